Background: an optimization exercise with open tools, aiming at small area, a short achievable clock period and few clock cycles per item. Do not read the settings as production practice.
Where RTL was checked, it was by simulation tests only, not by an equivalence proof against the original.
Runs are listed by start time; runs that overlapped did not see each other's results, and the first one shown may already differ from the original design.
Some runs may be left out. An edit can pass the tests and still lose a function that they never use.
The RTL of runs 4 and 6 was laid out without a check of its function.

==> design.v <==
module pwm_engine (
    input             clk,
    input             rst,         
    input             bus_valid,
    input             bus_write,
    input      [3:0]  bus_addr,    
    input      [1:0]  bus_size,    
    input      [31:0] bus_wdata,
    output            bus_ready,
    output     [31:0] bus_rdata,
    output            bus_err,
    output reg        ev_valid,
    output reg [3:0]  ev_kind,
    output reg [7:0]  ev_tmr,
    output reg [2:0]  ev_ch,
    output reg [31:0] ev_data,
    input             ev_ready
);
    localparam N_DESC  = 20;
    localparam N_TIMER = 4;
    localparam [3:0] C_OK    = 4'd0;
    localparam [3:0] C_SKIP  = 4'd1;
    localparam [3:0] C_INV   = 4'd2;
    localparam [3:0] C_OOR   = 4'd3;
    localparam [3:0] C_CAP   = 4'd4;
    localparam [3:0] C_DBZ   = 4'd5;
    localparam [3:0] C_ILL   = 4'd6;
    localparam [3:0] OP_CONFIG  = 4'h1;
    localparam [3:0] OP_INIT    = 4'h2;
    localparam [3:0] OP_DEINIT  = 4'h3;
    localparam [3:0] OP_START   = 4'h4;
    localparam [3:0] OP_STOP    = 4'h5;
    localparam [3:0] OP_SETPER  = 4'h6;
    localparam [3:0] OP_SETDUTY = 4'h7;
    localparam [3:0] OP_SETFREQ = 4'h8;
    localparam [3:0] OP_RDDESC  = 4'h9;
    localparam [3:0] OP_RDENG   = 4'hA;
    localparam [3:0] E_HOOK_INIT   = 4'd1;
    localparam [3:0] E_HOOK_DEINIT = 4'd2;
    localparam [3:0] E_PWM_START   = 4'd3;
    localparam [3:0] E_PWM_STOP    = 4'd4;
    localparam [3:0] E_WR_RELOAD   = 4'd5;
    localparam [3:0] E_WR_COMPARE  = 4'd6;
    localparam [3:0] E_CS_ENTER    = 4'd7;
    localparam [3:0] E_CS_EXIT     = 4'd8;
    localparam [3:0] E_BARRIER     = 4'd9;
    localparam [3:0] S_IDLE   = 4'd0;
    localparam [3:0] S_EXEC   = 4'd1;
    localparam [3:0] S_CALC   = 4'd2;
    localparam [3:0] S_CMP0   = 4'd3;
    localparam [3:0] S_CSE    = 4'd4;
    localparam [3:0] S_RLD    = 4'd5;
    localparam [3:0] S_SCAN   = 4'd6;
    localparam [3:0] S_CSX    = 4'd7;
    localparam [3:0] S_BAR    = 4'd8;
    localparam [3:0] S_PSTART = 4'd9;
    localparam [3:0] S_SINGLE = 4'd10;
    localparam [3:0] S_DUTY   = 4'd11;
    localparam [3:0] S_DBAR   = 4'd12;
    localparam [3:0] S_DONE   = 4'd13;
    localparam [3:0] S_FDIV1  = 4'd14;   
    localparam [3:0] S_FDIV2  = 4'd15;   
    reg [2:0]  d_ch   [0:N_DESC-1];
    reg [1:0]  d_tmr  [0:N_DESC-1];
    reg [31:0] d_cs   [0:N_DESC-1];
    reg [31:0] d_per  [0:N_DESC-1];
    reg [9:0]  d_duty [0:N_DESC-1];
    reg [N_DESC-1:0] d_cfg;
    reg [N_DESC-1:0] d_act;
    reg [4:0]  reg_slot [0:15];
    reg [4:0]  reg_cnt;
    reg [31:0] shadow [0:N_TIMER-1];
    reg [31:0] operand_r;
    reg [31:0] command_r;
    reg [31:0] rdata_r;
    reg [3:0]  code_r;
    reg [3:0]  lastop_r;
    reg [3:0]  st;
    reg [3:0]  res_code;    
    reg [4:0]  cur_i;       
    reg [1:0]  cur_t;       
    reg [2:0]  cur_ch;      
    reg        is_start;    
    reg [31:0] per_r;       
    reg [31:0] rel_r;       
    reg [9:0]  p_r;         
    reg [4:0]  k_r;         
    reg        cmp_wait;    
    reg [5:0]  div_cnt;     
    reg [41:0] div_quo;     
    reg [31:0] div_rem;
    reg [31:0] div_den;
    wire [32:0] div_sh  = {div_rem, div_quo[41]};
    wire [32:0] div_sub = div_sh - {1'b0, div_den};
    integer n;
    wire [3:0]  c_op   = command_r[31:28];
    wire [3:0]  c_rsv1 = command_r[27:24];
    wire [7:0]  c_desc = command_r[23:16];
    wire [7:0]  c_tmr  = command_r[15:8];
    wire [4:0]  c_rsv2 = command_r[7:3];
    wire [2:0]  c_chf  = command_r[2:0];
    wire [31:0] c_v    = operand_r;
    wire        c_illegal = (c_rsv1 != 4'd0) || (c_rsv2 != 5'd0) ||
                            (c_op == 4'h0) || (c_op >= 4'hB) ||
                            ((c_op != OP_CONFIG) && ((c_tmr != 8'd0) || (c_chf != 3'd0))) ||
                            ((c_op == OP_RDENG) && (c_desc != 8'd0));
    wire        c_idx_ok  = (c_desc < N_DESC);
    wire [4:0]  c_i       = c_desc[4:0];
    wire        c_present = c_idx_ok && d_cfg[c_i];
    reg         c_registered;
    always @* begin
        c_registered = 1'b0;
        for (n = 0; n < 16; n = n + 1)
            if ((n < reg_cnt) && (reg_slot[n] == c_i))
                c_registered = 1'b1;
    end
    wire        f_sign = c_v[31];
    wire [7:0]  f_exp  = c_v[30:23];
    wire [22:0] f_frac = c_v[22:0];
    wire [23:0] f_mant = (f_exp == 8'd0) ? {1'b0, f_frac} : {1'b1, f_frac};
    wire [7:0]  f_expe = (f_exp == 8'd0) ? 8'd1 : f_exp;
    wire [27:0] f_m10  = f_mant * 28'd10;
    wire [7:0]  f_k    = 8'd150 - f_expe;                
    wire [39:0] f_rnd  = ({12'd0, f_m10} + (40'd1 << (f_k - 8'd1))) >> f_k;
    reg  [27:0] f_perm;
    reg         f_bad;
    always @* begin
        f_perm = 28'd0;
        f_bad  = 1'b0;
        if (f_exp == 8'hFF)
            f_bad = 1'b1;                                
        else if (f_expe >= 8'd150)
            f_bad = 1'b1;                                
        else begin
            if (f_k >= 8'd30)
                f_perm = 28'd0;
            else
                f_perm = f_rnd[27:0];
            if (f_perm > 28'd1000)
                f_bad = 1'b1;
            if (f_sign && (f_perm != 28'd0))
                f_bad = 1'b1;
        end
    end
    wire        freq_dbz = (c_v < 32'd10);
    wire [31:0] desc_word = {8'd0, 6'd0, d_tmr[c_i], 5'd0, d_ch[c_i],
                             5'd0, c_registered, d_cfg[c_i], d_act[c_i]};
    reg  [31:0] rd_desc;
    reg         rd_desc_bad;
    always @* begin
        rd_desc     = 32'd0;
        rd_desc_bad = 1'b0;
        case (c_v)
            32'd0: rd_desc = desc_word;
            32'd1: rd_desc = {22'd0, d_duty[c_i]};
            32'd2: rd_desc = d_per[c_i];
            32'd3: rd_desc = d_cs[c_i];
            32'd4: rd_desc = d_cfg[c_i] ? shadow[d_tmr[c_i]] : 32'd0;
            default: rd_desc_bad = 1'b1;
        endcase
    end
    reg  [31:0] rd_eng;
    reg         rd_eng_bad;
    always @* begin
        rd_eng     = 32'd0;
        rd_eng_bad = 1'b0;
        if (c_v == 32'h000)
            rd_eng = {27'd0, reg_cnt};
        else if ((c_v >= 32'h100) && (c_v <= 32'h10F))
            rd_eng = ({1'b0, c_v[3:0]} < reg_cnt) ? {27'd0, reg_slot[c_v[3:0]]} : 32'hFFFF_FFFF;
        else if ((c_v >= 32'h200) && (c_v < 32'h200 + N_TIMER))
            rd_eng = shadow[c_v[1:0]];
        else
            rd_eng_bad = 1'b1;
    end
    wire [4:0]  scan_j   = reg_slot[k_r[3:0]];
    wire        scan_sib = (d_tmr[scan_j] == cur_t) && d_act[scan_j];
    wire [9:0]  cmp_d    = (st == S_DUTY) ? p_r : d_duty[scan_j];
    wire [31:0] cmp_r    = (st == S_DUTY) ? shadow[cur_t] : rel_r;
    wire [41:0] cmp_prod = cmp_d * cmp_r;
    wire        cmp_zero = (cmp_d == 10'd0);
    wire        cmp_full = (cmp_d == 10'd1000);
    wire [31:0] cmp_fix  = cmp_zero ? 32'd0 : cmp_r + 32'd100;   
    wire [31:0] cmp_div  = div_quo[31:0] + 32'd1;                
    wire acc_bad   = (bus_size != 2'd2) || (bus_addr[1:0] != 2'd0);
    wire acc_cmd   = bus_write && !acc_bad && (bus_addr[3:2] == 2'd1);
    assign bus_ready = ((st == S_IDLE) && bus_valid && !acc_cmd) || (st == S_DONE);
    assign bus_err   = (st == S_IDLE) && acc_bad;
    reg [31:0] rd_mux;
    always @* begin
        case (bus_addr[3:2])
            2'd0: rd_mux = operand_r;
            2'd1: rd_mux = command_r;
            2'd2: rd_mux = {19'd0, reg_cnt, lastop_r, code_r};
            default: rd_mux = rdata_r;
        endcase
    end
    assign bus_rdata = ((st == S_IDLE) && !acc_bad && !bus_write) ? rd_mux : 32'd0;
    task emit;
        input [3:0]  kind;
        input [2:0]  ch;
        input [31:0] data;
        begin
            ev_valid <= 1'b1;
            ev_kind  <= kind;
            ev_tmr   <= (kind <= E_WR_COMPARE) ? {6'd0, cur_t} : 8'd0;
            ev_ch    <= ch;
            ev_data  <= data;
        end
    endtask
    always @(posedge clk) begin
        if (rst) begin
            for (n = 0; n < N_DESC; n = n + 1) begin
                d_ch[n]   <= 3'd0;
                d_tmr[n]  <= 2'd0;
                d_cs[n]   <= 32'd0;
                d_per[n]  <= 32'd0;
                d_duty[n] <= 10'd0;
            end
            d_cfg <= {N_DESC{1'b0}};
            d_act <= {N_DESC{1'b0}};
            for (n = 0; n < 16; n = n + 1)
                reg_slot[n] <= 5'd0;
            reg_cnt <= 5'd0;
            for (n = 0; n < N_TIMER; n = n + 1)
                shadow[n] <= 32'd0;
            operand_r <= 32'd0;
            command_r <= 32'd0;
            rdata_r   <= 32'd0;
            code_r    <= 4'd0;
            lastop_r  <= 4'd0;
            st        <= S_IDLE;
            res_code  <= 4'd0;
            cur_i     <= 5'd0;
            cur_t     <= 2'd0;
            cur_ch    <= 3'd0;
            is_start  <= 1'b0;
            per_r     <= 32'd0;
            rel_r     <= 32'd0;
            p_r       <= 10'd0;
            k_r       <= 5'd0;
            cmp_wait  <= 1'b0;
            div_cnt   <= 6'd0;
            div_quo   <= 42'd0;
            div_rem   <= 32'd0;
            div_den   <= 32'd0;
            ev_valid  <= 1'b0;
            ev_kind   <= 4'd0;
            ev_tmr    <= 8'd0;
            ev_ch     <= 3'd0;
            ev_data   <= 32'd0;
        end else begin
            if (div_cnt != 6'd0) begin
                if (!div_sub[32]) begin
                    div_rem <= div_sub[31:0];
                    div_quo <= {div_quo[40:0], 1'b1};
                end else begin
                    div_rem <= div_sh[31:0];
                    div_quo <= {div_quo[40:0], 1'b0};
                end
                div_cnt <= div_cnt - 6'd1;
            end
            case (st)
            S_IDLE: begin
                if (bus_valid && bus_write && !acc_bad) begin
                    if (bus_addr[3:2] == 2'd0)
                        operand_r <= bus_wdata;
                    else if (bus_addr[3:2] == 2'd1) begin
                        command_r <= bus_wdata;
                        st        <= S_EXEC;
                    end
                end
            end
            S_EXEC: begin
                cur_i    <= c_i;
                cur_t    <= d_tmr[c_i];
                cur_ch   <= d_ch[c_i];
                is_start <= 1'b0;
                res_code <= C_OK;
                st       <= S_DONE;
                if (c_illegal)
                    res_code <= C_ILL;
                else begin
                    case (c_op)
                    OP_CONFIG: begin
                        if (!c_idx_ok || (c_tmr >= N_TIMER) || (c_chf < 3'd1) ||
                            (c_chf > 3'd5) || d_act[c_i])
                            res_code <= C_INV;
                        else begin
                            d_ch[c_i]  <= c_chf;
                            d_tmr[c_i] <= c_tmr[1:0];
                            d_cs[c_i]  <= c_v;
                            d_cfg[c_i] <= 1'b1;
                        end
                    end
                    OP_INIT: begin
                        if (!c_present)
                            res_code <= C_INV;
                        else if (!c_registered && (reg_cnt == 5'd16))
                            res_code <= C_CAP;
                        else begin
                            d_per[c_i]  <= 32'd0;
                            d_duty[c_i] <= 10'd0;
                            d_act[c_i]  <= 1'b0;
                            if (!c_registered) begin
                                reg_slot[reg_cnt[3:0]] <= c_i;
                                reg_cnt <= reg_cnt + 5'd1;
                            end
                            st <= S_SINGLE;
                        end
                    end
                    OP_DEINIT, OP_STOP: begin
                        if (!c_present)
                            res_code <= C_INV;
                        else begin
                            d_act[c_i] <= 1'b0;
                            if (c_op == OP_DEINIT) begin
                                d_per[c_i]  <= 32'd0;
                                d_duty[c_i] <= 10'd0;
                            end
                            st <= S_SINGLE;
                        end
                    end
                    OP_START: begin
                        if (!c_present)
                            res_code <= C_INV;
                        else if (d_act[c_i])
                            res_code <= C_SKIP;
                        else begin
                            d_per[c_i]  <= 32'd0;
                            d_duty[c_i] <= 10'd0;
                            per_r       <= 32'd100;
                            is_start    <= 1'b1;
                            st          <= S_CALC;
                        end
                    end
                    OP_SETPER: begin
                        if (!c_present)
                            res_code <= C_INV;
                        else begin
                            d_per[c_i] <= c_v;
                            per_r      <= c_v;
                            st         <= S_CALC;
                        end
                    end
                    OP_SETDUTY: begin
                        if (!c_present)
                            res_code <= C_INV;
                        else if (f_bad)
                            res_code <= C_OOR;
                        else if (f_perm[9:0] == d_duty[c_i])
                            res_code <= C_SKIP;
                        else begin
                            d_duty[c_i] <= f_perm[9:0];
                            p_r         <= f_perm[9:0];
                            st          <= S_DUTY;
                        end
                    end
                    OP_SETFREQ: begin
                        if (!c_present)
                            res_code <= C_INV;
                        else if (freq_dbz)
                            res_code <= C_DBZ;
                        else begin
                            div_quo <= {10'd0, c_v};
                            div_den <= 32'd10;
                            div_rem <= 32'd0;
                            div_cnt <= 6'd42;
                            st      <= S_FDIV1;
                        end
                    end
                    OP_RDDESC: begin
                        if (!c_idx_ok || rd_desc_bad)
                            res_code <= C_INV;
                        else
                            rdata_r <= rd_desc;
                    end
                    OP_RDENG: begin
                        if (rd_eng_bad)
                            res_code <= C_INV;
                        else
                            rdata_r <= rd_eng;
                    end
                    default: res_code <= C_ILL;
                    endcase
                end
            end
            S_FDIV1: begin
                if (div_cnt == 6'd0) begin
                    div_den <= div_quo[31:0];
                    div_quo <= 42'd100000;
                    div_rem <= 32'd0;
                    div_cnt <= 6'd42;
                    st      <= S_FDIV2;
                end
            end
            S_FDIV2: begin
                if (div_cnt == 6'd0) begin
                    d_per[cur_i] <= div_quo[31:0];
                    per_r        <= div_quo[31:0];
                    st           <= S_CALC;
                end
            end
            S_CALC: begin
                rel_r <= per_r * d_cs[cur_i] + 32'd2;
                k_r   <= 5'd0;
                st    <= is_start ? S_CMP0 : S_CSE;
            end
            S_CMP0: begin
                if (!ev_valid)
                    emit(E_WR_COMPARE, cur_ch, 32'd0);
                else if (ev_ready) begin
                    ev_valid <= 1'b0;
                    st       <= S_CSE;
                end
            end
            S_CSE: begin
                if (!ev_valid)
                    emit(E_CS_ENTER, 3'd0, 32'd0);
                else if (ev_ready) begin
                    ev_valid <= 1'b0;
                    st       <= S_RLD;
                end
            end
            S_RLD: begin
                if (!ev_valid)
                    emit(E_WR_RELOAD, 3'd0, rel_r);
                else if (ev_ready) begin
                    ev_valid      <= 1'b0;
                    shadow[cur_t] <= rel_r;
                    st            <= S_SCAN;
                end
            end
            S_SCAN: begin
                if (!ev_valid) begin
                    if (k_r == reg_cnt)
                        st <= S_CSX;
                    else if (!scan_sib)
                        k_r <= k_r + 5'd1;
                    else if (cmp_zero || cmp_full)
                        emit(E_WR_COMPARE, d_ch[scan_j], cmp_fix);
                    else if (!cmp_wait) begin
                        div_quo  <= cmp_prod;
                        div_den  <= 32'd1000;
                        div_rem  <= 32'd0;
                        div_cnt  <= 6'd42;
                        cmp_wait <= 1'b1;
                    end else if (div_cnt == 6'd0) begin
                        emit(E_WR_COMPARE, d_ch[scan_j], cmp_div);
                        cmp_wait <= 1'b0;
                    end
                end else if (ev_ready) begin
                    ev_valid <= 1'b0;
                    k_r      <= k_r + 5'd1;
                end
            end
            S_CSX: begin
                if (!ev_valid)
                    emit(E_CS_EXIT, 3'd0, 32'd0);
                else if (ev_ready) begin
                    ev_valid <= 1'b0;
                    st       <= S_BAR;
                end
            end
            S_BAR: begin
                if (!ev_valid)
                    emit(E_BARRIER, 3'd0, 32'd0);
                else if (ev_ready) begin
                    ev_valid <= 1'b0;
                    st       <= is_start ? S_PSTART : S_DONE;
                end
            end
            S_PSTART: begin
                if (!ev_valid)
                    emit(E_PWM_START, cur_ch, 32'd0);
                else if (ev_ready) begin
                    ev_valid     <= 1'b0;
                    d_act[cur_i] <= 1'b1;
                    st           <= S_DONE;
                end
            end
            S_SINGLE: begin
                if (!ev_valid)
                    emit((c_op == OP_INIT)   ? E_HOOK_INIT :
                         (c_op == OP_DEINIT) ? E_HOOK_DEINIT : E_PWM_STOP,
                         cur_ch, 32'd0);
                else if (ev_ready) begin
                    ev_valid <= 1'b0;
                    st       <= S_DONE;
                end
            end
            S_DUTY: begin
                if (!ev_valid) begin
                    if (cmp_zero || cmp_full)
                        emit(E_WR_COMPARE, cur_ch, cmp_fix);
                    else if (!cmp_wait) begin
                        div_quo  <= cmp_prod;
                        div_den  <= 32'd1000;
                        div_rem  <= 32'd0;
                        div_cnt  <= 6'd42;
                        cmp_wait <= 1'b1;
                    end else if (div_cnt == 6'd0) begin
                        emit(E_WR_COMPARE, cur_ch, cmp_div);
                        cmp_wait <= 1'b0;
                    end
                end else if (ev_ready) begin
                    ev_valid <= 1'b0;
                    st       <= S_DBAR;
                end
            end
            S_DBAR: begin
                if (!ev_valid)
                    emit(E_BARRIER, 3'd0, 32'd0);
                else if (ev_ready) begin
                    ev_valid <= 1'b0;
                    st       <= S_DONE;
                end
            end
            S_DONE: begin
                code_r   <= res_code;
                lastop_r <= c_op;
                st       <= S_IDLE;
            end
            default: st <= S_IDLE;
            endcase
        end
    end
endmodule
==> run.sh <==
#!/bin/bash
# synth_recipe.tcl (not shown) runs the flow's synth.tcl, then flattens the netlist and writes it again
# the make line also repeats each setting of config.mk as NAME=value (left out here)
make -C /OpenROAD-flow-scripts/flow DESIGN_CONFIG=/design/flow/config.mk WORK_HOME=/design/flow/orfs CLKGATE_MAP_FILE= SYNTH_SCRIPT=/design/flow/synth_recipe.tcl finish
==> config.mk <==
export PLATFORM = sky130hd
export DESIGN_NAME = pwm_engine
export DESIGN_NICKNAME = pwm_engine
export VERILOG_FILES = /design/flow/design.v
export SDC_FILE = /design/flow/constraint.sdc
export NUM_CORES = 4
export LEC_CHECK = 0
export CAP_MARGIN = 20
export CORE_MARGIN = 2
export CORE_UTILIZATION = 40
export SLEW_MARGIN = 20
==> constraint.sdc <==
create_clock -name core_clock -period 25.0 [get_ports {clk}]
set_input_delay 5.0000 -clock core_clock [delete_from_list [all_inputs] [get_ports {clk}]]
set_output_delay 5.0000 -clock core_clock [all_outputs]
set_load 0.01 [all_outputs]
==> results of run 1 <==
## worst max-delay path, stage by stage
cell	delay [ns]
clkdlybuf4s50_1	0.40
or4b_2	0.72
or3_1	0.76
nor2b_1	0.27
clkdlybuf4s50_1	0.56
## how the worst max path moves through the flow
stage | start | end | slack [ns] | cells after the start
floorplan | bus_addr[2] | bus_rdata[13] | 13.30 | 7
global placement | bus_size[0] | bus_rdata[14] | 12.33 | 5
detailed placement | bus_size[0] | bus_rdata[10] | 12.28 | 5
CTS | bus_size[0] | bus_rdata[10] | 12.27 | 5
global route | flip-flop | div_quo[41] | 12.02 | 35
finish | bus_size[0] | bus_rdata[10] | 12.29 | 5
## metrics by stage
step,hold slack [ns],worst slack [ns]
global route,0.459,12.02
CTS,0.417,12.27
floorplan,0.427,13.30
finish,0.410,12.29
global placement,0.441,12.33
detailed placement,0.442,12.28
## Yosys cell counts, types with 67 or more instances
library cell  instances
nor2b_1             141
mux2i_1             300
a21o_1               68
and3_1              112
ha_1                325
a221oi_1             74
nand2_1            1440
a22oi_1             107
fa_1                650
nor2_1             1333
a21oi_1             509
and2_1              828
xnor2_1             224
o21ai_0             241
nor3_1              391
edfxtp_1           2736
nand3_1             222
a211oi_1            217
mux4_2             1274
nor3_2              170
clkbuf_1            997
nand2b_1             91
inv_1               929
buf_2               105
buf_1               146
xor2_1              104
o22ai_1              67
dfxtp_1             420
## area by class of cell
cell class              count  area (sq um)
fillers                 42800        259000
multi-input cells       10400         93000
flip-flops and latches   3156         90700
clock buffers             463          9520
well taps                6223          7790
repair buffers            665          5540
inverters                 935          3510
clock inverters           165          1530
diodes                     27          67.6
## metal layers
layer	vias up	routed length [um]	share of wire (%)	global-route usage, %
met3	1532	85700	13	7.84
li1	55700	-	-	-
met4	36	40700	6.0	14.3
met5	-	228	0.033	0
met1	68700	254000	37	36.8
met2	8269	301000	44	42.1
## kinds of logic (layout without fill, tap and decap cells)
logic type      after synthesis  in the layout
simple gates               5005           5005
flops                      3156           3156
buf+inv                    2249           2228
compound gates             1862           1862
mux                        1635           1635
fa+ha+maj                   976            976
xor+xnor                    330            330
other cells                   1            597
==> impl_metrics.tcl, run 1 <==
set metrics [dict create \
    place_inst 21400 \
    wl_per_cell_um 31.0 \
    synthesis.area_sq_um 189000 \
    finClkSkew_ns 0.109 \
    die_h_um 692 \
    slew_headroom_pct 7.23 \
    start_util_pct 40.2 \
    vias 134000 \
    period_needed_ns 12.71 \
    tightestPinTransition_ns 1.35 \
    finalInstanceArea_sq_um 212000 \
    cts_max_level 5 \
    dieArea_sq_um 479000 \
    rr_worst_depth 36 \
    syn_inst 15200 \
    whs_endpoint "code_r[1]" \
    first_iter_violations 18300 \
    die_x_um 692 \
    start_kind "primary input" \
    dpl.hpwl_mm 458 \
    ctsHoldBuffers 0 \
    cts_tree "done" \
    grt_overflow_total 0 \
    antenna_left 0 \
    crit_arrival_ns 7.71 \
    synth_compound_area_share_pct 6.80 \
    worst_ep_required_time_ns 20.00 \
    drc 0 \
    final_cell_mix "edfxtp_1 (2736), nand2_1 (1422), nor2_1 (1296), mux4_2 (1274), inv_1 (928)" \
    setup_violations 0 \
    synthAdderAreaFrac_pct 9.03 \
    syn2layout_area_growth_pct 11.9 \
    drive_above_1_share_pct 18.4 \
    insertion_delay_ns 0.99 \
    endpoint_kind "output pin" \
    timing.rr.end "div_quo[41]" \
    cts.sinks 3156 \
    synth_top_area_share_pct 43.4 \
    rrSetupSlack_ns 12.54 \
    placed_area_sq_um 200000 \
    synth_seq_cells 3156 \
    synthDistinctLibCells 126 \
    fmaxAchievable_ghz 0.0787 \
    port_buffers 118 \
    layout.nets 16500 \
    track_usage_pct 27.9 \
    grt_first_pass_wirelength_mm 967 \
    coreArea_sq_um 471000 \
    cts-buffers-inserted 347 \
    min_path_cells 2 \
    synth.mux.area_fraction_pct 17.1 \
    antenna_found_initial 58 \
    drt_wl_total_mm 682 \
    cts-root-buf "clkbuf_16" \
    grt_max_degree 125 \
    layout_commonest_cell "edfxtp_1" \
    grt_pass1_vias 131000 \
    dr.pass1.iters 12 \
    synth_comb_area_leader "multiplexers" \
    post-route-period-util_pct 50.9 \
    rsz0062_at_grt "false" \
    setup_tns_ns 0 \
    path_class "in2out" \
    synth_warnings 1 \
    hold_start "res_code[1]" \
    top_regs "d_cs x1024, d_per x1024, d_duty x320" \
    slew_violations 0 \
    async_flop_share_pct 0 \
    rows 252 \
    syn_avg_cell_area_sq_um 12.4 \
    layoutNonFillerInstCount 22000 \
    ys_seq_area_share_pct 47.9 \
    clock_path_buffers 4 \
    clkTransAtPathRegs_ns 0.07 \
    io_pins 125 \
    min_path_type "reg2reg" \
    post_cts.repair.setup_buffers 0 \
    status "no timing/DRC/antenna violations" \
    maxCapViolations 0 \
    cp_max_fo 32 \
    postSynth.topFlopCell "edfxtp_1" \
    final_hold_viol_count 0 \
    vias_per_cell 6.10 \
    synthSimpleGateAreaFrac_pct 12.9 \
    cts-resized-gates 0 \
    gp_congestion 0.979 \
    yosys.area.top_type "edfxtp_1" \
    synth-edff-count 2736 \
    post-route-util_pct 44.9 \
    synth_xor_area_share_pct 1.54 \
    synthTopCellsByArea "edfxtp_1 (43%), mux4_2 (15%), fa_1 (6.9%), dfxtp_1 (4.4%), nand2_1 (2.9%)" \
]
Testbench counts, summed over its fixed seeds: cycles 194,416, commands 3,712.
Power of run 1 is not shown: the default activity estimate is doubtful for this run.
==> inputs of run 2 (changes only) <==
==> design.v (replaced) <==
module pwm_engine (
    input             clk,
    input             rst,         
    input             bus_valid,
    input             bus_write,
    input      [3:0]  bus_addr,    
    input      [1:0]  bus_size,    
    input      [31:0] bus_wdata,
    output            bus_ready,
    output     [31:0] bus_rdata,
    output            bus_err,
    output reg        ev_valid,
    output reg [3:0]  ev_kind,
    output reg [7:0]  ev_tmr,
    output reg [2:0]  ev_ch,
    output reg [31:0] ev_data,
    input             ev_ready
);
    localparam N_DESC  = 20;
    localparam [3:0] C_OK    = 4'd0;
    localparam [3:0] C_SKIP  = 4'd1;
    localparam [3:0] C_INV   = 4'd2;
    localparam [3:0] C_OOR   = 4'd3;
    localparam [3:0] C_CAP   = 4'd4;
    localparam [3:0] C_DBZ   = 4'd5;
    localparam [3:0] C_ILL   = 4'd6;
    localparam [3:0] OP_CONFIG  = 4'h1;
    localparam [3:0] OP_INIT    = 4'h2;
    localparam [3:0] OP_DEINIT  = 4'h3;
    localparam [3:0] OP_START   = 4'h4;
    localparam [3:0] OP_STOP    = 4'h5;
    localparam [3:0] OP_SETPER  = 4'h6;
    localparam [3:0] OP_SETDUTY = 4'h7;
    localparam [3:0] OP_SETFREQ = 4'h8;
    localparam [3:0] OP_RDDESC  = 4'h9;
    localparam [3:0] OP_RDENG   = 4'hA;
    localparam [3:0] E_HOOK_INIT   = 4'd1;
    localparam [3:0] E_HOOK_DEINIT = 4'd2;
    localparam [3:0] E_PWM_START   = 4'd3;
    localparam [3:0] E_PWM_STOP    = 4'd4;
    localparam [3:0] E_WR_RELOAD   = 4'd5;
    localparam [3:0] E_WR_COMPARE  = 4'd6;
    localparam [3:0] E_CS_ENTER    = 4'd7;
    localparam [3:0] E_CS_EXIT     = 4'd8;
    localparam [3:0] E_BARRIER     = 4'd9;
    localparam [2:0] PH_END    = 3'd0;
    localparam [2:0] PH_CSE    = 3'd1;
    localparam [2:0] PH_RLD    = 3'd2;
    localparam [2:0] PH_SCAN   = 3'd3;
    localparam [2:0] PH_BAR    = 3'd4;
    localparam [2:0] PH_PSTART = 3'd5;
    localparam [2:0] PH_DCMP   = 3'd6;
    reg [2:0]  d_ch   [0:N_DESC-1];
    reg [1:0]  d_tmr  [0:N_DESC-1];
    reg [31:0] d_cs   [0:N_DESC-1];
    reg [31:0] d_per  [0:N_DESC-1];
    reg [9:0]  d_duty [0:N_DESC-1];
    reg [N_DESC-1:0] d_cfg;
    reg [N_DESC-1:0] d_act;
    reg [4:0]  reg_slot [0:15];
    reg [4:0]  reg_cnt;
    reg [22:0] sh_q [0:3];       
    reg [9:0]  sh_r [0:3];       
    reg [3:0]  sh_v;             
    reg [31:0] operand_r;
    reg [31:0] command_r;
    reg [31:0] rdata_r;
    reg [3:0]  code_r;
    reg [3:0]  lastop_r;
    reg        busy;
    reg        first;       
    reg [2:0]  ph;
    reg [3:0]  res_code;
    reg [4:0]  cur_i;
    reg [1:0]  cur_t;
    reg [2:0]  cur_ch;
    reg        cur_cfg, cur_act, cur_reg;
    reg [9:0]  cur_duty;
    reg        is_start;
    reg        is_freq;
    reg        scan_on;     
    reg        rel_go;      
    reg        rel_ok;      
    reg [31:0] rel_r;
    reg [9:0]  cmp_d;       
    reg [2:0]  s1_ch;
    reg        s1_v;
    reg [15:0] mask_r;
    reg        dv_busy;
    reg        dv_half;
    reg [9:0]  dv_rem;
    reg [23:0] dv_sh;
    reg        fq_busy;
    reg [1:0]  fq_cnt;
    reg [28:0] fq_q;
    reg [17:0] fq_rem;
    reg [17:0] fq_sh;       
    integer n;
    wire acc_bad = (bus_size != 2'd2) || (bus_addr[1:0] != 2'd0);
    wire acc_cmd = bus_write && !acc_bad && (bus_addr[3:2] == 2'd1);
    wire out_free = !ev_valid || ev_ready;
    wire done_now = busy && !first && (ph == PH_END) && out_free && !dv_busy;
    assign bus_ready = busy ? done_now : !acc_cmd;
    assign bus_err   = !busy && acc_bad;
    reg [31:0] rd_mux;
    always @* begin
        case (bus_addr[3:2])
            2'd0: rd_mux = operand_r;
            2'd1: rd_mux = command_r;
            2'd2: rd_mux = {19'd0, reg_cnt, lastop_r, code_r};
            default: rd_mux = rdata_r;
        endcase
    end
    assign bus_rdata = acc_bad ? 32'd0 : rd_mux;
    wire [3:0]  w_op   = bus_wdata[31:28];
    wire [7:0]  w_desc = bus_wdata[23:16];
    wire [7:0]  w_tmr  = bus_wdata[15:8];
    wire [2:0]  w_chf  = bus_wdata[2:0];
    wire [31:0] c_v    = operand_r;
    wire w_illegal = (bus_wdata[27:24] != 4'd0) || (bus_wdata[7:3] != 5'd0) ||
                     (w_op == 4'h0) || (w_op >= 4'hB) ||
                     ((w_op != OP_CONFIG) && ((w_tmr != 8'd0) || (w_chf != 3'd0))) ||
                     ((w_op == OP_RDENG) && (w_desc != 8'd0));
    wire       w_idx_ok  = (w_desc < N_DESC);
    wire [4:0] w_i       = w_desc[4:0];
    wire       w_cfg     = w_idx_ok && d_cfg[w_i];
    wire       w_act     = w_idx_ok && d_act[w_i];
    wire [1:0] w_t       = d_tmr[w_i];
    wire [2:0] w_ch      = d_ch[w_i];
    wire [9:0] w_duty    = d_duty[w_i];
    reg w_reg;
    always @* begin
        w_reg = 1'b0;
        for (n = 0; n < 16; n = n + 1)
            if ((n < reg_cnt) && (reg_slot[n] == w_i))
                w_reg = 1'b1;
    end
    wire        f_sign = c_v[31];
    wire [7:0]  f_exp  = c_v[30:23];
    wire [22:0] f_frac = c_v[22:0];
    wire [23:0] f_mant = (f_exp == 8'd0) ? {1'b0, f_frac} : {1'b1, f_frac};
    wire [7:0]  f_expe = (f_exp == 8'd0) ? 8'd1 : f_exp;
    wire [27:0] f_m10  = f_mant * 28'd10;
    wire [7:0]  f_k    = 8'd150 - f_expe;
    wire [39:0] f_rnd  = ({12'd0, f_m10} + (40'd1 << (f_k - 8'd1))) >> f_k;
    reg  [27:0] f_perm;
    reg         f_bad;
    always @* begin
        f_perm = 28'd0;
        f_bad  = 1'b0;
        if (f_exp == 8'hFF)
            f_bad = 1'b1;
        else if (f_expe >= 8'd150)
            f_bad = 1'b1;
        else begin
            if (f_k >= 8'd30)
                f_perm = 28'd0;
            else
                f_perm = f_rnd[27:0];
            if (f_perm > 28'd1000)
                f_bad = 1'b1;
            if (f_sign && (f_perm != 28'd0))
                f_bad = 1'b1;
        end
    end
    function [7:0] dstep10;      
        input [7:0] x;           
        reg   [3:0] qd;
        begin
            qd = x / 8'd10;
            dstep10 = {qd, x[3:0] - {qd[2:0], 1'b0} - {qd[0], 3'b000}};
        end
    endfunction
    reg [31:0] q10;
    reg [3:0]  q10_rem;
    reg [7:0]  q10_t;
    always @* begin
        q10_rem = 4'd0;
        q10 = 32'd0;
        for (n = 7; n >= 0; n = n - 1) begin
            q10_t = dstep10({q10_rem, c_v[4*n +: 4]});
            q10[4*n +: 4] = q10_t[7:4];
            q10_rem = q10_t[3:0];
        end
    end
    wire [22:0] cq   = sh_v[cur_t] ? sh_q[cur_t] : 23'd0;
    wire [9:0]  cr   = sh_v[cur_t] ? sh_r[cur_t] : 10'd0;
    wire [19:0] cdr  = cmp_d * cr;
    wire [39:0] cdrm = cdr * 20'd536871;
    wire [31:0] cA   = cmp_d * cq + {22'd0, cdrm[38:29]};
    wire [31:0] cmp_val = (cmp_d == 10'd0) ? 32'd0 :
                          cA + ((cmp_d == 10'd1000) ? 32'd100 : 32'd1);
    reg [15:0] mask_c;
    always @* begin
        for (n = 0; n < 16; n = n + 1)
            mask_c[n] = (n < reg_cnt) && d_act[reg_slot[n]] && (d_tmr[reg_slot[n]] == cur_t);
    end
    wire [15:0] mask_src = first ? mask_c : mask_r;
    reg  [3:0]  pick_k;
    always @* begin
        pick_k = 4'd0;
        for (n = 15; n >= 0; n = n - 1)
            if (mask_src[n]) pick_k = n;
    end
    wire [4:0]  pick_j   = reg_slot[pick_k];
    wire [15:0] mask_nxt = mask_src & ~(16'd1 << pick_k);
    wire [31:0] fq_p   = fq_sh[16:0];
    wire [31:0] rel_v  = is_start ? 32'd100 : is_freq ? fq_p : operand_r;
    wire [31:0] rel_c  = rel_v * d_cs[cur_i] + 32'd2;
    reg [9:0]  dv_rem_n;
    reg [23:0] dv_sh_n;
    reg [10:0] dv_t;
    always @* begin
        dv_rem_n = dv_rem;
        dv_sh_n  = dv_sh;
        for (n = 0; n < 12; n = n + 1) begin
            dv_t = {dv_rem_n, dv_sh_n[23]};
            dv_sh_n = {dv_sh_n[22:0], (dv_t >= 11'd1000)};
            dv_rem_n = (dv_t >= 11'd1000) ? dv_t - 11'd1000 : dv_t[9:0];
        end
    end
    reg [17:0] fq_rem_n;
    reg [17:0] fq_sh_n;
    reg [18:0] fq_t;
    always @* begin
        fq_rem_n = fq_rem;
        fq_sh_n  = fq_sh;
        for (n = 0; n < 6; n = n + 1) begin
            fq_t = {fq_rem_n, fq_sh_n[17]};
            fq_sh_n = {fq_sh_n[16:0], (fq_t >= {2'd0, fq_q[16:0]})};
            fq_rem_n = (fq_t >= {2'd0, fq_q[16:0]}) ? fq_t[17:0] - {1'b0, fq_q[16:0]} : fq_t[17:0];
        end
    end
    wire [31:0] cmd_v = operand_r;
    reg  [31:0] rd_val;
    always @* begin
        rd_val = 32'd0;
        if (command_r[31:28] == OP_RDDESC) begin
            case (cmd_v[2:0])
                3'd0: rd_val = {8'd0, 6'd0, cur_cfg ? cur_t : 2'd0, 5'd0, cur_cfg ? cur_ch : 3'd0,
                                5'd0, cur_reg, cur_cfg, cur_act};
                3'd1: rd_val = cur_cfg ? {22'd0, cur_duty} : 32'd0;
                3'd2: rd_val = cur_cfg ? d_per[cur_i] : 32'd0;
                3'd3: rd_val = cur_cfg ? d_cs[cur_i] : 32'd0;
                default: rd_val = cur_cfg ? cA : 32'd0;
            endcase
        end else begin
            if (cmd_v[9:8] == 2'd0)
                rd_val = {27'd0, reg_cnt};
            else if (cmd_v[9:8] == 2'd1)
                rd_val = ({1'b0, cmd_v[3:0]} < reg_cnt) ? {27'd0, reg_slot[cmd_v[3:0]]} : 32'hFFFF_FFFF;
            else
                rd_val = cA;
        end
    end
    always @(posedge clk) begin
        if (rst) begin
            d_cfg     <= {N_DESC{1'b0}};
            d_act     <= {N_DESC{1'b0}};
            reg_cnt   <= 5'd0;
            sh_v      <= 4'd0;
            operand_r <= 32'd0;
            command_r <= 32'd0;
            rdata_r   <= 32'd0;
            code_r    <= 4'd0;
            lastop_r  <= 4'd0;
            busy      <= 1'b0;
            first     <= 1'b0;
            ph        <= PH_END;
            rel_go    <= 1'b0;
            rel_ok    <= 1'b0;
            dv_busy   <= 1'b0;
            fq_busy   <= 1'b0;
            s1_v      <= 1'b0;
            ev_valid  <= 1'b0;
        end else begin
            first  <= 1'b0;
            rel_go <= 1'b0;
            if (!busy) begin
                if (bus_valid && bus_write && !acc_bad && (bus_addr[3:2] == 2'd0))
                    operand_r <= bus_wdata;
                if (bus_valid && acc_cmd && !dv_busy) begin
                    command_r <= bus_wdata;
                    busy      <= 1'b1;
                    first     <= 1'b1;
                    cur_i     <= w_i;
                    cur_t     <= w_t;
                    cur_ch    <= w_ch;
                    cur_cfg   <= w_cfg;
                    cur_act   <= w_act;
                    cur_reg   <= w_reg;
                    cur_duty  <= w_duty;
                    is_start  <= 1'b0;
                    is_freq   <= 1'b0;
                    scan_on   <= 1'b0;
                    rel_ok    <= 1'b0;
                    res_code  <= C_OK;
                    ph        <= PH_END;
                    cmp_d     <= 10'd1000;
                    s1_v      <= 1'b0;
                    if (w_illegal)
                        res_code <= C_ILL;
                    else begin
                        case (w_op)
                        OP_CONFIG: begin
                            if (!w_idx_ok || (w_tmr >= 8'd4) || (w_chf < 3'd1) ||
                                (w_chf > 3'd5) || w_act)
                                res_code <= C_INV;
                            else begin
                                d_ch[w_i]  <= w_chf;
                                d_tmr[w_i] <= w_tmr[1:0];
                                d_cs[w_i]  <= c_v;
                                d_cfg[w_i] <= 1'b1;
                                if (!w_cfg) begin
                                    d_per[w_i]  <= 32'd0;
                                    d_duty[w_i] <= 10'd0;
                                end
                            end
                        end
                        OP_INIT: begin
                            if (!w_cfg)
                                res_code <= C_INV;
                            else if (!w_reg && (reg_cnt == 5'd16))
                                res_code <= C_CAP;
                            else begin
                                d_per[w_i]  <= 32'd0;
                                d_duty[w_i] <= 10'd0;
                                d_act[w_i]  <= 1'b0;
                                if (!w_reg) begin
                                    reg_slot[reg_cnt[3:0]] <= w_i;
                                    reg_cnt <= reg_cnt + 5'd1;
                                end
                                ev_valid <= 1'b1;
                                ev_kind  <= E_HOOK_INIT;
                                ev_tmr   <= {6'd0, w_t};
                                ev_ch    <= w_ch;
                                ev_data  <= 32'd0;
                            end
                        end
                        OP_DEINIT, OP_STOP: begin
                            if (!w_cfg)
                                res_code <= C_INV;
                            else begin
                                d_act[w_i] <= 1'b0;
                                if (w_op == OP_DEINIT) begin
                                    d_per[w_i]  <= 32'd0;
                                    d_duty[w_i] <= 10'd0;
                                end
                                ev_valid <= 1'b1;
                                ev_kind  <= (w_op == OP_DEINIT) ? E_HOOK_DEINIT : E_PWM_STOP;
                                ev_tmr   <= {6'd0, w_t};
                                ev_ch    <= w_ch;
                                ev_data  <= 32'd0;
                            end
                        end
                        OP_START: begin
                            if (!w_cfg)
                                res_code <= C_INV;
                            else if (w_act)
                                res_code <= C_SKIP;
                            else begin
                                d_per[w_i]  <= 32'd0;
                                d_duty[w_i] <= 10'd0;
                                is_start    <= 1'b1;
                                scan_on     <= 1'b1;
                                rel_go      <= 1'b1;
                                ph          <= PH_CSE;
                                ev_valid    <= 1'b1;
                                ev_kind     <= E_WR_COMPARE;
                                ev_tmr      <= {6'd0, w_t};
                                ev_ch       <= w_ch;
                                ev_data     <= 32'd0;
                            end
                        end
                        OP_SETPER: begin
                            if (!w_cfg)
                                res_code <= C_INV;
                            else begin
                                d_per[w_i] <= c_v;
                                scan_on    <= 1'b1;
                                rel_go     <= 1'b1;
                                ph         <= PH_RLD;
                                ev_valid   <= 1'b1;
                                ev_kind    <= E_CS_ENTER;
                                ev_tmr     <= 8'd0;
                                ev_ch      <= 3'd0;
                                ev_data    <= 32'd0;
                            end
                        end
                        OP_SETDUTY: begin
                            if (!w_cfg)
                                res_code <= C_INV;
                            else if (f_bad)
                                res_code <= C_OOR;
                            else if (f_perm[9:0] == w_duty)
                                res_code <= C_SKIP;
                            else begin
                                d_duty[w_i] <= f_perm[9:0];
                                cmp_d       <= f_perm[9:0];
                                ph          <= PH_DCMP;
                            end
                        end
                        OP_SETFREQ: begin
                            if (!w_cfg)
                                res_code <= C_INV;
                            else if (c_v < 32'd10)
                                res_code <= C_DBZ;
                            else begin
                                is_freq  <= 1'b1;
                                scan_on  <= 1'b1;
                                fq_busy  <= 1'b1;
                                fq_cnt   <= 2'd0;
                                fq_q     <= q10[28:0];
                                fq_rem   <= 18'd0;
                                fq_sh    <= {1'b0, 17'd100000};
                                ph       <= PH_RLD;
                                ev_valid <= 1'b1;
                                ev_kind  <= E_CS_ENTER;
                                ev_tmr   <= 8'd0;
                                ev_ch    <= 3'd0;
                                ev_data  <= 32'd0;
                            end
                        end
                        OP_RDDESC: begin
                            if (!w_idx_ok || (c_v > 32'd4))
                                res_code <= C_INV;
                        end
                        OP_RDENG: begin
                            if (!((c_v == 32'd0) || ((c_v >= 32'h100) && (c_v <= 32'h10F)) ||
                                  ((c_v >= 32'h200) && (c_v <= 32'h203))))
                                res_code <= C_INV;
                            else
                                cur_t <= c_v[1:0];
                        end
                        default: res_code <= C_ILL;
                        endcase
                    end
                end
            end else begin
                if (fq_busy) begin
                    fq_rem <= fq_rem_n;
                    fq_sh  <= fq_sh_n;
                    fq_cnt <= fq_cnt + 2'd1;
                    if (fq_cnt == 2'd2) begin
                        fq_busy <= 1'b0;
                        rel_go  <= 1'b1;
                        d_per[cur_i] <= {15'd0, fq_sh_n[16:0]};
                    end
                    if (fq_cnt == 2'd0 && fq_q > 29'd100000) begin
                        fq_busy <= 1'b0;
                        rel_go  <= 1'b1;
                        fq_sh   <= 18'd0;
                        d_per[cur_i] <= 32'd0;
                    end
                end
                if (rel_go) begin
                    rel_r   <= rel_c;
                    rel_ok  <= 1'b1;
                    dv_busy <= 1'b1;
                    dv_half <= 1'b0;
                    dv_rem  <= {2'd0, rel_c[31:24]};
                    dv_sh   <= rel_c[23:0];
                end
                if (dv_busy) begin
                    dv_rem  <= dv_rem_n;
                    dv_sh   <= dv_sh_n;
                    dv_half <= 1'b1;
                    if (dv_half) begin
                        dv_busy      <= 1'b0;
                        sh_q[cur_t]  <= dv_sh_n[22:0];
                        sh_r[cur_t]  <= dv_rem_n;
                        sh_v[cur_t]  <= 1'b1;
                    end
                end
                if ((first && scan_on) || (s1_v && out_free && ph == PH_SCAN && !dv_busy && !rel_go)) begin
                    s1_v   <= (mask_src != 16'd0);
                    cmp_d  <= d_duty[pick_j];
                    s1_ch  <= d_ch[pick_j];
                    mask_r <= mask_nxt;
                end
                if (out_free) begin
                    ev_valid <= 1'b0;
                    case (ph)
                    PH_CSE: begin
                        ev_valid <= 1'b1;
                        ev_kind  <= E_CS_ENTER;
                        ev_tmr   <= 8'd0;
                        ev_ch    <= 3'd0;
                        ev_data  <= 32'd0;
                        ph       <= PH_RLD;
                    end
                    PH_RLD: begin
                        if (rel_ok) begin
                            ev_valid <= 1'b1;
                            ev_kind  <= E_WR_RELOAD;
                            ev_tmr   <= {6'd0, cur_t};
                            ev_ch    <= 3'd0;
                            ev_data  <= rel_r;
                            ph       <= PH_SCAN;
                        end
                    end
                    PH_SCAN: begin
                        if (s1_v) begin
                            if (!dv_busy && !rel_go) begin
                                ev_valid <= 1'b1;
                                ev_kind  <= E_WR_COMPARE;
                                ev_tmr   <= {6'd0, cur_t};
                                ev_ch    <= s1_ch;
                                ev_data  <= cmp_val;
                            end
                        end else if (!first) begin
                            ev_valid <= 1'b1;
                            ev_kind  <= E_CS_EXIT;
                            ev_tmr   <= 8'd0;
                            ev_ch    <= 3'd0;
                            ev_data  <= 32'd0;
                            ph       <= PH_BAR;
                        end
                    end
                    PH_DCMP: begin
                        ev_valid <= 1'b1;
                        ev_kind  <= E_WR_COMPARE;
                        ev_tmr   <= {6'd0, cur_t};
                        ev_ch    <= cur_ch;
                        ev_data  <= cmp_val;
                        ph       <= PH_BAR;
                    end
                    PH_BAR: begin
                        ev_valid <= 1'b1;
                        ev_kind  <= E_BARRIER;
                        ev_tmr   <= 8'd0;
                        ev_ch    <= 3'd0;
                        ev_data  <= 32'd0;
                        ph       <= is_start ? PH_PSTART : PH_END;
                    end
                    PH_PSTART: begin
                        ev_valid <= 1'b1;
                        ev_kind  <= E_PWM_START;
                        ev_tmr   <= {6'd0, cur_t};
                        ev_ch    <= cur_ch;
                        ev_data  <= 32'd0;
                        ph       <= PH_END;
                    end
                    default: ;
                    endcase
                end
                if (done_now) begin
                    busy     <= 1'b0;
                    code_r   <= res_code;
                    lastop_r <= command_r[31:28];
                    if (is_start)
                        d_act[cur_i] <= 1'b1;
                    if ((res_code == C_OK) &&
                        ((command_r[31:28] == OP_RDDESC) || (command_r[31:28] == OP_RDENG)))
                        rdata_r <= rd_val;
                end
            end
        end
    end
endmodule
==> run 2 against run 1 <==
  * Utilization decreased by 0.66 points
  * Routed wire length decreased by 28%
  * Critical endpoint is now fq_rem[14]
  * Hold slack improved by 0.042 ns
  * Critical path type is now reg2reg
  * Still clean on timing, DRC and antenna
  * Highest routed layer unchanged
  * Worst setup slack got worse by 11 ns
  * Cell count decreased by 21%
==> impl_metrics.tcl, run 2 <==
set metrics [dict create \
    status "no timing/DRC/antenna violations" \
    synth_seq_cells 2199 \
    syn_inst 12200 \
    antenna_found_initial 47 \
    ys_seq_area_share_pct 43.0 \
    async_flop_share_pct 0 \
    crit_buf_inv 7 \
    synthTopCellsByArea "edfxtp_1 (41%), mux4_2 (14%), fa_1 (9.9%), ha_1 (5.7%), nand2_1 (2.9%)" \
    syn_avg_cell_area_sq_um 12.2 \
    timing.critical_path.slowest_cell_delay_ns 0.60 \
    path_class "reg2reg" \
    drt_wl_total_mm 493 \
    postSynth.topFlopCell "edfxtp_1" \
    synth_warnings 1 \
    min_path_type "reg2reg" \
    synth.mux.area_fraction_pct 15.9 \
    synth_xor_area_share_pct 3.06 \
    post-route-util_pct 44.3 \
    crit_family "compound AO/OA/AOI/OAI gates" \
    synth_compound_area_share_pct 7.91 \
    clkTransAtPathRegs_ns 0.07 \
    cts-root-buf "clkbuf_16" \
    drc 0 \
    endpoint_kind "flip-flop" \
    dpl.hpwl_mm 347 \
    finClkSkew_ns 0.106 \
    finalInstanceArea_sq_um 165000 \
    antenna_left 0 \
    crit_arrival_ns 23.89 \
    die_x_um 616 \
    synth-edff-count 2025 \
    yosysMostFrequentCell "edfxtp_1" \
    synthSimpleGateAreaFrac_pct 9.58 \
    cp_max_fo 24 \
    crit_top_cell "a21o_1" \
    tightestPinTransition_ns 1.33 \
    grt_max_degree 109 \
    layout.nets 13600 \
    slew_headroom_pct 10.8 \
    synth.cells.most_frequent "edfxtp_1 (2025), nand2_1 (1153), inv_1 (1138), mux4_2 (900), nor2_1 (762)" \
    start_util_pct 40.2 \
    grt_pass1_vias 101000 \
    synthDistinctLibCells 120 \
    grt_overflow_total 0 \
    pre_cts_ws_ns 0.308 \
    setup_ws_ns 1.76 \
    cts_tree "done" \
    vias_per_cell 6.00 \
    syn2layout_area_growth_pct 10.1 \
    synth_top_area_share_pct 40.6 \
    placed_area_sq_um 157000 \
    cts-buffers-inserted 224 \
    wl_per_cell_um 28.5 \
    dr.pass1.iters 8 \
    drive_above_1_share_pct 15.8 \
    cts.sinks 2199 \
    final_hold_viol_count 0 \
    nFillCells 34100 \
    io_pins 125 \
    die_h_um 616 \
    cp_slowest_cell "or4_4" \
    port_buffers 118 \
    coreArea_sq_um 372000 \
    rows 224 \
    first_iter_violations 12600 \
    dieArea_sq_um 379000 \
    yosys.area.top_type "edfxtp_1" \
    period_needed_ns 23.24 \
    grt_first_pass_wirelength_mm 716 \
    gp_congestion 0.955 \
    synthAdderAreaFrac_pct 15.6 \
    setup_violations 0 \
    setup_tns_ns 0 \
    ctsHoldBuffers 0 \
    top_regs "d_cs x640, d_per x640, d_duty x200" \
    post-route-period-util_pct 93.0 \
    maxCapViolations 0 \
    vias 104000 \
    clock_path_buffers 4 \
    slew_violations 0 \
    worst_ep_required_time_ns 25.65 \
    start_kind "flip-flop" \
    synthesis.area_sq_um 150000 \
    cts_max_level 4 \
    layout_commonest_cell "edfxtp_1" \
    final_cell_mix "edfxtp_1 (2025), nand2_1 (1152), inv_1 (1138), mux4_2 (900), fa_1 (739)" \
    track_usage_pct 25.7 \
    fmaxAchievable_ghz 0.0430 \
    insertion_delay_ns 0.94 \
    synth_comb_area_leader "multiplexers" \
]
==> run 2: cell type report <==
type	count	area (sq um)	share of cell area, %
flip-flops and latches	2199	64300	39.0
inverters	1156	4350	2.64
multi-input cells	8074	78700	47.7
diodes	28	70.1	0.0425
clock buffers	271	5840	3.55
repair buffers	479	4000	2.43
well taps	4972	6220	3.78
clock inverters	130	1290	0.784
==> run 2: logic make-up after synthesis <==
logic type | Yosys count
buffers and inverters | 1955
other | 1
muxes | 1235
adders and majority gates | 1429
xor gates and xnor gates | 514
and+or+nand+nor | 3077
AOI/OAI and AO/OA | 1812
DFF | 2199
==> run 2: what timing repair did <==
| action | in CTS | in global routing |
|---|---|---|
| endpoints found under the setup margin | 0 | 41 |
| gates resized for setup | 0 | 45 |
| setup buffers | 0 | 3 |
==> run 2: worst register-to-register path: cells and delay by family (launching register included) <==
family | cells | cell delay [ns]
buffers and inverters | 7 | 1.03
adder cells (fa/ha/maj) | 6 | 1.93
AO/OA/AOI/OAI | 81 | 13.06
AND/OR/NAND/NOR | 30 | 4.84
multiplexers | 5 | 1.70
flip-flops | 1 | 0.43
==> run 2: final timing paths <==
check	start	to	slack [ns]	depth (start not counted)
setup / recovery	fq_rem[0]	fq_rem[14]	1.76	129
hold / removal	command_r[18]	command_r[18]	0.45	2
setup reg to reg	fq_rem[0]	fq_rem[14]	1.76	129
hold reg to reg	command_r[18]	command_r[18]	0.45	2
==> run 2: stage by stage <==
| stage | cells | hold slack, ns |
|---|---|---|
| final | 17300 | 0.452 |
| after global routing | 17300 | 0.467 |
| after CTS | 17300 | 0.451 |
| after detailed placement | 16900 | 0.442 |
| after global placement | 16900 | 0.435 |
| after floorplan | 12200 | 0.426 |
==> run 2: per-layer routing <==
layer  vias up  part of all wire, %  wire length, um  GRT usage (%)
met5         -                0.014               69         0.0126
met4        10                  4.8            23700           10.9
met1     53300                   40           198000           35.1
met2      5300                   45           223000           39.6
li1      44300                    -                -              -
met3       941                  9.9            48800           5.57
Testbench counts for the RTL of run 2, summed over its fixed seeds: cycles 26,758, commands 3,712.
Power of run 2 is not shown: the default activity estimate is doubtful for this run.
==> inputs of run 3 (changes only) <==
==> design.v (replaced) <==
module pwm_engine (
    input             clk,
    input             rst,         
    input             bus_valid,
    input             bus_write,
    input      [3:0]  bus_addr,    
    input      [1:0]  bus_size,    
    input      [31:0] bus_wdata,
    output            bus_ready,
    output     [31:0] bus_rdata,
    output            bus_err,
    output            ev_valid,
    output     [3:0]  ev_kind,
    output     [7:0]  ev_tmr,
    output     [2:0]  ev_ch,
    output     [31:0] ev_data,
    input             ev_ready
);
    localparam N_DESC  = 20;
    localparam [3:0] C_OK    = 4'd0;
    localparam [3:0] C_SKIP  = 4'd1;
    localparam [3:0] C_INV   = 4'd2;
    localparam [3:0] C_OOR   = 4'd3;
    localparam [3:0] C_CAP   = 4'd4;
    localparam [3:0] C_DBZ   = 4'd5;
    localparam [3:0] C_ILL   = 4'd6;
    localparam [3:0] OP_CONFIG  = 4'h1;
    localparam [3:0] OP_INIT    = 4'h2;
    localparam [3:0] OP_DEINIT  = 4'h3;
    localparam [3:0] OP_START   = 4'h4;
    localparam [3:0] OP_STOP    = 4'h5;
    localparam [3:0] OP_SETPER  = 4'h6;
    localparam [3:0] OP_SETDUTY = 4'h7;
    localparam [3:0] OP_SETFREQ = 4'h8;
    localparam [3:0] OP_RDDESC  = 4'h9;
    localparam [3:0] OP_RDENG   = 4'hA;
    localparam [3:0] E_HOOK_INIT   = 4'd1;
    localparam [3:0] E_HOOK_DEINIT = 4'd2;
    localparam [3:0] E_PWM_START   = 4'd3;
    localparam [3:0] E_PWM_STOP    = 4'd4;
    localparam [3:0] E_WR_RELOAD   = 4'd5;
    localparam [3:0] E_WR_COMPARE  = 4'd6;
    localparam [3:0] E_CS_ENTER    = 4'd7;
    localparam [3:0] E_CS_EXIT     = 4'd8;
    localparam [3:0] E_BARRIER     = 4'd9;
    localparam [2:0] PH_END    = 3'd0;
    localparam [2:0] PH_CSE    = 3'd1;
    localparam [2:0] PH_RLD    = 3'd2;
    localparam [2:0] PH_SCAN   = 3'd3;
    localparam [2:0] PH_BAR    = 3'd4;
    localparam [2:0] PH_PSTART = 3'd5;
    localparam [2:0] PH_RDSH   = 3'd6;    
    reg [2:0]  d_ch   [0:N_DESC-1];
    reg [1:0]  d_tmr  [0:N_DESC-1];
    reg [31:0] d_cs   [0:N_DESC-1];
    reg [31:0] d_per  [0:N_DESC-1];
    reg [9:0]  d_duty [0:N_DESC-1];
    reg [N_DESC-1:0] d_cfg;
    reg [N_DESC-1:0] d_act;
    reg [4:0]  reg_slot [0:15];
    reg [4:0]  reg_cnt;
    reg [22:0] sh_q [0:3];       
    reg [9:0]  sh_r [0:3];       
    reg [3:0]  sh_v;             
    reg [31:0] operand_r;
    reg [31:0] command_r;
    reg [31:0] rdata_r;
    reg [3:0]  code_r;
    reg [3:0]  lastop_r;
    reg        busy;
    reg        first;       
    reg [2:0]  ph;
    reg [1:0]  cur_t;       
    reg [2:0]  cur_ch;
    reg [9:0]  cur_duty;
    reg        cur_cfg;
    reg        cur_act;
    reg        cur_reg;
    reg        is_start;
    reg        pbad_r;      
    reg        fq_run;      
    reg        rel_go;      
    reg        qr_go;       
    reg        qr_go2;      
    reg [6:0]  qm_r;        
    reg        qr_ok;       
    reg [31:0] rel_r;
    reg [31:0] rm_v;
    reg [31:0] rm_s;
    reg [9:0]  cu_d;
    reg [22:0] cu_q;
    reg [9:0]  cu_r;
    reg        ev_valid_r;
    reg [3:0]  ev_kind_r;
    reg [1:0]  ev_tmr_r;
    reg [2:0]  ev_ch_r;
    reg [31:0] ev_t1;
    reg [9:0]  ev_t2;
    reg [6:0]  ev_k;
    reg        s1_v;
    reg [2:0]  s1_ch;
    reg [15:0] mask_r;
    reg [16:0] q_r;         
    reg        qbig_r;      
    reg        qzero_r;     
    reg [3:0]  fq_cnt;
    reg [19:0] fq_rem;
    reg [19:0] fq_sh;       
    integer n;
    wire acc_bad = (bus_size != 2'd2) || (bus_addr[1:0] != 2'd0);
    wire acc_cmd = bus_write && !acc_bad && (bus_addr[3:2] == 2'd1);
    reg [31:0] rd_mux;
    always @* begin
        case (bus_addr[3:2])
            2'd0: rd_mux = operand_r;
            2'd1: rd_mux = command_r;
            2'd2: rd_mux = {19'd0, reg_cnt, lastop_r, code_r};
            default: rd_mux = rdata_r;
        endcase
    end
    assign bus_rdata = acc_bad ? 32'd0 : rd_mux;
    assign bus_err   = !busy && acc_bad;
    wire [3:0] w_op = bus_wdata[31:28];
    wire [4:0] w_i  = bus_wdata[20:16];
    wire       w_idx_ok = (bus_wdata[23:16] < N_DESC);
    wire [1:0] w_dt = d_tmr[w_i];
    wire [1:0] w_t  = (w_op == OP_RDENG) ? operand_r[1:0] : w_dt;
    reg w_reg;
    always @* begin
        w_reg = 1'b0;
        for (n = 0; n < 16; n = n + 1)
            if ((n < reg_cnt) && (reg_slot[n] == w_i))
                w_reg = 1'b1;
    end
    wire [3:0]  c_op   = command_r[31:28];
    wire [7:0]  c_desc = command_r[23:16];
    wire [7:0]  c_tmrf = command_r[15:8];
    wire [2:0]  c_chf  = command_r[2:0];
    wire [31:0] c_v    = operand_r;
    wire c_illegal = (command_r[27:24] != 4'd0) || (command_r[7:3] != 5'd0) ||
                     (c_op == 4'h0) || (c_op >= 4'hB) ||
                     ((c_op != OP_CONFIG) && ((c_tmrf != 8'd0) || (c_chf != 3'd0))) ||
                     ((c_op == OP_RDENG) && (c_desc != 8'd0));
    wire       c_idx_ok = (c_desc < N_DESC);
    wire [4:0] c_i      = c_desc[4:0];
    wire       c_cfg    = cur_cfg;
    wire       c_act    = cur_act;
    wire [1:0] c_t      = cur_t;
    wire [2:0] c_ch     = cur_ch;
    wire [9:0] c_duty   = cur_duty;
    wire       c_reg    = cur_reg;
    wire rdeng_ok = (c_v == 32'd0) || ((c_v >= 32'h100) && (c_v <= 32'h10F)) ||
                    ((c_v >= 32'h200) && (c_v <= 32'h203));
    reg [3:0] c_code;
    always @* begin
        c_code = C_OK;
        if (c_illegal)
            c_code = C_ILL;
        else case (c_op)
            OP_CONFIG:
                if (!c_idx_ok || (c_tmrf >= 8'd4) || (c_chf < 3'd1) || (c_chf > 3'd5) || c_act)
                    c_code = C_INV;
            OP_INIT:
                if (!c_cfg) c_code = C_INV;
                else if (!c_reg && (reg_cnt == 5'd16)) c_code = C_CAP;
            OP_DEINIT, OP_STOP, OP_SETPER:
                if (!c_cfg) c_code = C_INV;
            OP_START:
                if (!c_cfg) c_code = C_INV;
                else if (c_act) c_code = C_SKIP;
            OP_SETDUTY:
                if (!c_cfg) c_code = C_INV;
                else if (pbad_r) c_code = C_OOR;
                else if (cu_d == c_duty) c_code = C_SKIP;
            OP_SETFREQ:
                if (!c_cfg) c_code = C_INV;
                else if (qzero_r) c_code = C_DBZ;
            OP_RDDESC:
                if (!c_idx_ok || (c_v > 32'd4)) c_code = C_INV;
            OP_RDENG:
                if (!rdeng_ok) c_code = C_INV;
            default: c_code = C_ILL;
        endcase
    end
    wire c_ok = (c_code == C_OK);
    wire c_single = (c_op == OP_INIT) || (c_op == OP_DEINIT) || (c_op == OP_STOP);
    wire c_reload = (c_op == OP_START) || (c_op == OP_SETPER) || (c_op == OP_SETFREQ);
    wire fe_valid = c_ok && (c_single || c_reload);
    wire fe_own   = c_single || (c_op == OP_START);   
    reg [3:0] fe_kind;
    always @* begin
        case (c_op)
            OP_INIT:   fe_kind = E_HOOK_INIT;
            OP_DEINIT: fe_kind = E_HOOK_DEINIT;
            OP_STOP:   fe_kind = E_PWM_STOP;
            OP_START:  fe_kind = E_WR_COMPARE;
            default:   fe_kind = E_CS_ENTER;
        endcase
    end
    wire c_rdsh = c_ok && (((c_op == OP_RDDESC) && (c_v[2:0] == 3'd4) && c_cfg) ||
                           ((c_op == OP_RDENG) && (c_v[9:8] == 2'd2)));
    wire c_quick = !c_ok || (c_op == OP_CONFIG) ||
                   (((c_op == OP_RDDESC) || (c_op == OP_RDENG)) && !c_rdsh);
    assign ev_valid = first ? fe_valid : ev_valid_r;
    assign ev_kind  = first ? fe_kind : ev_kind_r;
    assign ev_tmr   = {6'd0, first ? (fe_own ? c_t : 2'd0) : ev_tmr_r};
    assign ev_ch    = first ? (fe_own ? c_ch : 3'd0) : ev_ch_r;
    wire out_free = !ev_valid_r || ev_ready;
    wire done_now = first ? ((fe_valid && c_single && ev_ready) || c_quick)
                          : ((ph == PH_END) && out_free && !qr_go && !qr_go2) || (ph == PH_RDSH);
    assign bus_ready = busy ? done_now : !acc_cmd;
    wire        f_sign = c_v[31];
    wire [7:0]  f_exp  = c_v[30:23];
    wire [22:0] f_frac = c_v[22:0];
    wire [23:0] f_mant = (f_exp == 8'd0) ? {1'b0, f_frac} : {1'b1, f_frac};
    wire [7:0]  f_expe = (f_exp == 8'd0) ? 8'd1 : f_exp;
    wire [27:0] f_m10  = {f_mant, 3'b000} + {3'b000, f_mant, 1'b0};
    wire [7:0]  f_k    = 8'd150 - f_expe;
    wire [39:0] f_rnd  = ({12'd0, f_m10} + (40'd1 << (f_k - 8'd1))) >> f_k;
    reg  [27:0] f_perm;
    reg         f_bad;
    always @* begin
        f_perm = 28'd0;
        f_bad  = 1'b0;
        if (f_exp == 8'hFF)
            f_bad = 1'b1;
        else if (f_expe >= 8'd150)
            f_bad = 1'b1;
        else begin
            if (f_k >= 8'd30)
                f_perm = 28'd0;
            else
                f_perm = f_rnd[27:0];
            if (f_perm > 28'd1000)
                f_bad = 1'b1;
            if (f_sign && (f_perm != 28'd0))
                f_bad = 1'b1;
        end
    end
    function [7:0] dstep10;      
        input [7:0] x;
        begin
            case (x)
                8'd0: dstep10 = {4'd0, 4'd0};
                8'd1: dstep10 = {4'd0, 4'd1};
                8'd2: dstep10 = {4'd0, 4'd2};
                8'd3: dstep10 = {4'd0, 4'd3};
                8'd4: dstep10 = {4'd0, 4'd4};
                8'd5: dstep10 = {4'd0, 4'd5};
                8'd6: dstep10 = {4'd0, 4'd6};
                8'd7: dstep10 = {4'd0, 4'd7};
                8'd8: dstep10 = {4'd0, 4'd8};
                8'd9: dstep10 = {4'd0, 4'd9};
                8'd10: dstep10 = {4'd1, 4'd0};
                8'd11: dstep10 = {4'd1, 4'd1};
                8'd12: dstep10 = {4'd1, 4'd2};
                8'd13: dstep10 = {4'd1, 4'd3};
                8'd14: dstep10 = {4'd1, 4'd4};
                8'd15: dstep10 = {4'd1, 4'd5};
                8'd16: dstep10 = {4'd1, 4'd6};
                8'd17: dstep10 = {4'd1, 4'd7};
                8'd18: dstep10 = {4'd1, 4'd8};
                8'd19: dstep10 = {4'd1, 4'd9};
                8'd20: dstep10 = {4'd2, 4'd0};
                8'd21: dstep10 = {4'd2, 4'd1};
                8'd22: dstep10 = {4'd2, 4'd2};
                8'd23: dstep10 = {4'd2, 4'd3};
                8'd24: dstep10 = {4'd2, 4'd4};
                8'd25: dstep10 = {4'd2, 4'd5};
                8'd26: dstep10 = {4'd2, 4'd6};
                8'd27: dstep10 = {4'd2, 4'd7};
                8'd28: dstep10 = {4'd2, 4'd8};
                8'd29: dstep10 = {4'd2, 4'd9};
                8'd30: dstep10 = {4'd3, 4'd0};
                8'd31: dstep10 = {4'd3, 4'd1};
                8'd32: dstep10 = {4'd3, 4'd2};
                8'd33: dstep10 = {4'd3, 4'd3};
                8'd34: dstep10 = {4'd3, 4'd4};
                8'd35: dstep10 = {4'd3, 4'd5};
                8'd36: dstep10 = {4'd3, 4'd6};
                8'd37: dstep10 = {4'd3, 4'd7};
                8'd38: dstep10 = {4'd3, 4'd8};
                8'd39: dstep10 = {4'd3, 4'd9};
                8'd40: dstep10 = {4'd4, 4'd0};
                8'd41: dstep10 = {4'd4, 4'd1};
                8'd42: dstep10 = {4'd4, 4'd2};
                8'd43: dstep10 = {4'd4, 4'd3};
                8'd44: dstep10 = {4'd4, 4'd4};
                8'd45: dstep10 = {4'd4, 4'd5};
                8'd46: dstep10 = {4'd4, 4'd6};
                8'd47: dstep10 = {4'd4, 4'd7};
                8'd48: dstep10 = {4'd4, 4'd8};
                8'd49: dstep10 = {4'd4, 4'd9};
                8'd50: dstep10 = {4'd5, 4'd0};
                8'd51: dstep10 = {4'd5, 4'd1};
                8'd52: dstep10 = {4'd5, 4'd2};
                8'd53: dstep10 = {4'd5, 4'd3};
                8'd54: dstep10 = {4'd5, 4'd4};
                8'd55: dstep10 = {4'd5, 4'd5};
                8'd56: dstep10 = {4'd5, 4'd6};
                8'd57: dstep10 = {4'd5, 4'd7};
                8'd58: dstep10 = {4'd5, 4'd8};
                8'd59: dstep10 = {4'd5, 4'd9};
                8'd60: dstep10 = {4'd6, 4'd0};
                8'd61: dstep10 = {4'd6, 4'd1};
                8'd62: dstep10 = {4'd6, 4'd2};
                8'd63: dstep10 = {4'd6, 4'd3};
                8'd64: dstep10 = {4'd6, 4'd4};
                8'd65: dstep10 = {4'd6, 4'd5};
                8'd66: dstep10 = {4'd6, 4'd6};
                8'd67: dstep10 = {4'd6, 4'd7};
                8'd68: dstep10 = {4'd6, 4'd8};
                8'd69: dstep10 = {4'd6, 4'd9};
                8'd70: dstep10 = {4'd7, 4'd0};
                8'd71: dstep10 = {4'd7, 4'd1};
                8'd72: dstep10 = {4'd7, 4'd2};
                8'd73: dstep10 = {4'd7, 4'd3};
                8'd74: dstep10 = {4'd7, 4'd4};
                8'd75: dstep10 = {4'd7, 4'd5};
                8'd76: dstep10 = {4'd7, 4'd6};
                8'd77: dstep10 = {4'd7, 4'd7};
                8'd78: dstep10 = {4'd7, 4'd8};
                8'd79: dstep10 = {4'd7, 4'd9};
                8'd80: dstep10 = {4'd8, 4'd0};
                8'd81: dstep10 = {4'd8, 4'd1};
                8'd82: dstep10 = {4'd8, 4'd2};
                8'd83: dstep10 = {4'd8, 4'd3};
                8'd84: dstep10 = {4'd8, 4'd4};
                8'd85: dstep10 = {4'd8, 4'd5};
                8'd86: dstep10 = {4'd8, 4'd6};
                8'd87: dstep10 = {4'd8, 4'd7};
                8'd88: dstep10 = {4'd8, 4'd8};
                8'd89: dstep10 = {4'd8, 4'd9};
                8'd90: dstep10 = {4'd9, 4'd0};
                8'd91: dstep10 = {4'd9, 4'd1};
                8'd92: dstep10 = {4'd9, 4'd2};
                8'd93: dstep10 = {4'd9, 4'd3};
                8'd94: dstep10 = {4'd9, 4'd4};
                8'd95: dstep10 = {4'd9, 4'd5};
                8'd96: dstep10 = {4'd9, 4'd6};
                8'd97: dstep10 = {4'd9, 4'd7};
                8'd98: dstep10 = {4'd9, 4'd8};
                8'd99: dstep10 = {4'd9, 4'd9};
                8'd100: dstep10 = {4'd10, 4'd0};
                8'd101: dstep10 = {4'd10, 4'd1};
                8'd102: dstep10 = {4'd10, 4'd2};
                8'd103: dstep10 = {4'd10, 4'd3};
                8'd104: dstep10 = {4'd10, 4'd4};
                8'd105: dstep10 = {4'd10, 4'd5};
                8'd106: dstep10 = {4'd10, 4'd6};
                8'd107: dstep10 = {4'd10, 4'd7};
                8'd108: dstep10 = {4'd10, 4'd8};
                8'd109: dstep10 = {4'd10, 4'd9};
                8'd110: dstep10 = {4'd11, 4'd0};
                8'd111: dstep10 = {4'd11, 4'd1};
                8'd112: dstep10 = {4'd11, 4'd2};
                8'd113: dstep10 = {4'd11, 4'd3};
                8'd114: dstep10 = {4'd11, 4'd4};
                8'd115: dstep10 = {4'd11, 4'd5};
                8'd116: dstep10 = {4'd11, 4'd6};
                8'd117: dstep10 = {4'd11, 4'd7};
                8'd118: dstep10 = {4'd11, 4'd8};
                8'd119: dstep10 = {4'd11, 4'd9};
                8'd120: dstep10 = {4'd12, 4'd0};
                8'd121: dstep10 = {4'd12, 4'd1};
                8'd122: dstep10 = {4'd12, 4'd2};
                8'd123: dstep10 = {4'd12, 4'd3};
                8'd124: dstep10 = {4'd12, 4'd4};
                8'd125: dstep10 = {4'd12, 4'd5};
                8'd126: dstep10 = {4'd12, 4'd6};
                8'd127: dstep10 = {4'd12, 4'd7};
                8'd128: dstep10 = {4'd12, 4'd8};
                8'd129: dstep10 = {4'd12, 4'd9};
                8'd130: dstep10 = {4'd13, 4'd0};
                8'd131: dstep10 = {4'd13, 4'd1};
                8'd132: dstep10 = {4'd13, 4'd2};
                8'd133: dstep10 = {4'd13, 4'd3};
                8'd134: dstep10 = {4'd13, 4'd4};
                8'd135: dstep10 = {4'd13, 4'd5};
                8'd136: dstep10 = {4'd13, 4'd6};
                8'd137: dstep10 = {4'd13, 4'd7};
                8'd138: dstep10 = {4'd13, 4'd8};
                8'd139: dstep10 = {4'd13, 4'd9};
                8'd140: dstep10 = {4'd14, 4'd0};
                8'd141: dstep10 = {4'd14, 4'd1};
                8'd142: dstep10 = {4'd14, 4'd2};
                8'd143: dstep10 = {4'd14, 4'd3};
                8'd144: dstep10 = {4'd14, 4'd4};
                8'd145: dstep10 = {4'd14, 4'd5};
                8'd146: dstep10 = {4'd14, 4'd6};
                8'd147: dstep10 = {4'd14, 4'd7};
                8'd148: dstep10 = {4'd14, 4'd8};
                8'd149: dstep10 = {4'd14, 4'd9};
                8'd150: dstep10 = {4'd15, 4'd0};
                8'd151: dstep10 = {4'd15, 4'd1};
                8'd152: dstep10 = {4'd15, 4'd2};
                8'd153: dstep10 = {4'd15, 4'd3};
                8'd154: dstep10 = {4'd15, 4'd4};
                8'd155: dstep10 = {4'd15, 4'd5};
                8'd156: dstep10 = {4'd15, 4'd6};
                8'd157: dstep10 = {4'd15, 4'd7};
                8'd158: dstep10 = {4'd15, 4'd8};
                8'd159: dstep10 = {4'd15, 4'd9};
                default: dstep10 = 8'd0;
            endcase
        end
    endfunction
    reg [31:0] q10;
    reg [3:0]  q10_rem;
    reg [7:0]  q10_t;
    always @* begin
        q10_rem = 4'd0;
        q10 = 32'd0;
        for (n = 7; n >= 0; n = n - 1) begin
            q10_t = dstep10({q10_rem, c_v[4*n +: 4]});
            q10[4*n +: 4] = q10_t[7:4];
            q10_rem = q10_t[3:0];
        end
    end
    wire [31:0] cu_t1 = cu_d * cu_q;
    wire [19:0] cu_dr = cu_d * cu_r;
    wire [38:0] cu_drm = cu_dr * 20'd536871;
    wire [9:0]  cu_t2 = cu_drm[38:29];
    wire [6:0]  cu_k  = (cu_d == 10'd0) ? 7'd0 : (cu_d == 10'd1000) ? 7'd100 : 7'd1;
    wire [31:0] ev_sum = ev_t1 + {22'd0, ev_t2} + {25'd0, ev_k};
    assign ev_data = ev_sum;
    reg [N_DESC-1:0] match;
    reg [15:0] mask_c;
    always @* begin
        for (n = 0; n < N_DESC; n = n + 1)
            match[n] = d_act[n] && (d_tmr[n] == c_t);
        for (n = 0; n < 16; n = n + 1)
            mask_c[n] = (n < reg_cnt) && match[reg_slot[n]];
    end
    wire [15:0] mask_src = first ? mask_c : mask_r;
    reg  [3:0]  pick_k;
    always @* begin
        pick_k = 4'd0;
        for (n = 15; n >= 0; n = n - 1)
            if (mask_src[n]) pick_k = n;
    end
    wire [4:0]  pick_j   = reg_slot[pick_k];
    wire [15:0] mask_nxt = mask_src & ~(16'd1 << pick_k);
    wire [31:0] rel_c = rm_v * rm_s + 32'd2;
    wire [28:0] qx   = rel_r[31:3];
    wire [12:0] qs1  = qx[6:0] + 3 * qx[13:7] + 9 * qx[20:14] + 27 * qx[27:21] + (qx[28] ? 13'd81 : 13'd0);
    wire [7:0]  qs2  = qs1[6:0] + 3 * qs1[12:7];
    wire [6:0]  qm   = (qs2 >= 8'd125) ? qs2 - 8'd125 : qs2[6:0];
    wire [22:0] qr_q = (qx[22:0] - {16'd0, qm_r}) * 23'h6978d5;
    reg [19:0] fq_rem_n;
    reg [19:0] fq_sh_n;
    reg [19:0] fq_t;
    reg [19:0] fq_d;
    reg        fq_ge;
    always @* begin
        fq_rem_n = fq_rem;
        fq_sh_n  = fq_sh;
        for (n = 0; n < 2; n = n + 1) begin
            fq_t  = {fq_rem_n[18:0], fq_sh_n[19]};
            fq_d  = {1'b0, fq_t[18:0]} - {3'd0, q_r};
            fq_ge = !fq_d[19];
            fq_sh_n  = {fq_sh_n[18:0], fq_ge};
            fq_rem_n = fq_ge ? fq_d : fq_t;
        end
    end
    wire c_clear = ((c_op == OP_CONFIG) && !c_cfg) || (c_op == OP_INIT) ||
                   (c_op == OP_DEINIT) || (c_op == OP_START);
    wire per_we   = busy && ((first && c_ok && (c_clear || (c_op == OP_SETPER))) || rel_go);
    wire [31:0] per_wd = rel_go ? rm_v : (c_op == OP_SETPER) ? c_v : 32'd0;
    wire duty_we  = busy && first && c_ok && (c_clear || (c_op == OP_SETDUTY));
    wire [9:0] duty_wd = (c_op == OP_SETDUTY) ? cu_d : 10'd0;
    reg [31:0] rd_val;
    always @* begin
        rd_val = 32'd0;
        if (c_op == OP_RDDESC) begin
            if (c_cfg) case (c_v[2:0])
                3'd0: rd_val = {16'd0, 6'd0, c_t, 5'd0, c_ch, 5'd0, c_reg, 1'b1, c_act};
                3'd1: rd_val = {22'd0, c_duty};
                3'd2: rd_val = d_per[c_i];
                3'd3: rd_val = rm_s;
                default: rd_val = 32'd0;
            endcase
        end else begin
            if (c_v[9:8] == 2'd0)
                rd_val = {27'd0, reg_cnt};
            else
                rd_val = ({1'b0, c_v[3:0]} < reg_cnt) ? {27'd0, reg_slot[c_v[3:0]]} : 32'hFFFF_FFFF;
        end
    end
    always @(posedge clk) begin
        if (rst) begin
            d_cfg      <= {N_DESC{1'b0}};
            d_act      <= {N_DESC{1'b0}};
            reg_cnt    <= 5'd0;
            sh_v       <= 4'd0;
            operand_r  <= 32'd0;
            command_r  <= 32'd0;
            rdata_r    <= 32'd0;
            code_r     <= 4'd0;
            lastop_r   <= 4'd0;
            busy       <= 1'b0;
            first      <= 1'b0;
            ph         <= PH_END;
            fq_run     <= 1'b0;
            rel_go     <= 1'b0;
            qr_go      <= 1'b0;
            qr_go2     <= 1'b0;
            qr_ok      <= 1'b0;
            s1_v       <= 1'b0;
            ev_valid_r <= 1'b0;
        end else begin
            first  <= 1'b0;
            rel_go <= 1'b0;
            qr_go  <= 1'b0;
            qr_go2 <= qr_go;
            if (!busy) begin
                if (bus_valid && bus_write && !acc_bad && (bus_addr[3:2] == 2'd0))
                    operand_r <= bus_wdata;
                if (bus_valid && acc_cmd) begin
                    command_r <= bus_wdata;
                    busy      <= 1'b1;
                    first     <= 1'b1;
                    ev_t1     <= 32'd0;
                    ev_t2     <= 10'd0;
                    ev_k      <= 7'd0;
                    pbad_r    <= f_bad;
                    cu_d      <= (w_op == OP_SETDUTY) ? f_perm[9:0] : 10'd1000;
                    cu_q      <= sh_v[w_t] ? sh_q[w_t] : 23'd0;
                    cu_r      <= sh_v[w_t] ? sh_r[w_t] : 10'd0;
                    rm_v      <= (w_op == OP_START) ? 32'd100 : operand_r;
                    rm_s      <= d_cs[w_i];
                    cur_t     <= w_dt;
                    cur_ch    <= d_ch[w_i];
                    cur_duty  <= d_duty[w_i];
                    cur_cfg   <= w_idx_ok && d_cfg[w_i];
                    cur_act   <= w_idx_ok && d_act[w_i];
                    cur_reg   <= w_reg;
                    q_r       <= q10[16:0];
                    qbig_r    <= (q10 > 32'd100000);
                    qzero_r   <= (q10 == 32'd0);
                    fq_cnt    <= 4'd0;
                    fq_rem    <= 20'd0;
                    fq_sh     <= {1'b0, 17'd100000, 2'd0};
                end
            end
            if (busy && first) begin
                is_start <= (c_op == OP_START);
                fq_run   <= c_ok && (c_op == OP_SETFREQ) && !qbig_r;
                rel_go   <= c_ok && (c_op == OP_SETFREQ) && qbig_r;
                if (c_ok && (c_op == OP_SETFREQ) && qbig_r)
                    rm_v <= 32'd0;
                qr_go    <= c_ok && ((c_op == OP_START) || (c_op == OP_SETPER));
                qr_ok    <= 1'b0;
                rel_r    <= rel_c;
                ph       <= PH_END;
                if (c_ok) case (c_op)
                OP_CONFIG: begin
                    d_ch[c_i]  <= c_chf;
                    d_tmr[c_i] <= c_tmrf[1:0];
                    d_cs[c_i]  <= c_v;
                    d_cfg[c_i] <= 1'b1;
                end
                OP_INIT: begin
                    d_act[c_i]  <= 1'b0;
                    if (!c_reg) begin
                        reg_slot[reg_cnt[3:0]] <= c_i;
                        reg_cnt <= reg_cnt + 5'd1;
                    end
                end
                OP_DEINIT:
                    d_act[c_i]  <= 1'b0;
                OP_STOP:
                    d_act[c_i]  <= 1'b0;
                default: ;
                endcase
                if (c_ok && c_reload) begin
                    s1_v   <= (mask_c != 16'd0);
                    cu_d   <= d_duty[pick_j];
                    s1_ch  <= d_ch[pick_j];
                    mask_r <= mask_nxt;
                end else
                    s1_v   <= 1'b0;
                ev_valid_r <= 1'b0;
                if (c_ok && c_single && !ev_ready) begin
                    ev_valid_r <= 1'b1;
                    ev_kind_r  <= fe_kind;
                    ev_tmr_r   <= c_t;
                    ev_ch_r    <= c_ch;
                end
                if (c_ok && c_reload) begin
                    if (!ev_ready) begin
                        ev_valid_r <= 1'b1;
                        ev_kind_r  <= fe_kind;
                        ev_tmr_r   <= fe_own ? c_t : 2'd0;
                        ev_ch_r    <= fe_own ? c_ch : 3'd0;
                        ph         <= (c_op == OP_START) ? PH_CSE : PH_RLD;
                    end else if (c_op == OP_START) begin
                        ev_valid_r <= 1'b1;
                        ev_kind_r  <= E_CS_ENTER;
                        ev_tmr_r   <= 2'd0;
                        ev_ch_r    <= 3'd0;
                        ph         <= PH_RLD;
                    end else if (c_op == OP_SETPER) begin
                        ev_valid_r <= 1'b1;
                        ev_kind_r  <= E_WR_RELOAD;
                        ev_tmr_r   <= c_t;
                        ev_ch_r    <= 3'd0;
                        ev_t1      <= rel_c;
                        ph         <= PH_SCAN;
                    end else
                        ph         <= PH_RLD;
                end
                if (c_ok && (c_op == OP_SETDUTY)) begin
                    ev_valid_r <= 1'b1;
                    ev_kind_r  <= E_WR_COMPARE;
                    ev_tmr_r   <= c_t;
                    ev_ch_r    <= c_ch;
                    ev_t1      <= cu_t1;
                    ev_t2      <= cu_t2;
                    ev_k       <= cu_k;
                    ph         <= PH_BAR;
                end
                if (c_rdsh) begin
                    ev_t1 <= cu_t1;
                    ev_t2 <= cu_t2;
                    ev_k  <= 7'd0;
                    ph    <= PH_RDSH;
                end
            end
            if (busy && !first) begin
                if (out_free) begin
                    ev_valid_r <= 1'b0;
                    case (ph)
                    PH_CSE: begin
                        ev_valid_r <= 1'b1;
                        ev_kind_r  <= E_CS_ENTER;
                        ev_tmr_r   <= 2'd0;
                        ev_ch_r    <= 3'd0;
                        ev_t1      <= 32'd0;
                        ev_t2      <= 10'd0;
                        ev_k       <= 7'd0;
                        ph         <= PH_RLD;
                    end
                    PH_RLD: begin
                        if (!fq_run && !rel_go) begin
                            ev_valid_r <= 1'b1;
                            ev_kind_r  <= E_WR_RELOAD;
                            ev_tmr_r   <= cur_t;
                            ev_ch_r    <= 3'd0;
                            ev_t1      <= rel_r;
                            ev_t2      <= 10'd0;
                            ev_k       <= 7'd0;
                            ph         <= PH_SCAN;
                        end
                    end
                    PH_SCAN: begin
                        if (s1_v) begin
                            if (qr_ok) begin
                                ev_valid_r <= 1'b1;
                                ev_kind_r  <= E_WR_COMPARE;
                                ev_tmr_r   <= cur_t;
                                ev_ch_r    <= s1_ch;
                                ev_t1      <= cu_t1;
                                ev_t2      <= cu_t2;
                                ev_k       <= cu_k;
                                s1_v       <= (mask_r != 16'd0);
                                cu_d       <= d_duty[pick_j];
                                s1_ch      <= d_ch[pick_j];
                                mask_r     <= mask_nxt;
                            end
                        end else begin
                            ev_valid_r <= 1'b1;
                            ev_kind_r  <= E_CS_EXIT;
                            ev_tmr_r   <= 2'd0;
                            ev_ch_r    <= 3'd0;
                            ev_t1      <= 32'd0;
                            ev_t2      <= 10'd0;
                            ev_k       <= 7'd0;
                            ph         <= PH_BAR;
                        end
                    end
                    PH_BAR: begin
                        ev_valid_r <= 1'b1;
                        ev_kind_r  <= E_BARRIER;
                        ev_tmr_r   <= 2'd0;
                        ev_ch_r    <= 3'd0;
                        ev_t1      <= 32'd0;
                        ev_t2      <= 10'd0;
                        ev_k       <= 7'd0;
                        ph         <= is_start ? PH_PSTART : PH_END;
                    end
                    PH_PSTART: begin
                        ev_valid_r <= 1'b1;
                        ev_kind_r  <= E_PWM_START;
                        ev_tmr_r   <= cur_t;
                        ev_ch_r    <= cur_ch;
                        ev_t1      <= 32'd0;
                        ev_t2      <= 10'd0;
                        ev_k       <= 7'd0;
                        ph         <= PH_END;
                    end
                    default: ;
                    endcase
                end
            end
            if (busy && !first && fq_run) begin
                fq_rem <= fq_rem_n;
                fq_sh  <= fq_sh_n;
                fq_cnt <= fq_cnt + 4'd1;
                if (fq_cnt == 4'd8) begin
                    fq_run <= 1'b0;
                    rel_go <= 1'b1;
                    rm_v   <= {15'd0, fq_sh_n[16:0]};
                end
            end
            if (busy && rel_go) begin
                rel_r <= rel_c;
                qr_go <= 1'b1;
            end
            if (qr_go)
                qm_r <= qm;
            if (qr_go2) begin
                sh_q[cur_t] <= qr_q;
                sh_r[cur_t] <= {qm_r, rel_r[2:0]};
                sh_v[cur_t] <= 1'b1;
                cu_q        <= qr_q;
                cu_r        <= {qm_r, rel_r[2:0]};
                qr_ok       <= 1'b1;
            end
            if (per_we)
                d_per[c_i] <= per_wd;
            if (duty_we)
                d_duty[c_i] <= duty_wd;
            if (busy && done_now) begin
                busy     <= 1'b0;
                lastop_r <= c_op;
                if (first) begin
                    code_r <= c_code;
                    if (c_ok && ((c_op == OP_RDDESC) || (c_op == OP_RDENG)))
                        rdata_r <= rd_val;
                end else begin
                    code_r <= C_OK;
                    if (ph == PH_RDSH)
                        rdata_r <= ev_sum;
                end
                if (!first && is_start)
                    d_act[c_i] <= 1'b1;
            end
        end
    end
endmodule
==> run 3 against run 2 <==
  * Maximum frequency up 81%
  * Global-route usage down 0.54 points
  * Sequential share of layout area up 2.0 points
  * Worst setup slack better by 10 ns
  * Hold slack better by 0.0015 ns
  * First-iteration DRC count down 5.4%
  * Cell count down 0.12%
  * Largest cell class unchanged
==> impl_metrics.tcl, run 3 <==
set metrics [dict create \
    io_pins 125 \
    endpoint_kind "output pin" \
    crit_family "simple AND/OR/NAND/NOR gates" \
    wl_per_cell_um 27.9 \
    grt_overflow_total 0 \
    drt_wl_total_mm 483 \
    final_cell_mix "edfxtp_1 (2120), nand2_1 (1452), inv_1 (1281), fa_1 (889), ha_1 (744)" \
    clkTransAtPathRegs_ns 0.05 \
    crit_arrival_ns 7.87 \
    worst_ep_required_time_ns 20.00 \
    synth_seq_cells 2298 \
    yosysMostFrequentCell "edfxtp_1" \
    setup_tns_ns 0 \
    clock_path_buffers 4 \
    antenna_left 0 \
    crit_top_cell "clkdlybuf4s50_1" \
    synth_warnings 1 \
    dpl.hpwl_mm 329 \
    coreArea_sq_um 372000 \
    path_class "in2out" \
    top_regs "d_cs x640, d_per x640, d_duty x200" \
    path_cells "clkdlybuf4s50_1, or4b_2, buf_4, nor2_1, clkdlybuf4s50_1" \
    layoutNonFillerInstCount 17300 \
    drive_above_1_share_pct 13.1 \
    ctsHoldBuffers 0 \
    cts-root-buf "clkbuf_16" \
    vias 101000 \
    setup_ws_ns 12.13 \
    pre_cts_ws_ns 12.27 \
    post_cts.repair.setup_buffers 0 \
    die_h_um 615 \
    postSynth.topFlopCell "edfxtp_1" \
    cts_tree "done" \
    synthTopCellsByArea "edfxtp_1 (43%), fa_1 (12%), mux4_2 (10%), ha_1 (6.2%), nand2_1 (3.7%)" \
    syn2layout_area_growth_pct 10.0 \
    grt_first_pass_wirelength_mm 699 \
    place_inst 16800 \
    rrSetupSlack_ns 12.93 \
    start_util_pct 40.1 \
    insertion_delay_ns 1.02 \
    status "no timing/DRC/antenna violations" \
    rows 224 \
    maxCapViolations 0 \
    cts-resized-gates 0 \
    dieArea_sq_um 378000 \
    syn_avg_cell_area_sq_um 12.2 \
    synthesis.area_sq_um 149000 \
    timing.critical_path.slowest_cell_delay_ns 0.79 \
    dr.pass1.iters 7 \
    first_iter_violations 11900 \
    syn_inst 12200 \
    die_x_um 615 \
    cts_max_level 4 \
    start_kind "primary input" \
    setup_violations 0 \
    min_path_type "reg2reg" \
    layout_commonest_cell "edfxtp_1" \
    layout.nets 13800 \
    finClkSkew_ns 0.163 \
    nFillCells 33900 \
    grt_pass1_vias 100000 \
    synth.cells.most_frequent "edfxtp_1 (2120), nand2_1 (1455), inv_1 (1282), fa_1 (889), ha_1 (744)" \
    gp_congestion 0.979 \
    ys_seq_area_share_pct 45.1 \
    yosys.area.top_type "edfxtp_1" \
    cp_slowest_cell "nor2_1" \
    drc 0 \
    fmaxAchievable_ghz 0.0777 \
    grt_max_degree 131 \
    crit_buf_inv 3 \
    period_needed_ns 12.87 \
    rsz0062_at_grt "false" \
    cp_max_fo 34 \
    synthDistinctLibCells 114 \
    synth_top_area_share_pct 42.7 \
    cts.sinks 2298 \
    tightestPinTransition_ns 1.23 \
    synth-edff-count 2120 \
    post-route-util_pct 44.2 \
    antenna_found_initial 23 \
    slew_violations 0 \
    final_hold_viol_count 0 \
    port_buffers 118 \
    vias_per_cell 5.85 \
    cts-buffers-inserted 236 \
    post-route-period-util_pct 51.5 \
    track_usage_pct 25.1 \
    async_flop_share_pct 0 \
    slew_headroom_pct 17.1 \
]
## run 3: cell count changes after synthesis, moves of 95 or more
cell / before / now
nand2_1: 1153 / 1455
mux4_2: 900 / 669
fa_1: 739 / 889
inv_1: 1138 / 1282
nor2_1: 762 / 634
edfxtp_1: 2025 / 2120
## run 3: area by class of cell
cell class	count	area, sq um	area share (%)
Tap cell	4972	6220	3.79
Sequential cell	2298	67300	41.0
Clock inverter	160	1490	0.910
Inverter	1289	4840	2.95
Clock buffer	277	6120	3.73
Timing Repair Buffer	400	3310	2.02
Multi-Input combinational cell	7878	74800	45.6
Antenna cell	15	37.5	0.0229
## run 3: logic make-up after synthesis
kind of cell | after synthesis | synth area share, %
other cells | 1 | 0.00251
mux | 946 | 12.0
simple gates | 3094 | 9.30
compound gates | 1724 | 7.49
xor+xnor | 447 | 2.63
flops | 2298 | 45.1
buf+inv | 2060 | 5.26
fa+ha+maj | 1637 | 18.2
## run 3: final timing paths
| check | start | end | cells after the start |
|---|---|---|---|
| worst max-delay path | bus_size[0] | bus_rdata[27] | 5 |
| worst min-delay path | code_r[2] | code_r[2] | 2 |
| worst max register to register | cu_d[4] | ev_t2[9] | 50 |
| worst min register to register | code_r[2] | code_r[2] | 2 |
## run 3: per-layer routing
layer / track usage (%) / part of all wire [%]
met5: 0 / 0.019
met4: 13.8 / 6.3
met3: 4.72 / 9.2
met2: 39.0 / 45
met1: 33.3 / 39
## run 3: stage by stage
step	instance area [sq um]	hold slack [ns]
floorplan	149000	0.421
global route	164000	0.465
global placement	156000	0.436
CTS	164000	0.453
detailed placement	156000	0.441
finish	164000	0.453
## run 3: worst min-delay path: cells and delay by family (launching register included)
family	cells	cell delay, ns
AO/OA/AOI/OAI	1	0.05
AND/OR/NAND/NOR	1	0.05
flip-flops	1	0.31
Testbench counts for the RTL of run 3, summed over its fixed seeds: cycles 26,235, commands 3,712.
Power of run 3 is not shown: the default activity estimate is doubtful for this run.
==> inputs of run 4 (changes only) <==
--- a/design.v
+++ b/design.v
@@ -85,8 +85,7 @@
     reg [6:0]  qm_r;        
     reg        qr_ok;       
     reg [31:0] rel_r;
-    reg [31:0] rm_v;
-    reg [31:0] rm_s;
+    reg [1:0]  rv_sel;      
     reg [9:0]  cu_d;
     reg [22:0] cu_q;
     reg [9:0]  cu_r;
@@ -103,7 +102,7 @@
     reg [16:0] q_r;         
     reg        qbig_r;      
     reg        qzero_r;     
-    reg [3:0]  fq_cnt;
+    reg [3:0]  fq_cnt;      
     reg [19:0] fq_rem;
     reg [19:0] fq_sh;       
     integer n;
@@ -183,6 +182,7 @@
         endcase
     end
     wire c_ok = (c_code == C_OK);
+    wire c_fq0 = (c_op == OP_SETFREQ) && qbig_r;      
     wire c_single = (c_op == OP_INIT) || (c_op == OP_DEINIT) || (c_op == OP_STOP);
     wire c_reload = (c_op == OP_START) || (c_op == OP_SETPER) || (c_op == OP_SETFREQ);
     wire fe_valid = c_ok && (c_single || c_reload);
@@ -211,32 +211,16 @@
     assign bus_ready = busy ? done_now : !acc_cmd;
     wire        f_sign = c_v[31];
     wire [7:0]  f_exp  = c_v[30:23];
-    wire [22:0] f_frac = c_v[22:0];
-    wire [23:0] f_mant = (f_exp == 8'd0) ? {1'b0, f_frac} : {1'b1, f_frac};
-    wire [7:0]  f_expe = (f_exp == 8'd0) ? 8'd1 : f_exp;
+    wire [23:0] f_mant = {(f_exp != 8'd0), c_v[22:0]};
     wire [27:0] f_m10  = {f_mant, 3'b000} + {3'b000, f_mant, 1'b0};
-    wire [7:0]  f_k    = 8'd150 - f_expe;
-    wire [39:0] f_rnd  = ({12'd0, f_m10} + (40'd1 << (f_k - 8'd1))) >> f_k;
-    reg  [27:0] f_perm;
-    reg         f_bad;
-    always @* begin
-        f_perm = 28'd0;
-        f_bad  = 1'b0;
-        if (f_exp == 8'hFF)
-            f_bad = 1'b1;
-        else if (f_expe >= 8'd150)
-            f_bad = 1'b1;
-        else begin
-            if (f_k >= 8'd30)
-                f_perm = 28'd0;
-            else
-                f_perm = f_rnd[27:0];
-            if (f_perm > 28'd1000)
-                f_bad = 1'b1;
-            if (f_sign && (f_perm != 28'd0))
-                f_bad = 1'b1;
-        end
-    end
+    wire [7:0]  f_s    = 8'd133 - f_exp;                  
+    wire [11:0] f_t    = f_m10[27:16] >> f_s[3:0];        
+    wire [10:0] f_y    = ({1'b0, f_t} + 13'd1) >> 1;      
+    wire        f_zero = (f_exp <= 8'd121);               
+    wire [10:0] f_yy   = f_zero ? 11'd0 : f_y;
+    wire        f_bad  = (f_exp == 8'hFF) || (f_exp > 8'd133) || (f_yy > 11'd1000) ||
+                         (f_sign && (f_yy != 11'd0));
+    wire [9:0]  f_perm = f_yy[9:0];
     function [7:0] dstep10;      
         input [7:0] x;
         begin
@@ -405,13 +389,13 @@
             endcase
         end
     endfunction
-    reg [31:0] q10;
+    reg [19:0] q10;              
     reg [3:0]  q10_rem;
     reg [7:0]  q10_t;
     always @* begin
         q10_rem = 4'd0;
-        q10 = 32'd0;
-        for (n = 7; n >= 0; n = n - 1) begin
+        q10 = 20'd0;
+        for (n = 4; n >= 0; n = n - 1) begin
             q10_t = dstep10({q10_rem, c_v[4*n +: 4]});
             q10[4*n +: 4] = q10_t[7:4];
             q10_rem = q10_t[3:0];
@@ -441,12 +425,56 @@
     end
     wire [4:0]  pick_j   = reg_slot[pick_k];
     wire [15:0] mask_nxt = mask_src & ~(16'd1 << pick_k);
+    wire [4:0]  dc_idx  = busy ? pick_j : w_i;
+    wire [9:0]  dc_duty = d_duty[dc_idx];
+    wire [2:0]  dc_ch   = d_ch[dc_idx];
+    reg  [31:0] rm_v;
+    always @* begin
+        case (rv_sel)
+            2'd0: rm_v = c_v;
+            2'd1: rm_v = 32'd100;
+            2'd2: rm_v = {15'd0, fq_sh[16:0]};
+            default: rm_v = 32'd0;
+        endcase
+    end
+    wire [31:0] rm_s  = d_cs[c_i];
     wire [31:0] rel_c = rm_v * rm_s + 32'd2;
     wire [28:0] qx   = rel_r[31:3];
     wire [12:0] qs1  = qx[6:0] + 3 * qx[13:7] + 9 * qx[20:14] + 27 * qx[27:21] + (qx[28] ? 13'd81 : 13'd0);
     wire [7:0]  qs2  = qs1[6:0] + 3 * qs1[12:7];
     wire [6:0]  qm   = (qs2 >= 8'd125) ? qs2 - 8'd125 : qs2[6:0];
     wire [22:0] qr_q = (qx[22:0] - {16'd0, qm_r}) * 23'h6978d5;
+    reg [4:0] fq_len;
+    always @* begin
+        fq_len = 5'd0;
+        for (n = 0; n < 17; n = n + 1)
+            if (q_r[n]) fq_len = n + 1;
+    end
+    reg [19:0] fq_rem0;
+    reg [19:0] fq_sh0;
+    reg [3:0]  fq_cnt0;
+    always @* begin
+        case (fq_len)
+            5'd1: begin fq_rem0 = 20'd0; fq_sh0 = 20'd400000; fq_cnt0 = 4'd8; end
+            5'd2: begin fq_rem0 = 20'd1; fq_sh0 = 20'd551424; fq_cnt0 = 4'd7; end
+            5'd3: begin fq_rem0 = 20'd1; fq_sh0 = 20'd551424; fq_cnt0 = 4'd7; end
+            5'd4: begin fq_rem0 = 20'd6; fq_sh0 = 20'd108544; fq_cnt0 = 4'd6; end
+            5'd5: begin fq_rem0 = 20'd6; fq_sh0 = 20'd108544; fq_cnt0 = 4'd6; end
+            5'd6: begin fq_rem0 = 20'd24; fq_sh0 = 20'd434176; fq_cnt0 = 4'd5; end
+            5'd7: begin fq_rem0 = 20'd24; fq_sh0 = 20'd434176; fq_cnt0 = 4'd5; end
+            5'd8: begin fq_rem0 = 20'd97; fq_sh0 = 20'd688128; fq_cnt0 = 4'd4; end
+            5'd9: begin fq_rem0 = 20'd97; fq_sh0 = 20'd688128; fq_cnt0 = 4'd4; end
+            5'd10: begin fq_rem0 = 20'd390; fq_sh0 = 20'd655360; fq_cnt0 = 4'd3; end
+            5'd11: begin fq_rem0 = 20'd390; fq_sh0 = 20'd655360; fq_cnt0 = 4'd3; end
+            5'd12: begin fq_rem0 = 20'd1562; fq_sh0 = 20'd524288; fq_cnt0 = 4'd2; end
+            5'd13: begin fq_rem0 = 20'd1562; fq_sh0 = 20'd524288; fq_cnt0 = 4'd2; end
+            5'd14: begin fq_rem0 = 20'd6250; fq_sh0 = 20'd0; fq_cnt0 = 4'd1; end
+            5'd15: begin fq_rem0 = 20'd6250; fq_sh0 = 20'd0; fq_cnt0 = 4'd1; end
+            5'd16: begin fq_rem0 = 20'd25000; fq_sh0 = 20'd0; fq_cnt0 = 4'd0; end
+            5'd17: begin fq_rem0 = 20'd25000; fq_sh0 = 20'd0; fq_cnt0 = 4'd0; end
+            default: begin fq_rem0 = 20'd0; fq_sh0 = 20'd0; fq_cnt0 = 4'd0; end
+        endcase
+    end
     reg [19:0] fq_rem_n;
     reg [19:0] fq_sh_n;
     reg [19:0] fq_t;
@@ -465,7 +493,7 @@
     end
     wire c_clear = ((c_op == OP_CONFIG) && !c_cfg) || (c_op == OP_INIT) ||
                    (c_op == OP_DEINIT) || (c_op == OP_START);
-    wire per_we   = busy && ((first && c_ok && (c_clear || (c_op == OP_SETPER))) || rel_go);
+    wire per_we   = busy && ((first && c_ok && (c_clear || (c_op == OP_SETPER) || c_fq0)) || rel_go);
     wire [31:0] per_wd = rel_go ? rm_v : (c_op == OP_SETPER) ? c_v : 32'd0;
     wire duty_we  = busy && first && c_ok && (c_clear || (c_op == OP_SETDUTY));
     wire [9:0] duty_wd = (c_op == OP_SETDUTY) ? cu_d : 10'd0;
@@ -524,33 +552,39 @@
                     ev_t2     <= 10'd0;
                     ev_k      <= 7'd0;
                     pbad_r    <= f_bad;
-                    cu_d      <= (w_op == OP_SETDUTY) ? f_perm[9:0] : 10'd1000;
+                    cu_d      <= (w_op == OP_SETDUTY) ? f_perm : 10'd1000;
                     cu_q      <= sh_v[w_t] ? sh_q[w_t] : 23'd0;
                     cu_r      <= sh_v[w_t] ? sh_r[w_t] : 10'd0;
-                    rm_v      <= (w_op == OP_START) ? 32'd100 : operand_r;
-                    rm_s      <= d_cs[w_i];
+                    rv_sel    <= (w_op == OP_START) ? 2'd1 :
+                                 ((w_op == OP_SETFREQ) && (operand_r >= 32'd1000010)) ? 2'd3 : 2'd0;
                     cur_t     <= w_dt;
-                    cur_ch    <= d_ch[w_i];
-                    cur_duty  <= d_duty[w_i];
+                    cur_ch    <= dc_ch;
+                    cur_duty  <= dc_duty;
                     cur_cfg   <= w_idx_ok && d_cfg[w_i];
                     cur_act   <= w_idx_ok && d_act[w_i];
                     cur_reg   <= w_reg;
                     q_r       <= q10[16:0];
-                    qbig_r    <= (q10 > 32'd100000);
-                    qzero_r   <= (q10 == 32'd0);
-                    fq_cnt    <= 4'd0;
-                    fq_rem    <= 20'd0;
-                    fq_sh     <= {1'b0, 17'd100000, 2'd0};
+                    qbig_r    <= (operand_r >= 32'd1000010);
+                    qzero_r   <= (operand_r < 32'd10);
                 end
             end
             if (busy && first) begin
                 is_start <= (c_op == OP_START);
                 fq_run   <= c_ok && (c_op == OP_SETFREQ) && !qbig_r;
-                rel_go   <= c_ok && (c_op == OP_SETFREQ) && qbig_r;
-                if (c_ok && (c_op == OP_SETFREQ) && qbig_r)
-                    rm_v <= 32'd0;
+                fq_rem   <= fq_rem0;
+                fq_sh    <= fq_sh0;
+                fq_cnt   <= fq_cnt0;
+                if (c_ok && c_fq0) begin
+                    sh_q[c_t]   <= 23'd0;
+                    sh_r[c_t]   <= 10'd2;
+                    sh_v[c_t]   <= 1'b1;
+                    cu_q        <= 23'd0;
+                    cu_r        <= 10'd2;
+                    qr_ok       <= 1'b1;
+                end
                 qr_go    <= c_ok && ((c_op == OP_START) || (c_op == OP_SETPER));
-                qr_ok    <= 1'b0;
+                if (!(c_ok && c_fq0))
+                    qr_ok <= 1'b0;
                 rel_r    <= rel_c;
                 ph       <= PH_END;
                 if (c_ok) case (c_op)
@@ -575,8 +609,8 @@
                 endcase
                 if (c_ok && c_reload) begin
                     s1_v   <= (mask_c != 16'd0);
-                    cu_d   <= d_duty[pick_j];
-                    s1_ch  <= d_ch[pick_j];
+                    cu_d   <= dc_duty;
+                    s1_ch  <= dc_ch;
                     mask_r <= mask_nxt;
                 end else
                     s1_v   <= 1'b0;
@@ -600,7 +634,7 @@
                         ev_tmr_r   <= 2'd0;
                         ev_ch_r    <= 3'd0;
                         ph         <= PH_RLD;
-                    end else if (c_op == OP_SETPER) begin
+                    end else if ((c_op == OP_SETPER) || c_fq0) begin
                         ev_valid_r <= 1'b1;
                         ev_kind_r  <= E_WR_RELOAD;
                         ev_tmr_r   <= c_t;
@@ -664,8 +698,8 @@
                                 ev_t2      <= cu_t2;
                                 ev_k       <= cu_k;
                                 s1_v       <= (mask_r != 16'd0);
-                                cu_d       <= d_duty[pick_j];
-                                s1_ch      <= d_ch[pick_j];
+                                cu_d       <= dc_duty;
+                                s1_ch      <= dc_ch;
                                 mask_r     <= mask_nxt;
                             end
                         end else begin
@@ -706,11 +740,11 @@
             if (busy && !first && fq_run) begin
                 fq_rem <= fq_rem_n;
                 fq_sh  <= fq_sh_n;
-                fq_cnt <= fq_cnt + 4'd1;
-                if (fq_cnt == 4'd8) begin
+                fq_cnt <= fq_cnt - 4'd1;
+                if (fq_cnt == 4'd0) begin
                     fq_run <= 1'b0;
                     rel_go <= 1'b1;
-                    rm_v   <= {15'd0, fq_sh_n[16:0]};
+                    rv_sel <= 2'd2;
                 end
             end
             if (busy && rel_go) begin
==> flow/run.sh (new file) <==
#!/bin/bash
# The standard layout (standard.sh, standard synthesis unchanged), with
# ORFS's repair_timing asked to leave SETUP_SLACK_MARGIN ns of setup slack at
# the design's clock, so that the paths it achieves are optimised below it.
set -uo pipefail
MARGIN=14
if ! bash standard.sh synth > synth.log 2>&1; then tail -40 synth.log; exit 1; fi
if ! bash standard.sh SETUP_SLACK_MARGIN=$MARGIN finish > layout.log 2>&1; then tail -40 layout.log; exit 1; fi
==> standard.sh (new file) <==
#!/bin/bash
# synth_recipe.tcl (not shown) runs the flow's synth.tcl, then flattens the netlist and writes it again
# the make line also repeats each setting of config.mk as NAME=value (left out here)
make -C /OpenROAD-flow-scripts/flow DESIGN_CONFIG=/design/flow/config.mk WORK_HOME=/design/flow/orfs CLKGATE_MAP_FILE= SYNTH_SCRIPT=/design/flow/synth_recipe.tcl "${@:-finish}"
removed: run.sh
==> run 4 against run 3 <==
  * Via count is 2.1% lower
  * First-iteration DRC count fell by 3.5%
  * Register-to-register slack better by 1.4 ns
  * Final area is 2.5% lower
  * Global-route usage up 2.0 points
  * Area after synthesis decreased by 4.4%
  * Count of clock-buffer cells in the layout is 28 higher
  * Die area is 4.3% lower
  * Maximum frequency increased by 12%
  * Cell count shrank 3.4%
==> impl_metrics.tcl, run 4 <==
set metrics [dict create \
    status "no timing/DRC/antenna violations" \
    crit_family "buffers and inverters" \
    synth_top_area_share_pct 43.3 \
    timing.critical_path.slowest_cell_delay_ns 0.29 \
    vias 99000 \
    cts_tree "done" \
    rows 219 \
    die_h_um 601 \
    synth-edff-count 2058 \
    slew_headroom_pct 10.8 \
    clkTransAtPathRegs_ns 0.06 \
    hold_start "q10[16]" \
    seqCellArea_sq_um 65400 \
    vias_per_cell 5.93 \
    wl_per_cell_um 30.0 \
    grt_pass1_vias 100000 \
    whs_endpoint "q_r[16]" \
    grt_max_degree 121 \
    worst_ep_required_time_ns 20.00 \
    path_class "in2out" \
    crit_buf_inv 6 \
    layout_commonest_cell "edfxtp_1" \
    syn2layout_area_growth_pct 12.2 \
    pre_cts_ws_ns 12.26 \
    cts_max_level 4 \
    ys_seq_area_share_pct 45.8 \
    layoutNonFillerInstCount 16700 \
    fmaxAchievable_ghz 0.0869 \
    track_usage_pct 27.2 \
    coreArea_sq_um 355000 \
    slew_violations 0 \
    insertion_delay_ns 0.96 \
    place_inst 16100 \
    endpoint_kind "output pin" \
    post-route-period-util_pct 46.0 \
    io_pins 125 \
    postSynth.topFlopCell "edfxtp_1" \
    antenna_found_initial 33 \
    antenna_left 0 \
    period_needed_ns 11.50 \
    fin_hold_ws_ns 0.433 \
    gp_congestion 0.983 \
    ctsHoldBuffers 0 \
    synth.cells.most_frequent "edfxtp_1 (2058), inv_1 (1294), nand2_1 (1162), fa_1 (866), ha_1 (714)" \
    rrSetupSlack_ns 14.34 \
    rr_worst_depth 47 \
    cts-buffers-inserted 232 \
    layout.nets 13400 \
    yosysMostFrequentCell "edfxtp_1" \
    start_util_pct 40.1 \
    final_hold_viol_count 0 \
    setup_violations 0 \
    syn_avg_cell_area_sq_um 12.3 \
    multi_input_area_sq_um 71200 \
    synth_warnings 1 \
    yosys.area.top_type "edfxtp_1" \
    dr.pass1.iters 6 \
    r2r-start "cu_d[5]" \
    synthesis.area_sq_um 143000 \
    async_flop_share_pct 0 \
    finClkSkew_ns 0.102 \
    maxCapViolations 0 \
    cts.sinks 2236 \
    tightestPinTransition_ns 1.34 \
    dieArea_sq_um 361000 \
    top_regs "d_cs x640, d_per x640, d_duty x200" \
    crit_arrival_ns 6.50 \
    min_path_type "reg2reg" \
    rsz0062_at_grt "true" \
    clock_path_buffers 4 \
    synthDistinctLibCells 119 \
    drc 0 \
    dpl.hpwl_mm 343 \
    nFillCells 31900 \
    grt_first_pass_wirelength_mm 715 \
    grt_overflow_total 0 \
    setup_ws_ns 13.50 \
    path_cells "buf_16, buf_16, buf_12, buf_6, and2_4, buf_12, a21oi_2, nor2_4, dlygate4sd2_1" \
    synthTopCellsByArea "edfxtp_1 (43%), fa_1 (12%), mux4_2 (8.4%), ha_1 (6.3%), inv_1 (3.4%)" \
    synth_seq_cells 2236 \
    drive_above_1_share_pct 14.5 \
    cp_max_fo 7 \
    cp_slowest_cell "dlygate4sd2_1" \
    syn_inst 11600 \
    final_cell_mix "edfxtp_1 (2058), inv_1 (1292), nand2_1 (1159), fa_1 (866), ha_1 (708)" \
    setup_tns_ns 0 \
    port_buffers 118 \
    timing.rr.end "ev_t2[9]" \
    first_iter_violations 11500 \
    cts-root-buf "clkbuf_16" \
    drt_wl_total_mm 501 \
    die_x_um 601 \
    min_path_cells 0 \
    start_kind "primary input" \
]
run 4: cell types whose count changed in the layout (fill, tap and decap cells not counted), moves of 48 or more:
cell,delta
nand2_1,-293
mux2_2,-48
edfxtp_1,-62
o2111ai_1,+72
mux4_2,-140
nand4_1,+71
a21oi_1,-161
buf_4,+68
run 4: cell families after synthesis:
logic type      after synthesis  synth area share, %
simple gates               2970                 9.65
flops                      2236                 45.8
buf+inv                    1993                 5.44
compound gates             1676                 7.93
fa+ha+maj                  1584                 18.4
mux                         764                 10.1
xor+xnor                    413                 2.64
other cells                   1              0.00263
run 4: per-stage QoR:
stage / area [sq um] / util, %
3_3_place_gp: 150000 / 42.2
5_1_grt: 160000 / 45.0
3_5_place_dp: 150000 / 42.2
4_1_cts: 159000 / 44.7
6_report: 160000 / 45.0
2_1_floorplan: 143000 / -
run 4: worst register-to-register path: cells and delay by family, from the launching register on:
| kind | cells | cell delay [ns] |
|---|---|---|
| flip-flops | 1 | 0.41 |
| AND/OR/NAND/NOR | 4 | 0.75 |
| XOR/XNOR | 2 | 0.30 |
| AO/OA/AOI/OAI | 18 | 2.87 |
| adder cells (fa/ha/maj) | 12 | 5.30 |
| buffers and inverters | 11 | 0.81 |
run 4: worst max-delay path by stage:
stage                startpoint       endpoint  slack [ns]  depth (start not counted)
floorplan           bus_size[0]      bus_ready       13.68                          5
global placement       ev_ready      bus_ready       12.29                          8
detailed placement     ev_ready      bus_ready       12.26                          8
CTS                 bus_addr[0]      bus_ready       13.57                          6
global route        bus_addr[3]  bus_rdata[17]       13.51                          9
finish              bus_addr[3]  bus_rdata[16]       13.50                          9
run 4: layout make-up:
type / count / area share, %
antenna: 16 / 0.0250
clock buffer: 305 / 3.95
clock inverter: 130 / 0.815
inverter: 1301 / 3.05
multi-input combinational: 7438 / 44.5
sequential: 2236 / 40.9
tap: 4751 / 3.71
timing repair buffer: 520 / 3.06
run 4: what timing repair did:
item | CTS | global route
cloned | 8 | 4
resized for setup | 256 | 140
pin swaps | 17 | 44
setup buffers | 53 | 46
setup endpoints to repair | 65 | 60
run 4: routing by layer:
metal	part of all wire [%]	GRT usage [%]
met1	38	34.2
met5	0.023	0
met2	46	42.6
met3	8.6	5.19
met4	7.9	18.3
Power of run 4 is not shown: the default activity estimate is doubtful for this run.
==> inputs of run 5 (changes only) <==
--- a/design.v
+++ b/design.v
@@ -68,6 +68,7 @@
     reg [3:0]  code_r;
     reg [3:0]  lastop_r;
     reg        busy;
+    reg        rej;         
     reg        first;       
     reg [2:0]  ph;
     reg [1:0]  cur_t;       
@@ -208,7 +209,7 @@
     wire out_free = !ev_valid_r || ev_ready;
     wire done_now = first ? ((fe_valid && c_single && ev_ready) || c_quick)
                           : ((ph == PH_END) && out_free && !qr_go && !qr_go2) || (ph == PH_RDSH);
-    assign bus_ready = busy ? done_now : !acc_cmd;
+    assign bus_ready = rej || (busy ? done_now : !(bus_write && !bus_addr[3] && bus_addr[2]));
     wire        f_sign = c_v[31];
     wire [7:0]  f_exp  = c_v[30:23];
     wire [23:0] f_mant = {(f_exp != 8'd0), c_v[22:0]};
@@ -527,6 +528,7 @@
             code_r     <= 4'd0;
             lastop_r   <= 4'd0;
             busy       <= 1'b0;
+            rej        <= 1'b0;
             first      <= 1'b0;
             ph         <= PH_END;
             fq_run     <= 1'b0;
@@ -539,6 +541,7 @@
         end else begin
             first  <= 1'b0;
             rel_go <= 1'b0;
+            rej    <= !busy && !rej && bus_valid && bus_write && (bus_addr[3:2] == 2'd1) && acc_bad;
             qr_go  <= 1'b0;
             qr_go2 <= qr_go;
             if (!busy) begin
==> run 5 against run 4 <==
  * Global-route usage decreased by 0.55 points
  * Count of clock-buffer cells in the layout decreased by 19
  * Still clean
  * Cell count about the same
  * Non-clock buffer count decreased by 4
  * Synthesized cell count unchanged
  * Final area increased by 0.16%
  * Critical path depth decreased by 2
  * Utilization about the same
  * Maximum frequency increased by 1.9%
  * Die area increased by 0.14%
  * Sequential share of layout area decreased by 0.055 points
  * Hold slack improved by 0.018 ns
==> impl_metrics.tcl, run 5 <==
set metrics [dict create \
    postSynth.topFlopCell "edfxtp_1" \
    insertion_delay_ns 0.99 \
    synthTopCellsByArea "edfxtp_1 (43%), fa_1 (12%), mux4_2 (8.6%), ha_1 (6.3%), inv_1 (3.3%)" \
    clock_path_buffers 4 \
    synth-edff-count 2058 \
    cts_max_level 4 \
    synth_warnings 1 \
    coreArea_sq_um 356000 \
    vias_per_cell 5.93 \
    die_x_um 602 \
    cts-buffers-inserted 236 \
    synthDistinctLibCells 105 \
    cts.sinks 2237 \
    min_path_type "reg2reg" \
    synth_seq_cells 2237 \
    setup_tns_ns 0 \
    tightestPinTransition_ns 1.25 \
    syn2layout_area_growth_pct 12.2 \
    crit_end "bus_rdata[11]" \
    layout.nets 13400 \
    antenna_left 0 \
    synthesis.area_sq_um 143000 \
    worstSetupStartpoint "bus_addr[3]" \
    cp_max_fo 3 \
    crit_arrival_ns 6.28 \
    fmaxAchievable_ghz 0.0886 \
    antenna_found_initial 38 \
    grt_pass1_vias 99900 \
    hold_start "sh_v[0]" \
    syn_avg_cell_area_sq_um 12.3 \
    timing.rr.end "ev_t2[6]" \
    dieArea_sq_um 362000 \
    drive_above_1_share_pct 14.3 \
    path_class "in2out" \
    final_cell_mix "edfxtp_1 (2058), inv_1 (1238), nand2_1 (1233), fa_1 (866), ha_1 (712)" \
    rsz0062_at_grt "true" \
    synth_top_area_share_pct 43.3 \
    post-route-period-util_pct 45.1 \
    grt_overflow_total 0 \
    yosysMostFrequentCell "edfxtp_1" \
    port_buffers 118 \
    drc 0 \
    final_hold_viol_count 0 \
    vias 99100 \
    io_pins 125 \
    cts-root-buf "clkbuf_16" \
    yosys.area.top_type "edfxtp_1" \
    slew_headroom_pct 14.0 \
    grt_max_degree 71 \
    nFillCells 32100 \
    rrSetupSlack_ns 14.34 \
    seqCellArea_sq_um 65400 \
    status "no timing/DRC/antenna violations" \
    synth.cells.most_frequent "edfxtp_1 (2058), inv_1 (1240), nand2_1 (1237), fa_1 (866), ha_1 (714)" \
    dpl.hpwl_mm 332 \
    gp_congestion 0.987 \
    worst_ep_required_time_ns 20.00 \
    slew_violations 0 \
    rows 219 \
    period_needed_ns 11.28 \
    top_regs "d_cs x640, d_per x640, d_duty x200" \
    clkTransAtPathRegs_ns 0.06 \
    multi_input_area_sq_um 71400 \
    async_flop_share_pct 0 \
    rr_worst_depth 45 \
    grt_first_pass_wirelength_mm 702 \
    ys_seq_area_share_pct 45.8 \
    maxCapViolations 0 \
    finClkSkew_ns 0.0929 \
    layout_commonest_cell "edfxtp_1" \
    endpoint_kind "output pin" \
    setup_violations 0 \
    first_iter_violations 12300 \
    dr.pass1.iters 18 \
    cts_tree "done" \
    die_h_um 602 \
    wl_per_cell_um 29.2 \
    syn_inst 11600 \
    r2r-start "cu_d[3]" \
    track_usage_pct 26.6 \
    ctsHoldBuffers 0 \
    start_util_pct 40.2 \
    drt_wl_total_mm 488 \
    start_kind "primary input" \
]
run 5: through the flow:
stage,utilization (%),instance area [sq um],setup slack [ns],hold WS (ns),instances
after floorplan,-,143000,14.04,0.386,11700
after global placement,42.2,150000,12.10,0.428,16100
after detailed placement,42.2,150000,12.08,0.440,16100
after CTS,44.9,160000,13.73,0.453,16600
after global routing,45.1,160000,13.72,0.470,16700
final,45.1,160000,13.72,0.451,16700
run 5: final cells by class:
cell class / instances / area share, %
Antenna cell: 26 / 0.0406
Clock buffer: 286 / 3.85
Clock inverter: 150 / 1.04
Inverter: 1247 / 2.93
Multi-Input combinational cell: 7491 / 44.5
Sequential cell: 2237 / 40.8
Tap cell: 4751 / 3.71
Timing Repair Buffer: 516 / 3.08
run 5: metal layers:
metal  up-vias  track usage, %  wire [um]
met4        20            16.8      36500
met1     50700            34.0     184000
li1      41800               -          -
met2      5398            40.6     216000
met3      1166            6.57      51200
met5         -          0.0661        158
run 5: kinds of logic (layout without fill, tap and decap cells):
| family | Yosys count | after routing | synth area share [%] |
|---|---|---|---|
| and+or+nand+nor | 2972 | 2975 | 9.60 |
| DFF | 2237 | 2237 | 45.8 |
| buffers and inverters | 1941 | 2199 | 5.25 |
| AOI/OAI and AO/OA | 1706 | 1706 | 8.13 |
| adders and majority gates | 1584 | 1584 | 18.4 |
| muxes | 772 | 772 | 10.2 |
| xor gates and xnor gates | 424 | 424 | 2.60 |
| other | 1 | 56 | 0.00263 |
run 5: worst max-delay path, cell delays in order:
cell and delay, ns:
buf_12 0.08, buf_12 0.10, buf_12 0.15, buf_12 0.12, mux4_2 0.50, and2_4 0.19, buf_6 0.12
run 5: how the worst min path moves through the flow:
| stage | endpoint | cells after the start |
|---|---|---|
| floorplan | q_r[16] | 0 |
| global placement | sh_v[0] | 1 |
| detailed placement | sh_v[0] | 1 |
| CTS | sh_v[0] | 1 |
| global route | sh_v[3] | 1 |
| finish | sh_v[0] | 1 |
run 5: what timing repair did:
action,4_1_cts,5_1_grt
gates cloned,11,3
resized for setup,332,72
pin swaps,37,45
endpoints found under the hold margin,0,0
setup endpoints to repair,64,59
setup buffers,64,24
Testbench counts for the RTL of run 5, summed over its fixed seeds: cycles 24,974, commands 3,712.
Power of run 5 is not shown: the default activity estimate is doubtful for this run.
==> inputs of run 6 (changes only) <==
--- a/design.v
+++ b/design.v
@@ -109,16 +109,15 @@
     integer n;
     wire acc_bad = (bus_size != 2'd2) || (bus_addr[1:0] != 2'd0);
     wire acc_cmd = bus_write && !acc_bad && (bus_addr[3:2] == 2'd1);
-    reg [31:0] rd_mux;
-    always @* begin
-        case (bus_addr[3:2])
-            2'd0: rd_mux = operand_r;
-            2'd1: rd_mux = command_r;
-            2'd2: rd_mux = {19'd0, reg_cnt, lastop_r, code_r};
-            default: rd_mux = rdata_r;
-        endcase
-    end
-    assign bus_rdata = acc_bad ? 32'd0 : rd_mux;
+    wire acc_ok = bus_size[1] && !bus_size[0] && !bus_addr[1] && !bus_addr[0];
+    wire rs_op  = acc_ok && !bus_addr[3] && !bus_addr[2];
+    wire rs_cmd = acc_ok && !bus_addr[3] &&  bus_addr[2];
+    wire rs_st  = acc_ok &&  bus_addr[3] && !bus_addr[2];
+    wire rs_rd  = acc_ok &&  bus_addr[3] &&  bus_addr[2];
+    assign bus_rdata = ({32{rs_op}}  & operand_r) |
+                       ({32{rs_cmd}} & command_r) |
+                       ({32{rs_st}}  & {19'd0, reg_cnt, lastop_r, code_r}) |
+                       ({32{rs_rd}}  & rdata_r);
     assign bus_err   = !busy && acc_bad;
     wire [3:0] w_op = bus_wdata[31:28];
     wire [4:0] w_i  = bus_wdata[20:16];
==> flow/run.sh (replaced) <==
#!/bin/bash
# The standard layout (standard.sh, standard synthesis unchanged), with
# ORFS's repair_timing asked to leave SETUP_SLACK_MARGIN ns of setup slack at
# the design's clock, so that the paths it achieves are optimised below it,
# and plain buffers (resizable) as the port buffers.
set -uo pipefail
MARGIN=14
if ! bash standard.sh synth > synth.log 2>&1; then tail -40 synth.log; exit 1; fi
if ! bash standard.sh SETUP_SLACK_MARGIN=$MARGIN "BUFFER_PORTS_ARGS=-buffer_cell sky130_fd_sc_hd__buf_4" finish > layout.log 2>&1; then tail -40 layout.log; exit 1; fi
==> run 6 against run 5 <==
  * Still clean
  * Die area shrank 0.17%
  * Register-to-register slack lost 0.07 ns
  * Count of clock-buffer cells in the layout down 1
  * Final area is 0.61% lower
  * Highest routed layer unchanged
==> impl_metrics.tcl, run 6 <==
set metrics [dict create \
    rsz0062_at_grt "true" \
    period_needed_ns 11.24 \
    synth.cells.most_frequent "edfxtp_1 (2058), inv_1 (1268), nand2_1 (1135), fa_1 (866), ha_1 (714)" \
    setup_violations 0 \
    insertion_delay_ns 1.01 \
    drive_above_1_share_pct 14.5 \
    cts_tree "done" \
    first_iter_violations 12300 \
    yosysMostFrequentCell "edfxtp_1" \
    top_regs "d_cs x640, d_per x640, d_duty x200" \
    wl_per_cell_um 30.0 \
    wl_met3_mm 43.9 \
    maxCapViolations 0 \
    start_util_pct 40.1 \
    setup_ws_ns 13.76 \
    grt_overflow_total 0 \
    syn_inst 11600 \
    slew_headroom_pct 19.3 \
    async_flop_share_pct 0 \
    min_path_type "reg2reg" \
    yosys.area.top_type "edfxtp_1" \
    final_cell_mix "edfxtp_1 (2058), inv_1 (1255), nand2_1 (1129), fa_1 (862), ha_1 (697)" \
    syn2layout_area_growth_pct 11.8 \
    crit_arrival_ns 6.24 \
    synthesis.area_sq_um 143000 \
    clock_path_buffers 4 \
    status "no timing/DRC/antenna violations" \
    synth_top_area_share_pct 43.4 \
    final_hold_viol_count 0 \
    pre_cts_ws_ns 13.26 \
    layout_commonest_cell "edfxtp_1" \
    antenna_found_initial 48 \
    syn_avg_cell_area_sq_um 12.3 \
    cp_max_fo 3 \
    drt_wl_total_mm 500 \
    rows 219 \
    crit_buf_inv 4 \
    tightestPinTransition_ns 1.21 \
    worst_ep_required_time_ns 20.00 \
    timing.critical_path.slowest_cell_delay_ns 0.33 \
    antenna_left 0 \
    port_buffers 118 \
    ctsHoldBuffers 0 \
    dr.pass1.iters 6 \
    grt_first_pass_wirelength_mm 714 \
    synth-edff-count 2058 \
    track_usage_pct 27.2 \
    path_cells "buf_12, clkinv_8, nand2_2, a22oi_2, nor3_1, a21oi_1, nor2b_1, buf_6, or3_4, buf_6" \
    path_class "in2out" \
    synth_warnings 1 \
    cts-buffers-inserted 239 \
    wl_met1_mm 191 \
    vias 99100 \
    setup_tns_ns 0 \
    clkTransAtPathRegs_ns 0.07 \
    die_x_um 601 \
    grt_max_degree 95 \
    die_h_um 601 \
    drc 0 \
    finClkSkew_ns 0.141 \
    synthDistinctLibCells 120 \
    cts-root-buf "clkbuf_16" \
    start_kind "primary input" \
    fmaxAchievable_ghz 0.0889 \
    cts.sinks 2237 \
    crit_family "simple AND/OR/NAND/NOR gates" \
    route.met2.wl_mm 225 \
    vias_per_cell 5.94 \
    dpl.hpwl_mm 346 \
    layout.nets 13300 \
    post-route-period-util_pct 45.0 \
    postSynth.topFlopCell "edfxtp_1" \
    crit_top_cell "buf_6" \
    endpoint_kind "output pin" \
    coreArea_sq_um 355000 \
    ys_seq_area_share_pct 45.9 \
    synth_seq_cells 2237 \
    dieArea_sq_um 361000 \
    cts_max_level 4 \
    grt_pass1_vias 99500 \
    cp_slowest_cell "or3_4" \
    top_layer "met5" \
    slew_violations 0 \
    synthTopCellsByArea "edfxtp_1 (43%), fa_1 (12%), mux4_2 (8.6%), ha_1 (6.3%), inv_1 (3.3%)" \
    io_pins 125 \
    nFillCells 32000 \
    gp_congestion 1.00 \
]
==> run 6: cells by family after synthesis <==
kind of cell / Yosys count / share of synthesized area [%]
and+or+nand+nor: 2970 / 9.65
muxes: 814 / 10.5
other: 1 / 0.00263
adders and majority gates: 1586 / 18.5
DFF: 2237 / 45.9
AOI/OAI and AO/OA: 1655 / 7.69
xor gates and xnor gates: 423 / 2.60
buffers and inverters: 1932 / 5.20
==> run 6: final cells by class <==
cell class / instances / area, sq um / area share, %
diodes: 28 / 70.1 / 0.0440
repair buffers: 465 / 4070 / 2.56
clock buffers: 285 / 6210 / 3.90
well taps: 4751 / 5940 / 3.73
inverters: 1272 / 4790 / 3.01
flip-flops and latches: 2237 / 65400 / 41.1
clock inverters: 159 / 1590 / 1.00
multi-input cells: 7480 / 71200 / 44.7
==> run 6: worst paths after layout <==
check	from	to	slack [ns]	cells past startpoint
max	ev_ready	bus_ready	13.76	10
min reg2reg	q10[16]	q_r[16]	0.44	0
min	q10[16]	q_r[16]	0.44	0
max reg2reg	cu_d[6]	ev_t2[9]	14.27	50
==> run 6: metrics by stage <==
| stage | area (sq um) | hold slack (ns) | cells | utilization [%] |
|---|---|---|---|---|
| floorplan | 143000 | 0.386 | 11600 | - |
| detailed placement | 149000 | 0.423 | 16100 | 42.1 |
| global route | 159000 | 0.450 | 16700 | 44.8 |
| finish | 159000 | 0.435 | 16700 | 44.8 |
| global placement | 149000 | 0.406 | 16100 | 42.0 |
| CTS | 158000 | 0.435 | 16600 | 44.4 |
==> run 6: repair_timing <==
item / 4_1_cts / 5_1_grt
setup buffers: 23 / 54
pin swaps: 15 / 59
resized for setup: 62 / 120
endpoints found under the setup margin: 60 / 50
gates cloned: 8 / 6
==> run 6: metal layers <==
metal / track usage [%] / vias up
met1: 34.7 / 50800
met5: 0 / -
met2: 42.2 / 5260
met3: 5.06 / 1268
li1: - / 41700
met4: 18.7 / 10
Power of run 6 is not shown: the default activity estimate is doubtful for this run.
==> inputs of run 7 (changes only) <==
--- a/design.v
+++ b/design.v
@@ -83,7 +83,7 @@
     reg        rel_go;      
     reg        qr_go;       
     reg        qr_go2;      
-    reg [6:0]  qm_r;        
+    reg [22:0] qxm_r;       
     reg        qr_ok;       
     reg [31:0] rel_r;
     reg [1:0]  rv_sel;      
@@ -206,9 +206,14 @@
     assign ev_tmr   = {6'd0, first ? (fe_own ? c_t : 2'd0) : ev_tmr_r};
     assign ev_ch    = first ? (fe_own ? c_ch : 3'd0) : ev_ch_r;
     wire out_free = !ev_valid_r || ev_ready;
-    wire done_now = first ? ((fe_valid && c_single && ev_ready) || c_quick)
-                          : ((ph == PH_END) && out_free && !qr_go && !qr_go2) || (ph == PH_RDSH);
-    assign bus_ready = rej || (busy ? done_now : !(bus_write && !bus_addr[3] && bus_addr[2]));
+    wire dn_end   = (ph == PH_END) && !qr_go && !qr_go2;
+    wire dn_now   = first ? c_quick : ((dn_end && !ev_valid_r) || (ph == PH_RDSH));
+    wire dn_ev    = first ? (fe_valid && c_single) : dn_end;
+    wire done_now = dn_now || (dn_ev && ev_ready);
+    wire rdy_reg  = rej || (busy && dn_now);       
+    wire rdy_ev   = busy && dn_ev;
+    assign bus_ready = rdy_reg || (rdy_ev && ev_ready) ||
+                       (!busy && !(bus_write && !bus_addr[3] && bus_addr[2]));
     wire        f_sign = c_v[31];
     wire [7:0]  f_exp  = c_v[30:23];
     wire [23:0] f_mant = {(f_exp != 8'd0), c_v[22:0]};
@@ -401,7 +406,8 @@
             q10_rem = q10_t[3:0];
         end
     end
-    wire [31:0] cu_t1 = cu_d * cu_q;
+    wire [22:0] cu_qi = qr_go2 ? qr_q : cu_q;
+    wire [31:0] cu_t1 = cu_d * cu_qi;
     wire [19:0] cu_dr = cu_d * cu_r;
     wire [38:0] cu_drm = cu_dr * 20'd536871;
     wire [9:0]  cu_t2 = cu_drm[38:29];
@@ -443,12 +449,13 @@
     wire [12:0] qs1  = qx[6:0] + 3 * qx[13:7] + 9 * qx[20:14] + 27 * qx[27:21] + (qx[28] ? 13'd81 : 13'd0);
     wire [7:0]  qs2  = qs1[6:0] + 3 * qs1[12:7];
     wire [6:0]  qm   = (qs2 >= 8'd125) ? qs2 - 8'd125 : qs2[6:0];
-    wire [22:0] qr_q = (qx[22:0] - {16'd0, qm_r}) * 23'h6978d5;
+    wire [22:0] qxm  = qx[22:0] - {16'd0, qm};
+    wire [22:0] qr_q = qxm_r * 23'h6978d5;
     reg [4:0] fq_len;
     always @* begin
         fq_len = 5'd0;
         for (n = 0; n < 17; n = n + 1)
-            if (q_r[n]) fq_len = n + 1;
+            if (q10[n]) fq_len = n + 1;
     end
     reg [19:0] fq_rem0;
     reg [19:0] fq_sh0;
@@ -566,6 +573,9 @@
                     cur_act   <= w_idx_ok && d_act[w_i];
                     cur_reg   <= w_reg;
                     q_r       <= q10[16:0];
+                    fq_rem    <= fq_rem0;
+                    fq_sh     <= fq_sh0;
+                    fq_cnt    <= fq_cnt0;
                     qbig_r    <= (operand_r >= 32'd1000010);
                     qzero_r   <= (operand_r < 32'd10);
                 end
@@ -573,9 +583,6 @@
             if (busy && first) begin
                 is_start <= (c_op == OP_START);
                 fq_run   <= c_ok && (c_op == OP_SETFREQ) && !qbig_r;
-                fq_rem   <= fq_rem0;
-                fq_sh    <= fq_sh0;
-                fq_cnt   <= fq_cnt0;
                 if (c_ok && c_fq0) begin
                     sh_q[c_t]   <= 23'd0;
                     sh_r[c_t]   <= 10'd2;
@@ -691,7 +698,7 @@
                     end
                     PH_SCAN: begin
                         if (s1_v) begin
-                            if (qr_ok) begin
+                            if (qr_ok || qr_go2) begin
                                 ev_valid_r <= 1'b1;
                                 ev_kind_r  <= E_WR_COMPARE;
                                 ev_tmr_r   <= cur_t;
@@ -739,28 +746,31 @@
                     endcase
                 end
             end
-            if (busy && !first && fq_run) begin
+            if (busy && (first || fq_run)) begin
                 fq_rem <= fq_rem_n;
                 fq_sh  <= fq_sh_n;
                 fq_cnt <= fq_cnt - 4'd1;
                 if (fq_cnt == 4'd0) begin
                     fq_run <= 1'b0;
-                    rel_go <= 1'b1;
-                    rv_sel <= 2'd2;
+                    if (!first || (c_ok && (c_op == OP_SETFREQ) && !qbig_r)) begin
+                        rel_go <= 1'b1;
+                        rv_sel <= 2'd2;
+                    end
                 end
             end
             if (busy && rel_go) begin
                 rel_r <= rel_c;
                 qr_go <= 1'b1;
             end
-            if (qr_go)
-                qm_r <= qm;
+            if (qr_go) begin
+                qxm_r       <= qxm;
+                cu_r        <= {qm, rel_r[2:0]};
+                sh_r[cur_t] <= {qm, rel_r[2:0]};
+            end
             if (qr_go2) begin
                 sh_q[cur_t] <= qr_q;
-                sh_r[cur_t] <= {qm_r, rel_r[2:0]};
                 sh_v[cur_t] <= 1'b1;
                 cu_q        <= qr_q;
-                cu_r        <= {qm_r, rel_r[2:0]};
                 qr_ok       <= 1'b1;
             end
             if (per_we)
==> run 7 against run 6 <==
  * Still clean on timing, DRC and antenna
  * Global-route usage shrank 0.58 points
  * Sequential cell count grew 16
  * Sequential share of layout area shrank 0.44 points
  * Utilization grew 0.40 points
  * Synthesized cell count grew 1.7%
  * Worst setup slack gained 0.062 ns
  * Via count grew 0.69%
  * Critical endpoint is now bus_rdata[21]
  * Largest cell class unchanged
==> impl_metrics.tcl, run 7 <==
set metrics [dict create \
    status "no timing/DRC/antenna violations" \
    syn_inst 11800 \
    final_cell_mix "edfxtp_1 (2074), inv_1 (1358), nand2_1 (1110), fa_1 (864), ha_1 (690)" \
    io_pins 125 \
    worst_ep_required_time_ns 20.00 \
    min_path_type "reg2reg" \
    wl_per_cell_um 28.8 \
    track_usage_pct 26.6 \
    synth_warnings 1 \
    port_buffers 118 \
    top_regs "d_cs x640, d_per x640, d_duty x200" \
    final_hold_viol_count 0 \
    setup_violations 0 \
    postSynth.topFlopCell "edfxtp_1" \
    syn2layout_area_growth_pct 12.6 \
    synth-edff-count 2074 \
    start_util_pct 40.2 \
    cts-root-buf "clkbuf_16" \
    dr.pass1.iters 9 \
    cp_max_fo 12 \
    die_x_um 604 \
    rrSetupSlack_ns 14.27 \
    synthesis.area_sq_um 144000 \
    cts.sinks 2253 \
    insertion_delay_ns 1.03 \
    vias 99700 \
    synthDistinctLibCells 115 \
    start_kind "primary input" \
    slew_headroom_pct 16.3 \
    cts-buffers-inserted 239 \
    ys_seq_area_share_pct 45.7 \
    finClkSkew_ns 0.134 \
    hold_start "rej" \
    drt_wl_total_mm 491 \
    tightestPinTransition_ns 1.25 \
    fmaxAchievable_ghz 0.0894 \
    setup_tns_ns 0 \
    drive_above_1_share_pct 15.3 \
    grt_pass1_vias 98200 \
    yosys.area.top_type "edfxtp_1" \
    vias_per_cell 5.86 \
    whs_endpoint "rej" \
    dieArea_sq_um 365000 \
    clock_path_buffers 4 \
    rr_worst_depth 34 \
    min_path_cells 1 \
    maxCapViolations 0 \
    antenna_left 0 \
    grt_max_degree 83 \
    post-route-period-util_pct 44.7 \
    gp_congestion 1.02 \
    ctsHoldBuffers 0 \
    crit_arrival_ns 6.18 \
    post-route-util_pct 45.2 \
    first_iter_violations 11900 \
    layout.nets 13600 \
    antenna_found_initial 39 \
    syn_avg_cell_area_sq_um 12.2 \
    path_class "in2out" \
    grt_first_pass_wirelength_mm 705 \
    coreArea_sq_um 359000 \
    synth_top_area_share_pct 43.2 \
    layout_commonest_cell "edfxtp_1" \
    grt_overflow_total 0 \
    async_flop_share_pct 0 \
    yosysMostFrequentCell "edfxtp_1" \
    cts_tree "done" \
    slew_violations 0 \
    rsz0062_at_grt "true" \
    die_h_um 604 \
    clkTransAtPathRegs_ns 0.06 \
    drc 0 \
    synthTopCellsByArea "edfxtp_1 (43%), fa_1 (12%), mux4_2 (8.3%), ha_1 (6.2%), inv_1 (3.6%)" \
    cts_max_level 4 \
    rows 220 \
    dpl.hpwl_mm 338 \
    synth.cells.most_frequent "edfxtp_1 (2074), inv_1 (1362), nand2_1 (1117), fa_1 (866), ha_1 (714)" \
    timing.rr.end "ev_t1[30]" \
    endpoint_kind "output pin" \
    period_needed_ns 11.18 \
    synth_seq_cells 2253 \
]
==> run 7: cell types whose count changed after synthesis, sizes merged, moves of 20 or more <==
cell     previous run  this run
mux2i             226       275
inv              1269      1363
nand3             230       161
a2111oi            41        14
or3                36        58
nand2            1137      1117
nor4               44        86
==> run 7: per-layer routing <==
| layer | track usage, % | vias to the layer above | part of all wire [%] |
|---|---|---|---|
| li1 | - | 42600 | - |
| met2 | 41.3 | 5081 | 45 |
| met1 | 33.6 | 50800 | 38 |
| met5 | 0 | - | 0.028 |
| met4 | 18.5 | 20 | 8.2 |
| met3 | 5.41 | 1208 | 9.0 |
==> run 7: timing repair <==
| item | in CTS | in global routing |
|---|---|---|
| setup endpoints to repair | 59 | 70 |
| pin swaps | 44 | 78 |
| gates cloned | 8 | 3 |
| gates resized for setup | 154 | 148 |
| setup buffers | 80 | 39 |
==> run 7: stage by stage <==
step	worst slack [ns]	area [sq um]	hold WS (ns)	cells
final	13.82	162000	0.440	17000
after global routing	13.82	162000	0.474	17000
after CTS	13.78	161000	0.437	16900
after detailed placement	12.65	152000	0.421	16400
after global placement	12.74	152000	0.423	16400
after floorplan	14.01	144000	0.392	11900
==> run 7: worst max-delay path by stage <==
stage                      startpoint       endpoint  slack [ns]  cells past startpoint
after floorplan               cu_d[5]       ev_t2[8]       14.01                     51
after global placement        cu_d[5]       ev_t2[8]       12.74                     46
after detailed placement      cu_d[5]       ev_t2[8]       12.65                     46
after CTS                    ev_ready      bus_ready       13.78                     10
after global routing      bus_addr[1]  bus_rdata[21]       13.82                      5
final                     bus_addr[1]  bus_rdata[21]       13.82                      5
==> run 7: cells by family after synthesis <==
family	Yosys count	share of synthesized area, %
other	1	0.00260
multiplexers	850	10.5
AO/OA/AOI/OAI	1709	7.84
buffers and inverters	2020	5.39
adder cells (fa/ha/maj)	1583	18.3
AND/OR/NAND/NOR	2995	9.67
XOR/XNOR	410	2.55
flip-flops	2253	45.7
==> run 7: layout make-up <==
cell class | instances | area, sq um
clock buffer | 284 | 6280
sequential | 2253 | 65900
antenna | 29 | 72.6
tap | 4773 | 5970
multi-input combinational | 7580 | 72400
timing repair buffer | 561 | 4780
inverter | 1370 | 5160
clock inverter | 165 | 1650
fill | 32300 | 196000
==> run 7: worst max-delay path, cell delays in order <==
cell and delay (ns):
buf_12 0.15, or4b_4 0.56, buf_12 0.21, nor2_4 0.11, buf_4 0.12
Testbench counts for the RTL of run 7, summed over its fixed seeds: cycles 24,060, commands 3,712.
Power of run 7 is not shown: the default activity estimate is doubtful for this run.
==> inputs of run 8 (changes only) <==
--- a/config.mk
+++ b/config.mk
@@ -7,5 +7,5 @@
 export LEC_CHECK = 0
 export CAP_MARGIN = 20
 export CORE_MARGIN = 2
-export CORE_UTILIZATION = 40
+export CORE_UTILIZATION = 60
 export SLEW_MARGIN = 20
==> run 8 against run 7 <==
  * Highest routed layer unchanged
  * Critical endpoint is now bus_ready
  * Still clean
  * Largest cell class unchanged
  * Critical path depth is 6 higher
  * Area after synthesis is the same
  * Die area down 33%
  * Hold slack worse by 0.022 ns
  * Clock skew increased by 0.0024 ns
  * First-iteration DRC count up 15%
  * Final area fell by 0.84%
==> impl_metrics.tcl, run 8 <==
set metrics [dict create \
    drt_wl_total_mm 505 \
    tightestPinTransition_ns 1.38 \
    antenna_found_initial 28 \
    synth-edff-count 2074 \
    yosys.area.top_type "edfxtp_1" \
    top_regs "d_cs x640, d_per x640, d_duty x200" \
    cts-buffers-inserted 227 \
    cts_max_level 4 \
    setup_violations 0 \
    final_cell_mix "edfxtp_1 (2074), inv_1 (1352), nand2_1 (1107), fa_1 (860), ha_1 (685)" \
    synthDistinctLibCells 115 \
    synth_warnings 1 \
    vias 103000 \
    clock_path_buffers 3 \
    crit_arrival_ns 6.27 \
    start_util_pct 60.4 \
    final_hold_viol_count 0 \
    gp_congestion 1.02 \
    post-route-util_pct 67.5 \
    hold_start "rej" \
    async_flop_share_pct 0 \
    cp_slowest_cell "buf_6" \
    use_met3_pct 10.5 \
    insertion_delay_ns 1.01 \
    postSynth.topFlopCell "edfxtp_1" \
    grt_pass1_vias 103000 \
    synth.cells.most_frequent "edfxtp_1 (2074), inv_1 (1362), nand2_1 (1117), fa_1 (866), ha_1 (714)" \
    setup_tns_ns 0 \
    cp_max_fo 3 \
    period_needed_ns 11.27 \
    syn_inst 11800 \
    whs_endpoint "rej" \
    syn2layout_area_growth_pct 11.7 \
    yosysMostFrequentCell "edfxtp_1" \
    die_h_um 494 \
    drc 0 \
    status "no timing/DRC/antenna violations" \
    endpoint_kind "output pin" \
    crit_top_cell "nor2_4" \
    port_buffers 118 \
    dieArea_sq_um 244000 \
    syn_avg_cell_area_sq_um 12.2 \
    maxCapViolations 0 \
    ctsHoldBuffers 0 \
    min_path_cells 1 \
    drive_above_1_share_pct 16.0 \
    coreArea_sq_um 238000 \
    cts-root-buf "clkbuf_16" \
    rows 179 \
    slew_violations 0 \
    timing.rr.end "ev_t2[8]" \
    antenna_left 0 \
    grt-busiest-layer "met2" \
    synth_top_area_share_pct 43.2 \
    timing.critical_path.slowest_cell_delay_ns 0.23 \
    start_kind "primary input" \
    post-route-period-util_pct 45.1 \
    synthTopCellsByArea "edfxtp_1 (43%), fa_1 (12%), mux4_2 (8.3%), ha_1 (6.2%), inv_1 (3.6%)" \
    path_cells "buf_12, clkinv_8, nor2_4, nor2_1, o22ai_1, o21ai_1, o31ai_2, buf_6, nor2_4, o21bai_1, buf_4" \
    worst_ep_required_time_ns 20.00 \
    fmaxAchievable_ghz 0.0887 \
    rrSetupSlack_ns 14.14 \
    use_met1_pct 51.5 \
    grt_first_pass_wirelength_mm 722 \
    met2_usage_pct 63.6 \
    vias_per_cell 6.66 \
    first_iter_violations 13700 \
    path_class "in2out" \
    r2r-start "cu_r[2]" \
    min_path_type "reg2reg" \
    dpl.hpwl_mm 338 \
    synthesis.area_sq_um 144000 \
    dr.pass1.iters 7 \
    cts.sinks 2253 \
    wl_per_cell_um 32.8 \
    track_usage_pct 41.4 \
    synth_seq_cells 2253 \
    slew_headroom_pct 7.15 \
    io_pins 125 \
    finClkSkew_ns 0.137 \
    layout.nets 13700 \
    layout_commonest_cell "edfxtp_1" \
    clkTransAtPathRegs_ns 0.06 \
    die_x_um 494 \
    rsz0062_at_grt "true" \
    ys_seq_area_share_pct 45.7 \
    grt_overflow_total 0 \
    rr_worst_depth 47 \
    grt_max_degree 142 \
    cts_tree "done" \
]
## run 8: cell counts after synthesis
Identical to the previous run, type by type.
## run 8: cell families (layout without fill, tap and decap cells)
logic type	count (synthesis)	count (layout)	share of synthesized area (%)
compound gates	1709	1709	7.84
xor+xnor	410	410	2.55
fa+ha+maj	1583	1583	18.3
buf+inv	2020	2412	5.39
flops	2253	2253	45.7
mux	850	850	10.5
other cells	1	51	0.00260
simple gates	2995	2997	9.67
## run 8: final cells by class
class,count,area (sq um)
well taps,3167,3960
clock buffers,299,6030
clock inverters,128,1480
diodes,21,52.6
multi-input cells,7579,72800
repair buffers,615,5490
inverters,1370,5160
fillers,17100,77400
flip-flops and latches,2253,65900
## run 8: through the flow
stage | hold slack [ns] | setup WS, ns | std cells | area [sq um]
after CTS | 0.419 | 13.74 | 15300 | 159000
after global routing | 0.452 | 13.62 | 15400 | 161000
final | 0.418 | 13.73 | 15400 | 161000
after global placement | 0.402 | 11.74 | 14800 | 149000
after detailed placement | 0.412 | 11.69 | 14800 | 150000
after floorplan | 0.392 | 14.01 | 11900 | 144000
## run 8: how the worst max path moves through the flow
stage,start,cells after the start,endpoint,slack [ns]
final,ev_ready,11,bus_ready,13.73
after global routing,cu_r[2],51,ev_t2[8],13.62
after CTS,ev_ready,11,bus_ready,13.74
after detailed placement,flip-flop,32,ev_t1[31],11.69
after global placement,flip-flop,32,ev_t1[31],11.74
after floorplan,cu_d[5],51,ev_t2[8],14.01
## run 8: layer usage
layer  vias to the layer above  part of all wire (%)
met5                         -                 0.021
met4                        12                   8.7
met3                      1620                    11
met2                      6787                    45
met1                     51800                    35
li1                      42700                     -
## run 8: worst max-delay path: cells and delay by family
kind / cells / cell delay (ns)
compound gates: 4 / 0.57
buf+inv: 4 / 0.52
simple gates: 3 / 0.19
## run 8: repair_timing
action / in CTS / in global routing
cloned: 14 / 1
gates resized for setup: 219 / 178
endpoints found under the setup margin: 75 / 79
setup buffers: 105 / 69
pin swaps: 59 / 109
Power of run 8 is not shown: the default activity estimate is doubtful for this run.
==> inputs of run 9 (changes only) <==
--- a/design.v
+++ b/design.v
@@ -444,7 +444,28 @@
         endcase
     end
     wire [31:0] rm_s  = d_cs[c_i];
-    wire [31:0] rel_c = rm_v * rm_s + 32'd2;
+    reg [31:0] rb_pp [0:15];
+    reg [31:0] rb_neg;
+    reg [2:0]  rb_tri;
+    reg [32:0] rb_m;
+    always @* begin
+        rb_neg = 32'd0;
+        for (n = 0; n < 16; n = n + 1) begin
+            rb_tri = {rm_v[2*n+1], rm_v[2*n], (n == 0) ? 1'b0 : rm_v[2*n-1]};
+            case (rb_tri)
+                3'b001, 3'b010: rb_m = {1'b0, rm_s};
+                3'b011:         rb_m = {rm_s, 1'b0};
+                3'b100:         rb_m = ~{rm_s, 1'b0};
+                3'b101, 3'b110: rb_m = ~{1'b0, rm_s};
+                default:        rb_m = 33'd0;
+            endcase
+            rb_pp[n] = rb_m[31:0] << (2 * n);
+            rb_neg[2 * n] = rb_tri[2] && !(rb_tri[1] && rb_tri[0]);
+        end
+    end
+    wire [31:0] rel_c = rb_pp[0] + rb_pp[1] + rb_pp[2] + rb_pp[3] + rb_pp[4] + rb_pp[5] +
+                        rb_pp[6] + rb_pp[7] + rb_pp[8] + rb_pp[9] + rb_pp[10] + rb_pp[11] +
+                        rb_pp[12] + rb_pp[13] + rb_pp[14] + rb_pp[15] + rb_neg + 32'd2;
     wire [28:0] qx   = rel_r[31:3];
     wire [12:0] qs1  = qx[6:0] + 3 * qx[13:7] + 9 * qx[20:14] + 27 * qx[27:21] + (qx[28] ? 13'd81 : 13'd0);
     wire [7:0]  qs2  = qs1[6:0] + 3 * qs1[12:7];
--- a/config.mk
+++ b/config.mk
@@ -7,5 +7,5 @@
 export LEC_CHECK = 0
 export CAP_MARGIN = 20
 export CORE_MARGIN = 2
-export CORE_UTILIZATION = 60
+export CORE_UTILIZATION = 40
 export SLEW_MARGIN = 20
==> run 9 against run 8 <==
  * Still clean
  * Register-to-register slack better by 0.14 ns
  * Critical path depth fell by 6
  * Area after synthesis shrank 1.2%
  * Via count fell by 3.9%
  * Routed wire length is 3.2% lower
  * Critical path type unchanged
  * Critical endpoint is now bus_rdata[20]
==> impl_metrics.tcl, run 9 <==
set metrics [dict create \
    status "no timing/DRC/antenna violations" \
    drc 0 \
    synth_seq_cells 2253 \
    cts_tree "done" \
    crit_arrival_ns 6.30 \
    grt_pass1_vias 98400 \
    timing.critical_path.slowest_cell_delay_ns 0.55 \
    coreArea_sq_um 355000 \
    gp_congestion 0.964 \
    vias 98900 \
    port_buffers 118 \
    layout_commonest_cell "edfxtp_1" \
    maxCapViolations 0 \
    die_x_um 600 \
    crit_top_cell "buf_12" \
    async_flop_share_pct 0 \
    synth-edff-count 2074 \
    slew_headroom_pct 6.48 \
    wl_per_cell_um 29.5 \
    fmaxAchievable_ghz 0.0885 \
    ys_seq_area_share_pct 46.3 \
    dr.pass1.iters 9 \
    final_cell_mix "edfxtp_1 (2074), inv_1 (1005), nand2_1 (788), ha_1 (670), nor2_1 (666)" \
    antenna_left 0 \
    postSynth.topFlopCell "edfxtp_1" \
    die_h_um 600 \
    layout.nets 13000 \
    clock_path_buffers 4 \
    cts_max_level 4 \
    drive_above_1_share_pct 16.5 \
    top_regs "d_cs x640, d_per x640, d_duty x200" \
    setup_tns_ns 0 \
    synthesis.area_sq_um 142000 \
    syn_avg_cell_area_sq_um 12.3 \
    tightestPinTransition_ns 1.40 \
    grt_max_degree 158 \
    grt_overflow_total 0 \
    endpoint_kind "output pin" \
    cts.sinks 2253 \
    cp_slowest_cell "or4b_4" \
    antenna_found_initial 25 \
    synthDistinctLibCells 120 \
    slew_violations 0 \
    start_util_pct 40.1 \
    cts-root-buf "clkbuf_16" \
    cts-buffers-inserted 237 \
    drt_wl_total_mm 489 \
    setup_violations 0 \
    yosysMostFrequentCell "edfxtp_1" \
    syn_inst 11600 \
    yosys.area.top_type "edfxtp_1" \
    cp_max_fo 4 \
    syn2layout_area_growth_pct 12.6 \
    clkTransAtPathRegs_ns 0.06 \
    synth.cells.most_frequent "edfxtp_1 (2074), inv_1 (1017), nand2_1 (791), nor2_1 (757), ha_1 (695)" \
    rsz0062_at_grt "true" \
    first_iter_violations 11200 \
    min_path_type "reg2reg" \
    start_kind "primary input" \
    synth_top_area_share_pct 43.8 \
    finClkSkew_ns 0.0751 \
    vias_per_cell 5.95 \
    dieArea_sq_um 360000 \
    dpl.hpwl_mm 334 \
    period_needed_ns 11.30 \
    insertion_delay_ns 0.95 \
    track_usage_pct 26.6 \
    io_pins 125 \
    synthTopCellsByArea "edfxtp_1 (44%), fa_1 (9.3%), mux4_2 (8.8%), ha_1 (6.1%), xnor2_1 (2.8%)" \
    worst_ep_required_time_ns 20.00 \
    rows 219 \
    path_cells "buf_12, or4b_4, buf_12, nor2_4, buf_6" \
    path_class "in2out" \
    post-route-period-util_pct 45.2 \
    synth_warnings 2 \
    grt_first_pass_wirelength_mm 704 \
    final_hold_viol_count 0 \
]
==> run 9: repair_timing <==
action | in CTS | in global routing
setup buffers | 59 | 64
hold buffers | 0 | 0
resized for setup | 130 | 155
endpoints found under the setup margin | 65 | 72
pin swaps | 24 | 97
gates cloned | 8 | 3
==> run 9: final cells by class <==
class	instances	area (sq um)
multi-input cells	7579	71900
repair buffers	552	4790
fillers	31700	195000
inverters	1023	3840
flip-flops and latches	2253	65900
clock inverters	130	1350
well taps	4751	5940
diodes	12	30.0
clock buffers	310	6450
==> run 9: kinds of logic (layout without fill, tap and decap cells) <==
group                      count (synthesis)  in the layout  synth area share (%)
adders and majority gates               1360           1360                  15.4
other                                      1             42               0.00264
xor gates and xnor gates                 656            656                  4.10
DFF                                     2253           2253                  46.3
AOI/OAI and AO/OA                       1992           1992                  9.24
buffers and inverters                   1760           2015                  4.81
muxes                                    958            958                  11.7
and+or+nand+nor                         2581           2583                  8.44
==> run 9: routing by layer <==
layer | vias up | wire [um] | part of all wire (%) | track usage (%)
li1 | 42400 | - | - | -
met4 | 10 | 36200 | 7.4 | 16.2
met2 | 4721 | 221000 | 45 | 41.5
met1 | 50700 | 192000 | 39 | 34.6
met5 | - | 69 | 0.014 | 0
met3 | 1069 | 40000 | 8.2 | 4.60
==> run 9: final timing paths <==
check | from | end | slack [ns] | depth (start not counted)
setup / recovery | bus_addr[1] | bus_rdata[20] | 13.70 | 5
hold / removal | sh_v[0] | sh_v[0] | 0.46 | 1
setup reg to reg | qxm_r[5] | ev_t1[31] | 14.28 | 42
hold reg to reg | sh_v[0] | sh_v[0] | 0.46 | 1
==> run 9: critical path: cells and delay by family <==
family                 cells  cell delay, ns
buffers and inverters      3            0.44
and+or+nand+nor            2            0.82
==> run 9: stage by stage <==
stage | area [sq um] | utilization [%] | std cells | hold WS [ns] | worst slack (ns)
after floorplan | 143000 | - | 11600 | 0.391 | 14.00
after global placement | 150000 | 42.2 | 16000 | 0.412 | 12.74
after detailed placement | 150000 | 42.2 | 16000 | 0.411 | 12.70
after CTS | 159000 | 44.7 | 16500 | 0.437 | 13.71
after global routing | 160000 | 45.2 | 16600 | 0.469 | 13.72
final | 160000 | 45.2 | 16600 | 0.458 | 13.70
Testbench counts for the RTL of run 9, summed over its fixed seeds: cycles 24,060, commands 3,712.
Power of run 9 is not shown: the default activity estimate is doubtful for this run.
==> inputs of run 10 (changes only) <==
--- a/config.mk
+++ b/config.mk
@@ -8,4 +8,5 @@
 export CAP_MARGIN = 20
 export CORE_MARGIN = 2
 export CORE_UTILIZATION = 40
+export CTS_BUF_LIST = sky130_fd_sc_hd__clkbuf_4 sky130_fd_sc_hd__clkbuf_8
 export SLEW_MARGIN = 20
==> run 10 against run 9 <==
  * Sequential share of layout area is essentially flat
  * Critical path depth stayed put
  * Final area is essentially flat
  * Worst setup slack worse by 0.010 ns
  * Global-route usage is essentially flat
  * Via count rose by 0.88%
  * Synthesized cell count unchanged
  * Critical path type unchanged
  * First-iteration DRC count fell by 1.5%
  * Sequential cell count stayed put
  * Utilization hardly changed
  * Hold slack worse by 0.0045 ns
  * Largest cell class unchanged
==> impl_metrics.tcl, run 10 <==
set metrics [dict create \
    drt_wl_total_mm 491 \
    postSynth.topFlopCell "edfxtp_1" \
    cp_max_fo 4 \
    crit_family "simple AND/OR/NAND/NOR gates" \
    worst_ep_required_time_ns 20.00 \
    path_class "in2out" \
    rows 219 \
    final_cell_mix "edfxtp_1 (2074), inv_1 (1001), nand2_1 (788), nor2_1 (666), ha_1 (662)" \
    synth-edff-count 2074 \
    synth_warnings 2 \
    start_util_pct 40.1 \
    insertion_delay_ns 1.10 \
    cts_max_level 5 \
    synth_top_area_share_pct 43.8 \
    crit_arrival_ns 6.31 \
    synthDistinctLibCells 120 \
    port_buffers 118 \
    ctsHoldBuffers 0 \
    worstSetupStartpoint "bus_size[0]" \
    synth_seq_cells 2253 \
    track_usage_pct 26.6 \
    cts.sinks 2253 \
    path_cells "buf_8, or4b_4, buf_12, nor2_4, buf_6" \
    slew_headroom_pct 17.1 \
    clkTransAtPathRegs_ns 0.05 \
    wl_per_cell_um 29.1 \
    rsz0062_at_grt "true" \
    first_iter_violations 11100 \
    period_needed_ns 11.31 \
    timing.critical_path.slowest_cell_delay_ns 0.51 \
    io_pins 125 \
    drive_above_1_share_pct 18.3 \
    crit_buf_inv 3 \
    setup_violations 0 \
    antenna_left 0 \
    cts-root-buf "clkbuf_8" \
    tightestPinTransition_ns 1.24 \
    maxCapViolations 0 \
    finClkSkew_ns 0.0582 \
    async_flop_share_pct 0 \
    layout.nets 13200 \
    post-route-period-util_pct 45.2 \
    syn_inst 11600 \
    syn_avg_cell_area_sq_um 12.3 \
    slew_violations 0 \
    dieArea_sq_um 360000 \
    start_kind "primary input" \
    clock_path_buffers 4 \
    vias_per_cell 5.92 \
    grt_overflow_total 0 \
    synthesis.area_sq_um 142000 \
    cp_slowest_cell "or4b_4" \
    vias 99700 \
    synth.cells.most_frequent "edfxtp_1 (2074), inv_1 (1017), nand2_1 (791), nor2_1 (757), ha_1 (695)" \
    yosysMostFrequentCell "edfxtp_1" \
    die_x_um 600 \
    cts_tree "done" \
    grt_pass1_vias 99700 \
    endpoint_kind "output pin" \
    layout_commonest_cell "edfxtp_1" \
    grt_first_pass_wirelength_mm 706 \
    ys_seq_area_share_pct 46.3 \
    final_hold_viol_count 0 \
    min_path_type "reg2reg" \
    nFillCells 31800 \
    antenna_found_initial 26 \
    cts-buffers-inserted 376 \
    grt_max_degree 158 \
    coreArea_sq_um 355000 \
    dpl.hpwl_mm 334 \
    dr.pass1.iters 8 \
    hold_start "sh_v[1]" \
    fmaxAchievable_ghz 0.0884 \
    synthTopCellsByArea "edfxtp_1 (44%), fa_1 (9.3%), mux4_2 (8.8%), ha_1 (6.1%), xnor2_1 (2.8%)" \
    drc 0 \
    status "no timing/DRC/antenna violations" \
    yosys.area.top_type "edfxtp_1" \
    r2r-start "qxm_r[5]" \
    die_h_um 600 \
    setup_tns_ns 0 \
    gp_congestion 0.964 \
    top_regs "d_cs x640, d_per x640, d_duty x200" \
    syn2layout_area_growth_pct 12.6 \
]
## run 10: cell types whose count changed in the layout (fill, tap and decap cells not counted), sizes merged
cell | before | now
buf | 545 | 546
bufinv | 21 | 17
clkbuf | 313 | 516
clkinv | 86 | 127
clkinvlp | 15 | 12
diode | 12 | 15
inv | 1031 | 1033
or4b | 4 | 3
## run 10: cells by family (layout without fill, tap and decap cells)
group	count (synthesis)	after routing	share of synthesized area (%)
other	1	45	0.00264
buffers and inverters	1760	2255	4.81
and+or+nand+nor	2581	2582	8.44
DFF	2253	2253	46.3
muxes	958	958	11.7
adders and majority gates	1360	1360	15.4
AOI/OAI and AO/OA	1992	1992	9.24
xor gates and xnor gates	656	656	4.10
## run 10: timing repair
action,in CTS,in global routing
gates resized for setup,130,167
endpoints found under the setup margin,70,75
pin swaps,26,105
setup buffers,58,67
cloned,7,3
## run 10: worst paths after layout
path | slack, ns | cells past startpoint | end
setup reg to reg | 14.27 | 42 | ev_t1[30]
hold / removal | 0.45 | 1 | sh_v[1]
hold reg to reg | 0.45 | 1 | sh_v[1]
setup / recovery | 13.69 | 5 | bus_rdata[20]
## run 10: layout make-up
cell class | instances | area (sq um) | area share, %
diodes | 15 | 37.5 | 0.0234
clock buffers | 512 | 6300 | 3.93
clock inverters | 166 | 1330 | 0.833
inverters | 1023 | 3840 | 2.40
multi-input cells | 7578 | 72000 | 45.0
flip-flops and latches | 2253 | 65900 | 41.1
well taps | 4751 | 5940 | 3.71
repair buffers | 554 | 4800 | 3.00
## run 10: metal layers
| layer | up-vias | routed length [um] | track usage [%] |
|---|---|---|---|
| met2 | 4904 | 223000 | 41.7 |
| met1 | 51100 | 192000 | 34.4 |
| met3 | 1089 | 41600 | 5.02 |
| met5 | - | 47 | 0 |
| met4 | 6 | 34900 | 16.0 |
| li1 | 42700 | - | - |
## run 10: through the flow
step                cell area (sq um)  utilization, %  hold WS [ns]  setup WS (ns)  std cells
floorplan                      143000               -         0.391          14.00      11600
global placement               150000            42.2         0.412          12.74      16000
detailed placement             150000            42.2         0.411          12.70      16000
CTS                            159000            44.7         0.438          13.71      16800
global route                   160000            45.1         0.473          13.73      16800
finish                         160000            45.1         0.453          13.69      16900
Power of run 10 is not shown: the default activity estimate is doubtful for this run.
==> inputs of run 11 (changes only) <==
--- a/design.v
+++ b/design.v
@@ -59,6 +59,8 @@
     reg [N_DESC-1:0] d_act;
     reg [4:0]  reg_slot [0:15];
     reg [4:0]  reg_cnt;
+    reg [1:0]  slot_t [0:15];
+    reg [15:0] slot_a;
     reg [22:0] sh_q [0:3];       
     reg [9:0]  sh_r [0:3];       
     reg [3:0]  sh_v;             
@@ -76,7 +78,6 @@
     reg [9:0]  cur_duty;
     reg        cur_cfg;
     reg        cur_act;
-    reg        cur_reg;
     reg        is_start;
     reg        pbad_r;      
     reg        fq_run;      
@@ -100,11 +101,11 @@
     reg        s1_v;
     reg [2:0]  s1_ch;
     reg [15:0] mask_r;
-    reg [16:0] q_r;         
+    reg [19:0] q_r;         
     reg        qbig_r;      
     reg        qzero_r;     
     reg [3:0]  fq_cnt;      
-    reg [19:0] fq_rem;
+    reg [19:0] fq_rem;      
     reg [19:0] fq_sh;       
     integer n;
     wire acc_bad = (bus_size != 2'd2) || (bus_addr[1:0] != 2'd0);
@@ -124,13 +125,6 @@
     wire       w_idx_ok = (bus_wdata[23:16] < N_DESC);
     wire [1:0] w_dt = d_tmr[w_i];
     wire [1:0] w_t  = (w_op == OP_RDENG) ? operand_r[1:0] : w_dt;
-    reg w_reg;
-    always @* begin
-        w_reg = 1'b0;
-        for (n = 0; n < 16; n = n + 1)
-            if ((n < reg_cnt) && (reg_slot[n] == w_i))
-                w_reg = 1'b1;
-    end
     wire [3:0]  c_op   = command_r[31:28];
     wire [7:0]  c_desc = command_r[23:16];
     wire [7:0]  c_tmrf = command_r[15:8];
@@ -142,12 +136,17 @@
                      ((c_op == OP_RDENG) && (c_desc != 8'd0));
     wire       c_idx_ok = (c_desc < N_DESC);
     wire [4:0] c_i      = c_desc[4:0];
+    reg [15:0] slot_is_c;           
+    always @* begin
+        for (n = 0; n < 16; n = n + 1)
+            slot_is_c[n] = (n < reg_cnt) && (reg_slot[n] == c_i);
+    end
     wire       c_cfg    = cur_cfg;
     wire       c_act    = cur_act;
     wire [1:0] c_t      = cur_t;
     wire [2:0] c_ch     = cur_ch;
     wire [9:0] c_duty   = cur_duty;
-    wire       c_reg    = cur_reg;
+    wire       c_reg    = (slot_is_c != 16'd0);
     wire rdeng_ok = (c_v == 32'd0) || ((c_v >= 32'h100) && (c_v <= 32'h10F)) ||
                     ((c_v >= 32'h200) && (c_v <= 32'h203));
     reg [3:0] c_code;
@@ -226,201 +225,23 @@
     wire        f_bad  = (f_exp == 8'hFF) || (f_exp > 8'd133) || (f_yy > 11'd1000) ||
                          (f_sign && (f_yy != 11'd0));
     wire [9:0]  f_perm = f_yy[9:0];
-    function [7:0] dstep10;      
-        input [7:0] x;
-        begin
-            case (x)
-                8'd0: dstep10 = {4'd0, 4'd0};
-                8'd1: dstep10 = {4'd0, 4'd1};
-                8'd2: dstep10 = {4'd0, 4'd2};
-                8'd3: dstep10 = {4'd0, 4'd3};
-                8'd4: dstep10 = {4'd0, 4'd4};
-                8'd5: dstep10 = {4'd0, 4'd5};
-                8'd6: dstep10 = {4'd0, 4'd6};
-                8'd7: dstep10 = {4'd0, 4'd7};
-                8'd8: dstep10 = {4'd0, 4'd8};
-                8'd9: dstep10 = {4'd0, 4'd9};
-                8'd10: dstep10 = {4'd1, 4'd0};
-                8'd11: dstep10 = {4'd1, 4'd1};
-                8'd12: dstep10 = {4'd1, 4'd2};
-                8'd13: dstep10 = {4'd1, 4'd3};
-                8'd14: dstep10 = {4'd1, 4'd4};
-                8'd15: dstep10 = {4'd1, 4'd5};
-                8'd16: dstep10 = {4'd1, 4'd6};
-                8'd17: dstep10 = {4'd1, 4'd7};
-                8'd18: dstep10 = {4'd1, 4'd8};
-                8'd19: dstep10 = {4'd1, 4'd9};
-                8'd20: dstep10 = {4'd2, 4'd0};
-                8'd21: dstep10 = {4'd2, 4'd1};
-                8'd22: dstep10 = {4'd2, 4'd2};
-                8'd23: dstep10 = {4'd2, 4'd3};
-                8'd24: dstep10 = {4'd2, 4'd4};
-                8'd25: dstep10 = {4'd2, 4'd5};
-                8'd26: dstep10 = {4'd2, 4'd6};
-                8'd27: dstep10 = {4'd2, 4'd7};
-                8'd28: dstep10 = {4'd2, 4'd8};
-                8'd29: dstep10 = {4'd2, 4'd9};
-                8'd30: dstep10 = {4'd3, 4'd0};
-                8'd31: dstep10 = {4'd3, 4'd1};
-                8'd32: dstep10 = {4'd3, 4'd2};
-                8'd33: dstep10 = {4'd3, 4'd3};
-                8'd34: dstep10 = {4'd3, 4'd4};
-                8'd35: dstep10 = {4'd3, 4'd5};
-                8'd36: dstep10 = {4'd3, 4'd6};
-                8'd37: dstep10 = {4'd3, 4'd7};
-                8'd38: dstep10 = {4'd3, 4'd8};
-                8'd39: dstep10 = {4'd3, 4'd9};
-                8'd40: dstep10 = {4'd4, 4'd0};
-                8'd41: dstep10 = {4'd4, 4'd1};
-                8'd42: dstep10 = {4'd4, 4'd2};
-                8'd43: dstep10 = {4'd4, 4'd3};
-                8'd44: dstep10 = {4'd4, 4'd4};
-                8'd45: dstep10 = {4'd4, 4'd5};
-                8'd46: dstep10 = {4'd4, 4'd6};
-                8'd47: dstep10 = {4'd4, 4'd7};
-                8'd48: dstep10 = {4'd4, 4'd8};
-                8'd49: dstep10 = {4'd4, 4'd9};
-                8'd50: dstep10 = {4'd5, 4'd0};
-                8'd51: dstep10 = {4'd5, 4'd1};
-                8'd52: dstep10 = {4'd5, 4'd2};
-                8'd53: dstep10 = {4'd5, 4'd3};
-                8'd54: dstep10 = {4'd5, 4'd4};
-                8'd55: dstep10 = {4'd5, 4'd5};
-                8'd56: dstep10 = {4'd5, 4'd6};
-                8'd57: dstep10 = {4'd5, 4'd7};
-                8'd58: dstep10 = {4'd5, 4'd8};
-                8'd59: dstep10 = {4'd5, 4'd9};
-                8'd60: dstep10 = {4'd6, 4'd0};
-                8'd61: dstep10 = {4'd6, 4'd1};
-                8'd62: dstep10 = {4'd6, 4'd2};
-                8'd63: dstep10 = {4'd6, 4'd3};
-                8'd64: dstep10 = {4'd6, 4'd4};
-                8'd65: dstep10 = {4'd6, 4'd5};
-                8'd66: dstep10 = {4'd6, 4'd6};
-                8'd67: dstep10 = {4'd6, 4'd7};
-                8'd68: dstep10 = {4'd6, 4'd8};
-                8'd69: dstep10 = {4'd6, 4'd9};
-                8'd70: dstep10 = {4'd7, 4'd0};
-                8'd71: dstep10 = {4'd7, 4'd1};
-                8'd72: dstep10 = {4'd7, 4'd2};
-                8'd73: dstep10 = {4'd7, 4'd3};
-                8'd74: dstep10 = {4'd7, 4'd4};
-                8'd75: dstep10 = {4'd7, 4'd5};
-                8'd76: dstep10 = {4'd7, 4'd6};
-                8'd77: dstep10 = {4'd7, 4'd7};
-                8'd78: dstep10 = {4'd7, 4'd8};
-                8'd79: dstep10 = {4'd7, 4'd9};
-                8'd80: dstep10 = {4'd8, 4'd0};
-                8'd81: dstep10 = {4'd8, 4'd1};
-                8'd82: dstep10 = {4'd8, 4'd2};
-                8'd83: dstep10 = {4'd8, 4'd3};
-                8'd84: dstep10 = {4'd8, 4'd4};
-                8'd85: dstep10 = {4'd8, 4'd5};
-                8'd86: dstep10 = {4'd8, 4'd6};
-                8'd87: dstep10 = {4'd8, 4'd7};
-                8'd88: dstep10 = {4'd8, 4'd8};
-                8'd89: dstep10 = {4'd8, 4'd9};
-                8'd90: dstep10 = {4'd9, 4'd0};
-                8'd91: dstep10 = {4'd9, 4'd1};
-                8'd92: dstep10 = {4'd9, 4'd2};
-                8'd93: dstep10 = {4'd9, 4'd3};
-                8'd94: dstep10 = {4'd9, 4'd4};
-                8'd95: dstep10 = {4'd9, 4'd5};
-                8'd96: dstep10 = {4'd9, 4'd6};
-                8'd97: dstep10 = {4'd9, 4'd7};
-                8'd98: dstep10 = {4'd9, 4'd8};
-                8'd99: dstep10 = {4'd9, 4'd9};
-                8'd100: dstep10 = {4'd10, 4'd0};
-                8'd101: dstep10 = {4'd10, 4'd1};
-                8'd102: dstep10 = {4'd10, 4'd2};
-                8'd103: dstep10 = {4'd10, 4'd3};
-                8'd104: dstep10 = {4'd10, 4'd4};
-                8'd105: dstep10 = {4'd10, 4'd5};
-                8'd106: dstep10 = {4'd10, 4'd6};
-                8'd107: dstep10 = {4'd10, 4'd7};
-                8'd108: dstep10 = {4'd10, 4'd8};
-                8'd109: dstep10 = {4'd10, 4'd9};
-                8'd110: dstep10 = {4'd11, 4'd0};
-                8'd111: dstep10 = {4'd11, 4'd1};
-                8'd112: dstep10 = {4'd11, 4'd2};
-                8'd113: dstep10 = {4'd11, 4'd3};
-                8'd114: dstep10 = {4'd11, 4'd4};
-                8'd115: dstep10 = {4'd11, 4'd5};
-                8'd116: dstep10 = {4'd11, 4'd6};
-                8'd117: dstep10 = {4'd11, 4'd7};
-                8'd118: dstep10 = {4'd11, 4'd8};
-                8'd119: dstep10 = {4'd11, 4'd9};
-                8'd120: dstep10 = {4'd12, 4'd0};
-                8'd121: dstep10 = {4'd12, 4'd1};
-                8'd122: dstep10 = {4'd12, 4'd2};
-                8'd123: dstep10 = {4'd12, 4'd3};
-                8'd124: dstep10 = {4'd12, 4'd4};
-                8'd125: dstep10 = {4'd12, 4'd5};
-                8'd126: dstep10 = {4'd12, 4'd6};
-                8'd127: dstep10 = {4'd12, 4'd7};
-                8'd128: dstep10 = {4'd12, 4'd8};
-                8'd129: dstep10 = {4'd12, 4'd9};
-                8'd130: dstep10 = {4'd13, 4'd0};
-                8'd131: dstep10 = {4'd13, 4'd1};
-                8'd132: dstep10 = {4'd13, 4'd2};
-                8'd133: dstep10 = {4'd13, 4'd3};
-                8'd134: dstep10 = {4'd13, 4'd4};
-                8'd135: dstep10 = {4'd13, 4'd5};
-                8'd136: dstep10 = {4'd13, 4'd6};
-                8'd137: dstep10 = {4'd13, 4'd7};
-                8'd138: dstep10 = {4'd13, 4'd8};
-                8'd139: dstep10 = {4'd13, 4'd9};
-                8'd140: dstep10 = {4'd14, 4'd0};
-                8'd141: dstep10 = {4'd14, 4'd1};
-                8'd142: dstep10 = {4'd14, 4'd2};
-                8'd143: dstep10 = {4'd14, 4'd3};
-                8'd144: dstep10 = {4'd14, 4'd4};
-                8'd145: dstep10 = {4'd14, 4'd5};
-                8'd146: dstep10 = {4'd14, 4'd6};
-                8'd147: dstep10 = {4'd14, 4'd7};
-                8'd148: dstep10 = {4'd14, 4'd8};
-                8'd149: dstep10 = {4'd14, 4'd9};
-                8'd150: dstep10 = {4'd15, 4'd0};
-                8'd151: dstep10 = {4'd15, 4'd1};
-                8'd152: dstep10 = {4'd15, 4'd2};
-                8'd153: dstep10 = {4'd15, 4'd3};
-                8'd154: dstep10 = {4'd15, 4'd4};
-                8'd155: dstep10 = {4'd15, 4'd5};
-                8'd156: dstep10 = {4'd15, 4'd6};
-                8'd157: dstep10 = {4'd15, 4'd7};
-                8'd158: dstep10 = {4'd15, 4'd8};
-                8'd159: dstep10 = {4'd15, 4'd9};
-                default: dstep10 = 8'd0;
-            endcase
-        end
-    endfunction
-    reg [19:0] q10;              
-    reg [3:0]  q10_rem;
-    reg [7:0]  q10_t;
-    always @* begin
-        q10_rem = 4'd0;
-        q10 = 20'd0;
-        for (n = 4; n >= 0; n = n - 1) begin
-            q10_t = dstep10({q10_rem, c_v[4*n +: 4]});
-            q10[4*n +: 4] = q10_t[7:4];
-            q10_rem = q10_t[3:0];
-        end
-    end
+    wire [5:0]  m10_s = c_v[7:4] + c_v[11:8] + c_v[15:12] + c_v[19:16];
+    wire [8:0]  m10_t = {5'd0, c_v[3:0]} + {m10_s, 2'b00} + {2'd0, m10_s, 1'b0};
+    wire [19:0] m10_q = m10_t * 11'd205;                  
+    wire [3:0]  m10_r = m10_t[3:0] - {m10_q[13:11], 1'b0} - {m10_q[11], 3'b000};
+    wire [19:0] fq_w  = c_v[19:0] - {16'd0, m10_r};
     wire [22:0] cu_qi = qr_go2 ? qr_q : cu_q;
     wire [31:0] cu_t1 = cu_d * cu_qi;
     wire [19:0] cu_dr = cu_d * cu_r;
-    wire [38:0] cu_drm = cu_dr * 20'd536871;
-    wire [9:0]  cu_t2 = cu_drm[38:29];
+    wire [33:0] cu_drm = cu_dr[19:3] * 17'd67109;      
+    wire [9:0]  cu_t2 = cu_drm[32:23];
     wire [6:0]  cu_k  = (cu_d == 10'd0) ? 7'd0 : (cu_d == 10'd1000) ? 7'd100 : 7'd1;
     wire [31:0] ev_sum = ev_t1 + {22'd0, ev_t2} + {25'd0, ev_k};
     assign ev_data = ev_sum;
-    reg [N_DESC-1:0] match;
     reg [15:0] mask_c;
     always @* begin
-        for (n = 0; n < N_DESC; n = n + 1)
-            match[n] = d_act[n] && (d_tmr[n] == c_t);
         for (n = 0; n < 16; n = n + 1)
-            mask_c[n] = (n < reg_cnt) && match[reg_slot[n]];
+            mask_c[n] = (n < reg_cnt) && slot_a[n] && (slot_t[n] == c_t);
     end
     wire [15:0] mask_src = first ? mask_c : mask_r;
     reg  [3:0]  pick_k;
@@ -472,51 +293,55 @@
     wire [6:0]  qm   = (qs2 >= 8'd125) ? qs2 - 8'd125 : qs2[6:0];
     wire [22:0] qxm  = qx[22:0] - {16'd0, qm};
     wire [22:0] qr_q = qxm_r * 23'h6978d5;
+    wire [19:0] fq_v10 = c_v[19:0] - 20'd10;
     reg [4:0] fq_len;
     always @* begin
-        fq_len = 5'd0;
-        for (n = 0; n < 17; n = n + 1)
-            if (q10[n]) fq_len = n + 1;
+        fq_len = 5'd4;
+        for (n = 4; n < 20; n = n + 1)
+            if (fq_v10[n]) fq_len = n + 1;
     end
     reg [19:0] fq_rem0;
     reg [19:0] fq_sh0;
     reg [3:0]  fq_cnt0;
     always @* begin
         case (fq_len)
-            5'd1: begin fq_rem0 = 20'd0; fq_sh0 = 20'd400000; fq_cnt0 = 4'd8; end
-            5'd2: begin fq_rem0 = 20'd1; fq_sh0 = 20'd551424; fq_cnt0 = 4'd7; end
-            5'd3: begin fq_rem0 = 20'd1; fq_sh0 = 20'd551424; fq_cnt0 = 4'd7; end
-            5'd4: begin fq_rem0 = 20'd6; fq_sh0 = 20'd108544; fq_cnt0 = 4'd6; end
-            5'd5: begin fq_rem0 = 20'd6; fq_sh0 = 20'd108544; fq_cnt0 = 4'd6; end
-            5'd6: begin fq_rem0 = 20'd24; fq_sh0 = 20'd434176; fq_cnt0 = 4'd5; end
-            5'd7: begin fq_rem0 = 20'd24; fq_sh0 = 20'd434176; fq_cnt0 = 4'd5; end
-            5'd8: begin fq_rem0 = 20'd97; fq_sh0 = 20'd688128; fq_cnt0 = 4'd4; end
-            5'd9: begin fq_rem0 = 20'd97; fq_sh0 = 20'd688128; fq_cnt0 = 4'd4; end
-            5'd10: begin fq_rem0 = 20'd390; fq_sh0 = 20'd655360; fq_cnt0 = 4'd3; end
-            5'd11: begin fq_rem0 = 20'd390; fq_sh0 = 20'd655360; fq_cnt0 = 4'd3; end
-            5'd12: begin fq_rem0 = 20'd1562; fq_sh0 = 20'd524288; fq_cnt0 = 4'd2; end
-            5'd13: begin fq_rem0 = 20'd1562; fq_sh0 = 20'd524288; fq_cnt0 = 4'd2; end
-            5'd14: begin fq_rem0 = 20'd6250; fq_sh0 = 20'd0; fq_cnt0 = 4'd1; end
-            5'd15: begin fq_rem0 = 20'd6250; fq_sh0 = 20'd0; fq_cnt0 = 4'd1; end
-            5'd16: begin fq_rem0 = 20'd25000; fq_sh0 = 20'd0; fq_cnt0 = 4'd0; end
-            5'd17: begin fq_rem0 = 20'd25000; fq_sh0 = 20'd0; fq_cnt0 = 4'd0; end
+            5'd1: begin fq_rem0 = 20'd0; fq_sh0 = 20'd1000000; fq_cnt0 = 4'd9; end
+            5'd2: begin fq_rem0 = 20'd0; fq_sh0 = 20'd1000000; fq_cnt0 = 4'd9; end
+            5'd3: begin fq_rem0 = 20'd3; fq_sh0 = 20'd854272; fq_cnt0 = 4'd8; end
+            5'd4: begin fq_rem0 = 20'd3; fq_sh0 = 20'd854272; fq_cnt0 = 4'd8; end
+            5'd5: begin fq_rem0 = 20'd15; fq_sh0 = 20'd271360; fq_cnt0 = 4'd7; end
+            5'd6: begin fq_rem0 = 20'd15; fq_sh0 = 20'd271360; fq_cnt0 = 4'd7; end
+            5'd7: begin fq_rem0 = 20'd61; fq_sh0 = 20'd36864; fq_cnt0 = 4'd6; end
+            5'd8: begin fq_rem0 = 20'd61; fq_sh0 = 20'd36864; fq_cnt0 = 4'd6; end
+            5'd9: begin fq_rem0 = 20'd244; fq_sh0 = 20'd147456; fq_cnt0 = 4'd5; end
+            5'd10: begin fq_rem0 = 20'd244; fq_sh0 = 20'd147456; fq_cnt0 = 4'd5; end
+            5'd11: begin fq_rem0 = 20'd976; fq_sh0 = 20'd589824; fq_cnt0 = 4'd4; end
+            5'd12: begin fq_rem0 = 20'd976; fq_sh0 = 20'd589824; fq_cnt0 = 4'd4; end
+            5'd13: begin fq_rem0 = 20'd3906; fq_sh0 = 20'd262144; fq_cnt0 = 4'd3; end
+            5'd14: begin fq_rem0 = 20'd3906; fq_sh0 = 20'd262144; fq_cnt0 = 4'd3; end
+            5'd15: begin fq_rem0 = 20'd15625; fq_sh0 = 20'd0; fq_cnt0 = 4'd2; end
+            5'd16: begin fq_rem0 = 20'd15625; fq_sh0 = 20'd0; fq_cnt0 = 4'd2; end
+            5'd17: begin fq_rem0 = 20'd62500; fq_sh0 = 20'd0; fq_cnt0 = 4'd1; end
+            5'd18: begin fq_rem0 = 20'd62500; fq_sh0 = 20'd0; fq_cnt0 = 4'd1; end
+            5'd19: begin fq_rem0 = 20'd250000; fq_sh0 = 20'd0; fq_cnt0 = 4'd0; end
+            5'd20: begin fq_rem0 = 20'd250000; fq_sh0 = 20'd0; fq_cnt0 = 4'd0; end
             default: begin fq_rem0 = 20'd0; fq_sh0 = 20'd0; fq_cnt0 = 4'd0; end
         endcase
     end
     reg [19:0] fq_rem_n;
     reg [19:0] fq_sh_n;
-    reg [19:0] fq_t;
-    reg [19:0] fq_d;
+    reg [20:0] fq_t;
+    reg [20:0] fq_d;
     reg        fq_ge;
     always @* begin
         fq_rem_n = fq_rem;
         fq_sh_n  = fq_sh;
         for (n = 0; n < 2; n = n + 1) begin
-            fq_t  = {fq_rem_n[18:0], fq_sh_n[19]};
-            fq_d  = {1'b0, fq_t[18:0]} - {3'd0, q_r};
-            fq_ge = !fq_d[19];
+            fq_t  = {fq_rem_n, fq_sh_n[19]};
+            fq_d  = fq_t - {1'b0, q_r};
+            fq_ge = !fq_d[20];
             fq_sh_n  = {fq_sh_n[18:0], fq_ge};
-            fq_rem_n = fq_ge ? fq_d : fq_t;
+            fq_rem_n = fq_ge ? fq_d[19:0] : fq_t[19:0];
         end
     end
     wire c_clear = ((c_op == OP_CONFIG) && !c_cfg) || (c_op == OP_INIT) ||
@@ -592,8 +417,7 @@
                     cur_duty  <= dc_duty;
                     cur_cfg   <= w_idx_ok && d_cfg[w_i];
                     cur_act   <= w_idx_ok && d_act[w_i];
-                    cur_reg   <= w_reg;
-                    q_r       <= q10[16:0];
+                    q_r       <= fq_w;
                     fq_rem    <= fq_rem0;
                     fq_sh     <= fq_sh0;
                     fq_cnt    <= fq_cnt0;
@@ -623,18 +447,25 @@
                     d_tmr[c_i] <= c_tmrf[1:0];
                     d_cs[c_i]  <= c_v;
                     d_cfg[c_i] <= 1'b1;
+                    for (n = 0; n < 16; n = n + 1)
+                        if (slot_is_c[n]) slot_t[n] <= c_tmrf[1:0];
                 end
                 OP_INIT: begin
                     d_act[c_i]  <= 1'b0;
+                    for (n = 0; n < 16; n = n + 1)
+                        if (slot_is_c[n]) slot_a[n] <= 1'b0;
                     if (!c_reg) begin
                         reg_slot[reg_cnt[3:0]] <= c_i;
+                        slot_t[reg_cnt[3:0]]   <= c_t;
+                        slot_a[reg_cnt[3:0]]   <= 1'b0;
                         reg_cnt <= reg_cnt + 5'd1;
                     end
                 end
-                OP_DEINIT:
-                    d_act[c_i]  <= 1'b0;
-                OP_STOP:
+                OP_DEINIT, OP_STOP: begin
                     d_act[c_i]  <= 1'b0;
+                    for (n = 0; n < 16; n = n + 1)
+                        if (slot_is_c[n]) slot_a[n] <= 1'b0;
+                end
                 default: ;
                 endcase
                 if (c_ok && c_reload) begin
@@ -810,8 +641,11 @@
                     if (ph == PH_RDSH)
                         rdata_r <= ev_sum;
                 end
-                if (!first && is_start)
+                if (!first && is_start) begin
                     d_act[c_i] <= 1'b1;
+                    for (n = 0; n < 16; n = n + 1)
+                        if (slot_is_c[n]) slot_a[n] <= 1'b1;
+                end
             end
         end
     end
--- a/config.mk
+++ b/config.mk
@@ -8,5 +8,4 @@
 export CAP_MARGIN = 20
 export CORE_MARGIN = 2
 export CORE_UTILIZATION = 40
-export CTS_BUF_LIST = sky130_fd_sc_hd__clkbuf_4 sky130_fd_sc_hd__clkbuf_8
 export SLEW_MARGIN = 20
==> run 11 against run 10 <==
  * Still clean on timing, DRC and antenna
  * Register-to-register slack about the same
  * Non-clock buffer count up 31
  * Via count down 3.0%
  * Area after synthesis down 1.9%
  * Cell count down 4.1%
  * Global-route usage down 0.15 points
  * Utilization up 0.47 points
  * Die area down 1.8%
  * Critical path depth up 5
  * First-iteration DRC count up 0.90%
  * Clock skew up 0.035 ns
  * Final area down 1.3%
  * Critical endpoint is now bus_ready
  * Highest routed layer unchanged
==> impl_metrics.tcl, run 11 <==
set metrics [dict create \
    drt_wl_total_mm 477 \
    synth_top_area_share_pct 45.2 \
    async_flop_share_pct 0 \
    status "no timing/DRC/antenna violations" \
    layoutNonFillerInstCount 16200 \
    wl_per_cell_um 29.5 \
    timing.rr.end "ev_t1[31]" \
    vias 96700 \
    dr.pass1.iters 8 \
    cts.sinks 2276 \
    drive_above_1_share_pct 16.9 \
    final_hold_viol_count 0 \
    clkTransAtPathRegs_ns 0.06 \
    track_usage_pct 26.5 \
    synth-edff-count 2102 \
    crit_arrival_ns 6.28 \
    die_h_um 595 \
    worstSetupStartpoint "ev_ready" \
    postSynth.topFlopCell "edfxtp_1" \
    final_cell_mix "edfxtp_1 (2102), inv_1 (953), nand2_1 (818), ha_1 (671), fa_1 (641)" \
    setup_tns_ns 0 \
    cts_tree "done" \
    syn_avg_cell_area_sq_um 12.5 \
    grt_pass1_vias 97400 \
    synth.cells.most_frequent "edfxtp_1 (2102), inv_1 (956), nand2_1 (821), ha_1 (716), nor2_1 (682)" \
    dpl.hpwl_mm 320 \
    grt_first_pass_wirelength_mm 685 \
    path_class "in2out" \
    cp_max_fo 5 \
    dieArea_sq_um 354000 \
    cts_max_level 4 \
    yosys.area.top_type "edfxtp_1" \
    coreArea_sq_um 347000 \
    slew_headroom_pct 13.5 \
    rrSetupSlack_ns 14.26 \
    crit_end "bus_ready" \
    maxCapViolations 0 \
    drc 0 \
    top_regs "d_cs x640, d_per x640, d_duty x200" \
    place_inst 15500 \
    cts-root-buf "clkbuf_16" \
    yosysMostFrequentCell "edfxtp_1" \
    cts-buffers-inserted 244 \
    start_kind "primary input" \
    first_iter_violations 11200 \
    slew_violations 0 \
    port_buffers 118 \
    start_util_pct 40.3 \
    worst_ep_required_time_ns 20.00 \
    antenna_left 0 \
    min_path_type "reg2reg" \
    synth_seq_cells 2276 \
    finClkSkew_ns 0.0931 \
    ys_seq_area_share_pct 47.7 \
    endpoint_kind "output pin" \
    insertion_delay_ns 0.97 \
    synth_warnings 2 \
    setup_violations 0 \
    grt_max_degree 131 \
    vias_per_cell 5.98 \
    layout_commonest_cell "edfxtp_1" \
    synthDistinctLibCells 106 \
    rr_worst_depth 41 \
    tightestPinTransition_ns 1.30 \
    rsz0062_at_grt "true" \
    layout.nets 12800 \
    gp_congestion 1.03 \
    fmaxAchievable_ghz 0.0887 \
    antenna_found_initial 51 \
    syn2layout_area_growth_pct 13.3 \
    period_needed_ns 11.28 \
    io_pins 125 \
    synthesis.area_sq_um 140000 \
    post-route-util_pct 45.6 \
    r2r-start "qxm_r[10]" \
    clock_path_buffers 4 \
    synthTopCellsByArea "edfxtp_1 (45%), fa_1 (9.2%), mux4_2 (8.0%), ha_1 (6.4%), xnor2_1 (2.6%)" \
    die_x_um 595 \
    rows 216 \
    grt_overflow_total 0 \
    post-route-period-util_pct 45.1 \
    syn_inst 11200 \
]
-- run 11: changes by cell type after synthesis, sizes merged, moves of 49 or more --
cell	previous run	this run
mux2i	368	290
clkbuf	570	494
nor2	757	682
mux4	559	494
a21o	73	136
xor2	201	263
inv	1018	960
a221oi	68	124
nand3	176	126
o221ai	94	45
-- run 11: worst min path at each step --
stage / start / endpoint / slack [ns] / cells after the start
detailed placement: rej / rej / 0.41 / 1
floorplan: rej / rej / 0.39 / 1
CTS: rej / rej / 0.41 / 1
global route: rej / rej / 0.43 / 1
global placement: rej / rej / 0.40 / 1
finish: rej / rej / 0.41 / 1
-- run 11: worst max-delay path, cell delays in order --
cell,delay (ns)
buf_12,0.11
nor2b_4,0.12
a31oi_1,0.17
o221ai_1,0.13
nand2_1,0.10
o31ai_2,0.07
buf_4,0.18
mux2i_1,0.17
nand2b_1,0.09
buf_6,0.13
-- run 11: what timing repair did --
action                     4_1_cts  5_1_grt
gates resized for setup        140      174
setup buffers                   61       91
cloned                          10        4
pin swaps                       19       90
setup endpoints to repair       57       61
hold buffers                     0        0
-- run 11: kinds of logic after synthesis --
family,Yosys count,share of synthesized area [%]
AOI/OAI and AO/OA,1918,9.02
xor gates and xnor gates,679,4.26
adders and majority gates,1359,15.6
buffers and inverters,1642,4.62
DFF,2276,47.7
muxes,825,10.4
other,1,0.00269
and+or+nand+nor,2493,8.34
-- run 11: layout make-up --
| class | count | area (sq um) |
|---|---|---|
| multi-input cells | 7282 | 69200 |
| clock inverters | 133 | 1190 |
| well taps | 4578 | 5730 |
| repair buffers | 585 | 5070 |
| clock buffers | 321 | 6680 |
| inverters | 962 | 3620 |
| fillers | 30900 | 189000 |
| flip-flops and latches | 2276 | 66700 |
| diodes | 24 | 60.1 |
-- run 11: layer usage --
| metal | global-route usage (%) | vias to the layer above | share of wire [%] |
|---|---|---|---|
| li1 | - | 41100 | - |
| met3 | 5.14 | 1310 | 8.6 |
| met5 | 0 | - | 0.023 |
| met4 | 17.3 | 20 | 7.5 |
| met2 | 41.7 | 4860 | 46 |
| met1 | 33.4 | 49400 | 38 |
-- run 11: per-stage QoR --
step                      setup WS (ns)  instance area (sq um)  hold slack [ns]
final                             13.72                 158000            0.413
after global routing              13.63                 158000            0.431
after CTS                         13.74                 156000            0.414
after detailed placement          12.87                 147000            0.405
after global placement            12.94                 147000            0.402
after floorplan                   13.98                 140000            0.390
Testbench counts for the RTL of run 11, summed over its fixed seeds: cycles 24,050, commands 3,712.
Power of run 11 is not shown: the default activity estimate is doubtful for this run.
==> inputs of run 12 (changes only) <==
--- a/config.mk
+++ b/config.mk
@@ -8,4 +8,6 @@
 export CAP_MARGIN = 20
 export CORE_MARGIN = 2
 export CORE_UTILIZATION = 40
+export CTS_CLUSTER_DIAMETER = 60
+export CTS_CLUSTER_SIZE = 30
 export SLEW_MARGIN = 20
==> run 12 against run 11 <==
  * Sequential cell count unchanged
  * Cell count decreased by 0.68%
  * Global-route usage decreased by 0.093 points
  * Register-to-register slack about the same
  * Synthesized cell count unchanged
  * Area after synthesis unchanged
  * Hold slack about the same
==> impl_metrics.tcl, run 12 <==
set metrics [dict create \
    synth-edff-count 2102 \
    fmaxAchievable_ghz 0.0888 \
    cts.sinks 2276 \
    async_flop_share_pct 0 \
    layout_commonest_cell "edfxtp_1" \
    final_hold_viol_count 0 \
    synth_warnings 2 \
    top_layer "met5" \
    drt_wl_total_mm 475 \
    endpoint_kind "output pin" \
    drc 0 \
    finClkSkew_ns 0.0525 \
    post-route-period-util_pct 45.1 \
    first_iter_violations 11100 \
    crit_arrival_ns 6.27 \
    grt_overflow_total 0 \
    yosysMostFrequentCell "edfxtp_1" \
    vias 96200 \
    layout.nets 12700 \
    slew_headroom_pct 13.3 \
    die_x_um 595 \
    synthTopCellsByArea "edfxtp_1 (45%), fa_1 (9.2%), mux4_2 (8.0%), ha_1 (6.4%), xnor2_1 (2.6%)" \
    syn2layout_area_growth_pct 12.2 \
    synth_xor_area_share_pct 4.26 \
    setup_tns_ns 0 \
    synth.cells.most_frequent "edfxtp_1 (2102), inv_1 (956), nand2_1 (821), ha_1 (716), nor2_1 (682)" \
    grt_max_degree 131 \
    wl_met3_mm 41.5 \
    cts_max_level 4 \
    start_kind "primary input" \
    synth_comb_area_leader "adder cells" \
    setup_violations 0 \
    dr.pass1.iters 7 \
    cts_tree "done" \
    grt_pass1_vias 96400 \
    timing.critical_path.slowest_cell_delay_ns 0.18 \
    path_cells "buf_12, nor2b_4, a31oi_1, o221ai_1, nand2_1, o31ai_2, buf_4, mux2i_1, nand2b_1, buf_6" \
    rows 216 \
    wl_per_cell_um 29.6 \
    insertion_delay_ns 0.91 \
    antenna_left 0 \
    synth_compound_area_share_pct 9.02 \
    crit_family "buffers and inverters" \
    clkTransAtPathRegs_ns 0.06 \
    cp_max_fo 5 \
    syn_inst 11200 \
    status "no timing/DRC/antenna violations" \
    final_cell_mix "edfxtp_1 (2102), inv_1 (950), nand2_1 (814), ha_1 (672), fa_1 (638)" \
    cp_slowest_cell "buf_4" \
    gp_congestion 1.03 \
    cts-root-buf "clkbuf_16" \
    path_class "in2out" \
    synthDistinctLibCells 106 \
    clock_path_buffers 4 \
    synth_top_area_share_pct 45.2 \
    wl_met1_mm 180 \
    min_path_type "reg2reg" \
    vias_per_cell 5.99 \
    drive_above_1_share_pct 16.8 \
    tightestPinTransition_ns 1.30 \
    worst_ep_required_time_ns 20.00 \
    port_buffers 118 \
    maxCapViolations 0 \
    rsz0062_at_grt "true" \
    dieArea_sq_um 354000 \
    postSynth.topFlopCell "edfxtp_1" \
    synthSimpleGateAreaFrac_pct 8.34 \
    crit_buf_inv 3 \
    io_pins 125 \
    coreArea_sq_um 347000 \
    die_h_um 595 \
    ys_seq_area_share_pct 47.7 \
    syn_avg_cell_area_sq_um 12.5 \
    cts-buffers-inserted 179 \
    slew_violations 0 \
    start_util_pct 40.3 \
    period_needed_ns 11.27 \
    antenna_found_initial 51 \
    yosys.area.top_type "edfxtp_1" \
    track_usage_pct 26.4 \
    synthesis.area_sq_um 140000 \
    synthAdderAreaFrac_pct 15.6 \
    synth.mux.area_fraction_pct 10.4 \
    grt_first_pass_wirelength_mm 682 \
    synth_seq_cells 2276 \
    top_regs "d_cs x640, d_per x640, d_duty x200" \
    dpl.hpwl_mm 320 \
    route.met2.wl_mm 217 \
]
run 12: cell counts after synthesis:
Identical to the previous run, type by type.
run 12: what timing repair did:
action | in CTS | in global routing
gates cloned | 11 | 4
setup buffers | 67 | 88
resized for setup | 143 | 183
pin swaps | 17 | 105
hold buffers | 0 | 0
endpoints found under the setup margin | 57 | 62
run 12: metal layers:
layer	GRT usage, %	up-vias
li1	-	41000
met1	33.2	49100
met2	41.4	4771
met3	5.27	1280
met4	17.4	26
met5	0	-
run 12: final cells by class:
cell class                      instances  area [sq um]
Antenna cell                           31          77.6
Clock buffer                          191          4560
Clock inverter                        142          1700
Fill cell                           31000        190000
Inverter                              962          3620
Multi-Input combinational cell       7282         69200
Sequential cell                      2276         66700
Tap cell                             4578          5730
Timing Repair Buffer                  589          5120
run 12: stage by stage:
stage               cell area, sq um  hold slack (ns)  instances  utilization, %  setup slack, ns
finish                        157000            0.413      16100            45.2            13.73
global route                  157000            0.431      16000            45.2            13.63
CTS                           155000            0.414      15900            44.6            13.74
detailed placement            147000            0.405      15500            42.4            12.87
global placement              147000            0.402      15500            42.4            12.94
floorplan                     140000            0.390      11200               -            13.98
run 12: worst paths after layout:
| kind | start | endpoint | slack (ns) | cells past startpoint |
|---|---|---|---|---|
| min | rej | rej | 0.41 | 1 |
| max reg2reg | qxm_r[4] | ev_t1[31] | 14.25 | 39 |
| max | ev_ready | bus_ready | 13.73 | 10 |
| min reg2reg | rej | rej | 0.41 | 1 |
run 12: kinds of logic (layout without fill, tap and decap cells):
family                   after synthesis  count (layout)
AO/OA/AOI/OAI                       1918            1918
XOR/XNOR                             679             679
adder cells (fa/ha/maj)             1359            1359
buffers and inverters               1642            1884
flip-flops                          2276            2276
multiplexers                         825             825
other                                  1              37
AND/OR/NAND/NOR                     2493            2495
Power of run 12 is not shown: the default activity estimate is doubtful for this run.
==> inputs of run 13 (changes only) <==
--- a/config.mk
+++ b/config.mk
@@ -8,6 +8,6 @@
 export CAP_MARGIN = 20
 export CORE_MARGIN = 2
 export CORE_UTILIZATION = 40
-export CTS_CLUSTER_DIAMETER = 60
-export CTS_CLUSTER_SIZE = 30
+export CTS_CLUSTER_DIAMETER = 150
+export CTS_CLUSTER_SIZE = 22
 export SLEW_MARGIN = 20
==> run 13 against run 12 <==
  * Global-route usage shrank 0.054 points
  * Sequential cell count is the same
  * Utilization shrank 0.86 points
  * Die area is the same
  * Count of clock-buffer cells in the layout grew 11
  * Clock skew grew 0.00052 ns
  * Critical path type unchanged
  * Maximum frequency is essentially flat
==> impl_metrics.tcl, run 13 <==
set metrics [dict create \
    path_class "in2out" \
    wl_per_cell_um 29.8 \
    grt_overflow_total 0 \
    cts_tree "done" \
    syn2layout_area_growth_pct 10.0 \
    syn_avg_cell_area_sq_um 12.5 \
    synth_warnings 2 \
    dieArea_sq_um 354000 \
    synthDistinctLibCells 106 \
    final_cell_mix "edfxtp_1 (2102), inv_1 (954), nand2_1 (814), ha_1 (679), fa_1 (639)" \
    cts_max_level 3 \
    die_h_um 595 \
    period_needed_ns 11.27 \
    post-route-period-util_pct 45.1 \
    vias_per_cell 6.01 \
    worst_ep_required_time_ns 20.00 \
    first_iter_violations 11100 \
    async_flop_share_pct 0 \
    ctsHoldBuffers 0 \
    yosys.area.top_type "edfxtp_1" \
    top_regs "d_cs x640, d_per x640, d_duty x200" \
    antenna_found_initial 43 \
    cp_max_fo 5 \
    layout_commonest_cell "edfxtp_1" \
    cts.sinks 2276 \
    antenna_left 0 \
    endpoint_kind "output pin" \
    path_cells "buf_12, nor2b_4, a31oi_1, o221ai_1, nand2_1, o31ai_2, buf_4, mux2i_1, nand2b_1, buf_6" \
    cts-root-buf "clkbuf_16" \
    rsz0062_at_grt "true" \
    place_inst 15500 \
    synth_top_area_share_pct 45.2 \
    syn_inst 11200 \
    coreArea_sq_um 347000 \
    yosysMostFrequentCell "edfxtp_1" \
    postSynth.topFlopCell "edfxtp_1" \
    drt_wl_total_mm 474 \
    min_path_type "reg2reg" \
    gp_congestion 1.03 \
    dpl.hpwl_mm 320 \
    track_usage_pct 26.3 \
    io_pins 125 \
    setup_violations 0 \
    fmaxAchievable_ghz 0.0888 \
    layoutNonFillerInstCount 15900 \
    grt_first_pass_wirelength_mm 680 \
    timing.critical_path.slowest_cell_delay_ns 0.18 \
    synthesis.area_sq_um 140000 \
    port_buffers 118 \
    cp_slowest_cell "buf_4" \
    synth_seq_cells 2276 \
    rrSetupSlack_ns 14.21 \
    grt_pass1_vias 95800 \
    start_util_pct 40.3 \
    drc 0 \
    clkTransAtPathRegs_ns 0.10 \
    vias 95700 \
    crit_arrival_ns 6.27 \
    slew_violations 0 \
    clock_path_buffers 4 \
    maxCapViolations 0 \
    start_kind "primary input" \
    tightestPinTransition_ns 1.31 \
    finClkSkew_ns 0.0531 \
    drive_above_1_share_pct 15.2 \
    setup_tns_ns 0 \
    rows 216 \
    synth.cells.most_frequent "edfxtp_1 (2102), inv_1 (956), nand2_1 (821), ha_1 (716), nor2_1 (682)" \
    synthTopCellsByArea "edfxtp_1 (45%), fa_1 (9.2%), mux4_2 (8.0%), ha_1 (6.4%), xnor2_1 (2.6%)" \
    final_hold_viol_count 0 \
    ys_seq_area_share_pct 47.7 \
    cts-buffers-inserted 120 \
    status "no timing/DRC/antenna violations" \
    die_x_um 595 \
    dr.pass1.iters 6 \
    layout.nets 12600 \
    grt_max_degree 131 \
    synth-edff-count 2102 \
    insertion_delay_ns 0.94 \
    slew_headroom_pct 12.7 \
]
run 13: cell counts after synthesis:
Identical to the previous run, type by type.
run 13: final timing paths:
kind	from	endpoint	depth (start not counted)
max reg2reg	qxm_r[8]	ev_t1[30]	36
min	rej	rej	1
max	ev_ready	bus_ready	10
min reg2reg	rej	rej	1
run 13: cell families (layout without fill, tap and decap cells):
logic type | Yosys count | in the layout | synth area share, %
buf+inv | 1642 | 1754 | 4.62
xor+xnor | 679 | 679 | 4.26
mux | 825 | 825 | 10.4
flops | 2276 | 2276 | 47.7
compound gates | 1918 | 1919 | 9.02
other cells | 1 | 30 | 0.00269
fa+ha+maj | 1359 | 1359 | 15.6
simple gates | 2493 | 2495 | 8.34
run 13: final cells by class:
class | instances | area [sq um]
tap | 4578 | 5730
antenna | 24 | 60.1
sequential | 2276 | 66700
clock buffer | 202 | 3350
multi-input combinational | 7283 | 69100
clock inverter | 7 | 114
inverter | 962 | 3620
fill | 31300 | 193000
timing repair buffer | 583 | 5020
run 13: critical path, delay by kind of cell:
kind,cells,cell delay (ns)
compound gates,3,0.37
buf+inv,3,0.42
mux,1,0.17
simple gates,3,0.31
run 13: layer usage:
metal	vias to the layer above	routed length [um]	global-route usage, %
met5	-	147	0
met4	20	36600	17.3
met3	1224	40200	5.00
met2	4667	217000	41.4
met1	49100	181000	33.2
li1	40700	-	-
run 13: stage by stage:
| step | worst slack [ns] | hold slack [ns] | cell area [sq um] | utilization (%) |
|---|---|---|---|---|
| final | 13.73 | 0.421 | 154000 | 44.3 |
| after global routing | 13.63 | 0.437 | 154000 | 44.3 |
| after CTS | 13.74 | 0.420 | 152000 | 43.8 |
| after detailed placement | 12.87 | 0.405 | 147000 | 42.4 |
| after global placement | 12.94 | 0.402 | 147000 | 42.4 |
| after floorplan | 13.98 | 0.390 | 140000 | - |
run 13: what timing repair did:
action / CTS / global route
setup endpoints to repair: 58 / 62
pin swaps: 21 / 87
gates cloned: 11 / 4
setup buffers: 68 / 84
gates resized for setup: 149 / 154
Power of run 13 is not shown: the default activity estimate is doubtful for this run.

port drivers added, routing unchanged:
In the flow no input, the clock included, has a driving cell. The finished layouts below were timed again as built, in two steps. Step 1: set_driving_cell puts a clkbuf_16 on clk and a buf_2 on each other input, an assumption about the parent block. Step 2 times the ports against the registers' clock, not the clock port: input delays grow and output delays shrink by t, the midpoint of the rising clock arrivals with the driver on. Slacks: ideal ports / drivers / drivers and shift; pairs: ideal ports / drivers.
| run | t, ns | slack for setup (ns) | worst setup path at the end | worst slew at a driven data input, ns | cell pins on the clock port's net |
|---|---|---|---|---|---|
| run 1 | 1.073 | 12.287 / 12.263 / 12.263 | input to output | 0.44 | 1 |
| run 2 | 0.992 | 1.762 / 1.762 / 1.762 | register to register | 0.31 | 1 |
| run 3 | 1.059 | 12.132 / 12.107 / 12.107 | input to output | 0.19 | 1 |
| run 4 | 1.007 | 13.497 / 13.406 / 13.406 | input to output | 0.16 | 1 |
| run 5 | 1.030 | 13.715 / 13.652 / 13.652 | input to output | 0.24 | 1 |
| run 6 | 1.038 | 13.755 / 13.628 / 13.628 | input to output | 0.33 | 1 |
| run 7 | 1.062 | 13.818 / 13.349 / 13.349 | input to output | 0.62 | 1 |
| run 8 | 1.043 | 13.727 / 13.380 / 13.380 | input to output | 0.46 | 1 |
| run 9 | 1.030 | 13.703 / 13.473 / 13.473 | input to output | 0.53 | 1 |
| run 10 | 1.173 | 13.692 / 13.411 / 13.411 | input to output | 0.58 | 1 |
| run 11 | 1.024 | 13.722 / 13.341 / 13.341 | input to output | 0.54 | 1 |
| run 12 | 0.980 | 13.735 / 13.298 / 13.298 | input to output | 0.56 | 1 |
| run 13 | 1.023 | 13.735 / 13.234 / 13.234 | input to output | 0.62 | 1 |
After both steps setup and hold are still met in every run listed. The setup slack of run 13, which loses most, moves by -0.501 ns with the drivers and by -0.501 ns with both steps.
